This is an optimization exercise on Yosys and OpenROAD, whose aim is small area, not a production implementation.
Where RTL was checked, it was by simulation tests only, not by an equivalence proof against the original.
Order is by start time. A run may have started before the one above it ended, and the first run may already hold edits.
The series may have gaps, and a smaller design here may also do less where the tests do not look.
No functional check of the RTL was part of runs 4 and 5.
No driver is modelled on the clock port, so clocking that relies on it looks cheaper here than on a real chip.
No activity file was given, so power comes from the tool's default toggle rates.

### flow/design.v
module pyro_crc8_step (
    input  wire [7:0] crc_in,
    input  wire [7:0] data,
    output reg  [7:0] crc_out
);
    integer i;
    always @(*) begin
        crc_out = crc_in ^ data;
        for (i = 0; i < 8; i = i + 1)
            crc_out = crc_out[0] ? ((crc_out >> 1) ^ 8'h8C) : (crc_out >> 1);
    end
endmodule
module pyro_crc16_step (
    input  wire [15:0] crc_in,
    input  wire [7:0]  data,
    output reg  [15:0] crc_out
);
    integer i;
    always @(*) begin
        crc_out = crc_in ^ {8'h00, data};
        for (i = 0; i < 8; i = i + 1)
            crc_out = crc_out[0] ? ((crc_out >> 1) ^ 16'h8408) : (crc_out >> 1);
    end
endmodule
module pyro_stream_ingest #(
    parameter [31:0] LIVE_TIMEOUT = 32'd100
) (
    input  wire         clk,
    input  wire         rst,           
    input  wire         in_valid,      
    input  wire [7:0]   in_byte,
    input  wire [31:0]  now,           
    output reg          ev_valid,      
    output reg  [2:0]   ev_code,       
    output reg  [87:0]  rec_0001,      
    output reg  [7:0]   rec_0002,      
    output reg  [103:0] rec_0201,      
    output reg  [7:0]   last_seq,      
    output reg          online         
);
    localparam [2:0] SEEK_SOF    = 3'd0,
                     LEN_LOW     = 3'd1,
                     LEN_HIGH    = 3'd2,
                     SEQ         = 3'd3,
                     HEADER_CRC8 = 3'd4,
                     BODY_CRC16  = 3'd5;
    localparam [2:0] EV_RESYNC_LEN   = 3'd1,
                     EV_RESYNC_CRC8  = 3'd2,
                     EV_RESYNC_CRC16 = 3'd3,
                     EV_FRAME_OK     = 3'd4,
                     EV_FRAME_UNSUB  = 3'd5;
    localparam [7:0]  SOF       = 8'hA5;
    localparam [15:0] MAX_FRAME = 16'd256;
    localparam        STAGE_N   = 13;    
    reg [2:0]  step;
    reg [15:0] index;
    reg [15:0] declared_length;
    reg [7:0]  seq_r;
    reg [15:0] cmd_r;
    reg [7:0]  crc8_r;
    reg [15:0] crc16_r;
    reg [7:0]  rx_lo;                    
    reg [7:0]  stage [0:STAGE_N-1];      
    reg [31:0] last_alive;
    wire [7:0]  crc8_base  = (step == SEEK_SOF) ? 8'hFF    : crc8_r;
    wire [15:0] crc16_base = (step == SEEK_SOF) ? 16'hFFFF : crc16_r;
    wire [7:0]  crc8_next;
    wire [15:0] crc16_next;
    pyro_crc8_step  u_crc8  (.crc_in(crc8_base),  .data(in_byte), .crc_out(crc8_next));
    pyro_crc16_step u_crc16 (.crc_in(crc16_base), .data(in_byte), .crc_out(crc16_next));
    wire [15:0] len_full  = declared_length | {in_byte, 8'h00};
    wire [16:0] frame_len = {1'b0, declared_length} + 17'd9;
    wire [16:0] index_inc = {1'b0, index} + 17'd1;
    wire [15:0] pay_pos   = index - 16'd7;
    wire last_byte = in_valid && (step == BODY_CRC16) && !(index_inc < frame_len);
    wire crc16_ok  = ({in_byte, rx_lo} == crc16_r);
    wire alive     = last_byte && crc16_ok;
    integer k;
    always @(posedge clk) begin
        if (rst) begin
            step            <= SEEK_SOF;
            index           <= 16'd0;
            declared_length <= 16'd0;
            ev_valid        <= 1'b0;
            ev_code         <= 3'd0;
            rec_0001        <= 88'd0;
            rec_0002        <= 8'd0;
            rec_0201        <= 104'd0;
            last_seq        <= 8'd0;
            online          <= 1'b0;
            last_alive      <= 32'd0;
        end else begin
            ev_valid <= 1'b0;
            if (in_valid) begin
                case (step)
                SEEK_SOF: begin
                    if (in_byte == SOF) begin
                        crc8_r  <= crc8_next;
                        crc16_r <= crc16_next;
                        index   <= 16'd1;
                        step    <= LEN_LOW;
                    end
                end
                LEN_LOW: begin
                    crc8_r          <= crc8_next;
                    crc16_r         <= crc16_next;
                    declared_length <= {8'h00, in_byte};
                    index           <= 16'd2;
                    step            <= LEN_HIGH;
                end
                LEN_HIGH: begin
                    if ({1'b0, len_full} + 17'd9 > {1'b0, MAX_FRAME}) begin
                        step            <= SEEK_SOF;
                        index           <= 16'd0;
                        declared_length <= 16'd0;
                        ev_valid        <= 1'b1;
                        ev_code         <= EV_RESYNC_LEN;
                    end else begin
                        crc8_r          <= crc8_next;
                        crc16_r         <= crc16_next;
                        declared_length <= len_full;
                        index           <= 16'd3;
                        step            <= SEQ;
                    end
                end
                SEQ: begin
                    crc8_r  <= crc8_next;
                    crc16_r <= crc16_next;
                    seq_r   <= in_byte;
                    index   <= 16'd4;
                    step    <= HEADER_CRC8;
                end
                HEADER_CRC8: begin
                    if (crc8_r == in_byte) begin
                        crc16_r <= crc16_next;
                        index   <= 16'd5;
                        step    <= BODY_CRC16;
                    end else begin
                        step            <= SEEK_SOF;
                        index           <= 16'd0;
                        declared_length <= 16'd0;
                        ev_valid        <= 1'b1;
                        ev_code         <= EV_RESYNC_CRC8;
                    end
                end
                BODY_CRC16: begin
                    if (index_inc < frame_len) begin
                        index <= index_inc[15:0];
                        if ({1'b0, index} < frame_len - 17'd2) begin
                            crc16_r <= crc16_next;
                            if (index == 16'd5) cmd_r[7:0]  <= in_byte;
                            if (index == 16'd6) cmd_r[15:8] <= in_byte;
                            if (index >= 16'd7 && pay_pos < STAGE_N)
                                stage[pay_pos[3:0]] <= in_byte;
                        end else begin
                            rx_lo <= in_byte;
                        end
                    end else begin
                        if (crc16_ok) begin
                            last_seq <= seq_r;
                            ev_valid <= 1'b1;
                            case (cmd_r)
                            16'h0001: begin
                                for (k = 0; k < 11; k = k + 1)
                                    if (k < declared_length) rec_0001[8*k +: 8] <= stage[k];
                                ev_code <= EV_FRAME_OK;
                            end
                            16'h0002: begin
                                for (k = 0; k < 1; k = k + 1)
                                    if (k < declared_length) rec_0002[8*k +: 8] <= stage[k];
                                ev_code <= EV_FRAME_OK;
                            end
                            16'h0201: begin
                                for (k = 0; k < 13; k = k + 1)
                                    if (k < declared_length) rec_0201[8*k +: 8] <= stage[k];
                                ev_code <= EV_FRAME_OK;
                            end
                            default: ev_code <= EV_FRAME_UNSUB;
                            endcase
                        end else begin
                            ev_valid <= 1'b1;
                            ev_code  <= EV_RESYNC_CRC16;
                        end
                        step            <= SEEK_SOF;
                        index           <= 16'd0;
                        declared_length <= 16'd0;
                    end
                end
                default: begin
                    step            <= SEEK_SOF;
                    index           <= 16'd0;
                    declared_length <= 16'd0;
                end
                endcase
            end
            if (alive) begin
                online     <= 1'b1;
                last_alive <= now;
            end else if (now - last_alive > LIVE_TIMEOUT) begin
                online <= 1'b0;
            end
        end
    end
endmodule
### flow/run.sh
#!/bin/bash
# synth_recipe.tcl (not shown) runs the flow's synth.tcl, then flattens the netlist and writes it again
# the make line also repeats each setting of config.mk as NAME=value (left out here)
make -C /OpenROAD-flow-scripts/flow DESIGN_CONFIG=/design/flow/config.mk WORK_HOME=/design/flow/orfs CLKGATE_MAP_FILE= SYNTH_SCRIPT=/design/flow/synth_recipe.tcl finish
### flow/config.mk
export PLATFORM = sky130hd
export DESIGN_NAME = pyro_stream_ingest
export DESIGN_NICKNAME = pyro_stream_ingest
export VERILOG_FILES = /design/flow/design.v
export SDC_FILE = /design/flow/constraint.sdc
export NUM_CORES = 4
export LEC_CHECK = 0
export CAP_MARGIN = 20
export CORE_MARGIN = 2
export CORE_UTILIZATION = 40
export SLEW_MARGIN = 20
### flow/constraint.sdc
create_clock -name core_clock -period 10.0 [get_ports {clk}]
set_input_delay 2.0000 -clock core_clock [delete_from_list [all_inputs] [get_ports {clk}]]
set_output_delay 2.0000 -clock core_clock [all_outputs]
set_load 0.01 [all_outputs]
==> summary.txt, run 1 <==
Setup repair after global routing left no endpoint under its margin. After layout, the worst path uses 58.52% of the clock period. After clock tree synthesis, the clock-pin slew on the worst setup and hold paths is 0.06 ns. Summed over all instances, the cell type with the most area after synthesis is dfxtp_1.

For the synthesized instance count, the log shows 2024. For the post-CTS setup buffer count, the log shows 0. The number of enable flip-flop cells after synthesis is 160, and the chip height is 231.7 um. The run gives 136.1 uV as the highest ir drop seen on vdd. Derived from the worst setup path, the maximum achievable clock frequency is 170.9 MHz. The remaining antenna violation count after routing is 0. Relative to the synthesized area, the layout overhead comes to 23.31%. The tools report the required time of the critical path as 10.21 ns.

The shortest clock period the worst path allows after layout was 5.852 ns. TritonCTS built the clock tree. The final route contains 15880 vias. The worst setup path is launched from a register. Overall power consumption after layout is estimated at 4.245 mW. The initial utilization of the core area, before any placement, comes to 40.41%. At the end of the flow, the number of nets in the layout was 2349.

The tools report the top-level I/O count as 256. The multiplexer share of the synthesized area is 10.29%, and the x dimension of the die is 231.7 um. After synthesis, the mean cell area works out to 10.24 um2. The total overflow left after global routing is 0. The flow ran to the end and the layout has no timing, DRC or antenna violations. The count of input and output buffers was 255; the first-pass iteration count of the detailed router was 7.

In this run the number of H-tree levels came out at 2. The final wirelength was 60.22 mm; the number of distinct library cells after synthesis was 85. Class of the most critical setup path: register to register.

The number of endpoints with negative hold slack in the final report is 0. Using the TritonRoute via totals, the vias-per-cell ratio works out to 5.368. Along the worst path, the maximum fanout reaches 13.

Final RePlAce weighted congestion: 0.9115. The synthesized design contains 440 register bits. The synthesized netlist devotes 10.46% of its cell area to compound gates. The run gives 92.25 mm as the first-pass GRT wire length. Dividing total power by cell area gives a power density of 166.1 nW/um2. In this run, the number of DRC markers left after iteration 0 of detailed routing was 1183. The later pin in the worst-skew pair is clocked with a latency of 0.61 ns. For this run, design rule violations remaining after detail routing come to 0. The measured slew at the worst slew-check pin came out at 1.097 ns. Max-cap violations in this run came to 0.

For this run, the leading register cell type out of synthesis is dfxtp_1. The top cell type by area accounts for 27.04% of the synthesized area. The worst relative slew slack was 26.60%. The cell sitting at the root of the clock tree is a clkbuf_16. Between clock sinks in the finished design, the worst skew comes to 0.02979 ns. After detailed routing, the average wire length per cell comes to 20.36 um. Summing all multi-input logic gate instances after layout gives 9734 um2. The die covers 53660 um2. Entering global routing, the biggest net connects 196 pins. Count of antenna diodes in the layout: 0.

The floorplan row count was 83; the standard cell core area was 51300 um2. The via count of the first global-routing pass is 15620, and the share of async-settable or async-resettable flops after synthesis is 0%. Summed over all cells, the static leakage comes to 9.191 nW.

The synthesized-area fraction occupied by and/or/nand/nor cells is 15.54%. Setup violations remaining at the end of the flow were counted as 0. For the worst setup path, the data arrival time is 6.06 ns. The tools report the area occupied by registers as 10410 um2. After synthesis, the cell types taking the most area are dfxtp_1 (27%), edfxtp_1 (23%), mux2i_1 (10%).

For the overall routing resource usage, the log shows 21.97%. Of the total synthesized cell area, the portion taken by full adders, half adders and majority gates is 4.141%. Hold repair after CTS inserted 0 buffers. Counting the buffers created by CTS gives 48. The Yosys step of the flow raised 3 warnings. Fraction of the yosys area taken by sequential cells: 50.22%. No sink is reached through more buffers than the 3 on the longest clock path.

The worst setup path is captured at a register. The tree built by TritonCTS fans out to 440 sinks. The detailed placement HPWL is 41.70 mm, and the post-synthesis share of cell area spent on xor and xnor gates is 6.271%. The count of pins over their slew limit is 0. Fill cells in the final layout number 4624.

The number of antenna violations at the first check in global routing was 0. Cells with a size suffix above 1 make up 5.838% of the layout. Gates resized during post-CTS repair numbered 0. For the post-synthesis instance area, the log shows 20730 um2. The min-delay analysis places its worst path in the category register to register. The combinational family with the most area after synthesis is simple AND/OR/NAND/NOR gates.

The number of nets handed over by synthesis was 2135. Summed over all failing endpoints, the final setup total negative slack is 0 ns.
## registers in the layout (all words and copies together) (netlist names)
signal	flops
last_alive	32
index	16
stage	104
rx_lo	8
seq_r	8
rec_0002	8
declared_length	16
cmd_r	16
crc16_r	16
ev_code	3
ev_valid	1
rec_0201	104
crc8_r	8
rec_0001	88
online	1
last_seq	8
step	3
## routing by layer
layer | GRT usage (%) | routed length (um) | up-vias
met5 | 0 | 0 | -
met4 | 5.809 | 1306 | 0
met3 | 3.937 | 2983 | 81
met2 | 37.28 | 29270 | 417
met1 | 28.80 | 26670 | 7821
li1 | - | - | 7561
## metrics by stage
step                      setup slack (ns)  cells  hold WS (ns)  utilization (%)  cell area (um2)
after floorplan                      5.366   2024        0.4319                -            20730
after global placement               4.047   2867        0.4386            46.52            23870
after detailed placement             3.995   2867        0.4436            46.52            23870
after CTS                            4.270   2957        0.4512            49.77            25530
after global routing                 3.832   2958        0.4647            49.83            25560
final                                4.148   2958        0.4496            49.83            25560
## cell usage in the layout, fill, tap and decap left out, drive strengths merged, types with 18 or more instances in the layout
cell type | Yosys | routed
nor2 | 311 | 311
dfxtp | 280 | 280
clkdlybuf4s50 | 0 | 254
mux2i | 212 | 212
nand2 | 170 | 170
edfxtp | 160 | 160
a21oi | 99 | 99
xnor2 | 93 | 93
clkbuf | 79 | 73
ha | 67 | 67
inv | 53 | 54
xor2 | 52 | 52
nand3 | 47 | 47
o21ai | 43 | 43
nand2b | 32 | 32
nor3 | 29 | 29
nand4 | 26 | 26
a211oi | 23 | 23
nor4 | 19 | 19
a21o | 18 | 18
## worst max-delay path, cell delays in order, from the launching register on
cell and delay, ns:
dfxtp_1 0.55, ha_1 0.42, a21o_4 0.22, nand2_1 0.12, nor2_1 0.24, nand3_1 0.13
xor2_1 0.37, ha_1 0.32, a21oi_1 0.14, nor2b_1 0.06, o21ai_0 0.37, o311ai_4 0.42
nor3_1 0.24, buf_4 0.21, nand4_1 0.22, nand3b_1 0.51, nor2_1 0.88
## final timing paths
| kind | end | slack [ns] | cells after the start | from |
|---|---|---|---|---|
| min reg2reg | last_alive[9] | 0.45 | 2 | last_alive[9] |
| max reg2reg | stage[1][4] | 4.15 | 16 | declared_length[1] |
| min | last_alive[9] | 0.45 | 2 | last_alive[9] |
| max | stage[1][4] | 4.15 | 16 | declared_length[1] |
## cell type report
cell class	count	area share [%]
inverter	53	0.7783
clock buffer	72	5.262
multi-input combinational	1425	38.08
timing repair buffer	270	10.57
sequential	440	40.72
tap	680	3.328
clock inverter	18	1.258
## cells by family after synthesis
logic type | after synthesis
AOI/OAI and AO/OA | 291
xor gates and xnor gates | 145
adders and majority gates | 68
buffers and inverters | 159
DFF | 440
muxes | 213
and+or+nand+nor | 708
## power by group
part	internal [mW]	total, mW	switching, mW
Sequential	1.90	1.93	0.0293
Clock	1.10	1.86	0.762
Combinational	0.175	0.459	0.284
Total	3.17	4.25	1.08
## synthesized netlist by cell type, types with 4 or more instances
cell         n
nor2_1     311
dfxtp_1    280
mux2i_1    212
nand2_1    170
edfxtp_1   160
a21oi_1     99
xnor2_1     92
clkbuf_1    78
ha_1        67
inv_1       53
xor2_1      49
nand3_1     46
o21ai_0     41
nand2b_1    32
nor3_1      29
nand4_1     25
nor4_1      19
buf_2       18
a21o_1      17
a211oi_1    15
and3_1      14
a31oi_1     10
nor2b_1     10
nor3b_1     10
o21a_1       9
a211oi_4     8
o211ai_1     8
and2_1       7
o21bai_1     7
o31ai_1      7
a2111oi_4    6
or3_1        6
buf_1        5
nand3b_1     5
o2111ai_2    5
o211ai_2     5
a211o_1      4
a221oi_1     4
o2111ai_1    4
o41ai_1      4
or4_1        4
==> run 2: changes to the inputs <==
==> flow/design.v (replaced) <==
module pyro_hold #(
    parameter W = 8
) (
    input  wire [W-1:0] q,
    input  wire [W-1:0] d,
    input  wire         keep,
    input  wire         take,
    output wire [W-1:0] y
);
    assign y = (q & {W{keep}}) | (d & {W{take}});
endmodule
module pyro_stream_ingest (
    input  wire         clk,
    input  wire         rst,           
    input  wire         in_valid,      
    input  wire [7:0]   in_byte,
    input  wire [31:0]  now,           
    output reg          ev_valid,      
    output wire [2:0]   ev_code,       
    output reg  [87:0]  rec_0001,      
    output reg  [7:0]   rec_0002,      
    output reg  [103:0] rec_0201,      
    output reg  [7:0]   last_seq,      
    output reg          online         
);
    localparam [3:0] LEN_LOW  = 4'b1000,
                     LEN_HIGH = 4'b1001,
                     SEQ      = 4'b1010,
                     HDR_CRC8 = 4'b1011,
                     BODY     = 4'b1100,    
                     CRC_HI   = 4'b1101;    
    localparam [2:0] EV_RESYNC_LEN   = 3'd1,
                     EV_RESYNC_CRC8  = 3'd2,
                     EV_RESYNC_CRC16 = 3'd3,
                     EV_FRAME_OK     = 3'd4,
                     EV_FRAME_UNSUB  = 3'd5;
    function [7:0] crc8_step(input [7:0] c, input [7:0] b);
        integer i;
        begin
            crc8_step = c ^ b;
            for (i = 0; i < 8; i = i + 1)
                crc8_step = crc8_step[0] ? ((crc8_step >> 1) ^ 8'h8C) : (crc8_step >> 1);
        end
    endfunction
    function [15:0] crc16_step(input [15:0] c, input [7:0] b);
        integer i;
        begin
            crc16_step = c ^ {8'h00, b};
            for (i = 0; i < 8; i = i + 1)
                crc16_step = crc16_step[0] ? ((crc16_step >> 1) ^ 16'h8408) : (crc16_step >> 1);
        end
    endfunction
    localparam [15:0] CRC16_SOF = crc16_step(16'hFFFF, 8'hA5);
    localparam [7:0]  CRC8_SOF  = crc8_step(8'hFF, 8'hA5);
    reg [3:0]  st;
    reg [7:0]  rem;           
    reg [3:0]  k;             
    reg [1:0]  cls;           
    reg [7:0]  seq_r;
    reg [15:0] crc16_r;
    reg [7:0]  stage [0:12];
    reg        now0_r;        
    reg [6:0]  age;           
    assign ev_code = st[2:0];
    wire seek = !st[3];
    wire [15:0] crc16_next = crc16_step(crc16_r, in_byte);
    wire [7:0]  crc8_hdr   = crc8_step(crc8_step(crc8_step(CRC8_SOF, rem), 8'h00), seq_r);
    wire in_id    = (k[3:1] == 3'b000);
    wire pay_end  = (rem == 8'd0);
    wire crc_good = (crc16_next == 16'd0);
    wire disp     = in_valid && (st == CRC_HI) && crc_good;
    wire pay_take = in_valid && (st == BODY) && !in_id && !pay_end;
    wire seq_take = in_valid && (st == SEQ);
    wire       tick     = now[0] ^ now0_r;
    wire [6:0] age_next = disp ? 7'd26 : ((tick && age != 7'd127) ? age + 7'd1 : age);
    wire [103:0] stage_flat;
    wire [12:0]  kmask;                    
    wire [103:0] stage_y;
    genvar g;
    generate for (g = 0; g < 13; g = g + 1) begin : g_stage
        wire we = pay_take && (k == g + 2);
        assign stage_flat[8*g +: 8] = stage[g];
        assign kmask[g] = (k > g + 2);
        pyro_hold #(8) u_st (.q(stage[g]), .d(in_byte), .keep(!we), .take(we), .y(stage_y[8*g +: 8]));
    end endgenerate
    wire [7:0] seq_y;
    pyro_hold #(8) u_seq (.q(seq_r), .d(in_byte), .keep(!seq_take), .take(seq_take), .y(seq_y));
    wire [7:0] lseq_y;
    pyro_hold #(8) u_lseq (.q(last_seq), .d(seq_r), .keep(!(disp || rst)), .take(disp && !rst), .y(lseq_y));
    wire sel_0001 = disp && (cls == 2'b10);
    wire sel_0002 = disp && (cls == 2'b01);
    wire sel_0201 = disp && (cls == 2'b11);
    wire [87:0]  r1_y;
    wire [7:0]   r2_y;
    wire [103:0] r3_y;
    generate for (g = 0; g < 11; g = g + 1) begin : g_r1
        wire e = sel_0001 && kmask[g];
        pyro_hold #(8) u (.q(rec_0001[8*g +: 8]), .d(stage[g]), .keep(!(e || rst)), .take(e && !rst), .y(r1_y[8*g +: 8]));
    end endgenerate
    generate for (g = 0; g < 1; g = g + 1) begin : g_r2
        wire e = sel_0002 && kmask[g];
        pyro_hold #(8) u (.q(rec_0002[8*g +: 8]), .d(stage[g]), .keep(!(e || rst)), .take(e && !rst), .y(r2_y[8*g +: 8]));
    end endgenerate
    generate for (g = 0; g < 13; g = g + 1) begin : g_r3
        wire e = sel_0201 && kmask[g];
        pyro_hold #(8) u (.q(rec_0201[8*g +: 8]), .d(stage[g]), .keep(!(e || rst)), .take(e && !rst), .y(r3_y[8*g +: 8]));
    end endgenerate
    integer j;
    always @(posedge clk) begin
        now0_r <= now[0];
        if (rst) begin
            st       <= 4'b0000;
            ev_valid <= 1'b0;
        end else begin
            ev_valid <= 1'b0;
            if (in_valid) begin
                case (st)
                LEN_LOW:  st <= LEN_HIGH;
                LEN_HIGH: begin
                    if (in_byte != 8'h00 || rem[7:3] == 5'b11111) begin
                        st       <= {1'b0, EV_RESYNC_LEN};
                        ev_valid <= 1'b1;
                    end else
                        st <= SEQ;
                end
                SEQ:      st <= HDR_CRC8;
                HDR_CRC8: begin
                    if (in_byte != crc8_hdr) begin
                        st       <= {1'b0, EV_RESYNC_CRC8};
                        ev_valid <= 1'b1;
                    end else
                        st <= BODY;
                end
                BODY: if (!in_id && pay_end) st <= CRC_HI;
                CRC_HI: begin
                    ev_valid <= 1'b1;
                    if (!crc_good)         st <= {1'b0, EV_RESYNC_CRC16};
                    else if (cls != 2'b00) st <= {1'b0, EV_FRAME_OK};
                    else                   st <= {1'b0, EV_FRAME_UNSUB};
                end
                default: if (seek && in_byte == 8'hA5) st <= LEN_LOW;
                endcase
            end
        end
        if (seek) begin
            crc16_r <= CRC16_SOF;
            k       <= 4'd0;
        end else if (in_valid) begin
            crc16_r <= crc16_next;
            if (st == LEN_LOW) rem <= in_byte;
            if (st == BODY && (in_id || !pay_end) && k != 4'd15) k <= k + 4'd1;
            if (pay_take) rem <= rem - 8'd1;
            if (st == BODY && k == 4'd0) cls <= {in_byte == 8'h01, in_byte == 8'h02};
            if (st == BODY && k == 4'd1)
                cls <= {cls[1] && (in_byte == 8'h00 || in_byte == 8'h02),
                        (cls[0] && in_byte == 8'h00) || (cls[1] && in_byte == 8'h02)};
        end
        for (j = 0; j < 13; j = j + 1)
            stage[j] <= stage_y[8*j +: 8];
        seq_r    <= seq_y;
        last_seq <= lseq_y;
        rec_0001 <= r1_y;
        rec_0002 <= r2_y;
        rec_0201 <= r3_y;
        if (rst) begin
            online <= 1'b0;
            age    <= 7'd127;
        end else begin
            age    <= age_next;
            online <= (age_next != 7'd127);
        end
    end
endmodule
--- a/flow/config.mk
+++ b/flow/config.mk
@@ -10,2 +10,3 @@
 export CORE_UTILIZATION = 40
 export SLEW_MARGIN = 20
+export SYNTH_HIERARCHICAL = 1
==> run 2 against run 1 <==
Compared with the run above: still clean on timing, DRC and antenna; via count shrank 37%; sequential share of layout area increased by 2.7 points; utilization down 0.51 points; clock power decreased by 28%; sequential cell count down 76; non-clock buffer count down 31; worst setup slack gained 0.45 ns; critical path type is now input pin to register.
==> summary.txt, run 2 <==
The tools report the peak clock frequency supported by timing as 185.3 MHz (+8.4%). The mean area per synthesized cell was 11.49 um2 (+12%). Least setup slack across all paths after layout: 4.603 ns (+0.4544 ns). The area of the multi-input gates is 5418 um2 (-44%), and the post-CTS setup buffer count is 0 (unchanged). The number of max-cap violations came out at 0 (unchanged). Cell chosen for the clock root: clkbuf_16.

The maximum number of buffers from clock root to sink was 3 (unchanged); the chip height was 190.7 um (-18%). The post-synthesis share of cell area spent on xor and xnor gates is 5.429% (-0.84 points). For the highest ir drop seen on vdd, the log shows 88.43 uV (-35%).

Area of all placed cells without fillers: 16990 um2 (-34%). The logs give 37.43 mm (-38%) for the final wirelength and 0 (unchanged) for the total of endpoints with negative setup slack in the final report. The number of buffers added by the clock tree synthesis step was 38 (-21%); the via count normalized by instance count was 5.404 (+0.67%).

The highest layer used for signal routing is met4. The number of placed instances, taps included was 1794 (-37%); the pin count of the biggest net entering global routing was 47 (-76%). The power density normalized to cell area is 175.5 nW/um2 (+5.7%), and the total routed wire length on the met1 layer is 17.64 mm (-34%). For the initial standard-cell utilization of the core, the log shows 40.46% (+0.057 points). The shortest clock period the worst path allows after layout works out to 5.397 ns (-0.4544 ns). The synthesized-area fraction occupied by adder cells is 0.7179% (-3.4 points). The DRC violation count after routing came out at 0 (unchanged). The number of distinct library cells after synthesis was 64 (-25%); the cell area after placement was 15820 um2 (-34%). The count of pins over their slew limit is 0 (unchanged), and the via count of the first global-routing pass is 9738 (-38%). The proportion of netlist area held by the largest area contributor came out at 50.83% (+24 points). Share of async-settable or async-resettable flops after synthesis: 0% (unchanged). The run gives 34460 um2 (-33%) as the standard cell core area.

Ranked by instance count, the synthesized netlist is headed by dfxtp_1 (354), a22o_1 (320), buf_6 (81). Maximum fanout along the worst path: 20 (+7). The worst path arrival time is 5.85 ns (-0.21 ns), and the synthesized instance count is 1214 (-40%).

The final-layout fill cell count was 3148 (-32%); the utilization after layout was 49.31% (-0.51 points). STA classifies the critical path endpoint as a register. The count of input and output buffers was 224 (-12%).

The tools report the worst hold slack as 0.4717 ns (+0.02215 ns). The CTS clock-pin slew for the worst setup and hold paths was 0.06 ns (about the same). The multiplexer share of the synthesized area works out to 0.9422% (-9.3 points). Critical path launch point type: an input pin. Class of the most critical hold timing path: register to register.

For the H-tree depth reported by CTS, the log shows 2 (unchanged). The synthesized-area fraction occupied by and/or/nand/nor cells came out at 7.349% (-8.2 points). Setup repair after global routing left no endpoint under its margin. From synthesis to final layout, the design area changed by 21.87%.

Class of the most critical setup path: input pin to register. Summed over all instances, the cell type with the most area after synthesis is dfxtp_1. The first-pass iteration count of the detailed router was 5 (-2). The detailed-routed wire length on met3 was 1.729 mm (-42%).

The total leakage power was 6.503 nW (-29%). After synthesis, the largest family of logic cells by area is compound AO/OA/AOI/OAI gates. The fraction of the yosys area taken by sequential cells is 52.98% (+2.8 points). The run gives 568 (-52%) as the number of DRC violations after detailed-routing iteration 0. The worst-case register-to-register setup slack came out at 6.52 ns (+2.37 ns).

The routed wire length per instance was 20.15 um (-1.0%). For the final RePlAce weighted congestion, the log shows 0.7770 (-15%). The fraction of the mapped netlist area in compound gates is 24.31% (+14 points). The library cell used most frequently in the layout, excluding fill and tap cells, is dfxtp_1. The insertion delay of the later-clocked pin in the worst-skew pair is 0.51 ns (-0.10 ns), and the post-synthesis instance area is 13940 um2 (-33%). The logs give 2.982 mW (-30%) for the total design power and 33.13% (+6.5 points) for the worst relative slew slack. Overall routing resource usage: 19.88% (-2.1 points). The number of storage elements in the synthesis netlist works out to 364 (-17%). The logs give 56.92 mm (-38%) for the first-pass GRT wire length and 0 (unchanged) for the residual overflow from global routing. The layout net count was 1430 (-39%); the number of enable flip-flop cells after synthesis was 10 (-94%). The post-synthesis net count is 1265 (-41%). The count of warnings emitted by yosys was 9 (+6); the x dimension of the die was 190.7 um (-18%). The tools report the count of vias placed by the detailed router as 10041 (-37%).

The tools report the top-level I/O count as 256 (unchanged). The run finished with no timing, DRC or antenna violations. The tools report the number of clock sinks as 364 (-17%). By area the synthesized netlist is led by dfxtp_1 (51%), a22o_1 (20%), buf_6 (6.5%).

The total negative slack for setup checks was 0 ns (unchanged). The logs give 0 (unchanged) for the hold buffer count at CTS and 7387 um2 (-29%) for the area occupied by registers. The required time of the critical path is 10.45 ns (+0.24 ns). In the layout the commonest cells are dfxtp_1 (354), a22o_1 (320), clkdlybuf4s50_1 (223).

The logs give 0 (unchanged) for the number of endpoints with negative hold slack in the final report and 0.01791 ns (-0.01188 ns) for the setup clock skew after layout. The tools report the number of antenna violations at the first check in global routing as 0 (unchanged). The fraction of layout cells with a size suffix above 1 came out at 5.916% (+0.077 points).

The floorplan row count is 68 (-18%). The total die area is 36370 um2 (-32%). Count of antenna diodes in the layout: 0 (unchanged).

The measured slew at the worst slew-check pin was 1.000 ns (-0.09638 ns); the total of cells resized after clock tree synthesis was 0 (unchanged). The ratio of final minimum period to clock period came out at 53.97% (-4.5 points). Yosys instantiated no cell more often than dfxtp_1.

The most common flop cell mapped by yosys is dfxtp_1. The logs give 0 (unchanged) for the remaining antenna violation count after routing and 25.22 mm (-40%) for the detailed placement HPWL. For the filler-free cell count of the finished design, the log shows 1858 (-37%). Met2 wire length: 17.26 mm (-41%). The post-place setup slack was 4.075 ns (+0.07985 ns).

TritonCTS built the clock tree.
run 2: final timing paths:
| check | from | depth (start not counted) | end |
|---|---|---|---|
| max | in_byte[2] | 11 | rec_0001[82] |
| min | stage[11][7] | 1 | rec_0201[95] |
| max reg2reg | crc16_r[3] | 9 | rec_0001[82] |
| min reg2reg | stage[11][7] | 1 | rec_0201[95] |
run 2: kinds of logic after synthesis:
group / Yosys count
mux: 13
buf+inv: 140
simple gates: 202
compound gates: 415
xor+xnor: 72
flops: 364
fa+ha+maj: 8
run 2: area by class of cell:
cell class                 count  area share (%)
multi-input combinational    710           31.88
tap                          455           3.350
timing repair buffer         239           13.83
clock buffer                  55           6.450
inverter                      26          0.5743
clock inverter                 9          0.4418
sequential                   364           43.47
run 2: per-layer routing:
| metal | vias up | global-route usage (%) |
|---|---|---|
| li1 | 4807 | - |
| met1 | 4900 | 27.64 |
| met2 | 275 | 31.94 |
| met3 | 59 | 3.055 |
| met4 | 0 | 5.725 |
| met5 | - | 0 |
run 2: where the power goes:
group,switching [mW],internal (mW),leakage (nW)
Clock,0.554,0.785,0.582
Combinational,0.0966,0.0643,2.97
Sequential,0.0151,1.47,2.95
run 2: worst max-delay path: stages:
cell	delay, ns
clkdlybuf4s50_1	0.46
buf_4	0.36
xor2_2	0.20
or3_4	0.42
a2111oi_4	0.36
and4b_1	0.25
nand2_1	0.14
nor2_1	0.30
buf_4	0.27
nor4b_2	0.83
a22o_1	0.24
==> run 3: changes to the inputs <==
==> flow/flow/run.sh (new file) <==
#!/bin/bash
# Own layout flow: the standard flow (standard.sh, all ORFS steps unchanged),
# with the port buffers made of the smallest buffer cell and a clock tree of
# smaller buffers without dummy loads. Each make step logs to orfs/logs/...;
# the whole run's output goes to standard.log in this folder.
set -euo pipefail
export BUFFER_PORTS_ARGS="-buffer_cell sky130_fd_sc_hd__buf_1"
export CTS_ARGS="-sink_clustering_enable -repair_clock_nets -dont_use_dummy_load -buf_list sky130_fd_sc_hd__clkbuf_4"
bash standard.sh > standard.log 2>&1
==> flow/standard.sh (new file) <==
#!/bin/bash
# synth_recipe.tcl (not shown) runs the flow's synth.tcl, then flattens the netlist and writes it again
# the make line also repeats each setting of config.mk as NAME=value (left out here)
make -C /OpenROAD-flow-scripts/flow DESIGN_CONFIG=/design/flow/config.mk WORK_HOME=/design/flow/orfs CLKGATE_MAP_FILE= SYNTH_SCRIPT=/design/flow/synth_recipe.tcl "${@:-finish}"
removed: flow/run.sh
==> run 3 against run 2 <==
Compared with the run above: sequential share of layout area up 5.3 points; clock power down about 30%; worst hold slack worse by 0.028 ns; critical endpoint is now rec_0201[102]; global-route usage increased by 0.18 points; register-to-register slack got worse by 0.54 ns; sequential power is essentially flat; die area unchanged.
==> summary.txt, run 3 <==
Maximum fanout along the worst path: 20 (unchanged). The setup clock skew after layout is 0.06550 ns (+0.04759 ns). The logs give 13940 um2 (unchanged) for the post-synthesis instance area and 0 (unchanged) for the count of pins over their slew limit. CTS placed an instance of clkbuf_4 at the clock tree root. The standard cell core area is 34460 um2 (unchanged), and the highest ir drop seen on vdd is 66.20 uV (-25%).

The cell family contributing the most delay on the critical path is simple AND/OR/NAND/NOR gates. The tools report the final RePlAce weighted congestion as 0.8125 (+4.6%). Synthesized instance count: 1214 (unchanged).

The proportion of netlist area held by the largest area contributor was 50.83% (unchanged); the final wirelength was 37.21 mm (-0.59%). The tools report the fraction of the yosys area taken by sequential cells as 52.98% (unchanged). After synthesis, the cell types taking the most area are dfxtp_1 (51%), a22o_1 (20%), buf_6 (6.5%).

For the power dissipated by switching net loads, the log shows 0.6208 mW (-6.8%). The x dimension of the die works out to 190.7 um (unchanged). The count of input and output buffers was 224 (unchanged); the critical path's largest stage delay was 1.02 ns (+0.19 ns). The flow ran to the end and the layout has no timing, DRC or antenna violations. The area occupied by registers came out at 7387 um2 (unchanged). The number of distinct library cells after synthesis is 64 (unchanged).

Setup repair after global routing left no endpoint under its margin. The tools report the floorplan row count as 68 (unchanged). Cell type contributing the most total cell area after synthesis: dfxtp_1. H-tree depth reported by CTS: 3 (+1). The chip height works out to 190.7 um (unchanged).

The type of element capturing the critical path was a register. The peak clock frequency supported by timing was 183.3 MHz (-1.1%). The most numerous cell type found on the critical path is nand2_1.

The CTS clock-pin slew for the worst setup and hold paths was 0.06 ns (about the same). The number of buffers added by the clock tree synthesis step is 94 (+150%). The tools report the remaining antenna violation count after routing as 0 (unchanged).

The run gives 1.952 mW (-16%) as the internal power. The least setup slack across all paths after layout was 4.544 ns (-0.05930 ns); the detailed placement HPWL was 24.68 mm (-2.2%). The number of enable flip-flop cells after synthesis was 10 (unchanged); the switching part of the total power was 24.12% (+1.8 points).

The number of DRC violations after detailed-routing iteration 0 was 578 (+1.8%). The first-pass GRT wire length came out at 56.95 mm (about the same). Most numerous cell in the Yosys netlist: dfxtp_1.

The DRC violation count after routing was 0 (unchanged). The run gives 20.07% (+0.18 points) as the overall routing resource usage. The min-delay analysis places its worst path in the category register to register. For the cell area after placement, the log shows 14430 um2 (-8.8%). Area of the multi-input gates: 5418 um2 (unchanged).

The first-pass iteration count of the detailed router came out at 5 (unchanged). Number of storage elements in the synthesis netlist: 364 (unchanged). The pin count of the biggest net entering global routing is 47 (unchanged). The logs give 1265 (unchanged) for the post-synthesis net count and 9 (unchanged) for the count of warnings emitted by yosys. The run gives 0 ns (unchanged) as the total negative slack for setup checks. The total of cells resized after clock tree synthesis is 0 (unchanged), and the worst-case register-to-register setup slack is 5.98 ns (-0.54 ns). For the number of antenna violations at the first check in global routing, the log shows 1 (+1).

The total leakage power is 5.868 nW (-9.8%). The maximum number of buffers from clock root to sink is 3 (unchanged). The area of all placed cells without fillers was 15130 um2 (-11%). The share of async-settable or async-resettable flops after synthesis is 0% (unchanged), and the power density normalized to cell area is 170.0 nW/um2 (-3.1%). The run gives 1485 (+3.8%) as the layout net count.

For this design, the slowest cell found on the critical path is nor4_4. The run gives 364 (unchanged) as the number of clock sinks. Critical path launch point type: an input pin. The number of max-cap violations is 0 (unchanged). The number of endpoints with negative hold slack in the final report was 0 (unchanged).

Compared with the post-synthesis result, the final layout area differs by 8.543%. The worst path arrival time came out at 6.09 ns (+0.24 ns). The residual overflow from global routing was 0 (unchanged). For the post-place setup slack, the log shows 3.816 ns (-0.2591 ns). The library cells used most frequently in the layout, excluding fill and tap cells, are dfxtp_1 (354), a22o_1 (320), buf_1 (217).

The utilization after layout is 43.92% (-5.4 points). The required time of the critical path was 10.64 ns (+0.19 ns); the measured slew at the worst slew-check pin was 1.106 ns (+0.1052 ns). The class of the most critical setup path was input pin to register. The mean area per synthesized cell was 11.49 um2 (unchanged); the top-level I/O count was 256 (unchanged). The total die area was 36370 um2 (unchanged); the post-CTS setup buffer count was 0 (unchanged).

The tools report the clock network power share as 36.4% (-8.5 points). Ranked by instance count, the synthesized netlist is headed by dfxtp_1 (354), a22o_1 (320), buf_6 (81). For the count of vias placed by the detailed router, the log shows 10164 (+1.2%). The critical path goes through clkbuf_2 -> xor2_1 -> xnor3_1 -> nand2_1 -> nand4b_1 -> nor4_4 -> nand2_1 -> nor4_2 -> a22o_1.

TritonCTS built the clock tree. The initial standard-cell utilization of the core is 40.46% (unchanged), and the final-layout fill cell count is 3282 (+4.3%). The count of buffering cells on the critical path with inverters included was 1 (-2). The combinational fraction of design power is 6.0% (+0.6 points). The fraction of layout cells with a size suffix above 1 works out to 8.939% (+3.0 points).

Leaving out fill and tap cells, the most frequent cell in the layout is dfxtp_1. The via count normalized by instance count was 5.383 (-0.38%). The logs give 10036 (+3.1%) for the via count of the first global-routing pass and 0 (unchanged) for the total of endpoints with negative setup slack in the final report.

Among all flip-flop cells after synthesis, the most frequent one is dfxtp_1. The run gives 0 (unchanged) as the hold buffer count at CTS. Shortest clock period the worst path allows after layout: 5.456 ns (+0.05930 ns). The ratio of final minimum period to clock period came out at 54.56% (+0.59 points). The logs give 25.74% (-7.4 points) for the worst relative slew slack and 0.74 ns (+0.23 ns) for the insertion delay of the later-clocked pin in the worst-skew pair. The routed wire length per instance is 19.71 um (-2.2%). The run gives 57.6% (+7.9 points) as the part of the power in registers.
[run 3: cell count changes in the layout (fill, tap and decap cells not counted), sizes merged]
cell / delta
buf: +215
clkbuf: +46
bufinv: -1
diode: +1
clkdlybuf4s50: -223
inv: -2
clkinv: -6
[run 3: area by class of cell]
class / instances / area share [%]
tap: 455 / 3.762
sequential: 364 / 48.81
inverter: 26 / 0.6448
timing repair buffer: 238 / 6.308
multi-input combinational: 710 / 35.80
clock buffer: 94 / 4.663
antenna: 1 / 0.01653
[run 3: worst paths after layout]
kind         cells past startpoint          from            end
max                              9    in_byte[0]  rec_0201[102]
min                              1  stage[11][1]   rec_0201[89]
max reg2reg                      8    crc16_r[3]  rec_0201[102]
min reg2reg                      1  stage[11][1]   rec_0201[89]
[run 3: cells by family after synthesis]
family	synth area share (%)
AO/OA/AOI/OAI	24.31
flip-flops	52.98
AND/OR/NAND/NOR	7.349
buffers and inverters	8.273
XOR/XNOR	5.429
multiplexers	0.9422
adder cells (fa/ha/maj)	0.7179
[run 3: power by group through the flow]
stage	logic (mW)	clock network (mW)	registers [mW]
floorplan	0.120	0	1.51
global placement	0.153	0	1.51
detailed placement	0.154	0	1.51
CTS	0.155	0.973	1.48
global route	0.174	1.04	1.48
finish	0.155	0.936	1.48
[run 3: metal layers]
metal	wire (um)	GRT usage, %
met4	710	7.782
met1	17170	26.80
met3	2213	4.177
met2	17120	31.79
met5	0	0
[run 3: stage by stage]
stage / cells / hold slack [ns] / power (mW)
floorplan: 1214 / 0.4405 / 1.631
global placement: 1793 / 0.4507 / 1.666
detailed placement: 1793 / 0.4552 / 1.667
CTS: 1887 / 0.4341 / 2.610
global route: 1888 / 0.4742 / 2.698
finish: 1888 / 0.4437 / 2.573
==> run 4: changes to the inputs <==
--- a/flow/design.v
+++ b/flow/design.v
@@ -9,4 +9,16 @@
 );
     assign y = (q & {W{keep}}) | (d & {W{take}});
+endmodule
+module pyro_hold_set #(
+    parameter W = 1
+) (
+    input  wire [W-1:0] q,
+    input  wire [W-1:0] d,
+    input  wire         keep,
+    input  wire         take,
+    input  wire         set,
+    output wire [W-1:0] y
+);
+    assign y = (q & {W{keep}}) | (d & {W{take}}) | {W{set}};
 endmodule
 module pyro_stream_ingest (
@@ -35,12 +47,4 @@
                      EV_FRAME_OK     = 3'd4,
                      EV_FRAME_UNSUB  = 3'd5;
-    function [7:0] crc8_step(input [7:0] c, input [7:0] b);
-        integer i;
-        begin
-            crc8_step = c ^ b;
-            for (i = 0; i < 8; i = i + 1)
-                crc8_step = crc8_step[0] ? ((crc8_step >> 1) ^ 8'h8C) : (crc8_step >> 1);
-        end
-    endfunction
     function [15:0] crc16_step(input [15:0] c, input [7:0] b);
         integer i;
@@ -52,5 +56,4 @@
     endfunction
     localparam [15:0] CRC16_SOF = crc16_step(16'hFFFF, 8'hA5);
-    localparam [7:0]  CRC8_SOF  = crc8_step(8'hFF, 8'hA5);
     reg [3:0]  st;
     reg [7:0]  rem;           
@@ -64,6 +67,17 @@
     assign ev_code = st[2:0];
     wire seek = !st[3];
-    wire [15:0] crc16_next = crc16_step(crc16_r, in_byte);
-    wire [7:0]  crc8_hdr   = crc8_step(crc8_step(crc8_step(CRC8_SOF, rem), 8'h00), seq_r);
+    wire [7:0]  crc16_t    = crc16_r[7:0] ^ in_byte;
+    wire [7:0]  crc16_u    = crc16_t ^ {crc16_t[3:0], 4'h0};
+    wire [15:0] crc16_next = {8'h00, crc16_r[15:8]} ^ {crc16_u, 8'h00} ^ {5'h00, crc16_u, 3'h0} ^ {12'h000, crc16_u[7:4]};
+    wire [7:0]  hdr_chk;
+    assign hdr_chk[0] = in_byte[6] ^ crc16_next[2] ^ crc16_r[4] ^ crc16_r[7];
+    assign hdr_chk[1] = rem[2] ^ rem[4] ^ crc16_r[12] ^ crc16_t[4];
+    assign hdr_chk[2] = seq_r[1] ^ in_byte[3] ^ seq_r[7] ^ crc16_t[4];
+    assign hdr_chk[3] = seq_r[6] ^ in_byte[6] ^ crc16_next[1] ^ crc16_t[5];
+    assign hdr_chk[4] = ~(crc16_next[2] ^ crc16_r[4] ^ crc16_next[4] ^ crc16_next[10]);
+    assign hdr_chk[5] = in_byte[0] ^ seq_r[1] ^ crc16_r[5] ^ crc16_r[7] ^ crc16_r[8];
+    assign hdr_chk[6] = in_byte[5] ^ crc16_next[1] ^ crc16_r[3] ^ crc16_r[6] ^ crc16_r[15];
+    assign hdr_chk[7] = rem[0] ^ rem[3] ^ rem[5] ^ crc16_r[13] ^ crc16_t[5];
+    wire        hdr_ok = (hdr_chk == 8'h00);
     wire in_id    = (k[3:1] == 3'b000);
     wire pay_end  = (rem == 8'd0);
@@ -106,4 +120,14 @@
         pyro_hold #(8) u (.q(rec_0201[8*g +: 8]), .d(stage[g]), .keep(!(e || rst)), .take(e && !rst), .y(r3_y[8*g +: 8]));
     end endgenerate
+    wire [15:0] crc_y;
+    wire        crc_keep = !seek && !in_valid;
+    wire        crc_take = !seek && in_valid;
+    generate for (g = 0; g < 16; g = g + 1) begin : g_crc
+        if (CRC16_SOF[g]) begin : one
+            pyro_hold_set #(1) u (.q(crc16_r[g]), .d(crc16_next[g]), .keep(crc_keep), .take(crc_take), .set(seek), .y(crc_y[g]));
+        end else begin : zero
+            pyro_hold #(1) u (.q(crc16_r[g]), .d(crc16_next[g]), .keep(crc_keep), .take(crc_take), .y(crc_y[g]));
+        end
+    end endgenerate
     integer j;
     always @(posedge clk) begin
@@ -126,5 +150,5 @@
                 SEQ:      st <= HDR_CRC8;
                 HDR_CRC8: begin
-                    if (in_byte != crc8_hdr) begin
+                    if (!hdr_ok) begin
                         st       <= {1'b0, EV_RESYNC_CRC8};
                         ev_valid <= 1'b1;
@@ -143,9 +167,8 @@
             end
         end
+        crc16_r <= crc_y;
         if (seek) begin
-            crc16_r <= CRC16_SOF;
             k       <= 4'd0;
         end else if (in_valid) begin
-            crc16_r <= crc16_next;
             if (st == LEN_LOW) rem <= in_byte;
             if (st == BODY && (in_id || !pay_end) && k != 4'd15) k <= k + 4'd1;
--- a/flow/flow/run.sh
+++ b/flow/flow/run.sh
@@ -6,4 +6,4 @@
 set -euo pipefail
 export BUFFER_PORTS_ARGS="-buffer_cell sky130_fd_sc_hd__buf_1"
-export CTS_ARGS="-sink_clustering_enable -repair_clock_nets -dont_use_dummy_load -buf_list sky130_fd_sc_hd__clkbuf_4"
+export CTS_ARGS="-sink_clustering_enable -repair_clock_nets -dont_use_dummy_load -buf_list sky130_fd_sc_hd__clkbuf_4 -sink_clustering_size 10 -sink_clustering_max_diameter 50"
 bash standard.sh > standard.log 2>&1
--- a/flow/config.mk
+++ b/flow/config.mk
@@ -8,5 +8,6 @@
 export CAP_MARGIN = 20
 export CORE_MARGIN = 2
-export CORE_UTILIZATION = 40
+export CORE_UTILIZATION = 65
+export PLACE_DENSITY = 0.8
 export SLEW_MARGIN = 20
 export SYNTH_HIERARCHICAL = 1
==> run 4 against run 3 <==
Compared with the run above: cell area fell by 5.6%; sequential share of layout area up 2.9 points; global-route usage rose by 8.3 points; non-clock buffer count decreased by 4; cell count down 14%; clock-buffer cell count down 52; wire length decreased by 13%; utilization up 25 points; combinational power increased by 18%; sequential cell count did not move; first-iteration DRC count up 17%; die area decreased by 39%; largest power group unchanged.
==> summary.txt, run 4 <==
The run gives 6.45 ns (+0.47 ns) as the worst-case register-to-register setup slack. The number of enable flip-flop cells after synthesis came out at 10 (unchanged). The commonest cells after synthesis are dfxtp_1 (354), a22o_1 (330), buf_6 (81).

The tools report the count of warnings emitted by yosys as 9 (unchanged). The met1 demand-to-capacity share in global routing was 39.83% (+13 points); the maximum number of buffers from clock root to sink was 3 (unchanged). Number of distinct library cells after synthesis: 67 (+4.7%). The maximum fanout along the worst path is 18 (-10%). The number of buffers added by the clock tree synthesis step was 42 (-55%); the number of endpoints with negative hold slack in the final report was 0 (unchanged). The floorplan row count is 53 (-22%). In this run the clock root is driven by a clkbuf_4. Peak clock frequency supported by timing: 201.9 MHz (+10%). The mean area per synthesized cell was 11.74 um2 (+2.2%). The run gives 679 (+17%) as the number of DRC violations after detailed-routing iteration 0.

The run gives 1217 (-3.8%) as the post-synthesis net count. The number of clock sinks is 364 (unchanged). Setup repair after global routing left no endpoint under its margin. The CTS clock-pin slew for the worst setup and hold paths is 0.10 ns (+0.04 ns). The cell area after placement was 13970 um2 (-3.2%). For the number of placed instances, taps included, the log shows 1576 (-12%). The run gives 32.56 mm (-13%) as the final wirelength. dfxtp_1 is the most common cell in the netlist.

The residual overflow from global routing was 0 (unchanged). The highest ir drop seen on vdd came out at 103.0 uV (+56%). The critical path's largest stage delay was 0.76 ns (-0.26 ns); the layout net count was 1395 (-6.1%). Worst relative slew slack: 32.79% (+7.0 points). The layer carrying the most global-route usage was met2.

Class of the most critical hold timing path: register to register. The area of all placed cells without fillers was 14290 um2 (-5.6%); the worst path arrival time was 5.53 ns (-0.56 ns). The least setup slack across all paths after layout was 5.048 ns (+0.5046 ns).

The flow ran to the end and the layout has no timing, DRC or antenna violations. TritonCTS built the clock tree. For the final-layout fill cell count, the log shows 1675 (-49%). The count of pins over their slew limit is 0 (unchanged). The total design power is 2.295 mW (-11%). The run gives 0 (unchanged) as the total of endpoints with negative setup slack in the final report. Met2 usage: 45.14% (+13 points). The tools report the total negative slack for setup checks as 0 ns (unchanged). The routed wire length per instance is 20.11 um (+2.0%), and the chip height is 149.2 um (-22%).

The measured slew at the worst slew-check pin is 1.000 ns (-0.1051 ns), and the number of storage elements in the synthesis netlist is 364 (unchanged). The DRC violation count after routing was 0 (unchanged). For the first-pass GRT wire length, the log shows 50.55 mm (-11%).

The logs give 0 (unchanged) for the remaining antenna violation count after routing and 7387 um2 (unchanged) for the area occupied by registers. The final RePlAce weighted congestion is 0.8909 (+9.6%). The most used flip-flop cell after synthesis is dfxtp_1. The most frequent standard cell in the layout excluding fill and tap cells was dfxtp_1.

The H-tree depth reported by CTS was 2 (-1). The initial standard-cell utilization of the core is 65.81% (+25 points), and the post-synthesis instance area is 13700 um2 (-1.7%). The area of the multi-input gates was 5199 um2 (-4.0%); the power density normalized to cell area was 160.6 nW/um2 (-5.5%). Compared with the post-synthesis result, the final layout area differs by 4.273%. By area the synthesized netlist is led by dfxtp_1 (52%), a22o_1 (21%), buf_6 (6.7%). Traced cell by cell, the critical path runs through buf_1 -> buf_4 -> xnor2_1 -> xnor2_1 -> inv_1 -> nor3_1 -> a22o_2 -> o2111ai_4 -> or3_4 -> nor3_1 -> a22o_1.

Standard cell core area: 20820 um2 (-40%). The detailed placement HPWL was 22.03 mm (-11%). The utilization after layout came out at 68.62% (+25 points).

The tools report the synthesized instance count as 1167 (-3.9%). The proportion of netlist area held by the largest area contributor was 51.72% (+0.89 points). The run gives 4.416 ns (+0.6003 ns) as the post-place setup slack. The total die area is 22260 um2 (-39%). For the filler-free cell count of the finished design, the log shows 1619 (-14%). The cell type contributing the most total cell area after synthesis is dfxtp_1. The overall routing resource usage came out at 28.32% (+8.3 points). By startpoint and endpoint, the worst setup path is classified as input pin to register. In the layout the commonest cells are dfxtp_1 (354), a22o_1 (330), buf_1 (223). The run gives 0.67 ns (-0.07 ns) as the insertion delay of the later-clocked pin in the worst-skew pair.

The fraction of the yosys area taken by sequential cells is 53.91% (+0.93 points), and the share of async-settable or async-resettable flops after synthesis is 0% (unchanged). The fraction of layout cells with a size suffix above 1 came out at 6.404% (-2.5 points). The x dimension of the die was 149.2 um (-22%). The worst setup path is captured at a register. The post-CTS setup buffer count was 0 (unchanged); the hold buffer count at CTS was 0 (unchanged). The total of cells resized after clock tree synthesis was 0 (unchanged); the worst hold slack was 0.4797 ns (+0.03604 ns). The global routing met3 resource utilization was 4.618% (+0.44 points).

The critical path launch point type was an input pin. The tools report the number of antenna violations at the first check in global routing as 1 (unchanged). The via count normalized by instance count was 6.181 (+15%). The shortest clock period the worst path allows after layout works out to 4.952 ns (-0.5046 ns).

The first-pass iteration count of the detailed router came out at 7 (+2). Count of vias placed by the detailed router: 10007 (-1.5%). The ratio of final minimum period to clock period is 49.52% (-5.0 points), and the via count of the first global-routing pass is 9288 (-7.5%).

The count of input and output buffers was 224 (unchanged); the required time of the critical path was 10.58 ns (-0.06 ns). The logs give 0 (unchanged) for the number of max-cap violations and 256 (unchanged) for the top-level I/O count. The pin count of the biggest net entering global routing came out at 35 (-26%). The run gives 5.450 nW (-7.1%) as the total leakage power.

The slowest stage of the critical path belongs to the cell nor3_1. The tools report the setup clock skew after layout as 0.04886 ns (-0.01664 ns).
run 4: cell types whose count changed after synthesis, moves of 9 or more:
| cell | change |
|---|---|
| mux2i_1 | -9 |
| nor2_2 | +11 |
| a22o_1 | +10 |
| xor2_1 | -13 |
| clkbuf_1 | -9 |
| nand2_1 | -16 |
run 4: cell type report:
class / count / share of cell area (%)
sequential: 364 / 51.70
inverter: 33 / 0.8669
antenna: 1 / 0.01751
clock buffer: 42 / 2.207
multi-input combinational: 670 / 36.38
timing repair buffer: 234 / 6.419
tap: 275 / 2.408
run 4: cell families (layout without fill, tap and decap cells):
logic type / Yosys count / in the layout / share of synthesized area (%)
xor gates and xnor gates: 58 / 58 / 4.648
DFF: 364 / 364 / 53.91
buffers and inverters: 133 / 309 / 8.208
muxes: 3 / 3 / 0.2191
adders and majority gates: 7 / 7 / 0.6391
other: 0 / 1 / 0
AOI/OAI and AO/OA: 426 / 426 / 25.84
and+or+nand+nor: 176 / 176 / 6.538
run 4: final timing paths:
check                  start            to  cells after the start
setup / recovery  in_byte[3]  rec_0001[86]                     11
hold / removal      seq_r[5]   last_seq[5]                      1
setup reg to reg  crc16_r[7]  rec_0001[86]                      9
hold reg to reg     seq_r[5]   last_seq[5]                      1
run 4: critical path, delay by kind of cell:
kind | cells | cell delay, ns
xor gates and xnor gates | 2 | 0.77
and+or+nand+nor | 3 | 1.52
AOI/OAI and AO/OA | 3 | 0.71
buffers and inverters | 3 | 0.47
run 4: report_power, final:
part | total (mW) | internal, mW | leakage (nW) | switching, mW
combinational | 0.183 | 0.0700 | 2.31 | 0.113
clock | 0.628 | 0.194 | 0.193 | 0.434
sequential | 1.48 | 1.47 | 2.95 | 0.0153
run 4: per-layer routing:
metal / vias up / wire, um
li1: 4696 / -
met1: 4814 / 14300
met2: 436 / 15230
met3: 61 / 2347
met4: 0 / 684
met5: - / 0
==> run 5: changes to the inputs <==
--- a/flow/config.mk
+++ b/flow/config.mk
@@ -8,6 +8,5 @@
 export CAP_MARGIN = 20
 export CORE_MARGIN = 2
-export CORE_UTILIZATION = 65
-export PLACE_DENSITY = 0.8
+export CORE_UTILIZATION = 40
 export SLEW_MARGIN = 20
 export SYNTH_HIERARCHICAL = 1
==> run 5 against run 4 <==
Compared with the run above: sequential share of layout area shrank 0.87 points; critical path type unchanged; utilization decreased by 25 points; area after synthesis did not move; largest power group unchanged; first-iteration DRC count grew 7.5%; critical endpoint is now rec_0001[39]; largest cell class unchanged; non-clock buffer count is the same; synthesized cell count stayed put; via count down 1.6%; critical path depth down 2; clock-buffer cell count grew 3; global-route usage down 8.2 points.
==> summary.txt, run 5 <==
The run finished with no timing, DRC or antenna violations. The total leakage power is 5.483 nW (+0.60%), and the standard cell core area is 33620 um2 (+61%). The ratio of final minimum period to clock period was 53.59% (+4.1 points); the worst path arrival time was 5.89 ns (+0.36 ns). The least setup slack across all paths after layout was 4.641 ns (-0.4073 ns); the first-pass iteration count of the detailed router was 5 (-2). The tools report the part of the power in registers as 63.9% (-0.8 points). The area growth from synthesis to layout is 6.054%. The count of input and output buffers was 224 (unchanged); the depth of the worst register-to-register path was 8 (-1). The tools report the final-layout fill cell count as 3278 (+96%). The detailed-routed wire length on met3 was 1.919 mm (-18%).

In this run the top signal layer used is met4. The logs give 29.98% (-2.8 points) for the worst relative slew slack and 1 (unchanged) for the number of antenna violations at the first check in global routing. For the combinational fraction of design power, the log shows 7.8% (-0.2 points). For the synthesized instance count, the log shows 1167 (unchanged).

The tools report the internal power as 1.746 mW (+0.73%). The share of async-settable or async-resettable flops after synthesis was 0% (unchanged); the first-pass GRT wire length was 56.93 mm (+13%). The chip height was 189.1 um (+27%); the layout net count was 1398 (+0.22%). The number of storage elements in the synthesis netlist was 364 (unchanged); the critical path's largest stage delay was 0.89 ns (+0.13 ns). The routed wire length per instance works out to 20.60 um (+2.5%). The worst setup path is launched from an input pin.

The mean area per synthesized cell was 11.74 um2 (unchanged); the floorplan row count was 67 (+26%). The tools report the post-CTS setup buffer count as 0 (unchanged). Setup repair after global routing left no endpoint under its margin. The total routed wire length on the met1 layer was 17.74 mm (+24%). By area the synthesized netlist is led by dfxtp_1 (52%), a22o_1 (21%), buf_6 (6.7%).

Leaving out fill and tap cells, the most frequent cell in the layout is dfxtp_1. In the layout the commonest cells are dfxtp_1 (354), a22o_1 (330), buf_1 (217). The number of endpoints with negative hold slack in the final report was 0 (unchanged); the hold buffer count at CTS was 0 (unchanged). Worst hold path depth: 1 (unchanged).

dfxtp_1 is the most common cell in the netlist. The met2 wire length was 16.33 mm (+7.3%); the maximum fanout along the worst path was 19 (+1). By count the netlist is led by dfxtp_1 (354), a22o_1 (330), buf_6 (81). The run gives 364 (unchanged) as the number of clock sinks. TritonCTS built the clock tree. In the synthesized netlist the dominant register cell turns out to be dfxtp_1. The cell type contributing the most total cell area after synthesis is dfxtp_1. The power density normalized to cell area was 159.9 nW/um2 (-0.46%). The tree is rooted in a clkbuf_4.

The setup clock skew after layout was 0.1011 ns (+0.05226 ns). The class of the most critical hold timing path was register to register. The top-level I/O count is 256 (unchanged), and the shortest clock period the worst path allows after layout is 5.359 ns (+0.4073 ns). The logs give 10.53 ns (-0.05 ns) for the required time of the critical path and 186.6 MHz (-7.6%) for the peak clock frequency supported by timing. The maximum number of buffers from clock root to sink is 3 (unchanged). For the total die area, the log shows 35760 um2 (+61%). Pin count of the biggest net entering global routing: 35 (unchanged). The tools report the insertion delay of the later-clocked pin in the worst-skew pair as 0.69 ns (+0.02 ns). The logs give 9 (unchanged) for the count of warnings emitted by yosys and 13700 um2 (unchanged) for the post-synthesis instance area. The proportion of netlist area held by the largest area contributor came out at 51.72% (unchanged). The cell at the slowest stage of the critical path was nor2_1.

The initial standard-cell utilization of the core came out at 40.76% (-25 points). The CTS clock-pin slew for the worst setup and hold paths works out to 0.11 ns (about the same). The H-tree depth reported by CTS was 2 (unchanged); the overall routing resource usage was 20.13% (-8.2 points). The run gives 67 (unchanged) as the number of distinct library cells after synthesis. The number of max-cap violations was 0 (unchanged); the worst hold slack was 0.4370 ns (-0.04276 ns).

The measured slew at the worst slew-check pin was 1.046 ns (+0.04591 ns). The fraction of layout cells with a size suffix above 1 was 6.984% (+0.58 points); the fraction of the yosys area taken by sequential cells was 53.91% (unchanged). The highest ir drop seen on vdd was 56.72 uV (-45%); the via count normalized by instance count was 5.484 (-11%). The number of enable flip-flop cells after synthesis is 10 (unchanged). For the final RePlAce weighted congestion, the log shows 0.8435 (-5.3%). The post-place setup slack was 4.019 ns (-0.3978 ns).

For the total negative slack for setup checks, the log shows 0 ns (unchanged). The remaining antenna violation count after routing was 0 (unchanged). The number of DRC violations after detailed-routing iteration 0 is 730 (+7.5%). Switching part of the total power: 24.86% (+0.38 points). The count of vias placed by the detailed router came out at 9844 (-1.6%).

The power dissipated by switching net loads came out at 0.5776 mW (+2.8%). The clock network power share was 28.4% (+1.0 points). The tools report the via count of the first global-routing pass as 9532 (+2.6%). The signal on the critical path passes through clkbuf_2 -> xnor2_1 -> nand2_1 -> o22ai_1 -> and4_1 -> o2111ai_4 -> nor2_1 -> a21oi_1 -> a22o_1. The number of buffers added by the clock tree synthesis step was 45 (+7.1%); the detailed placement HPWL was 24.56 mm (+12%). The worst setup path is captured at a register. The count of pins over their slew limit was 0 (unchanged).

The logs give 0 (unchanged) for the DRC violation count after routing and 14530 um2 (+1.7%) for the area of all placed cells without fillers. For the total of endpoints with negative setup slack in the final report, the log shows 0 (unchanged). The logs give 36.98 mm (+14%) for the final wirelength and 1217 (unchanged) for the post-synthesis net count. Class of the most critical setup path: input pin to register. The total of cells resized after clock tree synthesis is 0 (unchanged). Total design power: 2.323 mW (+1.2%).

The logs give 14180 um2 (+1.5%) for the cell area after placement and 0 (unchanged) for the residual overflow from global routing. The x dimension of the die was 189.1 um (+27%).
run 5: final timing paths:
kind / startpoint / slack (ns) / endpoint
worst max register to register: crc16_r[4] / 6.29 / rec_0001[39]
worst min register to register: stage[5][3] / 0.44 / rec_0001[43]
worst min-delay path: stage[5][3] / 0.44 / rec_0001[43]
worst max-delay path: in_byte[2] / 4.64 / rec_0001[39]
run 5: worst max-delay path, delay by kind of cell:
kind / cells / cell delay [ns]
buf+inv: 1 / 0.47
compound gates: 4 / 1.32
xor+xnor: 1 / 0.75
simple gates: 3 / 1.31
run 5: through the flow:
step,utilization (%),std cells
detailed placement,42.20,1748
global route,43.23,1795
finish,43.23,1795
floorplan,-,1167
global placement,42.20,1748
CTS,43.20,1793
run 5: final cells by class:
cell class | count | area, um2 | area share, %
diodes | 1 | 2.502 | 0.01722
clock buffers | 45 | 337.8 | 2.325
inverters | 33 | 123.9 | 0.8523
multi-input cells | 670 | 5196 | 35.76
flip-flops and latches | 364 | 7387 | 50.83
well taps | 448 | 560.5 | 3.857
repair buffers | 234 | 924.6 | 6.362
run 5: layer usage:
layer	up-vias	GRT usage (%)
met5	-	0
li1	4695	-
met2	307	30.88
met4	0	6.430
met3	69	3.466
met1	4773	28.75
run 5: power groups by stage:
| stage | Sequential (mW) | Combinational (mW) | Clock [mW] |
|---|---|---|---|
| final | 1.48 | 0.181 | 0.659 |
| after global routing | 1.49 | 0.202 | 0.742 |
| after CTS | 1.48 | 0.182 | 0.685 |
| after detailed placement | 1.52 | 0.181 | 0 |
| after global placement | 1.52 | 0.180 | 0 |
| after floorplan | 1.51 | 0.140 | 0 |
run 5: kinds of logic after synthesis:
logic type,count (synthesis),synth area share [%]
simple gates,176,6.538
compound gates,426,25.84
fa+ha+maj,7,0.6391
mux,3,0.2191
xor+xnor,58,4.648
flops,364,53.91
buf+inv,133,8.208
==> run 6: changes to the inputs <==
--- a/flow/design.v
+++ b/flow/design.v
@@ -86,6 +86,7 @@
     wire pay_take = in_valid && (st == BODY) && !in_id && !pay_end;
     wire seq_take = in_valid && (st == SEQ);
-    wire       tick     = now[0] ^ now0_r;
-    wire [6:0] age_next = disp ? 7'd26 : ((tick && age != 7'd127) ? age + 7'd1 : age);
+    wire       tick    = now[0] ^ now0_r;
+    wire [7:0] age_inc = {1'b0, age} + {7'd0, tick};
+    wire       expire  = age_inc[7];
     wire [103:0] stage_flat;
     wire [12:0]  kmask;                    
@@ -105,18 +106,18 @@
     wire sel_0002 = disp && (cls == 2'b01);
     wire sel_0201 = disp && (cls == 2'b11);
+    wire tk_0001  = sel_0001 && !rst;
+    wire tk_0002  = sel_0002 && !rst;
+    wire tk_0201  = sel_0201 && !rst;
     wire [87:0]  r1_y;
     wire [7:0]   r2_y;
     wire [103:0] r3_y;
     generate for (g = 0; g < 11; g = g + 1) begin : g_r1
-        wire e = sel_0001 && kmask[g];
-        pyro_hold #(8) u (.q(rec_0001[8*g +: 8]), .d(stage[g]), .keep(!(e || rst)), .take(e && !rst), .y(r1_y[8*g +: 8]));
+        pyro_hold #(8) u (.q(rec_0001[8*g +: 8]), .d(stage[g]), .keep(!((sel_0001 && kmask[g]) || rst)), .take(tk_0001 && kmask[g]), .y(r1_y[8*g +: 8]));
     end endgenerate
     generate for (g = 0; g < 1; g = g + 1) begin : g_r2
-        wire e = sel_0002 && kmask[g];
-        pyro_hold #(8) u (.q(rec_0002[8*g +: 8]), .d(stage[g]), .keep(!(e || rst)), .take(e && !rst), .y(r2_y[8*g +: 8]));
+        pyro_hold #(8) u (.q(rec_0002[8*g +: 8]), .d(stage[g]), .keep(!((sel_0002 && kmask[g]) || rst)), .take(tk_0002 && kmask[g]), .y(r2_y[8*g +: 8]));
     end endgenerate
     generate for (g = 0; g < 13; g = g + 1) begin : g_r3
-        wire e = sel_0201 && kmask[g];
-        pyro_hold #(8) u (.q(rec_0201[8*g +: 8]), .d(stage[g]), .keep(!(e || rst)), .take(e && !rst), .y(r3_y[8*g +: 8]));
+        pyro_hold #(8) u (.q(rec_0201[8*g +: 8]), .d(stage[g]), .keep(!((sel_0201 && kmask[g]) || rst)), .take(tk_0201 && kmask[g]), .y(r3_y[8*g +: 8]));
     end endgenerate
     wire [15:0] crc_y;
@@ -173,5 +174,5 @@
             if (st == LEN_LOW) rem <= in_byte;
             if (st == BODY && (in_id || !pay_end) && k != 4'd15) k <= k + 4'd1;
-            if (pay_take) rem <= rem - 8'd1;
+            if (st == BODY && !in_id) rem <= rem - 8'd1;
             if (st == BODY && k == 4'd0) cls <= {in_byte == 8'h01, in_byte == 8'h02};
             if (st == BODY && k == 4'd1)
@@ -186,11 +187,6 @@
         rec_0002 <= r2_y;
         rec_0201 <= r3_y;
-        if (rst) begin
-            online <= 1'b0;
-            age    <= 7'd127;
-        end else begin
-            age    <= age_next;
-            online <= (age_next != 7'd127);
-        end
+        age    <= disp ? 7'd27 : age_inc[6:0];
+        online <= !rst && (disp || (online && !expire));
     end
 endmodule
--- a/flow/flow/run.sh
+++ b/flow/flow/run.sh
@@ -6,4 +6,4 @@
 set -euo pipefail
 export BUFFER_PORTS_ARGS="-buffer_cell sky130_fd_sc_hd__buf_1"
-export CTS_ARGS="-sink_clustering_enable -repair_clock_nets -dont_use_dummy_load -buf_list sky130_fd_sc_hd__clkbuf_4 -sink_clustering_size 10 -sink_clustering_max_diameter 50"
+export CTS_ARGS="-sink_clustering_enable -repair_clock_nets -dont_use_dummy_load -buf_list sky130_fd_sc_hd__clkbuf_4 -sink_clustering_size 9 -sink_clustering_max_diameter 40"
 bash standard.sh > standard.log 2>&1
==> run 6 against run 5 <==
Compared with the run above: still clean on timing, DRC and antenna; power decreased by 0.62%; wire length up 0.39%; critical path depth unchanged; register-to-register slack worse by 0.16 ns; largest cell class unchanged.
==> summary.txt, run 6 <==
TritonCTS built the clock tree. The power density normalized to cell area is 158.8 nW/um2 (-0.64%), and the fraction of the yosys area taken by sequential cells is 54.44% (+0.54 points). The run gives 20.22% (+0.092 points) as the overall routing resource usage. The run gives 189.1 MHz (+1.3%) as the peak clock frequency supported by timing. The total die area is 35410 um2 (-0.97%), and the layout net count is 1380 (-1.3%).

The DRC violation count after routing was 0 (unchanged); the final wirelength was 37.13 mm (+0.39%). The number of clock sinks is 364 (unchanged), and the total negative slack for setup checks is 0 ns (unchanged). For the top-level I/O count, the log shows 256 (unchanged). The total of endpoints with negative setup slack in the final report came out at 0 (unchanged). The x dimension of the die was 188.2 um (-0.48%).

The hold buffer count at CTS was 0 (unchanged); the residual overflow from global routing was 0 (unchanged). The most common flop cell mapped by yosys was dfxtp_1. Synthesized instance count: 1135 (-2.7%). The min-delay analysis places its worst path in the category register to register.

Type of element capturing the critical path: a register. The biggest area contributor in the post-synthesis netlist is dfxtp_1. The maximum fanout along the worst path came out at 18 (-1). After synthesis, the cell types taking the most area are dfxtp_1 (52%), a22o_1 (21%), buf_6 (6.7%).

The number of DRC violations after detailed-routing iteration 0 is 617 (-15%), and the ratio of final minimum period to clock period is 52.89% (-0.70 points). The post-synthesis instance area was 13570 um2 (-0.99%); the first-pass GRT wire length was 56.50 mm (-0.75%). The via count normalized by instance count is 5.521 (+0.66%), and the number of enable flip-flop cells after synthesis is 10 (unchanged).

Number of buffers added by the clock tree synthesis step: 55 (+22%). The class of the most critical setup path is input pin to register. Layer carrying the most global-route usage: met2. The run gives 29.75% (+1.0 points) as the met1 demand-to-capacity share in global routing. The final RePlAce weighted congestion is 0.8311 (-1.5%).

Met2 usage: 30.54% (-0.34 points). The logs give 3 (unchanged) for the maximum number of buffers from clock root to sink and 109.0 uV (+92%) for the highest ir drop seen on vdd. The total of cells resized after clock tree synthesis was 0 (unchanged). The chip height was 188.2 um (-0.48%); the shortest clock period the worst path allows after layout was 5.289 ns (-0.07041 ns). The final-layout fill cell count came out at 3181 (-3.0%). The initial standard-cell utilization of the core is 40.56% (-0.20 points), and the mean area per synthesized cell is 11.95 um2 (+1.8%).

The commonest cells after synthesis are dfxtp_1 (354), a22o_1 (328), buf_6 (81). The global routing met3 resource utilization is 3.781% (+0.31 points), and the fraction of layout cells with a size suffix above 1 is 7.391% (+0.41 points). The logs give 0 (unchanged) for the remaining antenna violation count after routing and 9425 (-1.1%) for the via count of the first global-routing pass. The logs give 67 (unchanged) for the floorplan row count and 2 (unchanged) for the H-tree depth reported by CTS.

The flow ran to the end and the layout has no timing, DRC or antenna violations. The count of input and output buffers works out to 224 (unchanged). For the post-synthesis net count, the log shows 1187 (-2.5%). The first-pass iteration count of the detailed router is 6 (+1), and the required time of the critical path is 10.59 ns (+0.06 ns). The routed wire length per instance is 20.92 um (+1.5%), and the detailed placement HPWL is 24.22 mm (-1.4%).

The tools report the setup clock skew after layout as 0.08785 ns (-0.01327 ns). Setup repair after global routing left no endpoint under its margin. For the worst relative slew slack, the log shows 24.94% (-5.0 points). The post-CTS setup buffer count is 0 (unchanged), and the number of antenna violations at the first check in global routing is 1 (unchanged).

The most frequent standard cell in the layout excluding fill and tap cells is dfxtp_1. The number of storage elements in the synthesis netlist works out to 364 (unchanged). Utilization after layout: 43.46% (+0.23 points). The total leakage power came out at 5.474 nW (-0.17%). Compared with the post-synthesis result, the final layout area differs by 7.137%. The CTS clock-pin slew for the worst setup and hold paths is 0.10 ns (about the same).

The library cells used most frequently in the layout, excluding fill and tap cells, are dfxtp_1 (354), a22o_1 (328), buf_1 (222). The number of endpoints with negative hold slack in the final report came out at 0 (unchanged). The number of distinct library cells after synthesis came out at 57 (-15%). In the post-synthesis netlist, the cell with the most instances is dfxtp_1. The standard cell core area was 33450 um2 (-0.50%). The share of async-settable or async-resettable flops after synthesis was 0% (unchanged); the pin count of the biggest net entering global routing was 47 (+34%). The count of pins over their slew limit is 0 (unchanged). Critical path launch point type: an input pin.

The tools report the cell chosen for the clock root as clkbuf_4. The worst path arrival time was 5.88 ns (about the same); the total design power was 2.309 mW (-0.62%). The count of warnings emitted by yosys was 9 (unchanged).

For the count of vias placed by the detailed router, the log shows 9799 (-0.46%). The measured slew at the worst slew-check pin was 1.117 ns (+0.07089 ns). Proportion of netlist area held by the largest area contributor: 52.23% (+0.52 points). The tools report the number of max-cap violations as 0 (unchanged). For the insertion delay of the later-clocked pin in the worst-skew pair, the log shows 0.72 ns (+0.03 ns).

The tools report the worst hold slack as 0.4602 ns (+0.02329 ns).
[run 6: cell types whose count changed after synthesis, sizes merged, moves of 8 or more]
cell,previous run,this run
nor4,4,17
nand2,34,24
nor2,60,49
xnor2,42,30
o21ai,15,7
a21oi,46,25
inv,30,22
a31oi,2,10
nor3,17,26
[run 6: cells by family (layout without fill, tap and decap cells)]
| family | Yosys count | count (layout) | synth area share (%) |
|---|---|---|---|
| AOI/OAI and AO/OA | 395 | 395 | 24.42 |
| xor gates and xnor gates | 55 | 55 | 4.685 |
| adders and majority gates | 9 | 9 | 0.8300 |
| buffers and inverters | 128 | 319 | 8.124 |
| DFF | 364 | 364 | 54.44 |
| muxes | 3 | 3 | 0.2398 |
| other | 0 | 1 | 0 |
| and+or+nand+nor | 181 | 181 | 7.257 |
[run 6: stage by stage]
step	setup WS, ns	cell area [um2]	std cells
2_1_floorplan	5.753	13570	1135
3_5_place_dp	4.033	14090	1719
3_3_place_gp	4.028	14090	1719
6_report	4.711	14540	1775
4_1_cts	4.770	14510	1774
5_1_grt	4.481	14540	1775
[run 6: routing by layer]
metal	wire length, um	share of wire [%]
met1	18110	49
met2	16170	44
met3	2197	5.9
met4	649	1.7
met5	0	0
[run 6: report_power, final]
group          switching, mW  internal [mW]  total (mW)
Clock                  0.471          0.251       0.722
Sequential            0.0117           1.47        1.48
Combinational         0.0661         0.0378       0.104
[run 6: worst paths after layout]
path / depth (start not counted) / end / start / slack [ns]
max: 9 / rec_0201[66] / in_byte[2] / 4.71
min: 1 / rec_0201[34] / stage[4][2] / 0.46
max reg2reg: 7 / rec_0201[66] / crc16_r[2] / 6.13
min reg2reg: 1 / rec_0201[34] / stage[4][2] / 0.46
[run 6: area by class of cell]
type	instances	area (um2)	area share [%]
timing repair buffer	242	978.4	6.731
inverter	22	82.58	0.5681
antenna	1	2.502	0.01721
tap	448	560.5	3.856
clock buffer	55	412.9	2.840
sequential	364	7387	50.82
multi-input combinational	643	5112	35.17
[run 6: critical path, stage by stage]
cell     delay [ns]
buf_1          0.08
buf_4          0.25
xnor2_1        0.56
xor2_1         0.31
nor4_1         0.43
nand4_1        0.66
nor2_1         0.78
a31oi_1        0.44
a22o_1         0.33
==> run 7: changes to the inputs <==
--- a/flow/flow/run.sh
+++ b/flow/flow/run.sh
@@ -7,3 +7,4 @@
 export BUFFER_PORTS_ARGS="-buffer_cell sky130_fd_sc_hd__buf_1"
 export CTS_ARGS="-sink_clustering_enable -repair_clock_nets -dont_use_dummy_load -buf_list sky130_fd_sc_hd__clkbuf_4 -sink_clustering_size 9 -sink_clustering_max_diameter 40"
+export RECOVER_POWER=100
 bash standard.sh > standard.log 2>&1
--- a/flow/config.mk
+++ b/flow/config.mk
@@ -6,7 +6,8 @@
 export NUM_CORES = 4
 export LEC_CHECK = 0
-export CAP_MARGIN = 20
+export CAP_MARGIN = 0
 export CORE_MARGIN = 2
-export CORE_UTILIZATION = 40
-export SLEW_MARGIN = 20
+export CORE_UTILIZATION = 65
+export PLACE_DENSITY = 0.8
+export SLEW_MARGIN = 0
 export SYNTH_HIERARCHICAL = 1
==> run 7 against run 6 <==
Compared with the run above: the layout now fails its checks (max-capacitance violations, max-slew violations); wire length decreased by 10%; global-route usage increased by 8.6 points; fmax decreased by 25%; power down 2.8%; cell count down 10%; critical path depth unchanged; worst hold slack lost 0.0074 ns; first-iteration DRC count rose by 54%; clock skew shrank 0.035 ns; synthesized cell count did not move; clock power is 8.3% lower; critical path type unchanged; largest power group unchanged.
==> summary.txt, run 7 <==
The flow ran to the end, but the layout failed its checks. The layout checks failed on max-capacitance violations, max-slew violations. The post-synthesis net count came out at 1187 (unchanged). The via count normalized by instance count is 6.325 (+15%), and the number of max-cap violations is 4 (+4). The logs give 949 (+54%) for the number of DRC violations after detailed-routing iteration 0 and 0.5157 mW (-6.0%) for the power dissipated by switching net loads.

The count of warnings emitted by yosys was 9 (unchanged). The worst hold path terminates at rec_0201[100]. The measured slew at the worst slew-check pin came out at 1.808 ns (+0.6908 ns). Power density normalized to cell area: 159.2 nW/um2 (+0.22%). The count of input and output buffers is 224 (unchanged). The peak clock frequency supported by timing is 141.6 MHz (-25%). Setup repair after global routing left no endpoint under its margin. The proportion of netlist area held by the largest area contributor was 52.23% (unchanged); the setup clock skew after layout was 0.05304 ns (-0.03481 ns). Synthesized-area fraction occupied by and/or/nand/nor cells: 7.257% (unchanged).

The total negative slack for setup checks was 0 ns (unchanged). The count of pins over their slew limit is 48 (+48), and the post-synthesis share of cell area spent on xor and xnor gates is 4.685% (unchanged). The tightest min-delay check is of the register to register type. The clock network power share was 29.5% (-1.8 points). The number of clock sinks came out at 364 (unchanged). The number of antenna violations at the first check in global routing was 1 (unchanged); the maximum fanout along the worst path was 18 (unchanged). The post-place setup slack came out at 4.235 ns (+0.2023 ns). The number of buffers added by the clock tree synthesis step is 48 (-13%). The post-synthesis instance area is 13570 um2 (unchanged). The layout net count is 1372 (-0.58%), and the total of cells resized after clock tree synthesis is 0 (unchanged). The shortest clock period the worst path allows after layout was 7.061 ns (+1.772 ns). The floorplan row count was 52 (-22%); the least setup slack across all paths after layout was 2.939 ns (-1.772 ns).

The switching part of the total power came out at 22.97% (-0.80 points). Leaving out fill and tap cells, the most frequent cell in the layout is dfxtp_1. The worst setup path is captured at a register. The post-synthesis to final-layout area growth is 3.938%, and the synthesized instance count is 1135 (unchanged). The combinational fraction of design power was 4.5% (about the same). In this run the critical register-to-register path is captured at rec_0201[34]. The synthesized-area fraction occupied by adder cells is 0.8300% (unchanged), and the depth of the worst register-to-register path is 7 (unchanged).

The fraction of layout cells with a size suffix above 1 is 4.628% (-2.8 points), and the CTS clock-pin slew for the worst setup and hold paths is 0.09 ns (about the same). The launching point of the worst reg2reg path was crc16_r[1]. The commonest cells after synthesis are dfxtp_1 (354), a22o_1 (328), buf_6 (81). The total die area is 22040 um2 (-38%), and the number of enable flip-flop cells after synthesis is 10 (unchanged).

After synthesis, the largest family of logic cells by area is compound AO/OA/AOI/OAI gates. The highest ir drop seen on vdd was 111.8 uV (+2.6%). For the residual overflow from global routing, the log shows 0 (unchanged). The pin count of the biggest net entering global routing is 47 (unchanged). The fraction of the mapped netlist area in compound gates works out to 24.42% (unchanged).

The tools report the source of the worst hold timing path as stage[12][4]. The multiplexer share of the synthesized area came out at 0.2398% (unchanged). The ratio of final minimum period to clock period was 70.61% (+18 points). The first-pass iteration count of the detailed router is 5 (-1).

The tools report the H-tree depth reported by CTS as 2 (unchanged). Yosys attributes the largest share of cell area to dfxtp_1 (52%), a22o_1 (21%), buf_6 (6.7%). The number of storage elements in the synthesis netlist came out at 364 (unchanged). For the internal power, the log shows 1.729 mW (-1.8%).

The critical path in this run is classified as input pin to register. The worst hold path depth is 1 (unchanged). The tools report the worst-case register-to-register setup slack as 5.18 ns (-0.95 ns). The insertion delay of the later-clocked pin in the worst-skew pair was 0.67 ns (-0.05 ns). The tools report the standard cell core area as 20360 um2 (-39%). The worst setup path is launched from an input pin. The first-pass GRT wire length is 50.65 mm (-10%). The logs give 10050 (+2.6%) for the count of vias placed by the detailed router and 5.352 nW (-2.2%) for the total leakage power.

The chip height was 148.5 um (-21%). The via count of the first global-routing pass came out at 9341 (-0.89%). The final RePlAce weighted congestion is 0.9064 (+9.1%).

The number of endpoints with negative hold slack in the final report came out at 0 (unchanged). The mean area per synthesized cell works out to 11.95 um2 (unchanged). For the hold buffer count at CTS, the log shows 0 (unchanged). The remaining antenna violation count after routing came out at 0 (unchanged). The fraction of the yosys area taken by sequential cells was 54.44% (unchanged); the share of async-settable or async-resettable flops after synthesis was 0% (unchanged). Among all flip-flop cells after synthesis, the most frequent one is dfxtp_1. The tools report the overall routing resource usage as 28.87% (+8.6 points). The part of the power in registers is 66.1% (+1.9 points), and the maximum number of buffers from clock root to sink is 3 (unchanged). The top cell types in the final layout, fill and taps aside, are dfxtp_1 (354), a22o_1 (328), buf_1 (222). The worst path arrival time is 7.65 ns (+1.77 ns), and the worst hold slack is 0.4529 ns (-0.007361 ns). Detailed placement HPWL: 21.99 mm (-9.2%).

The top-level I/O count came out at 256 (unchanged). The logs give 0 (unchanged) for the total of endpoints with negative setup slack in the final report and 0 (unchanged) for the DRC violation count after routing. The required time of the critical path is 10.59 ns (about the same). The final wirelength came out at 33.27 mm (-10%). Clock tree synthesis selected as its root buffer the cell clkbuf_4. TritonCTS built the clock tree. The tools report the worst relative slew slack as -20.54% (-45 points). The initial standard-cell utilization of the core is 66.63% (+26 points), and the routed wire length per instance is 20.94 um (+0.12%).

Cell type contributing the most total cell area after synthesis: dfxtp_1. The x dimension of the die is 148.5 um (-21%). Number of distinct library cells after synthesis: 57 (unchanged). Yosys instantiated no cell more often than dfxtp_1. The tools report the post-CTS setup buffer count as 0 (unchanged).
-- run 7: cell counts after synthesis --
No cell type changed its count.
-- run 7: worst max path at each step --
| stage | end | cells past startpoint | slack [ns] | start |
|---|---|---|---|---|
| 6_report | rec_0201[34] | 9 | 2.94 | in_byte[3] |
| 5_1_grt | rec_0201[36] | 9 | 2.67 | in_byte[3] |
| 4_1_cts | rec_0201[97] | 9 | 4.89 | in_byte[2] |
| 3_5_place_dp | rec_0201[66] | 9 | 4.24 | in_byte[2] |
| 3_3_place_gp | rec_0201[100] | 9 | 4.31 | in_byte[2] |
| 2_1_floorplan | rec_0201[32] | 9 | 5.75 | in_byte[2] |
-- run 7: routing by layer --
layer,up-vias,global-route usage [%],routed length [um]
met5,-,0,0
met4,0,10.05,787
met3,73,5.245,2483
met2,452,46.00,15340
met1,4888,39.90,14660
li1,4637,-,-
-- run 7: per-stage QoR --
stage	power (mW)	instance area (um2)	cells	util, %
finish	2.245	14100	1589	69.25
global route	2.326	14100	1589	69.25
CTS	2.259	14220	1588	69.81
detailed placement	1.617	13860	1540	68.05
global placement	1.613	13860	1540	68.05
floorplan	1.589	13570	1135	-
-- run 7: critical path, cell delays in order --
cell      delay [ns]
buf_1           0.07
clkbuf_1        1.20
xnor2_1         0.48
xor2_1          0.34
or4_1           0.58
nor4_1          0.70
nand2_1         0.62
nor4_1          1.37
a22o_1          0.27
-- run 7: cell type report --
class	instances	area (um2)
Sequential cell	364	7387
Fill cell	1606	6262
Multi-Input combinational cell	643	5000
Timing Repair Buffer	241	932.1
Clock buffer	48	360.3
Tap cell	270	337.8
Inverter	22	82.58
Antenna cell	1	2.502
-- run 7: kinds of logic (layout without fill, tap and decap cells) --
logic type / Yosys count / count (layout)
adders and majority gates: 9 / 9
buffers and inverters: 128 / 311
xor gates and xnor gates: 55 / 55
and+or+nand+nor: 181 / 181
AOI/OAI and AO/OA: 395 / 395
other: 0 / 1
muxes: 3 / 3
DFF: 364 / 364
-- run 7: power groups by stage --
stage          clock network (mW)  logic [mW]  registers [mW]
6_report                    0.662       0.100            1.48
3_3_place_gp                    0      0.0970            1.52
4_1_cts                     0.675       0.101            1.48
2_1_floorplan                   0      0.0752            1.51
3_5_place_dp                    0       0.100            1.52
5_1_grt                     0.733       0.109            1.48
==> run 8: changes to the inputs <==
--- a/flow/config.mk
+++ b/flow/config.mk
@@ -6,8 +6,8 @@
 export NUM_CORES = 4
 export LEC_CHECK = 0
-export CAP_MARGIN = 0
+export CAP_MARGIN = 20
 export CORE_MARGIN = 2
 export CORE_UTILIZATION = 65
 export PLACE_DENSITY = 0.8
-export SLEW_MARGIN = 0
+export SLEW_MARGIN = 20
 export SYNTH_HIERARCHICAL = 1
==> run 8 against run 7 <==
Compared with the run above: the layout still fails its checks (max-capacitance violations, max-slew violations); via count about the same; clock power is 0.9% higher; wire length fell by 0.37%; die area unchanged; largest power group unchanged.
==> summary.txt, run 8 <==
The ratio of final minimum period to clock period works out to 70.46% (-0.14 points). The number of enable flip-flop cells after synthesis is 10 (unchanged), and the count of buffering cells on the critical path with inverters included is 2 (unchanged). Chip height: 148.5 um (unchanged). The logs give 364 (unchanged) for the number of clock sinks and 0 (unchanged) for the DRC violation count after routing. The setup clock skew after layout was 0.06808 ns (+0.01504 ns); the worst path arrival time was 7.65 ns (about the same). For the met1 demand-to-capacity share in global routing, the log shows 39.57% (-0.33 points). The combinational family with the most area after synthesis was compound AO/OA/AOI/OAI gates.

The worst hold path depth came out at 1 (unchanged). The post-synthesis net count was 1187 (unchanged); the number of storage elements in the synthesis netlist was 364 (unchanged). The synthesized-area fraction occupied by adder cells came out at 0.8300% (unchanged).

First-pass GRT wire length: 50.43 mm (-0.42%). By count the netlist is led by dfxtp_1 (354), a22o_1 (328), buf_6 (81). The met2 usage is 45.81% (-0.19 points). The critical path goes through buf_1 -> clkbuf_1 -> xnor2_1 -> xor2_1 -> or4_1 -> nor4_1 -> nand2_1 -> nor4_1 -> a22o_1. The CTS clock-pin slew for the worst setup and hold paths is 0.09 ns (about the same). The routed wire length per instance was 20.84 um (-0.49%). The initial standard-cell utilization of the core is 66.63% (unchanged). Setup repair after global routing left no endpoint under its margin.

Number of endpoints with negative hold slack in the final report: 0 (unchanged). The run gives 0 ns (unchanged) as the total negative slack for setup checks. For the pin count of the biggest net entering global routing, the log shows 47 (unchanged). The logs give 6 (+1) for the first-pass iteration count of the detailed router and 1591 (+0.13%) for the filler-free cell count of the finished design. The total of endpoints with negative setup slack in the final report was 0 (unchanged); the post-synthesis share of cell area spent on xor and xnor gates was 4.685% (unchanged).

The tree is rooted in a clkbuf_4. The path length in cells of the critical path was 9 (unchanged); the via count of the first global-routing pass was 9340 (-0.011%). The reasons given for failing layout checks are max-capacitance violations, max-slew violations. The synthesized-area fraction occupied by and/or/nand/nor cells is 7.257% (unchanged). The number of antenna violations at the first check in global routing was 1 (unchanged); the insertion delay of the later-clocked pin in the worst-skew pair was 0.68 ns (about the same). For this run, the leading register cell type out of synthesis is dfxtp_1. The critical path launch point type is an input pin. The proportion of netlist area held by the largest area contributor came out at 52.23% (unchanged). TritonCTS built the clock tree. The multiplexer share of the synthesized area came out at 0.2398% (unchanged). Among the stages of the critical path, the cell type that occurs most often is nor4_1. The measured slew at the worst slew-check pin was 1.760 ns (-0.04853 ns); the residual overflow from global routing was 0 (unchanged). The run gives 52 (unchanged) as the floorplan row count.

The kind of cell with the highest combined delay along the critical path is simple AND/OR/NAND/NOR gates. The hold buffer count at CTS is 0 (unchanged), and the x dimension of the die is 148.5 um (unchanged). In the layout the commonest cells are dfxtp_1 (354), a22o_1 (328), buf_1 (222).

The count of vias placed by the detailed router was 10060 (+0.10%). The count of input and output buffers is 224 (unchanged). The number of max-cap violations came out at 4 (unchanged). The startpoint identified for the worst hold timing path is stage[12][7]. The required time of the critical path is 10.60 ns (about the same), and the detailed placement HPWL is 21.95 mm (-0.19%). The maximum fanout along the worst path was 18 (unchanged); the share of async-settable or async-resettable flops after synthesis was 0% (unchanged). The run gives 28.79% (-0.078 points) as the overall routing resource usage. The tools report the type of element capturing the critical path as a register. The tools report the layout net count as 1374 (+0.15%). The final-layout fill cell count came out at 1600 (-0.37%). The depth of the worst register-to-register path is 7 (unchanged), and the count of warnings emitted by yosys is 9 (unchanged). The reg-to-reg critical path endpoint was rec_0201[37]. The cell at the slowest stage of the critical path is nor4_1. From synthesis to final layout, the design area changed by 4.048%. The synthesized instance count came out at 1135 (unchanged). The path with the worst hold slack has its endpoint at rec_0201[103]. The fraction of layout cells with a size suffix above 1 came out at 4.773% (+0.14 points). The post-CTS setup buffer count is 0 (unchanged), and the worst relative slew slack is -17.30% (+3.2 points). The number of distinct library cells after synthesis was 57 (unchanged); the standard cell core area was 20360 um2 (unchanged).

The logs give 141.9 MHz (+0.20%) for the peak clock frequency supported by timing and 13570 um2 (unchanged) for the post-synthesis instance area. Fraction of the mapped netlist area in compound gates: 24.42% (unchanged). Among all cell types in the netlist, the one instantiated most often is dfxtp_1. For the total of cells resized after clock tree synthesis, the log shows 0 (unchanged). The logs give 0 (unchanged) for the remaining antenna violation count after routing and 922 (-2.8%) for the number of DRC violations after detailed-routing iteration 0. The run gives 33.15 mm (-0.37%) as the final wirelength.

For the maximum number of buffers from clock root to sink, the log shows 3 (unchanged). The worst register-to-register path begins at crc16_r[1]. For the total leakage power, the log shows 5.362 nW (+0.19%). For the fraction of the yosys area taken by sequential cells, the log shows 54.44% (unchanged). The run gives 49 (+2.1%) as the number of buffers added by the clock tree synthesis step.

The most frequent standard cell in the layout excluding fill and tap cells is dfxtp_1. The class of the most critical hold timing path is register to register. The H-tree depth reported by CTS was 2 (unchanged).

The tools report the top-level I/O count as 256 (unchanged). The power density normalized to cell area is 159.5 nW/um2 (+0.17%). By area the synthesized netlist is led by dfxtp_1 (52%), a22o_1 (21%), buf_6 (6.7%).

The critical path's largest stage delay works out to 1.36 ns (about the same). The flow ran to the end, but the layout failed its checks. The number of placed instances, taps included is 1540 (unchanged). The total die area was 22040 um2 (unchanged); the global routing met3 resource utilization was 5.644% (+0.40 points).

The logs give 40 (-17%) for the count of pins over their slew limit and 0.9064 (unchanged) for the final RePlAce weighted congestion. For the worst-case register-to-register setup slack, the log shows 5.22 ns (+0.04 ns). In this run the most used layer during global routing was met2. Cell type contributing the most total cell area after synthesis: dfxtp_1. The shortest clock period the worst path allows after layout works out to 7.046 ns (-0.01419 ns). The class of the most critical setup path is input pin to register. The highest ir drop seen on vdd came out at 117.8 uV (+5.4%). The mean area per synthesized cell was 11.95 um2 (unchanged); the via count normalized by instance count was 6.323 (about the same).
run 8: metrics by stage:
| stage | worst slack (ns) | total power, mW | cell area (um2) | hold slack (ns) | utilization [%] |
|---|---|---|---|---|---|
| floorplan | 5.753 | 1.589 | 13570 | 0.4405 | - |
| global placement | 4.308 | 1.613 | 13860 | 0.4504 | 68.05 |
| detailed placement | 4.234 | 1.617 | 13860 | 0.4558 | 68.08 |
| CTS | 4.913 | 2.264 | 14230 | 0.4265 | 69.88 |
| global route | 2.617 | 2.334 | 14120 | 0.4607 | 69.32 |
| finish | 2.954 | 2.251 | 14120 | 0.4286 | 69.32 |
run 8: how the worst max path moves through the flow:
stage	end	slack (ns)	start
6_report	rec_0201[37]	2.95	in_byte[3]
5_1_grt	rec_0201[36]	2.62	in_byte[3]
4_1_cts	rec_0201[80]	4.91	in_byte[2]
3_5_place_dp	rec_0201[66]	4.23	in_byte[3]
3_3_place_gp	rec_0201[100]	4.31	in_byte[2]
2_1_floorplan	rec_0201[32]	5.75	in_byte[2]
run 8: logic make-up (layout without fill, tap and decap cells):
logic type	after synthesis	count (layout)
AO/OA/AOI/OAI	395	395
XOR/XNOR	55	55
adder cells (fa/ha/maj)	9	9
buffers and inverters	128	313
flip-flops	364	364
multiplexers	3	3
other	0	1
AND/OR/NAND/NOR	181	181
run 8: report_power, final:
group          internal, mW  switching, mW
Sequential             1.47         0.0120
Combinational        0.0370         0.0630
Clock                 0.225          0.443
Total                  1.73          0.518
run 8: layer usage:
layer / share of wire (%) / wire (um)
met1: 43 / 14240
met2: 46 / 15260
met3: 8.5 / 2824
met4: 2.5 / 828
met5: 0 / 0
run 8: layout make-up:
cell class	count	area (um2)	area share [%]
Inverter	22	82.58	0.5850
Timing Repair Buffer	242	939.7	6.656
Clock buffer	49	367.9	2.606
Tap cell	270	337.8	2.393
Antenna cell	1	2.502	0.01773
Multi-Input combinational cell	643	5000	35.42
Sequential cell	364	7387	52.33
==> run 9: changes to the inputs <==
--- a/flow/design.v
+++ b/flow/design.v
@@ -84,5 +84,5 @@
     wire crc_good = (crc16_next == 16'd0);
     wire disp     = in_valid && (st == CRC_HI) && crc_good;
-    wire pay_take = in_valid && (st == BODY) && !in_id && !pay_end;
+    wire pay_take = in_valid && (st == BODY) && !in_id;
     wire seq_take = in_valid && (st == SEQ);
     wire       tick    = now[0] ^ now0_r;
--- a/flow/flow/run.sh
+++ b/flow/flow/run.sh
@@ -7,4 +7,3 @@
 export BUFFER_PORTS_ARGS="-buffer_cell sky130_fd_sc_hd__buf_1"
 export CTS_ARGS="-sink_clustering_enable -repair_clock_nets -dont_use_dummy_load -buf_list sky130_fd_sc_hd__clkbuf_4 -sink_clustering_size 9 -sink_clustering_max_diameter 40"
-export RECOVER_POWER=100
 bash standard.sh > standard.log 2>&1
==> run 9 against run 8 <==
Compared with the run above: the run now finishes clean; area after synthesis fell by 0.86%; via count fell by 2.2%; clock-buffer cell count fell by 1; clock power fell by 1%; critical endpoint is now rec_0001[28].
==> summary.txt, run 9 <==
The flow ran to the end and the layout has no timing, DRC or antenna violations. The post-place setup slack came out at 4.303 ns (+0.06920 ns). The logs give 1530 (-0.65%) for the number of placed instances, taps included and 94.24 uV (-20%) for the highest ir drop seen on vdd. The insertion delay of the later-clocked pin in the worst-skew pair was 0.69 ns (about the same); the worst hold slack was 0.4590 ns (+0.03046 ns). The ratio of final minimum period to clock period is 51.11% (-19 points), and the shortest clock period the worst path allows after layout is 5.111 ns (-1.935 ns).

The share of async-settable or async-resettable flops after synthesis was 0% (unchanged). The total of endpoints with negative setup slack in the final report was 0 (unchanged). The x dimension of the die is 147.9 um (-0.42%). The logs give 364 (unchanged) for the number of clock sinks and 2 (unchanged) for the H-tree depth reported by CTS.

The run gives 25.99% (+43 points) as the worst relative slew slack. The number of max-cap violations was 0 (-4); the filler-free cell count of the finished design was 1581 (-0.63%). The proportion of netlist area held by the largest area contributor was 52.68% (+0.45 points). The post-CTS setup buffer count is 0 (unchanged). The class of the most critical setup path is input pin to register. Setup repair after global routing left no endpoint under its margin. Number of endpoints with negative hold slack in the final report: 0 (unchanged). The cell family contributing the most delay on the critical path is simple AND/OR/NAND/NOR gates. The tools report the maximum number of buffers from clock root to sink as 3 (unchanged). The initial standard-cell utilization of the core was 66.27% (-0.36 points); the required time of the critical path was 10.55 ns (-0.05 ns). The CTS clock-pin slew for the worst setup and hold paths came out at 0.09 ns (about the same).

The class of the most critical hold timing path was register to register. The number of enable flip-flop cells after synthesis is 10 (unchanged), and the maximum fanout along the worst path is 25 (+7). Among all cell types in the netlist, the one instantiated most often is dfxtp_1. STA classifies the critical path startpoint as an input pin. The power density normalized to cell area works out to 158.5 nW/um2 (-0.61%). By count the netlist is led by dfxtp_1 (354), a22o_1 (328), buf_6 (80). The tools report the remaining antenna violation count after routing as 0 (unchanged).

The tools report the detailed placement HPWL as 21.71 mm (-1.1%). Sorting the synthesized cells by area gives the leading types as dfxtp_1 (53%), a22o_1 (21%), buf_6 (6.7%). In the layout the commonest cells are dfxtp_1 (354), a22o_1 (328), buf_1 (223). The number of buffers added by the clock tree synthesis step is 48 (-2.0%). The run gives 1 (unchanged) as the number of antenna violations at the first check in global routing. The floorplan row count was 52 (unchanged); the measured slew at the worst slew-check pin was 1.102 ns (-0.6579 ns).

Total die area: 21860 um2 (-0.83%). The count of warnings emitted by yosys was 9 (unchanged). The tools report the least setup slack across all paths after layout as 4.889 ns (+1.935 ns). The final RePlAce weighted congestion was 0.8987 (-0.85%); the count of buffering cells on the critical path with inverters included was 2 (unchanged). The total leakage power was 5.478 nW (+2.2%); the count of input and output buffers was 224 (unchanged). The synthesized design spends more area on one cell type than any other, namely dfxtp_1.

Critical path's largest stage delay: 0.80 ns (-0.56 ns). The via count of the first global-routing pass is 9263 (-0.82%), and the post-synthesis net count is 1179 (-0.67%). Most common flop cell mapped by yosys: dfxtp_1. Residual overflow from global routing: 0 (unchanged).

The slowest stage of the critical path belongs to the cell nor3_1. The total of cells resized after clock tree synthesis was 0 (unchanged); the final wirelength was 32.59 mm (-1.7%). The run gives 256 (unchanged) as the top-level I/O count. The hold buffer count at CTS was 0 (unchanged).

The layout net count came out at 1362 (-0.87%). The first-pass GRT wire length is 50.42 mm (about the same). The via count normalized by instance count works out to 6.223 (-1.6%). For the count of pins over their slew limit, the log shows 0 (-100%). The tools report the worst path arrival time as 5.66 ns (-1.99 ns). The run gives 54.92% (+0.47 points) as the fraction of the yosys area taken by sequential cells.

The total negative slack for setup checks was 0 ns (unchanged). TritonCTS built the clock tree. Among the stages of the critical path, the cell type that occurs most often is xnor2_1.

The fraction of layout cells with a size suffix above 1 was 5.959% (+1.2 points); the post-synthesis to final-layout area growth was 4.809%. STA classifies the critical path endpoint as a register. CTS placed an instance of clkbuf_4 at the clock tree root. The standard cell core area came out at 20300 um2 (-0.32%). The routed wire length per instance came out at 20.61 um (-1.1%). The tools report the number of DRC violations after detailed-routing iteration 0 as 659 (-29%). The tools report the worst-case register-to-register setup slack as 6.27 ns (+1.05 ns). Leaving out fill and tap cells, the most frequent cell in the layout is dfxtp_1. The number of storage elements in the synthesis netlist works out to 364 (unchanged). The pin count of the biggest net entering global routing came out at 43 (-8.5%). The tools report the setup clock skew after layout as 0.08718 ns (+0.01910 ns). The chip height is 147.9 um (-0.42%), and the first-pass iteration count of the detailed router is 5 (-1). The DRC violation count after routing came out at 0 (unchanged). The synthesized instance count was 1128 (-0.62%); the peak clock frequency supported by timing was 195.6 MHz (+38%).

Traced cell by cell, the critical path runs through buf_1 -> buf_4 -> xnor2_1 -> xnor2_1 -> nand4_2 -> nor3_1 -> a21oi_1 -> a22o_1. The count of vias placed by the detailed router is 9839 (-2.2%), and the number of distinct library cells after synthesis is 56 (-1.8%). The tools report the post-synthesis instance area as 13450 um2 (-0.86%).

The mean area per synthesized cell works out to 11.93 um2 (-0.24%). For the overall routing resource usage, the log shows 28.72% (-0.065 points).
run 9: cell count changes after synthesis, sizes merged, moves of 5 or more:
cell   change
nor3       -9
xnor2      +5
nor4      -10
a21oi      +9
nor2b      +5
a31oi      -7
inv        +5
nand3      +5
run 9: area by class of cell:
type	instances	area [um2]
Fill cell	1603	6201
Tap cell	270	337.8
Antenna cell	2	5.005
Multi-Input combinational cell	633	4967
Clock buffer	48	360.3
Timing Repair Buffer	237	939.7
Sequential cell	364	7387
Inverter	27	101.3
run 9: cells by family after synthesis:
group	Yosys count	synth area share, %
xor gates and xnor gates	56	4.595
buffers and inverters	131	8.222
and+or+nand+nor	177	7.023
AOI/OAI and AO/OA	390	24.35
muxes	2	0.1488
adders and majority gates	8	0.7441
DFF	364	54.92
run 9: report_power, final:
part           switching, mW  internal (mW)
clock                  0.439          0.220
combinational         0.0604         0.0346
sequential            0.0107           1.47
total                  0.510           1.72
run 9: routing by layer:
metal,vias up,part of all wire (%),track usage [%]
li1,4556,-,-
met1,4808,43,39.11
met2,411,46,45.74
met3,64,8.4,6.605
met4,0,2.7,9.333
met5,-,0,0
run 9: worst paths after layout:
| kind | from | endpoint | depth (start not counted) |
|---|---|---|---|
| max reg2reg | crc16_r[4] | rec_0001[28] | 8 |
| min reg2reg | stage[11][0] | rec_0201[88] | 1 |
| min | stage[11][0] | rec_0201[88] | 1 |
| max | in_byte[1] | rec_0001[28] | 8 |
run 9: worst reg2reg max path, delay by kind of cell (launching register included):
kind | cells | cell delay [ns]
xor gates and xnor gates | 2 | 0.66
AOI/OAI and AO/OA | 2 | 0.73
buffers and inverters | 1 | 0.09
and+or+nand+nor | 3 | 1.74
DFF | 1 | 0.36
run 9: per-stage QoR:
| step | power, mW | cell area, um2 | util (%) |
|---|---|---|---|
| global placement | 1.601 | 13720 | 67.58 |
| detailed placement | 1.606 | 13720 | 67.58 |
| floorplan | 1.580 | 13450 | - |
| global route | 2.318 | 14100 | 69.45 |
| finish | 2.234 | 14100 | 69.45 |
| CTS | 2.243 | 14080 | 69.35 |
==> run 10: changes to the inputs <==
==> flow/flow/run.sh (replaced) <==
#!/bin/bash
# Own layout flow: the standard flow (standard.sh, ORFS steps), with
#  * synthesis run by flow/synth.tcl: the standard flow's synthesis script unchanged except
#    that ABC maps the logic with an area-oriented script (flow/area.abc);
#  * the port buffers made of the smallest buffer cell;
#  * a clock tree of small buffers without dummy loads;
#  * after CTS, gates off the critical paths downsized (power recovery) and
#    slew/capacitance repaired again (flow/post_cts.tcl).
# Synthesis logs to synth.log, the rest to standard.log, and each ORFS step to
# its own log under orfs/logs/.
set -euo pipefail
export BUFFER_PORTS_ARGS="-buffer_cell sky130_fd_sc_hd__buf_1"
export CTS_ARGS="-sink_clustering_enable -repair_clock_nets -dont_use_dummy_load -buf_list sky130_fd_sc_hd__clkbuf_4 -sink_clustering_size 9 -sink_clustering_max_diameter 40"
export POST_CTS_TCL="$PWD/flow/post_cts.tcl"
export MY_ABC="$PWD/flow/area.abc"
# standard.sh's make command, with this flow's synthesis script, for the synth target only.
sed -e "s#SYNTH_SCRIPT=[^ ]*#SYNTH_SCRIPT=$PWD/flow/synth.tcl#" -e 's#"${@:-finish}"#synth#' standard.sh > synth.sh
bash synth.sh > synth.log 2>&1
bash standard.sh > standard.log 2>&1
==> flow/flow/area.abc (new file) <==
&get -n
&st
&dch
&nf -a
&put
==> flow/flow/post_cts.tcl (new file) <==
# After CTS: downsize gates off the critical paths (repair_timing's power
# recovery, which also cuts area), then repair slew and capacitance again and
# legalise the placement.
repair_timing -recover_power 100 -verbose
repair_design -cap_margin 20 -slew_margin 20 -verbose
detailed_placement
check_placement -verbose
==> flow/flow/synth.tcl (new file) <==
# The standard synthesis script (synth_recipe.tcl), with one change: ABC maps
# the logic with the ABC script in $MY_ABC (flow/area.abc, area-oriented) instead of ORFS's
# speed script (-script, -constr and -D of ORFS's abc call are replaced).
# Registers are mapped by dfflibmap before ABC runs, so they are unchanged.
proc synth {args} { yosys synth -nofsm -noshare {*}$args }
proc abc {args} {
  set keep {}
  set skip 0
  foreach a $args {
    if { $skip } { set skip 0; continue }
    if { $a eq "-script" || $a eq "-constr" || $a eq "-D" } { set skip 1; continue }
    lappend keep $a
  }
  if {[info exists ::env(MY_ABC)] && $::env(MY_ABC) ne ""} { lappend keep -script $::env(MY_ABC) }
  yosys abc {*}$keep
}
source $::env(SCRIPTS_DIR)/synth.tcl
# left out here: clear keep_hierarchy, flatten, clean up, hide names made inside functions, write 1_2_yosys.v
==> run 10 against run 9 <==
Compared with the run above: sequential share of layout area up 0.24 points; still clean; largest power group unchanged; worst hold slack worse by 0.0029 ns; via count about the same; worst setup slack worse by 1.3 ns; wire length down 1.4%; power up 0.57%; sequential cell count unchanged; non-clock buffer count up 3; cell count down 2.5%; critical path type unchanged; clock skew up 0.016 ns.
==> summary.txt, run 10 <==
The run gives 32.13 mm (-1.4%) as the final wirelength. The tightest min-delay check is of the register to register type. The number of antenna violations at the first check in global routing was 1 (unchanged).

Source of the worst hold timing path: stage[2][7]. The run gives 20.72 mm (-4.6%) as the detailed placement HPWL. The total die area is 20260 um2 (-7.3%), and the via count normalized by instance count is 6.379 (+2.5%). The DRC violation count after routing was 0 (unchanged). The residual overflow from global routing came out at 0 (unchanged). For the number of max-cap violations, the log shows 0 (unchanged). The cell at the slowest stage of the critical path is nor3_1. Proportion of netlist area held by the largest area contributor: 56.96% (+4.3 points). The biggest area contributor in the post-synthesis netlist is dfxtp_1.

The remaining antenna violation count after routing is 0 (unchanged). The tools report the insertion delay of the later-clocked pin in the worst-skew pair as 0.68 ns (about the same). The critical path is of the input pin to register type.

In this run the worst setup path begins at in_byte[0]. The number of distinct library cells after synthesis was 46 (-18%). The top-level I/O count is 256 (unchanged), and the floorplan row count is 50 (-3.8%). The shortest clock period the worst path allows after layout was 6.415 ns (+1.303 ns). The total design power is 2.247 mW (+0.57%), and the first-pass GRT wire length is 49.13 mm (-2.5%). The count of warnings emitted by yosys was 9 (unchanged). The most frequent standard cell in the layout excluding fill and tap cells was dfxtp_1. The highest ir drop seen on vdd was 112.5 uV (+19%); the x dimension of the die was 142.4 um (-3.7%). Setup repair after global routing left no endpoint under its margin. The share of async-settable or async-resettable flops after synthesis is 0% (unchanged).

The chip height is 142.4 um (-3.7%). The logs give 9003 (-2.8%) for the via count of the first global-routing pass and 12440 um2 (-7.5%) for the post-synthesis instance area. The critical path's largest stage delay came out at 1.04 ns (+0.24 ns).

The total leakage power was 5.334 nW (-2.6%); the number of enable flip-flop cells after synthesis was 10 (unchanged). STA classifies the critical path startpoint as an input pin. The logs give 29.85% (+3.9 points) for the worst relative slew slack and 59.37% (+4.5 points) for the fraction of the yosys area taken by sequential cells. The most common flop cell mapped by yosys is dfxtp_1.

Post-synthesis to final-layout area growth: 12.79%. The count of input and output buffers is 224 (unchanged), and the post-synthesis net count is 1073 (-9.0%). For the count of pins over their slew limit, the log shows 0 (unchanged). Final-layout fill cell count: 1387 (-13%).

Yosys attributes the largest share of cell area to dfxtp_1 (57%), a22o_1 (23%), edfxtp_1 (2.4%). Walking the worst path, the cells encountered are buf_1 -> clkbuf_2 -> xnor2_1 -> xor3_1 -> or4b_1 -> nor3_1 -> and4_1 -> nand3_1 -> nor3_1 -> a22o_1. The area of all placed cells without fillers is 14030 um2 (-0.46%), and the fraction of layout cells with a size suffix above 1 is 5.203% (-0.76 points). Total of endpoints with negative setup slack in the final report: 0 (unchanged). The cell seen most often among critical-path stages was nor3_1. Initial standard-cell utilization of the core: 66.29% (about the same). The number of DRC violations after detailed-routing iteration 0 was 899 (+36%). The standard cell core area is 18770 um2 (-7.5%). Number of placed instances, taps included: 1493 (-2.4%). The mean area per synthesized cell came out at 12.17 um2 (+2.1%). The first-pass iteration count of the detailed router is 5 (unchanged), and the final RePlAce weighted congestion is 0.8703 (-3.2%). The utilization after layout is 74.77% (+5.3 points), and the cell area after placement is 13680 um2 (-0.26%).

The tools report the pin count of the biggest net entering global routing as 51 (+19%). The library cells used most frequently in the layout, excluding fill and tap cells, are dfxtp_1 (354), a22o_1 (328), buf_1 (222). The run gives 0 (unchanged) as the number of endpoints with negative hold slack in the final report.

The synthesized instance count is 1022 (-9.4%). In the synthesized netlist, the cells that appear most often are dfxtp_1 (354), a22o_1 (328), xnor2_1 (34). Number of clock sinks: 364 (unchanged).

The power density normalized to cell area is 160.1 nW/um2 (+1.0%). The number of storage elements in the synthesis netlist is 364 (unchanged), and the measured slew at the worst slew-check pin is 1.048 ns (-0.05323 ns). The total negative slack for setup checks was 0 ns (unchanged).

The run gives 155.9 MHz (-20%) as the peak clock frequency supported by timing. The type of element capturing the critical path was a register. The startpoint identified for the worst register-to-register timing path is crc16_r[3]. The setup clock skew after layout is 0.1035 ns (+0.01632 ns).

The overall routing resource usage is 30.65% (+1.9 points), and the CTS clock-pin slew for the worst setup and hold paths is 0.10 ns (about the same). The ratio of final minimum period to clock period is 64.15% (+13 points). TritonCTS built the clock tree.

Most numerous cell in the Yosys netlist: dfxtp_1. The maximum fanout along the worst path was 21 (-16%). The run finished with no timing, DRC or antenna violations. The routed wire length per instance is 20.84 um (+1.1%), and the layout net count is 1360 (-0.15%). Required time of the critical path: 10.60 ns (+0.05 ns). The count of vias placed by the detailed router is 9837 (-0.020%), and the worst path arrival time is 7.01 ns (+1.35 ns). The filler-free cell count of the finished design was 1542 (-2.5%).
-- run 10: stage by stage --
step	setup WS (ns)	hold slack [ns]
floorplan	4.743	0.4405
global route	3.376	0.4680
detailed placement	3.197	0.4515
finish	3.585	0.4561
global placement	3.348	0.4474
-- run 10: area by class of cell --
class | count | area (um2) | area share [%]
antenna | 1 | 2.502 | 0.01783
clock buffer | 48 | 360.3 | 2.568
inverter | 31 | 116.4 | 0.8292
multi-input combinational | 624 | 4936 | 35.17
sequential | 364 | 7387 | 52.64
tap | 234 | 292.8 | 2.086
timing repair buffer | 240 | 938.4 | 6.687
-- run 10: path summary, 6_finish.rpt --
| kind | to | cells after the start | slack (ns) |
|---|---|---|---|
| worst min-delay path | rec_0201[23] | 1 | 0.46 |
| worst max register to register | rec_0001[77] | 8 | 5.33 |
| worst min register to register | rec_0201[23] | 1 | 0.46 |
| worst max-delay path | rec_0001[77] | 10 | 3.59 |
-- run 10: report_power, final --
group          total, mW  internal [mW]  switching (mW)
clock              0.663          0.221           0.442
combinational      0.101         0.0369          0.0639
sequential          1.48           1.47          0.0120
total               2.25           1.73           0.518
-- run 10: worst max-delay path: cells and delay by family --
family                 cells  cell delay [ns]
buffers and inverters      2             0.51
AO/OA/AOI/OAI              1             0.24
AND/OR/NAND/NOR            5             3.20
XOR/XNOR                   2             1.04
-- run 10: routing by layer --
metal	vias up	GRT usage, %	wire length [um]
met4	0	10.73	932
met3	76	6.427	2493
met5	-	0	0
li1	4589	-	-
met2	461	47.09	14460
met1	4711	43.36	14250
-- run 10: cell families (layout without fill, tap and decap cells) --
group | after synthesis | count (layout) | synth area share [%]
AO/OA/AOI/OAI | 403 | 403 | 27.00
XOR/XNOR | 58 | 58 | 5.219
adder cells (fa/ha/maj) | 8 | 8 | 0.8045
buffers and inverters | 34 | 319 | 1.116
flip-flops | 364 | 364 | 59.37
multiplexers | 2 | 2 | 0.1609
other | 0 | 1 | 0
AND/OR/NAND/NOR | 153 | 153 | 6.326
==> run 11: changes to the inputs <==
==> flow/flow/run.sh (replaced) <==
#!/bin/bash
# Own layout flow: the standard flow (standard.sh, all ORFS steps unchanged),
# with the port buffers made of the smallest buffer cell and a clock tree of
# smaller buffers without dummy loads. Each make step logs to orfs/logs/...;
# the whole run's output goes to standard.log in this folder.
set -euo pipefail
export BUFFER_PORTS_ARGS="-buffer_cell sky130_fd_sc_hd__buf_1"
export CTS_ARGS="-sink_clustering_enable -repair_clock_nets -dont_use_dummy_load -buf_list sky130_fd_sc_hd__clkbuf_4 -sink_clustering_size 9 -sink_clustering_max_diameter 40"
export POST_CTS_TCL="$PWD/flow/post_cts.tcl"
bash standard.sh > standard.log 2>&1
removed: flow/flow/area.abc
removed: flow/flow/synth.tcl
==> run 11 against run 10 <==
Compared with the run above: highest routed layer unchanged; still clean on timing, DRC and antenna; worst setup slack better by 1.0 ns; cell area up 0.11%; sequential power hardly changed; clock-buffer cell count did not move.
==> summary.txt, run 11 <==
The run gives 0 (unchanged) as the total of endpoints with negative setup slack in the final report. The post-synthesis net count came out at 1179 (+9.9%). For the required time of the critical path, the log shows 10.62 ns (+0.02 ns).

The count of input and output buffers works out to 224 (unchanged). The shortest clock period the worst path allows after layout came out at 5.389 ns (-1.026 ns). Setup repair after global routing left no endpoint under its margin. On the critical path the largest part of the delay comes from simple AND/OR/NAND/NOR gates.

TritonCTS built the clock tree. Cell at the slowest stage of the critical path: or4b_1. The CTS clock-pin slew for the worst setup and hold paths came out at 0.09 ns (about the same). Mean area per synthesized cell: 11.93 um2 (-2.0%). The layout net count was 1363 (+0.22%); the number of antenna violations at the first check in global routing was 1 (unchanged). The proportion of netlist area held by the largest area contributor is 52.68% (-4.3 points), and the fraction of layout cells with a size suffix above 1 is 5.420% (+0.22 points). The flow ran to the end and the layout has no timing, DRC or antenna violations. In this run the critical register-to-register path is launched from crc16_r[3]. Worst-case register-to-register setup slack: 6.29 ns (+0.96 ns). The power dissipated by switching net loads is 0.5088 mW (-1.8%), and the count of warnings emitted by yosys is 9 (unchanged). The clock network power share was 29.5% (about the same); the count of vias placed by the detailed router was 9837 (unchanged).

The final RePlAce weighted congestion was 0.8987 (+3.3%). Sorting the synthesized cells by how often they occur yields dfxtp_1 (354), a22o_1 (328), buf_6 (80). The run gives 1128 (+10%) as the synthesized instance count.

The share of async-settable or async-resettable flops after synthesis is 0% (unchanged), and the highest ir drop seen on vdd is 97.61 uV (-13%). The logs give 0 (unchanged) for the remaining antenna violation count after routing and 256 (unchanged) for the top-level I/O count. Setup clock skew after layout: 0.08725 ns (-0.01625 ns). The total negative slack for setup checks came out at 0 ns (unchanged).

The run gives 778 (-13%) as the number of DRC violations after detailed-routing iteration 0. Walking the worst path, the cells encountered are buf_1 -> clkbuf_2 -> xor2_1 -> xor2_2 -> inv_1 -> nor4_4 -> nand4_1 -> buf_6 -> or4b_1 -> nor2_1 -> a22o_1. The most critical setup path has its startpoint at in_byte[0]. Class of the most critical setup path: input pin to register. The routed wire length per instance was 20.60 um (-1.1%); the number of clock sinks was 364 (unchanged). Among all cell types in the netlist, the one instantiated most often is dfxtp_1. For the standard cell core area, the log shows 20300 um2 (+8.2%).

The worst hold slack is 0.4586 ns (+0.002490 ns), and the maximum fanout along the worst path is 18 (-14%). The cell type contributing the most total cell area after synthesis is dfxtp_1. The tools report the overall routing resource usage as 28.72% (-1.9 points). The detailed placement HPWL is 21.71 mm (+4.8%).

The library cells used most frequently in the layout, excluding fill and tap cells, are dfxtp_1 (354), a22o_1 (328), buf_1 (222). The number of distinct library cells after synthesis was 56 (+22%). The part of the power in registers came out at 66.3% (+0.3 points). The measured slew at the worst slew-check pin was 1.091 ns (+0.04276 ns). The chip height is 147.9 um (+3.9%). The most used flip-flop cell after synthesis is dfxtp_1.

The depth of the worst register-to-register path works out to 8 (unchanged). The number of enable flip-flop cells after synthesis came out at 10 (unchanged). The DRC violation count after routing is 0 (unchanged), and the post-synthesis to final-layout area growth is 4.437%. The fraction of the yosys area taken by sequential cells is 54.92% (-4.5 points).

The total leakage power came out at 5.446 nW (+2.1%). The run gives 0 (unchanged) as the count of pins over their slew limit. The tools report the combinational fraction of design power as 4.2% (-0.3 points). The tools report the critical path launch point type as an input pin.

The sink of the worst hold path was rec_0201[88]. The initial standard-cell utilization of the core is 66.27% (about the same). The tools report the worst relative slew slack as 26.70% (-3.2 points).

The worst setup path is captured at a register. Number of storage elements in the synthesis netlist: 364 (unchanged). Peak clock frequency supported by timing: 185.6 MHz (+19%). The internal power is 1.723 mW (-0.35%). For the post-synthesis instance area, the log shows 13450 um2 (+8.1%).

Sorting the synthesized cells by area gives the leading types as dfxtp_1 (53%), a22o_1 (21%), buf_6 (6.7%). The run gives 6.01 ns (-1.00 ns) as the worst path arrival time. For the floorplan row count, the log shows 52 (+4.0%). The power density normalized to cell area works out to 158.9 nW/um2 (-0.79%). The critical path's largest stage delay works out to 0.66 ns (-0.38 ns). The worst hold path depth was 1 (unchanged); the via count normalized by instance count was 6.218 (-2.5%).

The pin count of the biggest net entering global routing was 43 (-16%); the ratio of final minimum period to clock period was 53.89% (-10 points). The x dimension of the die is 147.9 um (+3.9%). For the number of endpoints with negative hold slack in the final report, the log shows 0 (unchanged).

The most frequent standard cell in the layout excluding fill and tap cells was dfxtp_1. The run gives 9273 (+3.0%) as the via count of the first global-routing pass. The switching part of the total power is 22.80% (-0.25 points). Final wirelength: 32.60 mm (+1.4%).

For the first-pass GRT wire length, the log shows 50.45 mm (+2.7%). For the first-pass iteration count of the detailed router, the log shows 7 (+2). In this run the most critical hold path is launched from stage[11][0]. The run gives 1622 (+17%) as the final-layout fill cell count. The tools report the insertion delay of the later-clocked pin in the worst-skew pair as 0.69 ns (about the same). The count of buffering cells on the critical path with inverters included is 4 (+2), and the residual overflow from global routing is 0 (unchanged).

For the number of max-cap violations, the log shows 0 (unchanged). The reg-to-reg critical path endpoint is rec_0201[69]. The class of the most critical hold timing path is register to register. The total die area came out at 21860 um2 (+7.9%).
-- run 11: cell types whose count changed after synthesis, sizes merged, moves of 7 or more --
cell	before	now
inv	0	27
clkbuf	0	19
nor2	27	51
buf	3	85
nand2b	5	13
o21ai	18	4
a21oi	22	34
a31oi	10	3
clkinv	31	0
nand2	33	23
-- run 11: worst max-delay path by stage --
stage                    to  slack, ns  cells after the start
6_report       rec_0201[69]       4.61                     11
2_1_floorplan        rem[0]       5.78                      3
3_3_place_gp   rec_0001[24]       4.34                      8
5_1_grt        rec_0201[69]       4.47                     11
3_5_place_dp   rec_0001[76]       4.30                     10
-- run 11: per-layer routing --
layer / track usage (%) / part of all wire, %
met4: 9.333 / 2.5
met5: 0 / 0
met1: 39.05 / 44
met2: 45.79 / 46
met3: 6.605 / 7.7
-- run 11: area by class of cell --
| class | count | area, um2 | area share (%) |
|---|---|---|---|
| diodes | 2 | 5.005 | 0.03563 |
| clock buffers | 48 | 360.3 | 2.565 |
| inverters | 27 | 101.3 | 0.7214 |
| multi-input cells | 633 | 4930 | 35.09 |
| flip-flops and latches | 364 | 7387 | 52.58 |
| well taps | 270 | 337.8 | 2.405 |
| repair buffers | 238 | 927.1 | 6.600 |
-- run 11: metrics by stage --
| step | cells | instance area (um2) | util [%] | worst slack [ns] | power, mW |
|---|---|---|---|---|---|
| floorplan | 1128 | 13450 | - | 5.777 | 1.580 |
| global placement | 1530 | 13720 | 67.58 | 4.343 | 1.601 |
| detailed placement | 1530 | 13720 | 67.58 | 4.303 | 1.606 |
| global route | 1582 | 14050 | 69.21 | 4.471 | 2.316 |
| finish | 1582 | 14050 | 69.21 | 4.611 | 2.232 |
-- run 11: worst reg2reg max path, stage by stage, from the launching register on --
cell,delay [ns]
dfxtp_1,0.39
xor2_1,0.37
xnor2_1,0.35
nor4_4,0.43
nand4_1,0.38
buf_6,0.31
or4b_1,0.67
nor2_1,0.54
a22o_1,0.24
-- run 11: logic make-up (layout without fill, tap and decap cells) --
group | after synthesis | count (layout) | share of synthesized area (%)
buffers and inverters | 131 | 313 | 8.222
muxes | 2 | 2 | 0.1488
AOI/OAI and AO/OA | 390 | 390 | 24.35
DFF | 364 | 364 | 54.92
xor gates and xnor gates | 56 | 56 | 4.595
adders and majority gates | 8 | 8 | 0.7441
other | 0 | 2 | 0
and+or+nand+nor | 177 | 177 | 7.023
-- run 11: power groups by stage --
| stage | combinational, mW | sequential (mW) | clock [mW] |
|---|---|---|---|
| 5_1_grt | 0.101 | 1.48 | 0.732 |
| 3_3_place_gp | 0.0894 | 1.51 | 0 |
| 2_1_floorplan | 0.0692 | 1.51 | 0 |
| 3_5_place_dp | 0.0928 | 1.51 | 0 |
| 6_report | 0.0929 | 1.48 | 0.659 |
==> run 12: changes to the inputs <==
--- a/flow/config.mk
+++ b/flow/config.mk
@@ -8,6 +8,6 @@
 export CAP_MARGIN = 20
 export CORE_MARGIN = 2
-export CORE_UTILIZATION = 65
-export PLACE_DENSITY = 0.8
+export CORE_UTILIZATION = 80
+export PLACE_DENSITY = 0.9
 export SLEW_MARGIN = 20
 export SYNTH_HIERARCHICAL = 1
==> run 12 against run 11 <==
Compared with the run above: global-route usage is 6.8 points higher; non-clock buffer count decreased by 3; die area decreased by 18%; sequential cell count unchanged; sequential power is essentially flat; clock power decreased by 2%; utilization up 15 points; sequential share of layout area up 0.47 points; via count up 1.9%; wire length rose by 0.40%.
==> summary.txt, run 12 <==
The chip height was 133.7 um (-9.6%). For the worst hold slack, the log shows 0.4740 ns (+0.01544 ns). The share of async-settable or async-resettable flops after synthesis works out to 0% (unchanged). For the required time of the critical path, the log shows 10.53 ns (-0.09 ns). Relative to the synthesized area, the layout overhead comes to 3.507%. The proportion of netlist area held by the largest area contributor is 52.68% (unchanged). The number of storage elements in the synthesis netlist is 364 (unchanged). The cell type contributing the most total cell area after synthesis was dfxtp_1. The remaining antenna violation count after routing is 0 (unchanged).

In the synthesized netlist the dominant register cell turns out to be dfxtp_1. The final wirelength was 32.73 mm (+0.40%); the first-pass iteration count of the detailed router was 5 (-2). The mean area per synthesized cell is 11.93 um2 (unchanged).

Ratio of final minimum period to clock period: 63.58% (+9.7 points). The layout net count came out at 1358 (-0.37%). The maximum fanout along the worst path is 25 (+7), and the total negative slack for setup checks is 0 ns (unchanged).

The peak clock frequency supported by timing is 157.3 MHz (-15%). The total die area is 17870 um2 (-18%). The critical path launch point type was an input pin. The count of buffering cells on the critical path with inverters included works out to 2 (-2).

The run finished with no timing, DRC or antenna violations. The x dimension of the die was 133.7 um (-9.6%); the number of max-cap violations was 0 (unchanged). The tools report the first-pass GRT wire length as 50.40 mm (about the same). The worst relative slew slack was 26.90% (+0.20 points). The tools report the total of endpoints with negative setup slack in the final report as 0 (unchanged). Yosys attributes the largest share of cell area to dfxtp_1 (53%), a22o_1 (21%), buf_6 (6.7%).

The critical path's largest stage delay was 1.11 ns (+0.45 ns). In the layout the commonest cells are dfxtp_1 (354), a22o_1 (328), buf_1 (222). The pin count of the biggest net entering global routing was 43 (unchanged). The logs give 1179 (unchanged) for the post-synthesis net count and 56 (unchanged) for the number of distinct library cells after synthesis. The residual overflow from global routing was 0 (unchanged). Setup repair after global routing left no endpoint under its margin.

The synthesized instance count was 1128 (unchanged); the power density normalized to cell area was 159.2 nW/um2 (+0.25%). The library cell used most frequently in the layout, excluding fill and tap cells, is dfxtp_1. The DRC violation count after routing was 0 (unchanged). The fraction of the yosys area taken by sequential cells came out at 54.92% (unchanged). The CTS clock-pin slew for the worst setup and hold paths was 0.10 ns (about the same). Cell at the slowest stage of the critical path: nor3_1. The number of enable flip-flop cells after synthesis was 10 (unchanged). The logs give 0 (-2) for the count of antenna diodes in the layout and 47 (-9.6%) for the floorplan row count.

The tools report the number of antenna violations at the first check in global routing as 0 (-1). The type of element capturing the critical path is a register. Ranked by instance count, the synthesized netlist is headed by dfxtp_1 (354), a22o_1 (328), buf_6 (80).

The number of clock sinks is 364 (unchanged), and the fraction of layout cells with a size suffix above 1 is 4.981% (-0.44 points). The tools report the final RePlAce weighted congestion as 0.9073 (+0.96%). The number of DRC violations after detailed-routing iteration 0 was 903 (+16%). The logs give 13450 um2 (unchanged) for the post-synthesis instance area and 35.52% (+6.8 points) for the overall routing resource usage. The standard cell core area came out at 16520 um2 (-19%). The measured slew at the worst slew-check pin came out at 1.088 ns (-0.002952 ns). The run gives 81.40% (+15 points) as the initial standard-cell utilization of the core.

By instance count, the leading cell after synthesis is dfxtp_1. The top-level I/O count is 256 (unchanged), and the shortest clock period the worst path allows after layout is 6.358 ns (+0.9685 ns). Walking the worst path, the cells encountered are buf_1 -> clkbuf_2 -> xor2_1 -> xnor2_1 -> nor4_1 -> nand4_1 -> nor3_1 -> a21oi_1 -> a22o_1.

The routed wire length per instance came out at 21.46 um (+4.2%). In this run the worst hold path is classified as register to register. The tools report the total leakage power as 5.420 nW (-0.49%). Via count normalized by instance count: 6.576 (+5.8%). The worst path arrival time was 6.89 ns (+0.88 ns). Class of the most critical setup path: input pin to register.

The highest ir drop seen on vdd came out at 137.2 uV (+41%). The count of input and output buffers came out at 224 (unchanged). The count of vias placed by the detailed router was 10028 (+1.9%); the setup clock skew after layout was 0.07129 ns (-0.01597 ns). The final-layout fill cell count is 963 (-41%). For the via count of the first global-routing pass, the log shows 9354 (+0.87%). Cell family contributing the most delay on the critical path: simple AND/OR/NAND/NOR gates.

TritonCTS built the clock tree. The logs give 0 (unchanged) for the count of pins over their slew limit and 0.68 ns (about the same) for the insertion delay of the later-clocked pin in the worst-skew pair. The detailed placement HPWL is 21.97 mm (+1.2%), and the number of endpoints with negative hold slack in the final report is 0 (unchanged). The count of warnings emitted by yosys came out at 9 (unchanged).
## run 12: routing by layer
layer | up-vias | part of all wire, % | routed length, um | global-route usage, %
li1 | 4545 | - | - | -
met1 | 4807 | 40 | 13240 | 47.74
met2 | 561 | 47 | 15320 | 56.39
met3 | 115 | 9.0 | 2930 | 7.230
met4 | 0 | 3.8 | 1238 | 15.25
met5 | - | 0 | 0 | 0
## run 12: layout make-up
cell class	instances	area, um2	area share (%)
clock buffer	46	345.3	2.480
multi-input combinational	633	4913	35.29
timing repair buffer	235	900.9	6.470
sequential	364	7387	53.06
inverter	27	101.3	0.7279
tap	220	275.3	1.977
## run 12: final timing paths
path                              startpoint      endpoint  slack [ns]  depth (start not counted)
worst min register to register  stage[12][1]  rec_0201[97]        0.47                          1
worst max-delay path              in_byte[3]  rec_0001[65]        3.64                          9
worst max register to register    crc16_r[3]  rec_0001[65]        5.32                          7
worst min-delay path            stage[12][1]  rec_0201[97]        0.47                          1
## run 12: worst register-to-register path, stage by stage, from the launching register on
cell and delay, ns:
dfxtp_1 0.39, xor2_1 0.40, xnor2_1 0.32, nor4_1 0.67
nand4_1 0.93, nor3_1 1.11, a21oi_1 0.45, a22o_1 0.31
## run 12: cells by family after synthesis
logic type | Yosys count | share of synthesized area (%)
AOI/OAI and AO/OA | 390 | 24.35
DFF | 364 | 54.92
and+or+nand+nor | 177 | 7.023
buffers and inverters | 131 | 8.222
xor gates and xnor gates | 56 | 4.595
adders and majority gates | 8 | 0.7441
muxes | 2 | 0.1488
## run 12: power breakdown
group	switching [mW]	internal (mW)	leakage (nW)
combinational	0.0576	0.0335	2.27
clock	0.434	0.212	0.212
sequential	0.0105	1.47	2.94
total	0.503	1.71	5.42
## run 12: per-stage QoR
stage / std cells / setup WS [ns] / utilization, % / instance area, um2 / power, mW
after floorplan: 1128 / 5.777 / - / 13450 / 1.580
after global placement: 1479 / 4.385 / 82.59 / 13650 / 1.600
after detailed placement: 1479 / 4.342 / 82.59 / 13650 / 1.605
after global routing: 1525 / 3.506 / 84.26 / 13920 / 2.292
final: 1525 / 3.642 / 84.26 / 13920 / 2.217
==> run 13: changes to the inputs <==
--- a/flow/config.mk
+++ b/flow/config.mk
@@ -8,6 +8,6 @@
 export CAP_MARGIN = 20
 export CORE_MARGIN = 2
-export CORE_UTILIZATION = 80
-export PLACE_DENSITY = 0.9
+export CORE_UTILIZATION = 90
+export PLACE_DENSITY = 0.95
 export SLEW_MARGIN = 20
 export SYNTH_HIERARCHICAL = 1
==> run 13 against run 12 <==
Compared with the run above: the run now fails in global placement without I/O (3_1_place_gp_skip_io); synthesized cell count did not move; area after synthesis is the same.
==> summary.txt, run 13 <==
The flow did not finish. The run ended at global placement without I/O (3_1_place_gp_skip_io). The tool reported: "[ERROR GPL-0301] Utilization 101.707 % exceeds 100%". The tools report the post-synthesis instance area as 13450 um2 (unchanged). Cell type contributing the most total cell area after synthesis: dfxtp_1. The proportion of netlist area held by the largest area contributor works out to 52.68% (unchanged).

The initial standard-cell utilization of the core is 92.20% (+11 points). By count the netlist is led by dfxtp_1 (354), a22o_1 (328), buf_6 (80). The number of enable flip-flop cells after synthesis works out to 10 (unchanged). For the number of distinct library cells after synthesis, the log shows 56 (unchanged). The number of storage elements in the synthesis netlist is 364 (unchanged), and the count of warnings emitted by yosys is 9 (unchanged).

The most numerous cell in the Yosys netlist was dfxtp_1. Fraction of the yosys area taken by sequential cells: 54.92% (unchanged). Among all flip-flop cells after synthesis, the most frequent one is dfxtp_1.

The post-synthesis net count came out at 1179 (unchanged). The mean area per synthesized cell was 11.93 um2 (unchanged); the x dimension of the die was 126.3 um (-5.5%). Ranked by total cell area, the synthesized netlist is headed by dfxtp_1 (53%), a22o_1 (21%), buf_6 (6.7%). The share of async-settable or async-resettable flops after synthesis is 0% (unchanged).

The chip height works out to 126.3 um (-5.5%). The floorplan row count is 44 (-6.4%). The tools report the synthesized instance count as 1128 (unchanged).
[run 13: cells by family after synthesis]
| kind of cell | count (synthesis) | synth area share (%) |
|---|---|---|
| buf+inv | 131 | 8.222 |
| xor+xnor | 56 | 4.595 |
| mux | 2 | 0.1488 |
| flops | 364 | 54.92 |
| compound gates | 390 | 24.35 |
| simple gates | 177 | 7.023 |
| fa+ha+maj | 8 | 0.7441 |
==> run 14: changes to the inputs <==
--- a/flow/flow/run.sh
+++ b/flow/flow/run.sh
@@ -6,5 +6,5 @@
 set -euo pipefail
 export BUFFER_PORTS_ARGS="-buffer_cell sky130_fd_sc_hd__buf_1"
-export CTS_ARGS="-sink_clustering_enable -repair_clock_nets -dont_use_dummy_load -buf_list sky130_fd_sc_hd__clkbuf_4 -sink_clustering_size 9 -sink_clustering_max_diameter 40"
+export CTS_ARGS="-sink_clustering_enable -repair_clock_nets -dont_use_dummy_load -buf_list sky130_fd_sc_hd__clkbuf_4 -sink_clustering_size 11 -sink_clustering_max_diameter 40"
 export POST_CTS_TCL="$PWD/flow/post_cts.tcl"
 bash standard.sh > standard.log 2>&1
--- a/flow/config.mk
+++ b/flow/config.mk
@@ -8,6 +8,6 @@
 export CAP_MARGIN = 20
 export CORE_MARGIN = 2
-export CORE_UTILIZATION = 90
-export PLACE_DENSITY = 0.95
+export CORE_UTILIZATION = 80
+export PLACE_DENSITY = 0.9
 export SLEW_MARGIN = 20
 export SYNTH_HIERARCHICAL = 1
==> run 14 against run 13 <==
Compared with the run above: the run now finishes clean; synthesized cell count is the same; area after synthesis is the same.
==> summary.txt, run 14 <==
The tools report the first-pass GRT wire length as 49.89 mm. The fraction of the mapped netlist area in compound gates came out at 24.35% (unchanged). The sink of the worst hold path was rec_0201[33].

The setup clock skew after layout is 0.07539 ns, and the number of max-cap violations is 0. Ranked by total cell area, the synthesized netlist is headed by dfxtp_1 (53%), a22o_1 (21%), buf_6 (6.7%). The via count of the first global-routing pass was 9273; the routed wire length per instance was 21.43 um. Measured on the finished design, the core utilization comes to 84.00%.

The CTS clock-pin slew for the worst setup and hold paths is 0.11 ns, and the worst relative slew slack is 20.24%. The logs give 0 for the remaining antenna violation count after routing and 0.67 ns for the insertion delay of the later-clocked pin in the worst-skew pair. The number of storage elements in the synthesis netlist was 364 (unchanged). The tools report the count of vias placed by the detailed router as 10002. Power spread over the standard cell area amounts to 157.1 nW/um2. The residual overflow from global routing is 0, and the post-synthesis share of cell area spent on xor and xnor gates is 4.595% (unchanged). At the pin with the least slew margin, the transition time is 1.187 ns. During placement, the flow inserted port buffers numbering 224. Counting cells, the worst reg-to-reg path comes to 8. DRC violation count after routing: 0. The total area inside the core boundary comes to 16520 um2.

Based on the critical path, the design can be clocked at up to 159.0 MHz. Synthesized-area fraction occupied by adder cells: 0.7441% (unchanged). In the layout the commonest cells are dfxtp_1 (354), a22o_1 (328), buf_1 (222).

Routability-driven placement finished with a final weighted congestion of 0.9073. The most frequent standard cell in the layout excluding fill and tap cells was dfxtp_1. The tools report the number of endpoints with negative hold slack in the final report as 0. The final layout contains 1352 nets. The synthesized instance count was 1128 (unchanged); the number of enable flip-flop cells after synthesis was 10 (unchanged). The count of warnings emitted by yosys is 9 (unchanged), and the proportion of netlist area held by the largest area contributor is 52.68% (unchanged). STA classifies the critical path startpoint as an input pin. The logs give 1179 (unchanged) for the post-synthesis net count and 2.800 mm for the detailed-routed wire length on met3. STA puts the critical path data arrival time at 6.84 ns. At the worst endpoint, the required time is 10.55 ns.

The multiplexer share of the synthesized area works out to 0.1488% (unchanged). The run gives 15.40 mm as the met2 wire length. After layout, the worst path uses 62.91% of the clock period. Counting every sink on the clock net gives 364. The run gives 117.1 uV as the highest ir drop seen on vdd. Maximum fanout along the worst path: 25. For the fraction of the yosys area taken by sequential cells, the log shows 54.92% (unchanged). 256 I/O pins were placed. The worst path needs 6.291 ns of the cycle, external delays included. The finished layout holds 1520 standard cells, fillers aside.

Summed over all nets, the half-perimeter wirelength after detailed placement is 21.97 mm. Setup repair after global routing left no endpoint under its margin. Worst hold path depth: 1. The run finished with no timing, DRC or antenna violations. The total design power is 2.181 mW, and the total routed wire length on the met1 layer is 13.22 mm. The overall routing resource usage was 35.28%.

Highest layer used for signal routing: met4. The class of the most critical setup path was input pin to register. In this run the worst hold path is classified as register to register.

Cell type contributing the most total cell area after synthesis: dfxtp_1. TritonCTS built the clock tree. The tools report the reg-to-reg critical path endpoint as rec_0001[48]. The count of pins over their slew limit is 0, and the number of distinct library cells after synthesis is 56 (unchanged). In the final timing run, aggregate negative setup slack is 0 ns.

The worst-case register-to-register setup slack is 5.41 ns, and the post-synthesis instance area is 13450 um2 (unchanged). The share of async-settable or async-resettable flops after synthesis was 0% (unchanged); the number of placed instances, taps included was 1479. The first detailed-routing pass ran for 5 iterations. The type of element capturing the critical path was a register.

X dimension of the die: 133.7 um (+5.9%). The logs give 0 for the total of endpoints with negative setup slack in the final report and 5.392 nW for the total leakage power. The via count normalized by instance count came out at 6.580. The number of antenna violations at the first check in global routing is 1. For this block, the initial DRC count from the detailed router was 898. The die covers 17870 um2. The post-route netlist has 4.542% of its cells at a drive strength greater than 1. The final layout contains routed wiring with a total length of 32.57 mm.

Synthesized-area fraction occupied by and/or/nand/nor cells: 7.023% (unchanged). The most used flip-flop cell after synthesis is dfxtp_1. After synthesis, the largest family of logic cells by area is compound AO/OA/AOI/OAI gates.

Yosys instantiated no cell more often than dfxtp_1. Compared with the post-synthesis result, the final layout area differs by 3.190%. Ranked by instance count, the synthesized netlist is headed by dfxtp_1 (354), a22o_1 (328), buf_6 (80). The chip height came out at 133.7 um (+5.9%). For the floorplan row count, the log shows 47 (+6.8%).

Initial standard-cell utilization of the core: 81.40% (-11 points). In this run the most critical hold path is launched from stage[4][1]. Pin count of the biggest net entering global routing: 43. The tools report the launching point of the worst reg2reg path as crc16_r[0]. Mean area per synthesized cell: 11.93 um2 (unchanged).
run 14: cell type report:
cell class                 count  area, um2
clock buffer                  40      300.3
multi-input combinational    633       4913
fill                         977       2644
antenna                        1      2.502
timing repair buffer         235      900.9
tap                          220      275.3
sequential                   364       7387
inverter                      27      101.3
run 14: worst max-delay path by stage:
stage | end | slack [ns] | cells past startpoint | start
3_5_place_dp | rec_0201[67] | 4.34 | 8 | in_byte[1]
3_3_place_gp | rec_0201[71] | 4.39 | 8 | in_byte[1]
6_report | rec_0001[48] | 3.71 | 10 | in_byte[0]
5_1_grt | rec_0001[65] | 3.50 | 10 | in_byte[0]
2_1_floorplan | rem[0] | 5.78 | 3 | in_valid
run 14: through the flow:
step / area, um2 / hold slack [ns] / setup WS [ns]
finish: 13880 / 0.4403 / 3.709
global route: 13880 / 0.4727 / 3.501
detailed placement: 13650 / 0.4579 / 4.342
global placement: 13650 / 0.4465 / 4.385
floorplan: 13450 / 0.4405 / 5.777
run 14: kinds of logic (layout without fill, tap and decap cells):
kind of cell / after synthesis / in the layout
DFF: 364 / 364
muxes: 2 / 2
and+or+nand+nor: 177 / 177
xor gates and xnor gates: 56 / 56
other: 0 / 1
adders and majority gates: 8 / 8
AOI/OAI and AO/OA: 390 / 390
buffers and inverters: 131 / 302
run 14: routing by layer:
layer | vias to the layer above | GRT usage [%]
li1 | 4536 | -
met1 | 4816 | 47.26
met2 | 542 | 56.30
met3 | 108 | 7.116
met4 | 0 | 15.01
met5 | - | 0
run 14: worst max-delay path: stages:
cell	delay [ns]
buf_1	0.07
clkbuf_2	0.53
xor2_1	0.51
xor2_2	0.27
inv_1	0.09
nor4_1	0.60
nand4_1	0.92
nor3_1	1.08
a21oi_1	0.44
a22o_1	0.31
run 14: power breakdown:
group	switching (mW)	internal [mW]
clock	0.424	0.185
combinational	0.0575	0.0335
sequential	0.0106	1.47
total	0.493	1.69
==> run 15: changes to the inputs <==
--- a/flow/flow/run.sh
+++ b/flow/flow/run.sh
@@ -6,5 +6,5 @@
 set -euo pipefail
 export BUFFER_PORTS_ARGS="-buffer_cell sky130_fd_sc_hd__buf_1"
-export CTS_ARGS="-sink_clustering_enable -repair_clock_nets -dont_use_dummy_load -buf_list sky130_fd_sc_hd__clkbuf_4 -sink_clustering_size 11 -sink_clustering_max_diameter 40"
+export CTS_ARGS="-sink_clustering_enable -repair_clock_nets -dont_use_dummy_load -buf_list sky130_fd_sc_hd__clkbuf_4 -sink_clustering_size 9 -sink_clustering_max_diameter 40"
 export POST_CTS_TCL="$PWD/flow/post_cts.tcl"
 bash standard.sh > standard.log 2>&1
--- a/flow/config.mk
+++ b/flow/config.mk
@@ -8,6 +8,6 @@
 export CAP_MARGIN = 20
 export CORE_MARGIN = 2
-export CORE_UTILIZATION = 80
-export PLACE_DENSITY = 0.9
+export CORE_UTILIZATION = 85
+export PLACE_DENSITY = 0.92
 export SLEW_MARGIN = 20
 export SYNTH_HIERARCHICAL = 1
==> run 15 against run 14 <==
Compared with the run above: cell count unchanged; sequential cell count unchanged; area after synthesis unchanged; clock power increased by 8.7%; largest cell class unchanged.
==> summary.txt, run 15 <==
The cell at the slowest stage of the critical path is nor2_1. Number of antenna violations at the first check in global routing: 2 (+1). The tools report the layout net count as 1360 (+0.59%). The total negative slack for setup checks is 0 ns (unchanged), and the critical path's largest stage delay is 0.65 ns (-0.43 ns). The least setup slack across all paths after layout is 3.828 ns (+0.1193 ns).

In this run the critical register-to-register path is captured at rec_0001[68]. The run finished with no timing, DRC or antenna violations. In this design, the largest share of critical-path delay is due to simple AND/OR/NAND/NOR gates. TritonCTS built the clock tree. The overall routing resource usage is 43.31% (+8.0 points).

The x dimension of the die was 129.8 um (-2.9%). For the top-level I/O count, the log shows 256 (unchanged). The tools report the DRC violation count after routing as 0 (unchanged).

The most frequent standard cell in the layout excluding fill and tap cells was dfxtp_1. The number of storage elements in the synthesis netlist is 364 (unchanged). In this run the most critical hold path is launched from seq_r[2]. The worst register-to-register path begins at crc16_r[0]. The first-pass GRT wire length was 56.71 mm (+14%). Residual overflow from global routing: 0 (unchanged). The measured slew at the worst slew-check pin was 1.118 ns (-0.06945 ns); the worst hold path depth was 1 (unchanged). The tools report the highest ir drop seen on vdd as 134.7 uV (+15%). The insertion delay of the later-clocked pin in the worst-skew pair came out at 0.67 ns (about the same). For the peak clock frequency supported by timing, the log shows 162.0 MHz (+1.9%). The count of warnings emitted by yosys is 9 (unchanged), and the floorplan row count is 45 (-4.3%). The required time of the critical path was 10.54 ns (about the same); the fraction of layout cells with a size suffix above 1 was 5.126% (+0.58 points). In the post-synthesis netlist, the cell with the most instances is dfxtp_1.

The total die area is 16850 um2 (-5.7%). The ratio of final minimum period to clock period is 61.72% (-1.2 points). The CTS clock-pin slew for the worst setup and hold paths came out at 0.08 ns (-0.03 ns). The sink of the worst hold path is last_seq[2].

Setup clock skew after layout: 0.05997 ns (-0.01542 ns). The number of max-cap violations is 0 (unchanged). The logs give 5.427 nW (+0.64%) for the total leakage power and 56 (unchanged) for the number of distinct library cells after synthesis. The maximum fanout along the worst path is 20 (-20%), and the remaining antenna violation count after routing is 0 (unchanged).

Count of input and output buffers: 224 (unchanged). The power density normalized to cell area is 160.4 nW/um2 (+2.1%). The detailed placement HPWL is 23.37 mm (+6.4%), and the number of DRC violations after detailed-routing iteration 0 is 1297 (+44%). The depth of the worst register-to-register path works out to 9 (+1).

The tightest min-delay check is of the register to register type. The via count normalized by instance count is 7.016 (+6.6%). The class of the most critical setup path is input pin to register. The mean area per synthesized cell is 11.93 um2 (unchanged). In the post-synthesis netlist, the biggest area contributors are dfxtp_1 (53%), a22o_1 (21%), buf_6 (6.7%). The post-place setup slack is 4.242 ns (-0.1003 ns), and the count of vias placed by the detailed router is 10665 (+6.6%). The initial standard-cell utilization of the core was 87.83% (+6.4 points); the first-pass iteration count of the detailed router was 6 (+1). The run gives 43 (unchanged) as the pin count of the biggest net entering global routing.

Share of async-settable or async-resettable flops after synthesis: 0% (unchanged). The signal on the critical path passes through buf_1 -> clkbuf_2 -> xor2_1 -> xor2_1 -> clkinv_1 -> nor4_1 -> nand4_1 -> buf_6 -> or4_1 -> nor2_1 -> a22o_1. The top cell types in the final layout, fill and taps aside, are dfxtp_1 (354), a22o_1 (328), buf_1 (222). The shortest clock period the worst path allows after layout works out to 6.172 ns (-0.1193 ns). Critical path launch point type: an input pin.

Total of endpoints with negative setup slack in the final report: 0 (unchanged). The worst relative slew slack is 24.90% (+4.7 points), and the number of enable flip-flop cells after synthesis is 10 (unchanged). The post-synthesis net count is 1179 (unchanged). The run gives 10405 (+12%) as the via count of the first global-routing pass. The most common flop cell mapped by yosys was dfxtp_1. The number of clock sinks is 364 (unchanged). The chip height came out at 129.8 um (-2.9%). The final-layout fill cell count was 626 (-36%); the worst-case register-to-register setup slack was 5.53 ns (+0.12 ns). The run gives 0.9361 (+3.2%) as the final RePlAce weighted congestion. The final wirelength is 37.04 mm (+14%), and the post-synthesis instance area is 13450 um2 (unchanged). Number of endpoints with negative hold slack in the final report: 0 (unchanged). Setup repair after global routing left no endpoint under its margin. The synthesized design spends more area on one cell type than any other, namely dfxtp_1. Count of buffering cells on the critical path with inverters included: 4 (+1).

The worst setup path is captured at a register. The cell seen most often among critical-path stages is xor2_1. The post-synthesis to final-layout area growth is 3.683%. The count of pins over their slew limit was 0 (unchanged); the proportion of netlist area held by the largest area contributor was 52.68% (unchanged). By count the netlist is led by dfxtp_1 (354), a22o_1 (328), buf_6 (80). The run gives 6.71 ns (-0.13 ns) as the worst path arrival time.

The routed wire length per instance works out to 24.37 um (+14%). The synthesized instance count came out at 1128 (unchanged). The fraction of the yosys area taken by sequential cells is 54.92% (unchanged), and the standard cell core area is 15310 um2 (-7.3%).
run 15: cell counts after synthesis:
Identical to the previous run, type by type.
run 15: worst max-delay path by stage:
stage,startpoint,cells after the start,slack [ns],end
floorplan,in_valid,3,5.78,rem[0]
global placement,in_byte[0],10,4.46,rec_0201[70]
detailed placement,in_byte[0],10,4.24,rec_0201[67]
global route,in_byte[0],11,3.75,rec_0201[66]
finish,in_byte[0],11,3.83,rec_0001[68]
run 15: where the power goes:
| group | switching [mW] | internal (mW) |
|---|---|---|
| combinational | 0.0602 | 0.0337 |
| clock | 0.451 | 0.212 |
| sequential | 0.0105 | 1.47 |
run 15: per-layer routing:
layer | vias up | part of all wire, % | GRT usage, %
met5 | - | 0 | 0
met4 | 0 | 4.9 | 21.82
met3 | 196 | 12 | 11.40
met2 | 837 | 48 | 72.41
met1 | 5069 | 36 | 52.04
li1 | 4563 | - | -
run 15: kinds of logic after synthesis:
kind of cell    share of synthesized area [%]
buf+inv                                 8.222
compound gates                          24.35
fa+ha+maj                              0.7441
xor+xnor                                4.595
mux                                    0.1488
simple gates                            7.023
flops                                   54.92
run 15: per-stage QoR:
stage                     power (mW)  hold slack (ns)  util [%]  instance area, um2  std cells
after global routing           2.295           0.4983     91.07               13950       1520
after detailed placement       1.605           0.4517     89.04               13640       1470
final                          2.237           0.4707     91.07               13950       1520
after global placement         1.599           0.4466     89.04               13640       1470
after floorplan                1.580           0.4405         -               13450       1128
run 15: cell type report:
| class | count | area (um2) | share of cell area, % |
|---|---|---|---|
| Inverter | 27 | 101.3 | 0.7267 |
| Antenna cell | 2 | 5.005 | 0.03588 |
| Timing Repair Buffer | 237 | 929.6 | 6.665 |
| Tap cell | 211 | 264.0 | 1.893 |
| Multi-Input combinational cell | 633 | 4915 | 35.24 |
| Sequential cell | 364 | 7387 | 52.96 |
| Clock buffer | 46 | 345.3 | 2.476 |

-- afterwards: timing with drivers on the ports --
The flow's constraints put no driver on any port. The routed layouts listed below were extracted and timed again, unchanged, in two steps. Step 1, drivers: a clkbuf_16 drives clk and a buf_2 each remaining input, both assumed. Step 2, shift: input delay + t, output delay - t, t = (earliest + latest rising clock arrival at the registers) / 2. This alone moves slack from input paths to output paths. Slacks: ideal / step 1 / step 2; pairs: ideal / step 1.
run | t, ns | setup WS [ns] | clock arrival spread, ns
run 1 | 0.661 | 4.148 / 4.148 / 4.040 | 0.030 / 0.031
run 2 | 0.556 | 4.603 / 4.622 / 4.066 | 0.019 / 0.019
run 3 | 0.756 | 4.544 / 4.558 / 3.802 | 0.070 / 0.070
run 4 | 0.684 | 5.048 / 5.068 / 4.383 | 0.049 / 0.049
run 5 | 0.688 | 4.641 / 4.661 / 3.974 | 0.101 / 0.101
run 6 | 0.721 | 4.711 / 4.737 / 4.016 | 0.095 / 0.094
run 7 | 0.686 | 2.939 / 2.962 / 2.275 | 0.053 / 0.053
run 8 | 0.691 | 2.954 / 2.976 / 2.285 | 0.068 / 0.068
run 9 | 0.692 | 4.889 / 4.911 / 4.219 | 0.087 / 0.087
run 10 | 0.667 | 3.585 / 3.603 / 2.935 | 0.104 / 0.103
run 11 | 0.687 | 4.611 / 4.633 / 3.946 | 0.087 / 0.088
run 12 | 0.682 | 3.642 / 3.655 / 2.973 | 0.072 / 0.072
run 14 | 0.672 | 3.709 / 3.727 / 3.054 | 0.076 / 0.075
run 15 | 0.679 | 3.828 / 3.847 / 3.168 | 0.062 / 0.063
The setup slack of run 3, which loses most, moves by +0.014 ns with the drivers and by -0.742 ns with both steps.
